What follows belongs to an exercise in optimizing a design on an open flow for small area and few clock cycles; a production flow would make more cautious choices. Function was checked by simulation only, so behaviour that the tests miss may differ from the original. The runs stand in the order in which they began. Some may have run side by side, so a run need not build on the results above it, and the first need not be the original design. The series may have gaps, and a smaller design here may also do less where the tests do not look. Power is estimated from default activity; no workload was simulated.

### flow/design.v
module mcb_enc #(
    parameter N_PRE  = 32,
    parameter N_POST = 4
) (
    input  wire        clk,
    input  wire        rst,
    input  wire        start,
    input  wire [1:0]  kind,       
    input  wire [7:0]  arg,        
    input  wire [15:0] t_half,     
    input  wire [15:0] amp,        
    output wire        busy,
    output wire        smp_valid,
    input  wire        smp_ready,
    output wire [15:0] smp_data
);
    localparam K_PRE = 2'd0, K_BIT = 2'd1, K_BYTE = 2'd2, K_POST = 2'd3;
    reg [7:0]  halves;     
    reg [15:0] scnt;       
    reg [9:0]  sh;         
    reg        pre;        
    reg        post;       
    assign busy      = (halves != 8'd0);
    assign smp_valid = busy;
    wire cur_bit    = pre ? 1'b1 : sh[0];
    wire first_half = ~halves[0];           
    wire high_level = cur_bit ^ first_half;
    wire [15:0] neg_amp = (~amp) + 16'd1;
    assign smp_data = post ? 16'd0 : (high_level ? amp : neg_amp);
    always @(posedge clk) begin
        if (rst) begin
            halves <= 8'd0;
            scnt   <= 16'd0;
            pre    <= 1'b0;
            post   <= 1'b0;
        end else if (start) begin
            scnt <= 16'd0;
            pre  <= (kind == K_PRE);
            post <= (kind == K_POST);
            case (kind)
                K_PRE:  halves <= 2 * N_PRE;
                K_BIT:  begin halves <= 8'd2;  sh <= {9'd0, arg[0]}; end
                K_BYTE: begin halves <= 8'd20; sh <= {1'b1, arg, 1'b0}; end
                default: halves <= N_POST;
            endcase
        end else if (busy && smp_ready) begin
            if (scnt == t_half - 16'd1) begin
                scnt   <= 16'd0;
                halves <= halves - 8'd1;
                if (!first_half)
                    sh <= {1'b0, sh[9:1]};
            end else begin
                scnt <= scnt + 16'd1;
            end
        end
    end
endmodule
module mcb_top #(
    parameter N_PRE          = 32,
    parameter N_POST         = 4,
    parameter N_LOCK         = 16,
    parameter N_OUT          = 2,
    parameter T_MIN          = 1,
    parameter T_MAX          = 32767,
    parameter MAX_SEARCH     = 65536,
    parameter A_DEFAULT      = 24576,
    parameter MINVOL_DEFAULT = 2048
) (
    input  wire        clk,
    input  wire        rst,
    input  wire        cmd_valid,
    output wire        cmd_ready,
    input  wire [31:0] cmd_data,
    output wire        smp_valid,
    input  wire        smp_ready,
    output wire [15:0] smp_data,
    output reg         byte_valid,
    input  wire        byte_ready,
    output reg  [7:0]  byte_data,
    output reg         rd_valid,
    input  wire        rd_ready,
    output reg  [31:0] rd_data,
    output wire        irq
);
    localparam [2:0] S_IDLE = 3'd0, S_ONSET = 3'd1, S_CLOCK = 3'd2, S_SYNC = 3'd3,
                     S_DATA = 3'd4, S_DONE = 3'd5, S_FAIL = 3'd6;
    localparam [1:0] LV_NONE = 2'd0, LV_L = 2'd1, LV_H = 2'd2;
    localparam [2:0] E_CONFIG = 3'd1, E_CLOCK = 3'd2, E_DESYNC = 3'd3,
                     E_FRAMING = 3'd4, E_CMD = 3'd5;
    localparam [31:0] SAT = 32'hFFFF_FFFF;
    reg [2:0]  dstate;
    reg [5:0]  errflags;
    reg [2:0]  cause;
    reg [31:0] esmp, ebyte, cmdcnt;
    reg [15:0] enc_t, enc_a, minvol;
    reg [1:0]  ctrl;
    reg [31:0] smpcnt;
    reg [15:0] nf, thr, clk_t;
    reg [31:0] bitcnt, bytecnt, skipcnt;
    reg        be;
    reg [15:0] mv;
    reg [1:0]  lvl;
    reg [31:0] cnt, ncnt;
    reg        xs;
    reg [4:0]  bufn;
    reg [1:0]  outl;
    reg        ph;           
    reg [3:0]  nb;
    reg [9:0]  sh;
    reg        partial;
    reg [32*N_LOCK-1:0] buf_q;        
    wire       enc_busy;
    reg        enc_start;
    reg [1:0]  enc_kind;
    mcb_enc #(.N_PRE(N_PRE), .N_POST(N_POST)) u_enc (
        .clk(clk), .rst(rst),
        .start(enc_start), .kind(enc_kind), .arg(cmd_data[7:0]),
        .t_half(enc_t), .amp(enc_a), .busy(enc_busy),
        .smp_valid(smp_valid), .smp_ready(smp_ready), .smp_data(smp_data)
    );
    assign cmd_ready = !enc_busy && (!rd_valid || rd_ready) && (!byte_valid || byte_ready);
    wire accept = cmd_valid && cmd_ready;
    assign irq = ctrl[1] && ((errflags != 6'd0) || dstate == S_DONE || dstate == S_FAIL);
    wire [31:0] w   = cmd_data;
    wire [7:0]  op  = w[31:24];
    wire [7:0]  a   = w[23:16];
    wire [15:0] imm = w[15:0];
    wire c_nop    = (w == 32'h0000_0000);
    wire c_srst   = (w == 32'h0100_0000);
    wire c_wr     = (op == 8'h02);
    wire c_rd     = (op == 8'h03) && (imm == 16'd0);
    wire c_epre   = (w == 32'h1000_0000);
    wire c_ebit   = (w[31:1] == 31'h0880_0000);
    wire c_ebyte  = (w[31:8] == 24'h12_0000);
    wire c_epost  = (w == 32'h1300_0000);
    wire c_dstart = (w == 32'h2000_0000);
    wire c_dsmp   = (op == 8'h21) && (a == 8'h00);
    wire c_dend   = (w == 32'h2200_0000);
    wire c_fsbit  = (w[31:1] == 31'h1180_0000);
    wire c_fsend  = (w == 32'h2400_0000);
    wire c_enc    = c_epre | c_ebit | c_ebyte | c_epost;
    function [31:0] sat_inc;
        input [31:0] v;
        sat_inc = (v == SAT) ? SAT : v + 32'd1;
    endfunction
    reg        rd_mapped;
    reg [31:0] rd_value;
    wire [31:0] status_word = {25'd0, be, (skipcnt != 32'd0), partial, (clk_t != 16'd0), dstate};
    always @* begin
        rd_mapped = 1'b1;
        rd_value  = 32'd0;
        case (a)
            8'h00: rd_value = 32'h4D43_0100;
            8'h01: rd_value = status_word;
            8'h02: rd_value = {26'd0, errflags};
            8'h03: rd_value = {29'd0, cause};
            8'h04: rd_value = esmp;
            8'h05: rd_value = ebyte;
            8'h06: rd_value = sat_inc(cmdcnt);    
            8'h10: rd_value = {16'd0, enc_t};
            8'h11: rd_value = {16'd0, enc_a};
            8'h12: rd_value = {16'd0, minvol};
            8'h13: rd_value = {30'd0, ctrl};
            8'h20: rd_value = smpcnt;
            8'h21: rd_value = {16'd0, nf};
            8'h22: rd_value = {16'd0, thr};
            8'h23: rd_value = {16'd0, clk_t};
            8'h24: rd_value = bitcnt;
            8'h25: rd_value = bytecnt;
            8'h26: rd_value = skipcnt;
            default: rd_mapped = 1'b0;
        endcase
    end
    reg [2:0]  n_dstate;
    reg [5:0]  n_errflags;
    reg [2:0]  n_cause;
    reg [31:0] n_esmp, n_ebyte, n_cmdcnt;
    reg [15:0] n_enc_t, n_enc_a, n_minvol;
    reg [1:0]  n_ctrl;
    reg [31:0] n_smpcnt;
    reg [15:0] n_nf, n_thr, n_clk_t;
    reg [31:0] n_bitcnt, n_bytecnt, n_skipcnt;
    reg        n_be;
    reg [15:0] n_mv;
    reg [1:0]  n_lvl;
    reg [31:0] n_cnt, n_ncnt;
    reg        n_xs;
    reg [4:0]  n_bufn;
    reg [1:0]  n_outl;
    reg        n_ph;
    reg [3:0]  n_nb;
    reg [9:0]  n_sh;
    reg        n_partial;
    reg [32*N_LOCK-1:0] n_buf;
    reg        n_byte_valid;
    reg [7:0]  n_byte_data;
    reg        n_rd_valid;
    reg [31:0] n_rd_data;
    reg        n_reset;
    reg        raise_en;
    reg [2:0]  raise_code;
    reg [15:0] s;
    reg [16:0] mag;
    reg [1:0]  cls;
    reg [31:0] d;
    reg [31:0] med;
    reg [33:0] diff;
    reg        consistent;
    reg        do_insert, do_restart;
    reg [N_LOCK-1:0] gt;
    reg [31:0] lock_m;
    reg        lng, bitv, smp_done;
    reg        push_en, push_b;
    reg        finish_en, desync_en;
    reg [16:0] thr17;
    reg [17:0] t2, t3, t5;
    reg [33:0] d2, c2;
    reg [32:0] ebsum;
    integer    i;
    task do_raise;
        input [2:0] code;
        begin
            raise_en   = 1'b1;
            raise_code = code;
        end
    endtask
    always @* begin
        n_dstate   = dstate;   n_errflags = errflags; n_cause  = cause;
        n_esmp     = esmp;     n_ebyte    = ebyte;    n_cmdcnt = cmdcnt;
        n_enc_t    = enc_t;    n_enc_a    = enc_a;    n_minvol = minvol;
        n_ctrl     = ctrl;     n_smpcnt   = smpcnt;
        n_nf       = nf;       n_thr      = thr;      n_clk_t  = clk_t;
        n_bitcnt   = bitcnt;   n_bytecnt  = bytecnt;  n_skipcnt = skipcnt;
        n_be       = be;       n_mv       = mv;
        n_lvl      = lvl;      n_cnt      = cnt;      n_ncnt   = ncnt;
        n_xs       = xs;       n_bufn     = bufn;     n_outl   = outl;
        n_ph       = ph;       n_nb       = nb;       n_sh     = sh;
        n_partial  = partial;
        n_buf = buf_q;
        n_byte_valid = byte_valid && !byte_ready;
        n_byte_data  = byte_data;
        n_rd_valid   = rd_valid && !rd_ready;
        n_rd_data    = rd_data;
        n_reset      = 1'b0;
        enc_start    = 1'b0;
        enc_kind     = 2'd0;
        raise_en = 1'b0; raise_code = 3'd0;
        s = imm; mag = 17'd0; cls = LV_NONE; d = 32'd0; med = 32'd0; diff = 34'd0;
        consistent = 1'b0; do_insert = 1'b0; do_restart = 1'b0; lock_m = 32'd0;
        lng = 1'b0; bitv = 1'b0; smp_done = 1'b0;
        push_en = 1'b0; push_b = 1'b0; finish_en = 1'b0; desync_en = 1'b0;
        gt = {N_LOCK{1'b0}};
        thr17 = {1'b0, thr};
        t2 = {2'b0, clk_t} << 1;
        t3 = {2'b0, clk_t} + ({2'b0, clk_t} << 1);
        t5 = {2'b0, clk_t} + ({2'b0, clk_t} << 2);
        d2 = 34'd0; c2 = 34'd0;
        ebsum = 33'd0;
        if (accept) begin
            n_cmdcnt = sat_inc(cmdcnt);
            if (c_nop) begin
            end else if (c_srst) begin
                n_reset = 1'b1;
            end else if (c_wr) begin
                case (a)
                    8'h10: if (imm[15] == 1'b0 && imm >= T_MIN && imm <= T_MAX) n_enc_t = imm;
                           else do_raise(E_CONFIG);
                    8'h11: if (imm[15] == 1'b0 && imm != 16'd0) n_enc_a = imm;
                           else do_raise(E_CONFIG);
                    8'h12: if (imm[15] == 1'b0 && imm != 16'd0) n_minvol = imm;
                           else do_raise(E_CONFIG);
                    8'h13: n_ctrl = imm[1:0];
                    8'h02: n_errflags = errflags & ~(imm[5:0] & 6'b111110);
                    default: do_raise(E_CMD);
                endcase
            end else if (c_rd) begin
                n_rd_valid = 1'b1;
                n_rd_data  = rd_mapped ? rd_value : 32'd0;
                if (!rd_mapped) do_raise(E_CMD);
            end else if (c_enc) begin
                if (enc_t == 16'd0) begin
                    do_raise(E_CONFIG);
                end else if (!(c_epost && N_POST == 0)) begin
                    enc_start = 1'b1;
                    enc_kind  = c_epre ? 2'd0 : c_ebit ? 2'd1 : c_ebyte ? 2'd2 : 2'd3;
                end
            end else if (c_dstart) begin
                n_smpcnt = 32'd0; n_nf = 16'd0; n_thr = 16'd0; n_clk_t = 16'd0;
                n_bitcnt = 32'd0; n_bytecnt = 32'd0; n_skipcnt = 32'd0;
                n_lvl = LV_NONE; n_cnt = 32'd0; n_ncnt = 32'd0; n_xs = 1'b0;
                n_bufn = 5'd0; n_outl = 2'd0; n_ph = 1'b0; n_nb = 4'd0; n_partial = 1'b0;
                n_errflags = errflags & ~6'b011100;
                n_be = ctrl[0];
                n_mv = minvol;
                n_dstate = S_ONSET;
            end else if (c_dsmp) begin
                if (dstate == S_IDLE) begin
                    do_raise(E_CMD);
                end else if (dstate == S_DONE || dstate == S_FAIL) begin
                end else if ((dstate == S_ONSET || dstate == S_CLOCK) && smpcnt >= MAX_SEARCH) begin
                    do_raise(E_CLOCK);
                    n_dstate = S_FAIL;
                end else begin
                    mag = s[15] ? ({1'b0, ~s} + 17'd1) : {1'b0, s};
                    if (dstate == S_ONSET) begin
                        if (mag < {1'b0, mv}) begin
                            if (mag[15:0] > nf) n_nf = mag[15:0];
                        end else begin
                            thr17 = ({1'b0, nf} << 1) > {1'b0, mv} ? ({1'b0, nf} << 1) : {1'b0, mv};
                            n_thr = thr17[15:0];
                            n_dstate = S_CLOCK;
                        end
                    end
                    if (!s[15] && mag >= thr17)
                        cls = LV_H;
                    else if (s[15] && mag >= thr17)
                        cls = LV_L;
                    else
                        cls = LV_NONE;
                    if (n_dstate == S_CLOCK) begin
                        if (cls == LV_NONE) begin
                            if (lvl != LV_NONE) n_cnt = sat_inc(cnt);
                        end else if (lvl == LV_NONE) begin
                            n_lvl = cls; n_cnt = 32'd1;
                        end else if (cls == lvl) begin
                            n_cnt = sat_inc(cnt);
                        end else begin
                            d = cnt;
                            n_lvl = cls; n_cnt = 32'd1;
                            if (!xs) begin
                                n_xs = 1'b1;
                            end else begin
                                if (bufn == 5'd0) begin
                                    do_restart = 1'b1;
                                end else begin
                                    med = buf_q[32*((bufn - 5'd1) >> 1) +: 32];
                                    diff = (d >= med) ? ({2'b0, d} - {2'b0, med}) : ({2'b0, med} - {2'b0, d});
                                    consistent = ((diff << 1) <= {2'b0, med});
                                    if (consistent) begin
                                        do_insert = 1'b1;
                                    end else if (outl + 2'd1 >= N_OUT) begin
                                        do_restart = 1'b1;
                                    end else begin
                                        n_outl = outl + 2'd1;
                                    end
                                end
                                if (do_restart) begin
                                    n_buf[31:0] = d; n_bufn = 5'd1; n_outl = 2'd0;
                                end
                                if (do_insert) begin
                                    for (i = 0; i < N_LOCK; i = i + 1)
                                        gt[i] = (i >= bufn) || (buf_q[32*i +: 32] > d);
                                    for (i = 0; i < N_LOCK; i = i + 1) begin
                                        if (gt[i]) begin
                                            if (i > 0 && gt[i-1]) n_buf[32*i +: 32] = buf_q[32*(i-1) +: 32];
                                            else                  n_buf[32*i +: 32] = d;
                                        end
                                    end
                                    n_bufn = bufn + 5'd1; n_outl = 2'd0;
                                end
                                if (n_bufn == N_LOCK) begin
                                    lock_m = n_buf[32*((N_LOCK - 1) / 2) +: 32];
                                    if (lock_m >= T_MIN && lock_m <= T_MAX) begin
                                        n_clk_t  = lock_m[15:0];
                                        n_dstate = S_SYNC;
                                        n_ncnt   = 32'd0;
                                    end else begin
                                        n_bufn = 5'd0; n_outl = 2'd0;
                                    end
                                end
                            end
                        end
                    end else if (dstate == S_SYNC || dstate == S_DATA) begin
                        if (cls == LV_NONE) begin
                            n_ncnt = sat_inc(ncnt);
                            n_cnt  = sat_inc(cnt);
                            if ({2'b0, n_ncnt} > {16'd0, t2}) finish_en = 1'b1;
                        end else if (cls == lvl) begin
                            n_ncnt = 32'd0;
                            n_cnt  = sat_inc(cnt);
                            c2 = {2'b0, n_cnt} << 1;
                            if (c2 > {16'd0, t5}) desync_en = 1'b1;
                        end else begin
                            d = cnt;
                            n_ncnt = 32'd0; n_lvl = cls; n_cnt = 32'd1;
                            d2 = {2'b0, d} << 1;
                            if (d2 < {18'd0, clk_t} || d2 > {16'd0, t5}) begin
                                desync_en = 1'b1;
                            end else begin
                                lng  = (d2 >= {16'd0, t3});
                                bitv = (cls == LV_H);
                                if (dstate == S_SYNC) begin
                                    if (lng) begin
                                        n_dstate = S_DATA; n_ph = 1'b0;
                                        push_en = 1'b1; push_b = bitv;
                                    end
                                end else if (ph == 1'b0) begin
                                    if (lng) begin push_en = 1'b1; push_b = bitv; end
                                    else n_ph = 1'b1;
                                end else begin
                                    if (lng) desync_en = 1'b1;
                                    else begin n_ph = 1'b0; push_en = 1'b1; push_b = bitv; end
                                end
                            end
                        end
                        if (push_en) n_bitcnt = sat_inc(bitcnt);
                    end
                    smp_done = 1'b1;
                end
            end else if (c_dend) begin
                if (dstate == S_IDLE) do_raise(E_CMD);
                else if (dstate == S_ONSET || dstate == S_CLOCK) begin
                    do_raise(E_CLOCK);
                    n_dstate = S_FAIL;
                end else if (dstate == S_SYNC || dstate == S_DATA)
                    finish_en = 1'b1;
            end else if (c_fsbit) begin
                if (dstate == S_IDLE) do_raise(E_CMD);
                else if (dstate != S_DONE && dstate != S_FAIL) begin
                    push_en = 1'b1; push_b = w[0];
                end
            end else if (c_fsend) begin
                if (dstate == S_IDLE) do_raise(E_CMD);
                else if (dstate != S_DONE && dstate != S_FAIL)
                    finish_en = 1'b1;
            end else begin
                do_raise(E_CMD);    
            end
            if (push_en) begin
                n_sh[nb] = push_b;
                if (nb == 4'd9) begin
                    n_nb = 4'd0;
                    if (n_sh[0] == 1'b0 && n_sh[9] == 1'b1) begin
                        n_byte_valid = 1'b1;
                        n_byte_data  = n_sh[8:1];
                        n_bytecnt    = sat_inc(bytecnt);
                    end else begin
                        do_raise(E_FRAMING);
                        if (be) begin
                            n_skipcnt = sat_inc(skipcnt); n_partial = 1'b1;
                        end else begin
                            n_dstate = S_FAIL;
                        end
                    end
                end else begin
                    n_nb = nb + 4'd1;
                end
            end
            if (finish_en) begin
                if (nb != 4'd0) begin
                    n_nb = 4'd0;
                    do_raise(E_FRAMING);
                    if (be) begin
                        n_skipcnt = sat_inc(skipcnt); n_partial = 1'b1; n_dstate = S_DONE;
                    end else begin
                        n_dstate = S_FAIL;
                    end
                end else begin
                    n_dstate = S_DONE;
                end
            end
            if (desync_en) begin
                do_raise(E_DESYNC);
                if (be && bytecnt != 32'd0) begin
                    n_partial = 1'b1; n_dstate = S_DONE;
                end else begin
                    n_dstate = S_FAIL;
                end
            end
            if (smp_done) n_smpcnt = sat_inc(smpcnt);
            if (raise_en) begin
                n_errflags = n_errflags | (6'd1 << raise_code);
                n_cause    = raise_code;
                n_esmp     = smpcnt;
                ebsum      = {1'b0, bytecnt} + {1'b0, skipcnt};
                n_ebyte    = ebsum[32] ? SAT : ebsum[31:0];
            end
        end
    end
    always @(posedge clk) begin
        if (rst || n_reset) begin
            dstate <= S_IDLE; errflags <= 6'd0; cause <= 3'd0;
            esmp <= 32'd0; ebyte <= 32'd0; cmdcnt <= 32'd0;
            enc_t <= 16'd0; enc_a <= A_DEFAULT; minvol <= MINVOL_DEFAULT; ctrl <= 2'd0;
            smpcnt <= 32'd0; nf <= 16'd0; thr <= 16'd0; clk_t <= 16'd0;
            bitcnt <= 32'd0; bytecnt <= 32'd0; skipcnt <= 32'd0;
            be <= 1'b0; mv <= 16'd0; lvl <= LV_NONE; cnt <= 32'd0; ncnt <= 32'd0;
            xs <= 1'b0; bufn <= 5'd0; outl <= 2'd0; ph <= 1'b0; nb <= 4'd0; partial <= 1'b0;
        end else begin
            dstate <= n_dstate; errflags <= n_errflags; cause <= n_cause;
            esmp <= n_esmp; ebyte <= n_ebyte; cmdcnt <= n_cmdcnt;
            enc_t <= n_enc_t; enc_a <= n_enc_a; minvol <= n_minvol; ctrl <= n_ctrl;
            smpcnt <= n_smpcnt; nf <= n_nf; thr <= n_thr; clk_t <= n_clk_t;
            bitcnt <= n_bitcnt; bytecnt <= n_bytecnt; skipcnt <= n_skipcnt;
            be <= n_be; mv <= n_mv; lvl <= n_lvl; cnt <= n_cnt; ncnt <= n_ncnt;
            xs <= n_xs; bufn <= n_bufn; outl <= n_outl; ph <= n_ph; nb <= n_nb; partial <= n_partial;
        end
    end
    always @(posedge clk) begin
        if (rst) begin
            byte_valid <= 1'b0;
            rd_valid   <= 1'b0;
        end else begin
            byte_valid <= n_byte_valid;
            rd_valid   <= n_rd_valid;
        end
        byte_data <= n_byte_data;
        rd_data   <= n_rd_data;
    end
    always @(posedge clk) begin
        buf_q <= n_buf;
        sh <= n_sh;
    end
endmodule
### flow/run.sh
#!/bin/bash
# synth_recipe.tcl (not shown) runs the flow's synth.tcl, then flattens the netlist and writes it again
# the make line also repeats each setting of config.mk as NAME=value (left out here)
make -C /OpenROAD-flow-scripts/flow DESIGN_CONFIG=/design/flow/config.mk WORK_HOME=/design/flow/orfs CLKGATE_MAP_FILE= SYNTH_SCRIPT=/design/flow/synth_recipe.tcl finish
### flow/config.mk
export PLATFORM = sky130hd
export DESIGN_NAME = mcb_top
export DESIGN_NICKNAME = mcb_top
export VERILOG_FILES = /design/flow/design.v
export SDC_FILE = /design/flow/constraint.sdc
export NUM_CORES = 4
export LEC_CHECK = 0
export CAP_MARGIN = 20
export CORE_MARGIN = 2
export CORE_UTILIZATION = 40
export SLEW_MARGIN = 20
### flow/constraint.sdc
create_clock -name core_clock -period 16.0 [get_ports {clk}]
set_input_delay 3.2000 -clock core_clock [delete_from_list [all_inputs] [get_ports {clk}]]
set_output_delay 3.2000 -clock core_clock [all_outputs]
set_load 0.01 [all_outputs]
==> results of run 1 <==
-- Yosys cell counts, drive strengths merged, types with 112 or more instances --
cell / instances
o21ai: 538
ha: 848
dfxtp: 459
mux2i: 223
mux4: 128
nor2b: 112
xnor2: 131
nand4: 233
nor2: 559
clkbuf: 404
edfxtp: 572
nand2: 664
a21o: 191
and3: 120
inv: 237
o21a: 122
nand3: 216
a21oi: 638
nor3: 169
mux2: 423
-- where the power goes --
group          switching (mW)  total, mW  internal, mW
Combinational           0.106      0.153        0.0466
Clock                    1.25       2.93          1.68
Sequential            0.00579       2.78          2.77
-- worst max-delay path, delay by kind of cell --
family | cells | cell delay [ns]
AOI/OAI and AO/OA | 8 | 3.24
xor gates and xnor gates | 1 | 0.32
and+or+nand+nor | 14 | 3.96
adders and majority gates | 2 | 0.66
muxes | 1 | 0.45
buffers and inverters | 3 | 1.97
-- per-layer routing --
metal / share of wire (%) / wire length, microns / global-route usage (%) / up-vias
met5: 0.037 / 112 / 0 / -
met4: 4.5 / 13600 / 12.4 / 18
met3: 11 / 32400 / 7.09 / 637
met2: 43 / 128000 / 44.2 / 3617
met1: 42 / 128000 / 41.1 / 33800
li1: - / - / - / 30600
-- metrics by stage --
stage	total power, mW	utilization, %	setup WS [ns]	instance area (sq um)
2_1_floorplan	2.92	-	1.86	77000
3_3_place_gp	2.98	42.2	2.17	81000
3_5_place_dp	2.98	42.2	2.03	81000
4_1_cts	5.88	44.3	2.77	85100
5_1_grt	5.99	44.4	2.03	85200
6_report	5.86	44.4	2.76	85200
-- area by class of cell --
type                    instances  area (sq um)
flip-flops and latches       1031         26400
clock inverters                51           672
inverters                     240           901
fillers                     18300        107000
well taps                    2526          3160
diodes                          6          15.0
clock buffers                 176          3440
multi-input cells            6397         48300
repair buffers                280          2410
-- worst paths after layout --
path                      end  slack [ns]  depth (start not counted)
setup / recovery  bytecnt[24]        2.76                         29
hold / removal       esmp[20]        0.46                          2
setup reg to reg     ncnt[27]        3.41                         31
hold reg to reg      esmp[20]        0.46                          2
-- kinds of logic after synthesis --
family / synth area share [%]
simple gates: 15.8
flops: 34.3
compound gates: 17.1
mux: 12.8
fa+ha+maj: 13.9
buf+inv: 3.59
other cells: 0.00487
xor+xnor: 2.49
==> reports/qor.log, run 1 <==
[setup_path] launching point of the worst reg2reg path bufn[1]
[status] outcome no timing/DRC/antenna violations
[timing] RSZ-0062 raised after global routing no
[setup_path] CP Capture Type register
[routing] first drt pass iteration count 11
[yosys] share of Yosys cell area claimed by the top area cell type 22.3%
[yosys] most used flip-flop cell after synthesis sky130_fd_sc_hd__edfxtp_1
[timing] worst-case hold slack 0.459 ns
[floorplan] total I/O pin count 99
[setup_path] launching element type of the critical path input pin
[yosys] total standard cell area after synthesis 77000 sq um
[timing] number of max-slew violations in the final report 0
[final_layout] final cell count without fillers 10700
[clock_tree] number of clock buffers inserted by TritonCTS 120
[timing] final-layout setup total negative slack 0 ns
[routing] post-detailed-route via-to-cell ratio 6.42
[clock_tree] deepest clock path buffer count 3
[setup_path] worst path required time 16.60 ns
[floorplan] Die Span Y 443 microns
[final_layout] most common cell after layout, fill and taps aside sky130_fd_sc_hd__ha_1
[clock_tree] Worst-Skew Late Latency 0.83 ns
[final_layout] register name with the most flops buf_q
[clock_tree] TritonCTS clock tree built
[placement] sum of net half-perimeters after detailed placement 225000 microns
[routing] average wire per standard cell 28.2 microns
[clock_tree] master cell of the clock root buffer sky130_fd_sc_hd__clkbuf_16
[placement] number of placed instances, taps included 10500
[placement] routability cong. 0.999
[setup_path] Setup CP Type input pin to register
[pwr] power density over the cells 68.8 nW/um^2
[timing] clock skew 0.0962 ns
[clock_tree] Num Clock Sinks 1031
[timing] transition time of the tightest slew-check pin 1.17 ns
[timing] timing-limited maximum frequency 0.0755 GHz
[min_path] worst hold-check path type register to register
[clock_tree] clock-pin slew reported for the worst setup and hold paths after clock tree synthesis 0.06 ns
[floorplan] horizontal die dimension 443 microns
[yosys] post-synthesis sequential area ratio 34.3%
[timing] number of failing setup endpoints in the final timing report 0
[grt] pin count of the biggest net entering global routing 198
[yosys] cell taking the most area after synthesis sky130_fd_sc_hd__edfxtp_1
[clock_tree] Resized Gates After CTS 0
[pwr] maximum resistive drop on vdd 0.0000950 V
[floorplan] initial core utilization 40.1%
[yosys] dominant cells by area after synthesis sky130_fd_sc_hd__edfxtp_1 22%, sky130_fd_sc_hd__ha_1 14%, sky130_fd_sc_hd__dfxtp_1 12%, sky130_fd_sc_hd__mux2_2 6.2%, sky130_fd_sc_hd__a21oi_1 4.1%
[routing] detailed-route wire length 302000 microns
[grt] antenna violations before repair 17
[yosys] synthesis-stage register bit count 1031
[floorplan] Total Die Area 196000 sq um
[setup_path] endpoint arrival time on the critical path 13.85 ns
[timing] slew margin rel. 21.0%
[placement] count of buffers from port buffering 98
[final_layout] Total Nets Final 8961
[clock_tree] number of buffers inserted for hold repair after clock tree synthesis 0
[setup_path] maximum fanout encountered on the critical timing path 34
[grt] first-pass GRT wire length 441000 microns
[grt] Remaining Overflow, GRT 0
[yosys] post-synthesis cell count 8144
[yosys] average footprint of a synthesized cell 9.45 sq um
[yosys] asr flop ratio synth 0%
[min_path] critical hold path startpoint esmp[20]
[floorplan] placement row count 161
[final_layout] highest-count cells in the layout ignoring fill and taps 847 x sky130_fd_sc_hd__ha_1, 662 x sky130_fd_sc_hd__nand2_1, 628 x sky130_fd_sc_hd__a21oi_1, 572 x sky130_fd_sc_hd__edfxtp_1, 546 x sky130_fd_sc_hd__nor2_1
[routing] post-detailed-route count of antenna-violating nets 0
[timing] minimum clock period after layout 13.24 ns
[yosys] Yosys warning count 4
[setup_path] critical-path cell with the highest stage delay sky130_fd_sc_hd__clkinv_1
[yosys] number of enable-type register cells in the synthesized netlist 572
[routing] total number of vias 68700
[clock_tree] H-tree lvl count 3
[run] number of maximum-capacitance violations 0
[setup_path] CP Launch Point cmd_data[3]
[grt] via count of the first global-routing pass 65000
[floorplan] area of the core 192000 sq um
[routing] Residual DRC 0
[timing] number of hold-slack violations in the final timing report 0
[pwr] leakage 30.4 nW
[final_layout] max FFs per register 512
[clock_tree] number of buffers inserted to repair setup after CTS 0
[yosys] Distinct cells, synth 105
[final_layout] fraction of layout cells with a size suffix above 1 12.7%
[timing] fin crit share 82.8%
[yosys] net count after synthesis 9035
[setup_path] largest stage delay on the critical path 0.98 ns
[final_layout] post-synthesis to final-layout area growth 10.7%
[routing] initial detailed-routing violation count 9070
[grt] overall routing resource usage 29.7%
Testbench counts, summed over its fixed seeds: cycles 124,112.
==> inputs of run 2 (changes only) <==
==> flow/design.v (replaced) <==
module mcb_enc (
    input  wire        clk,
    input  wire        rst,
    input  wire        start,
    input  wire [1:0]  kind,       
    input  wire [7:0]  arg,
    input  wire [14:0] t_half,     
    input  wire [14:0] amp,        
    output wire        busy,
    output wire        smp_valid,
    input  wire        smp_ready,
    output wire [15:0] smp_data
);
    reg [6:0]  halves;     
    reg [14:0] scnt;       
    reg [9:0]  sh;         
    reg        pre, post;
    assign busy      = (halves != 7'd0);
    assign smp_valid = busy;
    wire cur_bit    = pre | sh[0];
    wire first_half = ~halves[0];
    wire high_level = cur_bit ^ first_half;
    wire [15:0] pa = {1'b0, amp};
    assign smp_data = post ? 16'd0 : (high_level ? pa : (~pa + 16'd1));
    wire [14:0] scnt1 = scnt + 15'd1;
    always @(posedge clk) begin
        if (rst) begin
            halves <= 7'd0;
        end else if (start) begin
            case (kind)
                2'd0:    halves <= 7'd64;
                2'd1:    halves <= 7'd2;
                2'd2:    halves <= 7'd20;
                default: halves <= 7'd4;
            endcase
        end else if (busy && smp_ready && scnt1 == t_half) begin
            halves <= halves - 7'd1;
        end
    end
    always @(posedge clk) begin
        if (start) begin
            scnt <= 15'd0;
            pre  <= (kind == 2'd0);
            post <= (kind == 2'd3);
            sh   <= (kind == 2'd2) ? {1'b1, arg, 1'b0} : {9'd0, arg[0]};
        end else if (busy && smp_ready) begin
            if (scnt1 == t_half) begin
                scnt <= 15'd0;
                if (!first_half) sh <= {1'b0, sh[9:1]};
            end else begin
                scnt <= scnt1;
            end
        end
    end
endmodule
module mcb_top (
    input  wire        clk,
    input  wire        rst,
    input  wire        cmd_valid,
    output wire        cmd_ready,
    input  wire [31:0] cmd_data,
    output wire        smp_valid,
    input  wire        smp_ready,
    output wire [15:0] smp_data,
    output reg         byte_valid,
    input  wire        byte_ready,
    output wire [7:0]  byte_data,
    output reg         rd_valid,
    input  wire        rd_ready,
    output reg  [31:0] rd_data,
    output wire        irq
);
    localparam [2:0] S_IDLE = 3'd0, S_ONSET = 3'd1, S_CLOCK = 3'd2, S_SYNC = 3'd3,
                     S_DATA = 3'd4, S_DONE = 3'd5, S_FAIL = 3'd6;
    localparam [1:0] LV_NONE = 2'd0, LV_L = 2'd1, LV_H = 2'd2;
    localparam [2:0] E_CONFIG = 3'd1, E_CLOCK = 3'd2, E_DESYNC = 3'd3,
                     E_FRAMING = 3'd4, E_CMD = 3'd5;
    localparam N_KEEP = 8;    
    reg [2:0]  dstate;
    reg [5:1]  errflags;      
    reg [2:0]  cause;
    reg [31:0] esmp, ebyte, cmdcnt;
    reg [14:0] enc_t, enc_a, minvol;
    reg [1:0]  ctrl;
    reg [31:0] smpcnt;
    reg [14:0] nf;            
    reg [15:0] thr;
    reg [14:0] clk_t;
    reg [31:0] bitcnt, bytecnt, skipcnt;
    reg        be;
    reg [14:0] mv;
    reg [1:0]  lvl;
    reg [17:0] cnt;           
    reg [15:0] ncnt;          
    reg        xs;
    reg [4:0]  bufn;
    reg        outl;
    reg        ph;
    reg [3:0]  nb;
    reg [9:0]  sh;
    reg        partial;
    reg [16:0] bq [0:N_KEEP-1];    
    reg [4:0]  rd_sel;
    wire       enc_busy;
    reg        enc_start;
    reg [1:0]  enc_kind;
    mcb_enc u_enc (
        .clk(clk), .rst(rst),
        .start(enc_start), .kind(enc_kind), .arg(cmd_data[7:0]),
        .t_half(enc_t), .amp(enc_a), .busy(enc_busy),
        .smp_valid(smp_valid), .smp_ready(smp_ready), .smp_data(smp_data)
    );
    assign cmd_ready = !enc_busy && (!rd_valid || rd_ready) && (!byte_valid || byte_ready);
    wire accept = cmd_valid && cmd_ready;
    assign irq = ctrl[1] && ((errflags != 5'd0) || dstate == S_DONE || dstate == S_FAIL);
    assign byte_data = sh[8:1];
    wire [31:0] w   = cmd_data;
    wire [7:0]  op  = w[31:24];
    wire [7:0]  a   = w[23:16];
    wire [15:0] imm = w[15:0];
    wire lo0 = (w[23:0] == 24'd0);
    wire c_nop    = (op == 8'h00) && lo0;
    wire c_srst   = (op == 8'h01) && lo0;
    wire c_wr     = (op == 8'h02);
    wire c_rd     = (op == 8'h03) && (imm == 16'd0);
    wire c_epre   = (op == 8'h10) && lo0;
    wire c_ebit   = (op == 8'h11) && (w[23:1] == 23'd0);
    wire c_ebyte  = (op == 8'h12) && (w[23:8] == 16'd0);
    wire c_epost  = (op == 8'h13) && lo0;
    wire c_dstart = (op == 8'h20) && lo0;
    wire c_dsmp   = (op == 8'h21) && (a == 8'h00);
    wire c_dend   = (op == 8'h22) && lo0;
    wire c_fsbit  = (op == 8'h23) && (w[23:1] == 23'd0);
    wire c_fsend  = (op == 8'h24) && lo0;
    wire c_enc    = c_epre | c_ebit | c_ebyte | c_epost;
    wire rd_mapped = (a[7:3] == 5'h00 && a[2:0] != 3'd7) ||
                     (a[7:2] == 6'h04) ||
                     (a[7:3] == 5'h04 && a[2:0] != 3'd7);
    always @* begin
        case (rd_sel)
            5'h00: rd_data = 32'h4D43_0100;
            5'h01: rd_data = {25'd0, be, (skipcnt != 32'd0), partial, (clk_t != 15'd0), dstate};
            5'h02: rd_data = {26'd0, errflags, 1'b0};
            5'h03: rd_data = {29'd0, cause};
            5'h04: rd_data = esmp;
            5'h05: rd_data = ebyte;
            5'h06: rd_data = cmdcnt;
            5'h08: rd_data = {17'd0, enc_t};
            5'h09: rd_data = {17'd0, enc_a};
            5'h0a: rd_data = {17'd0, minvol};
            5'h0b: rd_data = {30'd0, ctrl};
            5'h10: rd_data = smpcnt;
            5'h11: rd_data = {17'd0, nf};
            5'h12: rd_data = {16'd0, thr};
            5'h13: rd_data = {17'd0, clk_t};
            5'h14: rd_data = bitcnt;
            5'h15: rd_data = bytecnt;
            5'h16: rd_data = skipcnt;
            default: rd_data = 32'd0;
        endcase
    end
    function [31:0] sat_inc;
        input [31:0] v;
        sat_inc = (&v) ? v : v + 32'd1;
    endfunction
    reg [2:0]  n_dstate;
    reg [5:1]  n_errflags;
    reg [2:0]  n_cause;
    reg [31:0] n_esmp, n_ebyte, n_cmdcnt;
    reg [14:0] n_enc_t, n_enc_a, n_minvol;
    reg [1:0]  n_ctrl;
    reg [31:0] n_smpcnt;
    reg [14:0] n_nf, n_clk_t;
    reg [15:0] n_thr;
    reg [31:0] n_bitcnt, n_bytecnt, n_skipcnt;
    reg        n_be;
    reg [14:0] n_mv;
    reg [1:0]  n_lvl;
    reg [17:0] n_cnt;
    reg [15:0] n_ncnt;
    reg        n_xs;
    reg [4:0]  n_bufn;
    reg        n_outl;
    reg        n_ph;
    reg [3:0]  n_nb;
    reg [9:0]  n_sh;
    reg        n_partial;
    reg [16:0] n_bq [0:N_KEEP-1];
    reg        n_byte_valid, n_rd_valid;
    reg [4:0]  n_rd_sel;
    reg        n_reset;
    reg        raise_en;
    reg [2:0]  raise_code;
    reg [15:0] s;
    reg [16:0] mag;
    reg [16:0] thr17, nf2;
    reg [1:0]  cls;
    reg [16:0] d17;
    reg [17:0] d;
    reg [16:0] med;
    reg [17:0] diff;
    reg        consistent, do_insert, do_restart;
    reg [N_KEEP-1:0] gt;
    reg [16:0] lock_m;
    reg        lng, bitv, smp_done, push_en, push_b, finish_en, desync_en;
    reg [16:0] t2;
    reg [17:0] t3;
    reg [18:0] t5;
    reg [18:0] d2, c2;
    reg [32:0] ebsum;
    integer    i;
    always @* begin
        n_dstate   = dstate;   n_errflags = errflags; n_cause  = cause;
        n_esmp     = esmp;     n_ebyte    = ebyte;    n_cmdcnt = cmdcnt;
        n_enc_t    = enc_t;    n_enc_a    = enc_a;    n_minvol = minvol;
        n_ctrl     = ctrl;     n_smpcnt   = smpcnt;
        n_nf       = nf;       n_thr      = thr;      n_clk_t  = clk_t;
        n_bitcnt   = bitcnt;   n_bytecnt  = bytecnt;  n_skipcnt = skipcnt;
        n_be       = be;       n_mv       = mv;
        n_lvl      = lvl;      n_cnt      = cnt;      n_ncnt   = ncnt;
        n_xs       = xs;       n_bufn     = bufn;     n_outl   = outl;
        n_ph       = ph;       n_nb       = nb;       n_sh     = sh;
        n_partial  = partial;
        for (i = 0; i < N_KEEP; i = i + 1) n_bq[i] = bq[i];
        n_byte_valid = byte_valid && !byte_ready;
        n_rd_valid   = rd_valid && !rd_ready;
        n_rd_sel     = rd_sel;
        n_reset      = 1'b0;
        enc_start    = 1'b0;
        enc_kind     = c_epre ? 2'd0 : c_ebit ? 2'd1 : c_ebyte ? 2'd2 : 2'd3;
        raise_en = 1'b0; raise_code = 3'd0;
        s = imm;
        mag = s[15] ? ({1'b0, ~s} + 17'd1) : {1'b0, s};
        nf2 = {1'b0, nf, 1'b0};
        cls = LV_NONE; d = {1'b0, cnt[16:0]}; d17 = cnt[16:0];
        med = 17'd0; diff = 18'd0;
        consistent = 1'b0; do_insert = 1'b0; do_restart = 1'b0; lock_m = 17'd0;
        lng = 1'b0; bitv = 1'b0; smp_done = 1'b0;
        push_en = 1'b0; push_b = 1'b0; finish_en = 1'b0; desync_en = 1'b0;
        gt = {N_KEEP{1'b0}};
        thr17 = {1'b0, thr};
        t2 = {1'b0, clk_t, 1'b0};
        t3 = {3'b0, clk_t} + {2'b0, clk_t, 1'b0};
        t5 = {4'b0, clk_t} + {2'b0, clk_t, 2'b0};
        d2 = 19'd0; c2 = 19'd0;
        ebsum = 33'd0;
        if (accept) begin
            n_cmdcnt = sat_inc(cmdcnt);
            if (c_nop) begin
            end else if (c_srst) begin
                n_reset = 1'b1;
            end else if (c_wr) begin
                case (a)
                    8'h10: if (imm[15] == 1'b0 && imm != 16'd0) n_enc_t = imm[14:0];
                           else raise_en = 1'b1;
                    8'h11: if (imm[15] == 1'b0 && imm != 16'd0) n_enc_a = imm[14:0];
                           else raise_en = 1'b1;
                    8'h12: if (imm[15] == 1'b0 && imm != 16'd0) n_minvol = imm[14:0];
                           else raise_en = 1'b1;
                    8'h13: n_ctrl = imm[1:0];
                    8'h02: n_errflags = errflags & ~imm[5:1];
                    default: begin raise_en = 1'b1; raise_code = E_CMD; end
                endcase
                if (raise_en && raise_code == 3'd0) raise_code = E_CONFIG;
            end else if (c_rd) begin
                n_rd_valid = 1'b1;
                n_rd_sel   = rd_mapped ? {a[5:4], a[2:0]} : 5'h07;
                if (!rd_mapped) begin raise_en = 1'b1; raise_code = E_CMD; end
            end else if (c_enc) begin
                if (enc_t == 15'd0) begin
                    raise_en = 1'b1; raise_code = E_CONFIG;
                end else begin
                    enc_start = 1'b1;
                end
            end else if (c_dstart) begin
                n_smpcnt = 32'd0; n_nf = 15'd0; n_thr = 16'd0; n_clk_t = 15'd0;
                n_bitcnt = 32'd0; n_bytecnt = 32'd0; n_skipcnt = 32'd0;
                n_lvl = LV_NONE; n_cnt = 18'd0; n_ncnt = 16'd0; n_xs = 1'b0;
                n_bufn = 5'd0; n_outl = 1'b0; n_ph = 1'b0; n_nb = 4'd0; n_partial = 1'b0;
                n_errflags = errflags & 5'b10001;
                n_be = ctrl[0];
                n_mv = minvol;
                n_dstate = S_ONSET;
            end else if (c_dsmp) begin
                if (dstate == S_IDLE) begin
                    raise_en = 1'b1; raise_code = E_CMD;
                end else if (dstate == S_DONE || dstate == S_FAIL) begin
                end else if ((dstate == S_ONSET || dstate == S_CLOCK) && (smpcnt[31:16] != 16'd0)) begin
                    raise_en = 1'b1; raise_code = E_CLOCK;
                    n_dstate = S_FAIL;
                end else begin
                    if (dstate == S_ONSET) begin
                        if (mag < {2'b0, mv}) begin
                            if (mag[14:0] > nf) n_nf = mag[14:0];
                        end else begin
                            thr17 = (nf2 > {2'b0, mv}) ? nf2 : {2'b0, mv};
                            n_thr = thr17[15:0];
                            n_dstate = S_CLOCK;
                        end
                    end
                    if (mag >= thr17) cls = s[15] ? LV_L : LV_H;
                    else              cls = LV_NONE;
                    if (n_dstate == S_CLOCK) begin
                        if (cls == LV_NONE) begin
                            if (lvl != LV_NONE) n_cnt = cnt + 18'd1;
                        end else if (lvl == LV_NONE) begin
                            n_lvl = cls; n_cnt = 18'd1;
                        end else if (cls == lvl) begin
                            n_cnt = cnt + 18'd1;
                        end else begin
                            n_lvl = cls; n_cnt = 18'd1;
                            if (!xs) begin
                                n_xs = 1'b1;
                            end else begin
                                if (bufn == 5'd0) begin
                                    do_restart = 1'b1;
                                end else begin
                                    med = bq[(bufn - 5'd1) >> 1];
                                    diff = (d17 >= med) ? ({1'b0, d17} - {1'b0, med}) : ({1'b0, med} - {1'b0, d17});
                                    consistent = ({diff, 1'b0} <= {2'b0, med});
                                    if (consistent)   do_insert = 1'b1;
                                    else if (outl)    do_restart = 1'b1;
                                    else              n_outl = 1'b1;
                                end
                                if (do_restart) begin
                                    n_bq[0] = d17; n_bufn = 5'd1; n_outl = 1'b0;
                                end
                                if (do_insert) begin
                                    for (i = 0; i < N_KEEP; i = i + 1)
                                        gt[i] = (i >= bufn) || (bq[i] > d17);
                                    for (i = 0; i < N_KEEP; i = i + 1) begin
                                        if (gt[i]) begin
                                            if (i > 0 && gt[(i > 0) ? i - 1 : 0]) n_bq[i] = bq[(i > 0) ? i - 1 : 0];
                                            else                                  n_bq[i] = d17;
                                        end
                                    end
                                    n_bufn = bufn + 5'd1; n_outl = 1'b0;
                                end
                                if (n_bufn == 5'd16) begin
                                    lock_m = n_bq[7];
                                    if (lock_m != 17'd0 && lock_m[16:15] == 2'b00) begin
                                        n_clk_t  = lock_m[14:0];
                                        n_dstate = S_SYNC;
                                        n_ncnt   = 16'd0;
                                    end else begin
                                        n_bufn = 5'd0; n_outl = 1'b0;
                                    end
                                end
                            end
                        end
                    end else if (dstate == S_SYNC || dstate == S_DATA) begin
                        if (cls == LV_NONE) begin
                            n_ncnt = ncnt + 16'd1;
                            n_cnt  = cnt + 18'd1;
                            if ({1'b0, n_ncnt} > t2) finish_en = 1'b1;
                        end else if (cls == lvl) begin
                            n_ncnt = 16'd0;
                            n_cnt  = cnt + 18'd1;
                            c2 = {n_cnt, 1'b0};
                            if (c2 > t5) desync_en = 1'b1;
                        end else begin
                            n_ncnt = 16'd0; n_lvl = cls; n_cnt = 18'd1;
                            d2 = {cnt, 1'b0};
                            if (d2 < {4'b0, clk_t} || d2 > t5) begin
                                desync_en = 1'b1;
                            end else begin
                                lng  = (d2 >= {1'b0, t3});
                                bitv = (cls == LV_H);
                                if (dstate == S_SYNC) begin
                                    if (lng) begin
                                        n_dstate = S_DATA; n_ph = 1'b0;
                                        push_en = 1'b1; push_b = bitv;
                                    end
                                end else if (ph == 1'b0) begin
                                    if (lng) begin push_en = 1'b1; push_b = bitv; end
                                    else n_ph = 1'b1;
                                end else begin
                                    if (lng) desync_en = 1'b1;
                                    else begin n_ph = 1'b0; push_en = 1'b1; push_b = bitv; end
                                end
                            end
                        end
                        if (push_en) n_bitcnt = sat_inc(bitcnt);
                    end
                    smp_done = 1'b1;
                end
            end else if (c_dend) begin
                if (dstate == S_IDLE) begin
                    raise_en = 1'b1; raise_code = E_CMD;
                end else if (dstate == S_ONSET || dstate == S_CLOCK) begin
                    raise_en = 1'b1; raise_code = E_CLOCK;
                    n_dstate = S_FAIL;
                end else if (dstate == S_SYNC || dstate == S_DATA)
                    finish_en = 1'b1;
            end else if (c_fsbit) begin
                if (dstate == S_IDLE) begin
                    raise_en = 1'b1; raise_code = E_CMD;
                end else if (dstate != S_DONE && dstate != S_FAIL) begin
                    push_en = 1'b1; push_b = w[0];
                end
            end else if (c_fsend) begin
                if (dstate == S_IDLE) begin
                    raise_en = 1'b1; raise_code = E_CMD;
                end else if (dstate != S_DONE && dstate != S_FAIL)
                    finish_en = 1'b1;
            end else begin
                raise_en = 1'b1; raise_code = E_CMD;
            end
            if (push_en) begin
                n_sh[nb] = push_b;
                if (nb == 4'd9) begin
                    n_nb = 4'd0;
                    if (sh[0] == 1'b0 && push_b == 1'b1) begin
                        n_byte_valid = 1'b1;
                        n_bytecnt    = sat_inc(bytecnt);
                    end else begin
                        raise_en = 1'b1; raise_code = E_FRAMING;
                        if (be) begin
                            n_skipcnt = sat_inc(skipcnt); n_partial = 1'b1;
                        end else begin
                            n_dstate = S_FAIL;
                        end
                    end
                end else begin
                    n_nb = nb + 4'd1;
                end
            end
            if (finish_en) begin
                if (nb != 4'd0) begin
                    n_nb = 4'd0;
                    raise_en = 1'b1; raise_code = E_FRAMING;
                    if (be) begin
                        n_skipcnt = sat_inc(skipcnt); n_partial = 1'b1; n_dstate = S_DONE;
                    end else begin
                        n_dstate = S_FAIL;
                    end
                end else begin
                    n_dstate = S_DONE;
                end
            end
            if (desync_en) begin
                raise_en = 1'b1; raise_code = E_DESYNC;
                if (be && bytecnt != 32'd0) begin
                    n_partial = 1'b1; n_dstate = S_DONE;
                end else begin
                    n_dstate = S_FAIL;
                end
            end
            if (smp_done) n_smpcnt = sat_inc(smpcnt);
            if (raise_en) begin
                n_errflags[raise_code] = 1'b1;
                n_cause    = raise_code;
                n_esmp     = smpcnt;
                ebsum      = {1'b0, bytecnt} + {1'b0, skipcnt};
                n_ebyte    = ebsum[32] ? 32'hFFFF_FFFF : ebsum[31:0];
            end
        end
    end
    always @(posedge clk) begin
        if (rst || n_reset) begin
            dstate <= S_IDLE; errflags <= 5'd0; cause <= 3'd0;
            esmp <= 32'd0; ebyte <= 32'd0; cmdcnt <= 32'd0;
            enc_t <= 15'd0; enc_a <= 15'd24576; minvol <= 15'd2048; ctrl <= 2'd0;
            smpcnt <= 32'd0; nf <= 15'd0; thr <= 16'd0; clk_t <= 15'd0;
            bitcnt <= 32'd0; bytecnt <= 32'd0; skipcnt <= 32'd0;
            be <= 1'b0; mv <= 15'd0; lvl <= LV_NONE; cnt <= 18'd0; ncnt <= 16'd0;
            xs <= 1'b0; bufn <= 5'd0; outl <= 1'b0; ph <= 1'b0; nb <= 4'd0; partial <= 1'b0;
        end else begin
            dstate <= n_dstate; errflags <= n_errflags; cause <= n_cause;
            esmp <= n_esmp; ebyte <= n_ebyte; cmdcnt <= n_cmdcnt;
            enc_t <= n_enc_t; enc_a <= n_enc_a; minvol <= n_minvol; ctrl <= n_ctrl;
            smpcnt <= n_smpcnt; nf <= n_nf; thr <= n_thr; clk_t <= n_clk_t;
            bitcnt <= n_bitcnt; bytecnt <= n_bytecnt; skipcnt <= n_skipcnt;
            be <= n_be; mv <= n_mv; lvl <= n_lvl; cnt <= n_cnt; ncnt <= n_ncnt;
            xs <= n_xs; bufn <= n_bufn; outl <= n_outl; ph <= n_ph; nb <= n_nb; partial <= n_partial;
        end
    end
    always @(posedge clk) begin
        if (rst) begin
            byte_valid <= 1'b0;
            rd_valid   <= 1'b0;
        end else begin
            byte_valid <= n_byte_valid;
            rd_valid   <= n_rd_valid;
        end
        rd_sel <= n_rd_sel;
    end
    always @(posedge clk) begin
        for (i = 0; i < N_KEEP; i = i + 1) bq[i] <= n_bq[i];
        sh <= n_sh;
    end
endmodule
==> run 2 against run 1 <==
Clock power is 44% lower; clock-buffer cell count is 85 lower; combinational power is 13% higher; via count is 40% lower; synthesized area is 44% lower; critical path depth is 2 lower; non-clock buffer count is 81 lower; hold slack worse by 0.0070 ns; sequential share of layout area is 3.3 points lower; die area is 44% lower; total power is 43% lower; first-iteration DRC count is 54% lower.
==> reports/qor.log, run 2 <==
[status] outcome no timing/DRC/antenna violations [unchanged]
[yosys] synthesis-stage register bit count 579 [was 1031]
[yosys] post-synthesis sequential area ratio 30.7% [was 34.3%]
[setup_path] launching element type of the critical path input pin [unchanged]
[routing] first drt pass iteration count 9 [was 11]
[setup_path] Worst path top cell family by delay compound AO/OA/AOI/OAI gates [was simple AND/OR/NAND/NOR gates]
[timing] number of hold-slack violations in the final timing report 0 [unchanged]
[routing] detailed-route wire length 157000 microns [was 302000 microns]
[timing] timing-limited maximum frequency 0.0833 GHz [was 0.0755 GHz]
[clock_tree] Num Clock Sinks 579 [was 1031]
[yosys] average footprint of a synthesized cell 8.25 sq um [was 9.45 sq um]
[pwr] internal power component 2.52 mW [was 4.50 mW]
[yosys] complex-gate fraction of the synthesized area 21.6% [was 17.1%]
[pwr] leakage 17.8 nW [was 30.4 nW]
[yosys] net count after synthesis 5687 [was 9035]
[pwr] power density over the cells 69.9 nW/um^2 [was 68.8 nW/um^2]
[pwr] register share of total power 45.4% [was 47.4%]
[final_layout] register name with the most flops bq [was buf_q]
[timing] transition time of the tightest slew-check pin 1.19 ns [was 1.17 ns]
[floorplan] Total Die Area 110000 sq um [was 196000 sq um]
[timing] PnR worst setup slack 3.99 ns [was 2.76 ns]
[yosys] share of synthesized cell area in full adder, half adder and majority cells 12.5% [was 13.9%]
[floorplan] placement row count 120 [was 161]
[placement] routability cong. 0.930 [was 0.999]
[final_layout] fraction of layout cells with a size suffix above 1 7.61% [was 12.7%]
[timing] final-layout setup total negative slack 0 ns [unchanged]
[timing] fin crit share 75.1% [was 82.8%]
[pwr] overall power of the completed layout 3.34 mW [was 5.86 mW]
[yosys] cell taking the most area after synthesis sky130_fd_sc_hd__dfxtp_1 [was sky130_fd_sc_hd__edfxtp_1]
[timing] RSZ-0062 raised after global routing no [unchanged]
[routing] post-detailed-route via-to-cell ratio 6.16 [was 6.42]
[clock_tree] number of buffers inserted to repair setup after CTS 0 [unchanged]
[placement] setup slack after placement 3.65 ns [was 2.03 ns]
[pwr] NetSw 820 uW [was 1.36 mW]
[clock_tree] H-tree lvl count 3 [unchanged]
[yosys] asr flop ratio synth 0% [unchanged]
[yosys] Yosys warning count 4 [unchanged]
[grt] overall routing resource usage 27.5% [was 29.7%]
[pwr] maximum resistive drop on vdd 0.0000870 V [was 0.0000950 V]
[setup_path] endpoint arrival time on the critical path 12.51 ns [was 13.85 ns]
[min_path] worst hold-check path type register to register [unchanged]
[timing] slew margin rel. 21.0% [about the same]
[clock_tree] master cell of the clock root buffer sky130_fd_sc_hd__clkbuf_16 [unchanged]
[routing] initial detailed-routing violation count 4146 [was 9070]
[yosys] combinational family with the most area after synthesis simple AND/OR/NAND/NOR gates [was compound AO/OA/AOI/OAI gates]
[floorplan] horizontal die dimension 332 microns [was 443 microns]
[placement] number of placed instances, taps included 6524 [was 10500]
[clock_tree] number of clock buffers inserted by TritonCTS 69 [was 120]
[floorplan] Die Span Y 332 microns [was 443 microns]
[yosys] most used flip-flop cell after synthesis sky130_fd_sc_hd__dfxtp_1 [was sky130_fd_sc_hd__edfxtp_1]
[pwr] Switching Share 24.5% [was 23.2%]
[final_layout] number of diodes 0 [was 6]
[clock_tree] clock-pin slew reported for the worst setup and hold paths after clock tree synthesis 0.05 ns [was 0.06 ns]
[final_layout] final cell count without fillers 6648 [was 10700]
[grt] first-pass GRT wire length 238000 microns [was 441000 microns]
[yosys] basic-gate share of the synthesized area counting and, or, nand and nor cells 21.8% [was 15.8%]
[setup_path] most used cell, CP sky130_fd_sc_hd__a21oi_1
[grt] pin count of the biggest net entering global routing 123 [was 198]
[floorplan] initial core utilization 40.3% [was 40.1%]
[final_layout] most common cell after layout, fill and taps aside sky130_fd_sc_hd__nand2_1 [was sky130_fd_sc_hd__ha_1]
[grt] Remaining Overflow, GRT 0 [unchanged]
[floorplan] total I/O pin count 99 [unchanged]
[placement] count of buffers from port buffering 98 [unchanged]
[final_layout] post-synthesis to final-layout area growth 11.0% [was 10.7%]
[timing] minimum clock period after layout 12.01 ns [was 13.24 ns]
[timing] number of max-slew violations in the final report 0 [unchanged]
[floorplan] area of the core 107000 sq um [was 192000 sq um]
[routing] post-detailed-route count of antenna-violating nets 0 [unchanged]
[routing] Residual DRC 0 [unchanged]
[final_layout] final standard cell utilization of the core 44.7% [was 44.4%]
[grt] antenna violations before repair 9 [was 17]
[yosys] Commonest cells post-synth 564 x sky130_fd_sc_hd__nand2_1, 449 x sky130_fd_sc_hd__a21oi_1, 421 x sky130_fd_sc_hd__ha_1 [was 848 x sky130_fd_sc_hd__ha_1, 664 x sky130_fd_sc_hd__nand2_1, 634 x sky130_fd_sc_hd__a21oi_1]
[clock_tree] deepest clock path buffer count 3 [unchanged]
[yosys] XOR/XNOR Fraction of Synth Area 4.86% [was 2.49%]
[setup_path] worst path required time 16.50 ns [was 16.60 ns]
[setup_path] maximum fanout encountered on the critical timing path 72 [was 34]
[routing] average wire per standard cell 23.6 microns [was 28.2 microns]
[yosys] share of Yosys cell area claimed by the top area cell type 19.4% [was 22.3%]
[pwr] Comb power frac 5.2% [was 2.6%]
[timing] number of failing setup endpoints in the final timing report 0 [unchanged]
[timing] clock skew 0.0418 ns [was 0.0962 ns]
[yosys] multiplexer share of the synthesized area 4.31% [was 12.8%]
[grt] via count of the first global-routing pass 38100 [was 65000]
[setup_path] Setup CP Type input pin to register [unchanged]
[run] number of maximum-capacitance violations 0 [unchanged]
[clock_tree] Resized Gates After CTS 0 [unchanged]
[setup_path] largest stage delay on the critical path 0.67 ns [was 0.98 ns]
[final_layout] Total Nets Final 5656 [was 8961]
[yosys] total standard cell area after synthesis 43100 sq um [was 77000 sq um]
[yosys] Distinct cells, synth 112 [was 105]
[yosys] post-synthesis cell count 5223 [was 8144]
[pwr] proportion of power drawn by the clock network 49.4% [was 50.0%]
[setup_path] critical-path cell with the highest stage delay sky130_fd_sc_hd__clkdlybuf4s50_1 [was sky130_fd_sc_hd__clkinv_1]
[yosys] most frequently used cell type in the post-synthesis netlist sky130_fd_sc_hd__nand2_1 [was sky130_fd_sc_hd__ha_1]
[final_layout] highest-count cells in the layout ignoring fill and taps 562 x sky130_fd_sc_hd__nand2_1, 448 x sky130_fd_sc_hd__a21oi_1, 421 x sky130_fd_sc_hd__ha_1, 417 x sky130_fd_sc_hd__dfxtp_1, 371 x sky130_fd_sc_hd__nor2_1 [was 847 x sky130_fd_sc_hd__ha_1, 662 x sky130_fd_sc_hd__nand2_1, 628 x sky130_fd_sc_hd__a21oi_1, 572 x sky130_fd_sc_hd__edfxtp_1, 546 x sky130_fd_sc_hd__nor2_1]
[routing] total number of vias 40900 [was 68700]
[final_layout] max FFs per register 136 [was 512]
[clock_tree] Worst-Skew Late Latency 0.65 ns [was 0.83 ns]
[yosys] number of enable-type register cells in the synthesized netlist 162 [was 572]
[setup_path] Buf/Inv on CP 3 [unchanged]
[placement] sum of net half-perimeters after detailed placement 118000 microns [was 225000 microns]
[setup_path] CP Capture Type register [unchanged]
[clock_tree] number of buffers inserted for hold repair after clock tree synthesis 0 [unchanged]
[yosys] dominant cells by area after synthesis sky130_fd_sc_hd__dfxtp_1 19%, sky130_fd_sc_hd__ha_1 12%, sky130_fd_sc_hd__edfxtp_1 11%, sky130_fd_sc_hd__a21oi_1 5.2%, sky130_fd_sc_hd__nand2_1 4.9% [was sky130_fd_sc_hd__edfxtp_1 22%, sky130_fd_sc_hd__ha_1 14%, sky130_fd_sc_hd__dfxtp_1 12%, sky130_fd_sc_hd__mux2_2 6.2%, sky130_fd_sc_hd__a21oi_1 4.1%]
[clock_tree] TritonCTS clock tree built [unchanged]
## run 2: cell count changes after synthesis, sizes merged, moves of 85 or more
| cell | previous run | this run |
|---|---|---|
| ha | 848 | 421 |
| edfxtp | 572 | 162 |
| mux2 | 423 | 86 |
| a21oi | 638 | 449 |
| o21ai | 538 | 357 |
| clkbuf | 404 | 230 |
| nor2 | 559 | 385 |
| mux2i | 223 | 84 |
| mux4 | 128 | 2 |
| nand2 | 664 | 565 |
| a21o | 191 | 94 |
| nor3 | 169 | 84 |
## run 2: layout make-up
type                    instances  area [sq um]
fillers                     10600         59100
multi-input cells            4175         28200
flip-flops and latches        579         13200
clock buffers                  91          1910
well taps                    1403          1760
repair buffers                199          1750
inverters                     168           631
clock inverters                33           395
## run 2: through the flow
stage | area, sq um | hold WS, ns
floorplan | 43100 | 0.428
global placement | 45500 | 0.437
detailed placement | 45500 | 0.447
CTS | 47800 | 0.454
global route | 47800 | 0.470
finish | 47800 | 0.452
## run 2: worst paths after layout
kind,from,endpoint,slack [ns],cells past startpoint
worst max-delay path,cmd_data[5],ebyte[0],3.99,27
worst min-delay path,outl,outl,0.45,2
worst max register to register,bufn[1],ncnt[0],5.12,30
worst min register to register,outl,outl,0.45,2
## run 2: cell families (layout without fill, tap and decap cells)
family	Yosys count	after routing
and+or+nand+nor	1888	1888
AOI/OAI and AO/OA	1453	1453
DFF	579	579
buffers and inverters	469	491
adders and majority gates	426	426
xor gates and xnor gates	236	236
muxes	172	172
## run 2: per-layer routing
layer | global-route usage [%] | wire length [microns] | share of wire [%] | vias to the layer above
li1 | - | - | - | 19300
met1 | 37.1 | 67900 | 43 | 19700
met2 | 43.8 | 70200 | 45 | 1627
met3 | 4.42 | 12100 | 7.7 | 314
met4 | 11.0 | 6790 | 4.3 | 4
met5 | 0 | 27 | 0.017 | -
## run 2: worst reg2reg max path, delay by kind of cell (launching register included)
kind,cells,cell delay [ns]
AOI/OAI and AO/OA,16,5.03
xor gates and xnor gates,2,0.30
adders and majority gates,4,1.36
buffers and inverters,2,0.66
DFF,1,0.63
muxes,2,0.61
and+or+nand+nor,4,2.23
## run 2: power by group through the flow
| stage | clock [mW] | combinational, mW | sequential [mW] |
|---|---|---|---|
| finish | 1.65 | 0.173 | 1.52 |
| global route | 1.72 | 0.188 | 1.52 |
| CTS | 1.67 | 0.169 | 1.52 |
| detailed placement | 0 | 0.169 | 1.55 |
| global placement | 0 | 0.167 | 1.55 |
| floorplan | 0 | 0.111 | 1.54 |
Testbench counts for the RTL of run 2, summed over its fixed seeds: cycles 124,112.
==> inputs of run 3 (changes only) <==
--- a/flow/design.v
+++ b/flow/design.v
@@ -2,10 +2,12 @@
     input  wire        clk,
     input  wire        rst,
-    input  wire        start,
+    input  wire        start,      
     input  wire [1:0]  kind,       
-    input  wire [7:0]  arg,
+    input  wire [7:0]  arg,        
     input  wire [14:0] t_half,     
     input  wire [14:0] amp,        
     output wire        busy,
+    output wire        byte_full,  
+    output wire        post_pend,  
     output wire        smp_valid,
     input  wire        smp_ready,
@@ -16,6 +18,12 @@
     reg [9:0]  sh;         
     reg        pre, post;
+    reg [7:0]  bq [0:3];   
+    reg [1:0]  rp, wp;
+    reg [2:0]  bn;
+    reg        pp;         
     assign busy      = (halves != 7'd0);
     assign smp_valid = busy;
+    assign byte_full = bn[2];
+    assign post_pend = pp;
     wire cur_bit    = pre | sh[0];
     wire first_half = ~halves[0];
@@ -24,24 +32,52 @@
     assign smp_data = post ? 16'd0 : (high_level ? pa : (~pa + 16'd1));
     wire [14:0] scnt1 = scnt + 15'd1;
+    wire half_end = busy && smp_ready && (scnt1 == t_half);
+    wire done     = half_end && (halves == 7'd1);
+    wire next_byte = done && (bn != 3'd0);
+    wire next_post = done && (bn == 3'd0) && pp;
+    wire direct    = start && (!busy || (done && bn == 3'd0 && !pp));
+    wire push_byte = start && !direct && (kind == 2'd2);
+    wire push_post = start && !direct && (kind == 2'd3);
     always @(posedge clk) begin
         if (rst) begin
             halves <= 7'd0;
-        end else if (start) begin
-            case (kind)
-                2'd0:    halves <= 7'd64;
-                2'd1:    halves <= 7'd2;
-                2'd2:    halves <= 7'd20;
-                default: halves <= 7'd4;
-            endcase
-        end else if (busy && smp_ready && scnt1 == t_half) begin
-            halves <= halves - 7'd1;
+            bn     <= 3'd0;
+            pp     <= 1'b0;
+            rp     <= 2'd0;
+            wp     <= 2'd0;
+        end else begin
+            if (direct) begin
+                case (kind)
+                    2'd0:    halves <= 7'd64;
+                    2'd1:    halves <= 7'd2;
+                    2'd2:    halves <= 7'd20;
+                    default: halves <= 7'd4;
+                endcase
+            end else if (next_byte) begin
+                halves <= 7'd20;
+            end else if (next_post) begin
+                halves <= 7'd4;
+            end else if (half_end) begin
+                halves <= halves - 7'd1;
+            end
+            if (push_byte) wp <= wp + 2'd1;
+            if (next_byte) rp <= rp + 2'd1;
+            bn <= bn + {2'd0, push_byte} - {2'd0, next_byte};
+            if (push_post)      pp <= 1'b1;
+            else if (next_post) pp <= 1'b0;
         end
     end
     always @(posedge clk) begin
-        if (start) begin
+        if (push_byte) bq[wp] <= arg;
+        if (direct) begin
             scnt <= 15'd0;
             pre  <= (kind == 2'd0);
             post <= (kind == 2'd3);
             sh   <= (kind == 2'd2) ? {1'b1, arg, 1'b0} : {9'd0, arg[0]};
+        end else if (next_byte || next_post) begin
+            scnt <= 15'd0;
+            pre  <= 1'b0;
+            post <= next_post;
+            sh   <= {1'b1, bq[rp], 1'b0};
         end else if (busy && smp_ready) begin
             if (scnt1 == t_half) begin
@@ -85,5 +121,5 @@
     reg [31:0] smpcnt;
     reg [14:0] nf;            
-    reg [15:0] thr;
+    reg        thr_ok;        
     reg [14:0] clk_t;
     reg [31:0] bitcnt, bytecnt, skipcnt;
@@ -91,5 +127,6 @@
     reg [14:0] mv;
     reg [1:0]  lvl;
-    reg [17:0] cnt;           
+    reg [16:0] cnt;           
+    reg [1:0]  stg;           
     reg [15:0] ncnt;          
     reg        xs;
@@ -102,14 +139,20 @@
     reg [16:0] bq [0:N_KEEP-1];    
     reg [4:0]  rd_sel;
-    wire       enc_busy;
+    wire       enc_busy, enc_bfull, enc_ppend;
     reg        enc_start;
-    reg [1:0]  enc_kind;
     mcb_enc u_enc (
         .clk(clk), .rst(rst),
-        .start(enc_start), .kind(enc_kind), .arg(cmd_data[7:0]),
+        .start(enc_start), .kind(cmd_data[25:24]), .arg(cmd_data[7:0]),
         .t_half(enc_t), .amp(enc_a), .busy(enc_busy),
+        .byte_full(enc_bfull), .post_pend(enc_ppend),
         .smp_valid(smp_valid), .smp_ready(smp_ready), .smp_data(smp_data)
     );
-    assign cmd_ready = !enc_busy && (!rd_valid || rd_ready) && (!byte_valid || byte_ready);
+    wire [7:0] hop = cmd_data[31:24];
+    wire enc_hold = enc_busy && (
+        (hop == 8'h02 && cmd_data[23:17] == 7'h08) || (hop == 8'h01) ||
+        (hop == 8'h10) || (hop == 8'h11) ||
+        (hop == 8'h12 && (enc_bfull || enc_ppend)) ||
+        (hop == 8'h13 && enc_ppend));
+    assign cmd_ready = !enc_hold && (!rd_valid || rd_ready) && (!byte_valid || byte_ready);
     wire accept = cmd_valid && cmd_ready;
     assign irq = ctrl[1] && ((errflags != 5'd0) || dstate == S_DONE || dstate == S_FAIL);
@@ -160,4 +203,7 @@
         endcase
     end
+    wire [16:0] nf2   = {1'b0, nf, 1'b0};
+    wire [16:0] thr_c = (nf2 > {2'b0, mv}) ? nf2 : {2'b0, mv};
+    wire [15:0] thr   = thr_ok ? thr_c[15:0] : 16'd0;
     function [31:0] sat_inc;
         input [31:0] v;
@@ -172,10 +218,11 @@
     reg [31:0] n_smpcnt;
     reg [14:0] n_nf, n_clk_t;
-    reg [15:0] n_thr;
+    reg        n_thr_ok;
     reg [31:0] n_bitcnt, n_bytecnt, n_skipcnt;
     reg        n_be;
     reg [14:0] n_mv;
     reg [1:0]  n_lvl;
-    reg [17:0] n_cnt;
+    reg [16:0] n_cnt;
+    reg [1:0]  n_stg;
     reg [15:0] n_ncnt;
     reg        n_xs;
@@ -194,18 +241,16 @@
     reg [15:0] s;
     reg [16:0] mag;
-    reg [16:0] thr17, nf2;
     reg [1:0]  cls;
     reg [16:0] d17;
-    reg [17:0] d;
     reg [16:0] med;
-    reg [17:0] diff;
     reg        consistent, do_insert, do_restart;
     reg [N_KEEP-1:0] gt;
     reg [16:0] lock_m;
     reg        lng, bitv, smp_done, push_en, push_b, finish_en, desync_en;
-    reg [16:0] t2;
-    reg [17:0] t3;
-    reg [18:0] t5;
-    reg [18:0] d2, c2;
+    reg [16:0] cnt1;
+    reg [14:0] gap, t_new;
+    reg        adv, xreset;
+    reg [17:0] d2;
+    reg [18:0] m3;
     reg [32:0] ebsum;
     integer    i;
@@ -215,8 +260,8 @@
         n_enc_t    = enc_t;    n_enc_a    = enc_a;    n_minvol = minvol;
         n_ctrl     = ctrl;     n_smpcnt   = smpcnt;
-        n_nf       = nf;       n_thr      = thr;      n_clk_t  = clk_t;
+        n_nf       = nf;       n_thr_ok   = thr_ok;      n_clk_t  = clk_t;
         n_bitcnt   = bitcnt;   n_bytecnt  = bytecnt;  n_skipcnt = skipcnt;
         n_be       = be;       n_mv       = mv;
-        n_lvl      = lvl;      n_cnt      = cnt;      n_ncnt   = ncnt;
+        n_lvl      = lvl;      n_cnt      = cnt;      n_stg    = stg;      n_ncnt   = ncnt;
         n_xs       = xs;       n_bufn     = bufn;     n_outl   = outl;
         n_ph       = ph;       n_nb       = nb;       n_sh     = sh;
@@ -228,20 +273,18 @@
         n_reset      = 1'b0;
         enc_start    = 1'b0;
-        enc_kind     = c_epre ? 2'd0 : c_ebit ? 2'd1 : c_ebyte ? 2'd2 : 2'd3;
         raise_en = 1'b0; raise_code = 3'd0;
         s = imm;
         mag = s[15] ? ({1'b0, ~s} + 17'd1) : {1'b0, s};
-        nf2 = {1'b0, nf, 1'b0};
-        cls = LV_NONE; d = {1'b0, cnt[16:0]}; d17 = cnt[16:0];
-        med = 17'd0; diff = 18'd0;
+        cls = LV_NONE; d17 = cnt;
+        med = 17'd0;
         consistent = 1'b0; do_insert = 1'b0; do_restart = 1'b0; lock_m = 17'd0;
         lng = 1'b0; bitv = 1'b0; smp_done = 1'b0;
         push_en = 1'b0; push_b = 1'b0; finish_en = 1'b0; desync_en = 1'b0;
         gt = {N_KEEP{1'b0}};
-        thr17 = {1'b0, thr};
-        t2 = {1'b0, clk_t, 1'b0};
-        t3 = {3'b0, clk_t} + {2'b0, clk_t, 1'b0};
-        t5 = {4'b0, clk_t} + {2'b0, clk_t, 2'b0};
-        d2 = 19'd0; c2 = 19'd0;
+        cnt1 = cnt + 17'd1;
+        gap = (stg == 2'd0) ? {1'b0, clk_t[14:1]} : (stg == 2'd1) ? clk_t : (clk_t | 15'd1);
+        adv = (stg != 2'd3) && (cnt1 == {2'b0, gap});
+        t_new = clk_t; xreset = 1'b0;
+        d2 = {cnt, 1'b0}; m3 = 19'd0;
         ebsum = 33'd0;
         if (accept) begin
@@ -274,7 +317,7 @@
                 end
             end else if (c_dstart) begin
-                n_smpcnt = 32'd0; n_nf = 15'd0; n_thr = 16'd0; n_clk_t = 15'd0;
+                n_smpcnt = 32'd0; n_nf = 15'd0; n_thr_ok = 1'b0; n_clk_t = 15'd0;
                 n_bitcnt = 32'd0; n_bytecnt = 32'd0; n_skipcnt = 32'd0;
-                n_lvl = LV_NONE; n_cnt = 18'd0; n_ncnt = 16'd0; n_xs = 1'b0;
+                n_lvl = LV_NONE; n_cnt = 17'd0; n_ncnt = 16'd0; n_xs = 1'b0;
                 n_bufn = 5'd0; n_outl = 1'b0; n_ph = 1'b0; n_nb = 4'd0; n_partial = 1'b0;
                 n_errflags = errflags & 5'b10001;
@@ -294,20 +337,19 @@
                             if (mag[14:0] > nf) n_nf = mag[14:0];
                         end else begin
-                            thr17 = (nf2 > {2'b0, mv}) ? nf2 : {2'b0, mv};
-                            n_thr = thr17[15:0];
+                            n_thr_ok = 1'b1;
                             n_dstate = S_CLOCK;
                         end
                     end
-                    if (mag >= thr17) cls = s[15] ? LV_L : LV_H;
+                    if (mag >= thr_c) cls = s[15] ? LV_L : LV_H;
                     else              cls = LV_NONE;
                     if (n_dstate == S_CLOCK) begin
                         if (cls == LV_NONE) begin
-                            if (lvl != LV_NONE) n_cnt = cnt + 18'd1;
+                            if (lvl != LV_NONE) n_cnt = cnt1;
                         end else if (lvl == LV_NONE) begin
-                            n_lvl = cls; n_cnt = 18'd1;
+                            n_lvl = cls; n_cnt = 17'd1;
                         end else if (cls == lvl) begin
-                            n_cnt = cnt + 18'd1;
+                            n_cnt = cnt1;
                         end else begin
-                            n_lvl = cls; n_cnt = 18'd1;
+                            n_lvl = cls; n_cnt = 17'd1;
                             if (!xs) begin
                                 n_xs = 1'b1;
@@ -317,6 +359,6 @@
                                 end else begin
                                     med = bq[(bufn - 5'd1) >> 1];
-                                    diff = (d17 >= med) ? ({1'b0, d17} - {1'b0, med}) : ({1'b0, med} - {1'b0, d17});
-                                    consistent = ({diff, 1'b0} <= {2'b0, med});
+                                    m3 = {2'b0, med} + {1'b0, med, 1'b0};
+                                    consistent = ({1'b0, med} <= d2) && ({1'b0, d2} <= m3);
                                     if (consistent)   do_insert = 1'b1;
                                     else if (outl)    do_restart = 1'b1;
@@ -341,4 +383,6 @@
                                     if (lock_m != 17'd0 && lock_m[16:15] == 2'b00) begin
                                         n_clk_t  = lock_m[14:0];
+                                        t_new    = lock_m[14:0];
+                                        xreset   = 1'b1;
                                         n_dstate = S_SYNC;
                                         n_ncnt   = 16'd0;
@@ -350,20 +394,18 @@
                         end
                     end else if (dstate == S_SYNC || dstate == S_DATA) begin
+                        n_cnt = adv ? 17'd0 : cnt1;
+                        n_stg = adv ? stg + 2'd1 : stg;
                         if (cls == LV_NONE) begin
                             n_ncnt = ncnt + 16'd1;
-                            n_cnt  = cnt + 18'd1;
-                            if ({1'b0, n_ncnt} > t2) finish_en = 1'b1;
+                            if (ncnt == {clk_t, 1'b0}) finish_en = 1'b1;
                         end else if (cls == lvl) begin
                             n_ncnt = 16'd0;
-                            n_cnt  = cnt + 18'd1;
-                            c2 = {n_cnt, 1'b0};
-                            if (c2 > t5) desync_en = 1'b1;
+                            if (n_stg == 2'd3) desync_en = 1'b1;
                         end else begin
-                            n_ncnt = 16'd0; n_lvl = cls; n_cnt = 18'd1;
-                            d2 = {cnt, 1'b0};
-                            if (d2 < {4'b0, clk_t} || d2 > t5) begin
+                            n_ncnt = 16'd0; n_lvl = cls; xreset = 1'b1;
+                            if (stg == 2'd0 || stg == 2'd3) begin
                                 desync_en = 1'b1;
                             end else begin
-                                lng  = (d2 >= {1'b0, t3});
+                                lng  = (stg == 2'd2);
                                 bitv = (cls == LV_H);
                                 if (dstate == S_SYNC) begin
@@ -447,4 +489,11 @@
                 end
             end
+            if (xreset) begin
+                if (t_new[14:2] == 13'd0 && !(t_new[1] & t_new[0])) begin
+                    n_stg = 2'd1; n_cnt = 17'd0;
+                end else begin
+                    n_stg = 2'd0; n_cnt = {16'd0, ~t_new[0]};
+                end
+            end
             if (smp_done) n_smpcnt = sat_inc(smpcnt);
             if (raise_en) begin
@@ -462,7 +511,7 @@
             esmp <= 32'd0; ebyte <= 32'd0; cmdcnt <= 32'd0;
             enc_t <= 15'd0; enc_a <= 15'd24576; minvol <= 15'd2048; ctrl <= 2'd0;
-            smpcnt <= 32'd0; nf <= 15'd0; thr <= 16'd0; clk_t <= 15'd0;
+            smpcnt <= 32'd0; nf <= 15'd0; thr_ok <= 1'b0; clk_t <= 15'd0;
             bitcnt <= 32'd0; bytecnt <= 32'd0; skipcnt <= 32'd0;
-            be <= 1'b0; mv <= 15'd0; lvl <= LV_NONE; cnt <= 18'd0; ncnt <= 16'd0;
+            be <= 1'b0; mv <= 15'd0; lvl <= LV_NONE; cnt <= 17'd0; stg <= 2'd0; ncnt <= 16'd0;
             xs <= 1'b0; bufn <= 5'd0; outl <= 1'b0; ph <= 1'b0; nb <= 4'd0; partial <= 1'b0;
         end else begin
@@ -470,7 +519,7 @@
             esmp <= n_esmp; ebyte <= n_ebyte; cmdcnt <= n_cmdcnt;
             enc_t <= n_enc_t; enc_a <= n_enc_a; minvol <= n_minvol; ctrl <= n_ctrl;
-            smpcnt <= n_smpcnt; nf <= n_nf; thr <= n_thr; clk_t <= n_clk_t;
+            smpcnt <= n_smpcnt; nf <= n_nf; thr_ok <= n_thr_ok; clk_t <= n_clk_t;
             bitcnt <= n_bitcnt; bytecnt <= n_bytecnt; skipcnt <= n_skipcnt;
-            be <= n_be; mv <= n_mv; lvl <= n_lvl; cnt <= n_cnt; ncnt <= n_ncnt;
+            be <= n_be; mv <= n_mv; lvl <= n_lvl; cnt <= n_cnt; stg <= n_stg; ncnt <= n_ncnt;
             xs <= n_xs; bufn <= n_bufn; outl <= n_outl; ph <= n_ph; nb <= n_nb; partial <= n_partial;
         end
==> run 3 against run 2 <==
Still clean; sequential power grew 5%; cell count shrank 4.3%; critical path depth grew 3; via count shrank 3.8%; global-route usage grew 1.0 points; setup slack gained 1.6 ns; sequential cell count grew 28; clock skew is essentially flat; hold slack gained 0.0045 ns; critical endpoint is now errflags[5].
==> reports/qor.log, run 3 <==
[final_layout] post-synthesis to final-layout area growth 11.8% [was 11.0%]
[pwr] maximum resistive drop on vdd 0.0000834 V [was 0.0000870 V]
[yosys] Yosys warning count 4 [unchanged]
[setup_path] most used cell, CP sky130_fd_sc_hd__ha_1 [was sky130_fd_sc_hd__a21oi_1]
[clock_tree] deepest clock path buffer count 3 [unchanged]
[grt] via count of the first global-routing pass 36300 [was 38100]
[timing] fin crit share 65.2% [was 75.1%]
[yosys] post-synthesis sequential area ratio 33.9% [was 30.7%]
[setup_path] critical-path cell with the highest stage delay sky130_fd_sc_hd__clkdlybuf4s50_1 [unchanged]
[setup_path] endpoint arrival time on the critical path 11.05 ns [was 12.51 ns]
[final_layout] sequential cell area 14100 sq um [was 13200 sq um]
[clock_tree] Resized Gates After CTS 0 [unchanged]
[routing] initial detailed-routing violation count 4672 [was 4146]
[pwr] power density over the cells 78.8 nW/um^2 [was 69.9 nW/um^2]
[final_layout] final cell count without fillers 6359 [was 6648]
[final_layout] most common cell after layout, fill and taps aside sky130_fd_sc_hd__nand2_1 [unchanged]
[clock_tree] Num Clock Sinks 607 [was 579]
[routing] total number of vias 39400 [was 40900]
[setup_path] launching element type of the critical path input pin [unchanged]
[clock_tree] clock-pin slew reported for the worst setup and hold paths after clock tree synthesis 0.06 ns [was 0.05 ns]
[final_layout] Total Nets Final 5279 [was 5656]
[timing] worst-case hold slack 0.456 ns [was 0.452 ns]
[routing] post-detailed-route count of antenna-violating nets 0 [unchanged]
[timing] final-layout setup total negative slack 0 ns [unchanged]
[timing] number of failing setup endpoints in the final timing report 0 [unchanged]
[clock_tree] number of buffers inserted to repair setup after CTS 0 [unchanged]
[placement] setup slack after placement 4.98 ns [was 3.65 ns]
[yosys] dominant cells by area after synthesis sky130_fd_sc_hd__dfxtp_1 20%, sky130_fd_sc_hd__edfxtp_1 14%, sky130_fd_sc_hd__ha_1 9.7%, sky130_fd_sc_hd__a21oi_1 5.4%, sky130_fd_sc_hd__nand2_1 4.7% [was sky130_fd_sc_hd__dfxtp_1 19%, sky130_fd_sc_hd__ha_1 12%, sky130_fd_sc_hd__edfxtp_1 11%, sky130_fd_sc_hd__a21oi_1 5.2%, sky130_fd_sc_hd__nand2_1 4.9%]
[grt] Remaining Overflow, GRT 0 [unchanged]
[placement] dpl cell area 44000 sq um [was 45500 sq um]
[timing] clock skew 0.0416 ns [was 0.0418 ns]
[routing] average wire per standard cell 24.7 microns [was 23.6 microns]
[placement] number of placed instances, taps included 6221 [was 6524]
[timing] number of max-slew violations in the final report 0 [unchanged]
[yosys] cell taking the most area after synthesis sky130_fd_sc_hd__dfxtp_1 [unchanged]
[yosys] Commonest cells post-synth 520 x sky130_fd_sc_hd__nand2_1, 449 x sky130_fd_sc_hd__a21oi_1, 413 x sky130_fd_sc_hd__dfxtp_1 [was 564 x sky130_fd_sc_hd__nand2_1, 449 x sky130_fd_sc_hd__a21oi_1, 421 x sky130_fd_sc_hd__ha_1]
[floorplan] initial core utilization 40.2% [was 40.3%]
[placement] routability cong. 0.945 [was 0.930]
[yosys] most frequently used cell type in the post-synthesis netlist sky130_fd_sc_hd__nand2_1 [unchanged]
[placement] count of buffers from port buffering 98 [unchanged]
[yosys] most used flip-flop cell after synthesis sky130_fd_sc_hd__dfxtp_1 [unchanged]
[yosys] Distinct cells, synth 98 [was 112]
[yosys] total standard cell area after synthesis 41600 sq um [was 43100 sq um]
[yosys] average footprint of a synthesized cell 8.43 sq um [was 8.25 sq um]
[floorplan] horizontal die dimension 326 microns [was 332 microns]
[yosys] net count after synthesis 5294 [was 5687]
[setup_path] maximum fanout encountered on the critical timing path 14 [was 72]
[pwr] leakage 16.6 nW [was 17.8 nW]
[yosys] post-synthesis cell count 4932 [was 5223]
[timing] minimum clock period after layout 10.44 ns [was 12.01 ns]
[timing] PnR worst setup slack 5.56 ns [was 3.99 ns]
[floorplan] area of the core 103000 sq um [was 107000 sq um]
[routing] Residual DRC 0 [unchanged]
[floorplan] placement row count 118 [was 120]
[run] number of maximum-capacitance violations 0 [unchanged]
[final_layout] max FFs per register 136 [unchanged]
[final_layout] fraction of layout cells with a size suffix above 1 8.24% [was 7.61%]
[timing] timing-limited maximum frequency 0.0958 GHz [was 0.0833 GHz]
[routing] post-detailed-route via-to-cell ratio 6.19 [was 6.16]
[routing] detailed-route wire length 157000 microns [about the same]
[yosys] synthesis-stage register bit count 607 [was 579]
[timing] transition time of the tightest slew-check pin 1.23 ns [was 1.19 ns]
[floorplan] Die Span Y 326 microns [was 332 microns]
[status] outcome no timing/DRC/antenna violations [unchanged]
[clock_tree] Worst-Skew Late Latency 0.67 ns [was 0.65 ns]
[clock_tree] master cell of the clock root buffer sky130_fd_sc_hd__clkbuf_16 [unchanged]
[final_layout] highest-count cells in the layout ignoring fill and taps 518 x sky130_fd_sc_hd__nand2_1, 448 x sky130_fd_sc_hd__a21oi_1, 413 x sky130_fd_sc_hd__dfxtp_1, 378 x sky130_fd_sc_hd__nor2_1, 340 x sky130_fd_sc_hd__o21ai_0 [was 562 x sky130_fd_sc_hd__nand2_1, 448 x sky130_fd_sc_hd__a21oi_1, 421 x sky130_fd_sc_hd__ha_1, 417 x sky130_fd_sc_hd__dfxtp_1, 371 x sky130_fd_sc_hd__nor2_1]
[final_layout] register name with the most flops bq [unchanged]
[grt] pin count of the biggest net entering global routing 80 [was 123]
[setup_path] CP Capture Type register [unchanged]
[grt] antenna violations before repair 0 [was 9]
[floorplan] Total Die Area 107000 sq um [was 110000 sq um]
[final_layout] area of combinational cells with multiple inputs 25900 sq um [was 28200 sq um]
[yosys] share of Yosys cell area claimed by the top area cell type 19.9% [was 19.4%]
[min_path] worst hold-check path type register to register [unchanged]
[timing] RSZ-0062 raised after global routing no [unchanged]
[grt] first-pass GRT wire length 235000 microns [was 238000 microns]
[routing] first drt pass iteration count 9 [unchanged]
[grt] overall routing resource usage 28.5% [was 27.5%]
[yosys] asr flop ratio synth 0% [unchanged]
[timing] slew margin rel. 17.6% [was 21.0%]
[clock_tree] TritonCTS clock tree built [unchanged]
[final_layout] post-route standard cell area excluding fillers 46500 sq um [was 47800 sq um]
[setup_path] worst path required time 16.61 ns [was 16.50 ns]
[floorplan] total I/O pin count 99 [unchanged]
[clock_tree] number of clock buffers inserted by TritonCTS 74 [was 69]
[yosys] number of enable-type register cells in the synthesized netlist 194 [was 162]
[setup_path] Setup CP Type input pin to register [unchanged]
[clock_tree] number of buffers inserted for hold repair after clock tree synthesis 0 [unchanged]
[final_layout] number of fill cells 10200 [was 10600]
[timing] number of hold-slack violations in the final timing report 0 [unchanged]
[placement] sum of net half-perimeters after detailed placement 116000 microns [was 118000 microns]
[setup_path] largest stage delay on the critical path 0.79 ns [was 0.67 ns]
[clock_tree] H-tree lvl count 3 [unchanged]
run 3: cell count changes after synthesis, sizes merged, moves of 16 or more:
| cell | previous run | this run |
|---|---|---|
| nor3 | 84 | 103 |
| nand3 | 222 | 169 |
| nand2 | 565 | 520 |
| mux2i | 84 | 100 |
| a22oi | 66 | 108 |
| a22o | 73 | 23 |
| xnor2 | 123 | 102 |
| edfxtp | 162 | 194 |
| a211oi | 49 | 25 |
| ha | 421 | 321 |
| nand4 | 163 | 111 |
| a221oi | 55 | 24 |
| inv | 167 | 138 |
| a21o | 94 | 75 |
run 3: layer usage:
metal  global-route usage [%]  share of wire, %
met1                     40.3                44
met2                     43.7                44
met3                     4.09               7.8
met4                     11.5               4.5
met5                        0                 0
run 3: final cells by class:
type | instances | share of cell area (%)
diodes | 1 | 0.00538
clock buffers | 96 | 4.55
clock inverters | 41 | 0.853
inverters | 141 | 1.14
multi-input cells | 3899 | 55.7
flip-flops and latches | 607 | 30.3
well taps | 1380 | 3.71
repair buffers | 194 | 3.66
run 3: path summary, 6_finish.rpt:
check                            startpoint  slack (ns)  cells after the start          end
worst max-delay path            cmd_data[0]        5.56                     30  errflags[5]
worst min-delay path               esmp[14]        0.46                      2     esmp[14]
worst max register to register      bufn[1]        6.16                     32     clk_t[3]
worst min register to register     esmp[14]        0.46                      2     esmp[14]
run 3: metrics by stage:
| step | total power, mW | utilization (%) |
|---|---|---|
| floorplan | 1.83 | - |
| global placement | 1.92 | 42.5 |
| detailed placement | 1.92 | 42.5 |
| CTS | 3.67 | 45.0 |
| global route | 3.77 | 45.0 |
| finish | 3.66 | 45.0 |
run 3: critical path: cells and delay by family:
family / cells / cell delay, ns
AO/OA/AOI/OAI: 8 / 2.39
AND/OR/NAND/NOR: 10 / 1.94
buffers and inverters: 5 / 1.62
adder cells (fa/ha/maj): 4 / 1.09
XOR/XNOR: 2 / 0.48
multiplexers: 1 / 0.33
run 3: logic make-up after synthesis:
logic type,after synthesis,synth area share [%]
fa+ha+maj,325,9.83
xor+xnor,211,4.48
compound gates,1363,20.5
simple gates,1795,21.6
flops,607,33.9
buf+inv,426,4.09
mux,205,5.59
run 3: power breakdown:
part           switching, mW  internal, mW
clock network          0.749          1.02
logic                  0.186         0.104
registers             0.0114          1.59
total                  0.947          2.72
Testbench counts for the RTL of run 3, summed over its fixed seeds: cycles 108,164.
==> inputs of run 4 (changes only) <==
--- a/flow/config.mk
+++ b/flow/config.mk
@@ -9,3 +9,5 @@
 export CORE_MARGIN = 2
 export CORE_UTILIZATION = 40
+export CTS_BUF_LIST = sky130_fd_sc_hd__clkbuf_4
+export GPL_TIMING_DRIVEN = 0
 export SLEW_MARGIN = 20
==> run 4 against run 3 <==
Utilization increased by 0.12 points; design area increased by 0.27%; critical path depth increased by 1; critical path type unchanged.
==> reports/qor.log, run 4 <==
[timing] minimum clock period after layout 11.68 ns [was 10.44 ns]
[setup_path] most used cell, CP sky130_fd_sc_hd__ha_1 [unchanged]
[clock_tree] clock-pin slew reported for the worst setup and hold paths after clock tree synthesis 0.06 ns [about the same]
[setup_path] worst reg2reg setup slack 5.83 ns [was 6.16 ns]
[setup_path] launching element type of the critical path input pin [unchanged]
[clock_tree] number of buffers inserted to repair setup after CTS 0 [unchanged]
[routing] post-detailed-route count of antenna-violating nets 0 [unchanged]
[setup_path] maximum fanout encountered on the critical timing path 10 [was 14]
[final_layout] post-synthesis to final-layout area growth 12.1% [was 11.8%]
[grt] met3 track demand over resource in global routing 7.64% [was 4.09%]
[run] number of maximum-capacitance violations 0 [unchanged]
[setup_path] Setup CP Type input pin to register [unchanged]
[final_layout] max FFs per register 136 [unchanged]
[placement] count of buffers from port buffering 94 [was 98]
[yosys] post-synthesis sequential area ratio 33.9% [unchanged]
[yosys] total standard cell area after synthesis 41600 sq um [unchanged]
[final_layout] highest-count cells in the layout ignoring fill and taps 520 x sky130_fd_sc_hd__nand2_1, 449 x sky130_fd_sc_hd__a21oi_1, 412 x sky130_fd_sc_hd__dfxtp_1, 383 x sky130_fd_sc_hd__nor2_1, 340 x sky130_fd_sc_hd__o21ai_0 [was 518 x sky130_fd_sc_hd__nand2_1, 448 x sky130_fd_sc_hd__a21oi_1, 413 x sky130_fd_sc_hd__dfxtp_1, 378 x sky130_fd_sc_hd__nor2_1, 340 x sky130_fd_sc_hd__o21ai_0]
[timing] transition time of the tightest slew-check pin 1.22 ns [was 1.23 ns]
[grt] overall routing resource usage 32.8% [was 28.5%]
[final_layout] area of combinational cells with multiple inputs 25800 sq um [was 25900 sq um]
[setup_path] worst path required time 17.05 ns [was 16.61 ns]
[floorplan] area of the core 103000 sq um [unchanged]
[final_layout] register name with the most flops bq [unchanged]
[pwr] leakage 16.7 nW [was 16.6 nW]
[final_layout] sequential cell area 14100 sq um [about the same]
[routing] Residual DRC 0 [unchanged]
[min_path] worst hold-check path type register to register [unchanged]
[pwr] maximum resistive drop on vdd 0.0000575 V [was 0.0000834 V]
[final_layout] number of fill cells 10400 [was 10200]
[setup_path] endpoint arrival time on the critical path 12.72 ns [was 11.05 ns]
[yosys] most frequently used cell type in the post-synthesis netlist sky130_fd_sc_hd__nand2_1 [unchanged]
[clock_tree] Resized Gates After CTS 0 [unchanged]
[pwr] overall power of the completed layout 3.45 mW [was 3.66 mW]
[timing] timing-limited maximum frequency 0.0856 GHz [was 0.0958 GHz]
[timing] slew margin rel. 18.3% [was 17.6%]
[min_path] Worst Hold End esmp[4] [was esmp[14]]
[routing] first drt pass iteration count 8 [was 9]
[timing] PnR worst setup slack 4.32 ns [was 5.56 ns]
[grt] antenna violations before repair 7 [was 0]
[final_layout] Total Nets Final 5570 [was 5279]
[yosys] net count after synthesis 5294 [unchanged]
[yosys] number of enable-type register cells in the synthesized netlist 194 [unchanged]
[setup_path] worst reg2reg path endpoint bq[2][0] [was clk_t[3]]
[placement] sum of net half-perimeters after detailed placement 135000 microns [was 116000 microns]
[timing] fin crit share 73.0% [was 65.2%]
[floorplan] horizontal die dimension 326 microns [unchanged]
[yosys] synthesis-stage register bit count 607 [unchanged]
[yosys] Distinct cells, synth 98 [unchanged]
[timing] RSZ-0062 raised after global routing no [unchanged]
[timing] number of failing setup endpoints in the final timing report 0 [unchanged]
[grt] Remaining Overflow, GRT 0 [unchanged]
[yosys] dominant cells by area after synthesis sky130_fd_sc_hd__dfxtp_1 20%, sky130_fd_sc_hd__edfxtp_1 14%, sky130_fd_sc_hd__ha_1 9.7%, sky130_fd_sc_hd__a21oi_1 5.4%, sky130_fd_sc_hd__nand2_1 4.7% [unchanged]
[floorplan] total I/O pin count 99 [unchanged]
[yosys] cell taking the most area after synthesis sky130_fd_sc_hd__dfxtp_1 [unchanged]
[clock_tree] H-tree lvl count 4 [was 3]
[floorplan] Total Die Area 107000 sq um [unchanged]
[floorplan] placement row count 118 [unchanged]
[setup_path] largest stage delay on the critical path 0.74 ns [was 0.79 ns]
[grt] GR Layer Usage met2 49.9% [was 43.7%]
[yosys] Yosys warning count 4 [unchanged]
[timing] number of hold-slack violations in the final timing report 0 [unchanged]
[clock_tree] master cell of the clock root buffer sky130_fd_sc_hd__clkbuf_4 [was sky130_fd_sc_hd__clkbuf_16]
[yosys] most used flip-flop cell after synthesis sky130_fd_sc_hd__dfxtp_1 [unchanged]
[yosys] average footprint of a synthesized cell 8.43 sq um [unchanged]
[grt] via count of the first global-routing pass 38700 [was 36300]
[status] outcome no timing/DRC/antenna violations [unchanged]
[grt] most crowded layer after global routing met2 [unchanged]
[grt] Global Route met1 Usage 43.5% [was 40.3%]
[yosys] asr flop ratio synth 0% [unchanged]
[clock_tree] Num Clock Sinks 607 [unchanged]
[clock_tree] deepest clock path buffer count 3 [unchanged]
[setup_path] worst reg-to-reg path cell count 32 [unchanged]
[clock_tree] Worst-Skew Late Latency 1.18 ns [was 0.67 ns]
[grt] pin count of the biggest net entering global routing 18 [was 80]
[floorplan] Die Span Y 326 microns [unchanged]
[placement] routability cong. 1.02 [was 0.945]
[setup_path] critical-path cell with the highest stage delay sky130_fd_sc_hd__clkbuf_1 [was sky130_fd_sc_hd__clkdlybuf4s50_1]
[clock_tree] TritonCTS clock tree built [unchanged]
[floorplan] initial core utilization 40.2% [unchanged]
[min_path] critical hold path startpoint esmp[4] [was esmp[14]]
[yosys] share of Yosys cell area claimed by the top area cell type 19.9% [unchanged]
[routing] detailed-route wire length 180000 microns [was 157000 microns]
[final_layout] most common cell after layout, fill and taps aside sky130_fd_sc_hd__nand2_1 [unchanged]
[final_layout] fraction of layout cells with a size suffix above 1 9.41% [was 8.24%]
[setup_path] launching point of the worst reg2reg path bufn[1] [unchanged]
[routing] post-detailed-route via-to-cell ratio 6.27 [was 6.19]
[pwr] power density over the cells 74.1 nW/um^2 [was 78.8 nW/um^2]
[routing] initial detailed-routing violation count 5581 [was 4672]
[routing] average wire per standard cell 26.8 microns [was 24.7 microns]
[setup_path] CP Capture Type register [unchanged]
[clock_tree] number of buffers inserted for hold repair after clock tree synthesis 0 [unchanged]
[min_path] worst hold path cell count 2 [unchanged]
[grt] first-pass GRT wire length 262000 microns [was 235000 microns]
[routing] total number of vias 42200 [was 39400]
[clock_tree] number of clock buffers inserted by TritonCTS 173 [was 74]
[timing] clock skew 0.121 ns [was 0.0416 ns]
[yosys] Commonest cells post-synth 520 x sky130_fd_sc_hd__nand2_1, 449 x sky130_fd_sc_hd__a21oi_1, 413 x sky130_fd_sc_hd__dfxtp_1 [unchanged]
[yosys] post-synthesis cell count 4932 [unchanged]
[placement] setup slack after placement 3.60 ns [was 4.98 ns]
[timing] number of max-slew violations in the final report 0 [unchanged]
[run 4: cell count changes in the layout (fill, tap and decap cells not counted), sizes merged, moves of 4 or more]
cell           previous run  this run
clkbuf                   96       479
buf                      96        66
clkinv                   30        38
diode                     1         7
clkdlybuf4s50            98        94
inv                     139       143
[run 4: cells by family (layout without fill, tap and decap cells)]
logic type / after synthesis / in the layout / share of synthesized area, %
flops: 607 / 607 / 33.9
compound gates: 1363 / 1363 / 20.5
other cells: 0 / 7 / 0
fa+ha+maj: 325 / 325 / 9.83
buf+inv: 426 / 829 / 4.09
simple gates: 1795 / 1795 / 21.6
mux: 205 / 205 / 5.59
xor+xnor: 211 / 211 / 4.48
[run 4: cell type report]
class	instances	area share (%)
repair buffers	101	2.16
plain buffers	285	2.52
well taps	1380	3.70
clock buffers	253	4.08
flip-flops and latches	607	30.2
diodes	7	0.0376
clock inverters	49	0.685
inverters	141	1.14
multi-input cells	3899	55.4
[run 4: worst max-delay path: cells and delay by family]
| family | cells | cell delay, ns |
|---|---|---|
| compound gates | 8 | 2.48 |
| xor+xnor | 2 | 0.79 |
| simple gates | 10 | 2.38 |
| buf+inv | 6 | 2.33 |
| mux | 1 | 0.32 |
| fa+ha+maj | 4 | 1.21 |
[run 4: worst max-delay path by stage]
| stage | from | to | depth (start not counted) |
|---|---|---|---|
| 3_5_place_dp | cmd_data[0] | errflags[4] | 31 |
| 4_1_cts | cmd_data[0] | errflags[5] | 31 |
| 5_1_grt | cmd_data[0] | errflags[4] | 30 |
| 2_1_floorplan | cmd_data[4] | bq[2][0] | 17 |
| 3_3_place_gp | cmd_data[0] | bq[2][5] | 19 |
| 6_report | cmd_data[0] | errflags[5] | 31 |
[run 4: power breakdown]
group	switching, mW	internal [mW]	leakage [nW]
clock network	0.752	0.774	1.30
registers	0.0115	1.59	5.06
logic	0.217	0.107	10.4
total	0.981	2.47	16.7
[run 4: stage by stage]
step	hold WS (ns)	area [sq um]	instances	utilization, %	TNS [ns]
floorplan	0.432	41600	4932	-	0
global placement	0.442	44200	6406	42.8	-78.86
detailed placement	0.448	44400	6413	42.9	0
CTS	0.456	46600	6715	45.1	0
global route	0.468	46600	6717	45.1	0
finish	0.457	46600	6722	45.1	0
[run 4: per-layer routing]
layer  wire, microns  vias up  share of wire, %
li1                -    19000                 -
met1           74300    20200                41
met2           78000     2423                43
met3           18000      540                10
met4            9990        2               5.5
met5              14        -            0.0078
==> inputs of run 5 (changes only) <==
--- a/flow/design.v
+++ b/flow/design.v
@@ -127,5 +127,5 @@
     reg [14:0] mv;
     reg [1:0]  lvl;
-    reg [16:0] cnt;           
+    reg [15:0] cnt;           
     reg [1:0]  stg;           
     reg [15:0] ncnt;          
@@ -137,5 +137,5 @@
     reg [9:0]  sh;
     reg        partial;
-    reg [16:0] bq [0:N_KEEP-1];    
+    reg [15:0] bq [0:N_KEEP-1];    
     reg [4:0]  rd_sel;
     wire       enc_busy, enc_bfull, enc_ppend;
@@ -223,5 +223,5 @@
     reg [14:0] n_mv;
     reg [1:0]  n_lvl;
-    reg [16:0] n_cnt;
+    reg [15:0] n_cnt;
     reg [1:0]  n_stg;
     reg [15:0] n_ncnt;
@@ -233,5 +233,5 @@
     reg [9:0]  n_sh;
     reg        n_partial;
-    reg [16:0] n_bq [0:N_KEEP-1];
+    reg [15:0] n_bq [0:N_KEEP-1];
     reg        n_byte_valid, n_rd_valid;
     reg [4:0]  n_rd_sel;
@@ -242,15 +242,14 @@
     reg [16:0] mag;
     reg [1:0]  cls;
-    reg [16:0] d17;
-    reg [16:0] med;
+    reg [15:0] d17;
+    reg [15:0] med;
     reg        consistent, do_insert, do_restart;
     reg [N_KEEP-1:0] gt;
-    reg [16:0] lock_m;
+    reg [15:0] lock_m;
     reg        lng, bitv, smp_done, push_en, push_b, finish_en, desync_en;
-    reg [16:0] cnt1;
+    reg [15:0] cnt1;
     reg [14:0] gap, t_new;
     reg        adv, xreset;
-    reg [17:0] d2;
-    reg [18:0] m3;
+    reg [16:0] e;
     reg [32:0] ebsum;
     integer    i;
@@ -277,14 +276,14 @@
         mag = s[15] ? ({1'b0, ~s} + 17'd1) : {1'b0, s};
         cls = LV_NONE; d17 = cnt;
-        med = 17'd0;
-        consistent = 1'b0; do_insert = 1'b0; do_restart = 1'b0; lock_m = 17'd0;
+        med = 16'd0;
+        consistent = 1'b0; do_insert = 1'b0; do_restart = 1'b0; lock_m = 16'd0;
         lng = 1'b0; bitv = 1'b0; smp_done = 1'b0;
         push_en = 1'b0; push_b = 1'b0; finish_en = 1'b0; desync_en = 1'b0;
         gt = {N_KEEP{1'b0}};
-        cnt1 = cnt + 17'd1;
+        cnt1 = cnt + 16'd1;
         gap = (stg == 2'd0) ? {1'b0, clk_t[14:1]} : (stg == 2'd1) ? clk_t : (clk_t | 15'd1);
-        adv = (stg != 2'd3) && (cnt1 == {2'b0, gap});
+        adv = (stg != 2'd3) && (cnt1 == {1'b0, gap});
         t_new = clk_t; xreset = 1'b0;
-        d2 = {cnt, 1'b0}; m3 = 19'd0;
+        e = 17'd0;
         ebsum = 33'd0;
         if (accept) begin
@@ -319,5 +318,5 @@
                 n_smpcnt = 32'd0; n_nf = 15'd0; n_thr_ok = 1'b0; n_clk_t = 15'd0;
                 n_bitcnt = 32'd0; n_bytecnt = 32'd0; n_skipcnt = 32'd0;
-                n_lvl = LV_NONE; n_cnt = 17'd0; n_ncnt = 16'd0; n_xs = 1'b0;
+                n_lvl = LV_NONE; n_cnt = 16'd0; n_ncnt = 16'd0; n_xs = 1'b0;
                 n_bufn = 5'd0; n_outl = 1'b0; n_ph = 1'b0; n_nb = 4'd0; n_partial = 1'b0;
                 n_errflags = errflags & 5'b10001;
@@ -347,9 +346,9 @@
                             if (lvl != LV_NONE) n_cnt = cnt1;
                         end else if (lvl == LV_NONE) begin
-                            n_lvl = cls; n_cnt = 17'd1;
+                            n_lvl = cls; n_cnt = 16'd1;
                         end else if (cls == lvl) begin
                             n_cnt = cnt1;
                         end else begin
-                            n_lvl = cls; n_cnt = 17'd1;
+                            n_lvl = cls; n_cnt = 16'd1;
                             if (!xs) begin
                                 n_xs = 1'b1;
@@ -359,6 +358,6 @@
                                 end else begin
                                     med = bq[(bufn - 5'd1) >> 1];
-                                    m3 = {2'b0, med} + {1'b0, med, 1'b0};
-                                    consistent = ({1'b0, med} <= d2) && ({1'b0, d2} <= m3);
+                                    e = {1'b0, d17} - {2'b0, med[15:1]};
+                                    consistent = !e[16] && (e[15:0] != 16'd0 || !med[0]) && (e[15:0] <= med);
                                     if (consistent)   do_insert = 1'b1;
                                     else if (outl)    do_restart = 1'b1;
@@ -381,5 +380,5 @@
                                 if (n_bufn == 5'd16) begin
                                     lock_m = n_bq[7];
-                                    if (lock_m != 17'd0 && lock_m[16:15] == 2'b00) begin
+                                    if (lock_m != 16'd0 && lock_m[15] == 1'b0) begin
                                         n_clk_t  = lock_m[14:0];
                                         t_new    = lock_m[14:0];
@@ -394,5 +393,5 @@
                         end
                     end else if (dstate == S_SYNC || dstate == S_DATA) begin
-                        n_cnt = adv ? 17'd0 : cnt1;
+                        n_cnt = adv ? 16'd0 : cnt1;
                         n_stg = adv ? stg + 2'd1 : stg;
                         if (cls == LV_NONE) begin
@@ -491,7 +490,7 @@
             if (xreset) begin
                 if (t_new[14:2] == 13'd0 && !(t_new[1] & t_new[0])) begin
-                    n_stg = 2'd1; n_cnt = 17'd0;
+                    n_stg = 2'd1; n_cnt = 16'd0;
                 end else begin
-                    n_stg = 2'd0; n_cnt = {16'd0, ~t_new[0]};
+                    n_stg = 2'd0; n_cnt = {15'd0, ~t_new[0]};
                 end
             end
@@ -513,6 +512,5 @@
             smpcnt <= 32'd0; nf <= 15'd0; thr_ok <= 1'b0; clk_t <= 15'd0;
             bitcnt <= 32'd0; bytecnt <= 32'd0; skipcnt <= 32'd0;
-            be <= 1'b0; mv <= 15'd0; lvl <= LV_NONE; cnt <= 17'd0; stg <= 2'd0; ncnt <= 16'd0;
-            xs <= 1'b0; bufn <= 5'd0; outl <= 1'b0; ph <= 1'b0; nb <= 4'd0; partial <= 1'b0;
+            be <= 1'b0; partial <= 1'b0;
         end else begin
             dstate <= n_dstate; errflags <= n_errflags; cause <= n_cause;
@@ -521,9 +519,12 @@
             smpcnt <= n_smpcnt; nf <= n_nf; thr_ok <= n_thr_ok; clk_t <= n_clk_t;
             bitcnt <= n_bitcnt; bytecnt <= n_bytecnt; skipcnt <= n_skipcnt;
-            be <= n_be; mv <= n_mv; lvl <= n_lvl; cnt <= n_cnt; stg <= n_stg; ncnt <= n_ncnt;
-            xs <= n_xs; bufn <= n_bufn; outl <= n_outl; ph <= n_ph; nb <= n_nb; partial <= n_partial;
+            be <= n_be; partial <= n_partial;
         end
     end
     always @(posedge clk) begin
+        mv <= n_mv; lvl <= n_lvl; cnt <= n_cnt; stg <= n_stg; ncnt <= n_ncnt;
+        xs <= n_xs; bufn <= n_bufn; outl <= n_outl; ph <= n_ph; nb <= n_nb;
+    end
+    always @(posedge clk) begin
         if (rst) begin
             byte_valid <= 1'b0;
==> flow/flow/run.sh (new file) <==
#!/bin/bash
# Layout flow: the standard flow (standard.sh) with one change, the ABC
# script used to map the logic in synthesis is an area-oriented one
# (flow/abc_area.script) instead of ORFS's delay-oriented abc_speed.script.
# Everything else, the flip-flop mapping and names included, is the standard
# synthesis and layout. Each step's full output goes to a log file here.
set -euo pipefail
WORK=$(pwd)
# a private copy of ORFS's scripts folder with the ABC script replaced
rm -rf "$WORK/orfs_scripts"
cp -r "$FLOW_HOME/scripts" "$WORK/orfs_scripts"
cp "$WORK/flow/abc_area.script" "$WORK/orfs_scripts/abc_speed.script"
bash standard.sh synth "SCRIPTS_DIR=$WORK/orfs_scripts" > "$WORK/flow_synth.log" 2>&1
bash standard.sh finish "SCRIPTS_DIR=$WORK/orfs_scripts" > "$WORK/flow_layout.log" 2>&1
test -s "$WORK/out/final.def"
==> flow/flow/abc_area.script (new file) <==
strash
&get -n
&fraig -x
&put
dc2
dc2
strash
&get -n
&dch -f
&nf -a
&put
strash
&get -n
&dch -f
&nf -a
&put
==> flow/standard.sh (new file) <==
#!/bin/bash
# synth_recipe.tcl (not shown) runs the flow's synth.tcl, then flattens the netlist and writes it again
# the make line also repeats each setting of config.mk as NAME=value (left out here)
make -C /OpenROAD-flow-scripts/flow DESIGN_CONFIG=/design/flow/config.mk WORK_HOME=/design/flow/orfs CLKGATE_MAP_FILE= SYNTH_SCRIPT=/design/flow/synth_recipe.tcl "${@:-finish}"
--- a/flow/config.mk
+++ b/flow/config.mk
@@ -9,5 +9,3 @@
 export CORE_MARGIN = 2
 export CORE_UTILIZATION = 40
-export CTS_BUF_LIST = sky130_fd_sc_hd__clkbuf_4
-export GPL_TIMING_DRIVEN = 0
 export SLEW_MARGIN = 20
removed: flow/run.sh
==> run 5 against run 4 <==
Wire length fell by 26%; global-route usage fell by 5.0 points; sequential share of layout area up 4.1 points; hold slack improved by 0.019 ns; clock power grew 12%; fmax increased by 0.30%; clock-buffer cell count shrank 144; via count down 19%.
==> reports/qor.log, run 5 <==
[yosys] average footprint of a synthesized cell 8.72 sq um [was 8.43 sq um]
[routing] detailed-route wire length 133000 microns [was 180000 microns]
[placement] dpl cell area 39600 sq um [was 44400 sq um]
[timing] transition time of the tightest slew-check pin 1.19 ns [was 1.22 ns]
[setup_path] largest stage delay on the critical path 0.69 ns [was 0.74 ns]
[timing] number of failing setup endpoints in the final timing report 0 [unchanged]
[timing] minimum clock period after layout 11.64 ns [was 11.68 ns]
[setup_path] worst path required time 16.39 ns [was 17.05 ns]
[grt] via count of the first global-routing pass 32200 [was 38700]
[timing] clock skew 0.0316 ns [was 0.121 ns]
[floorplan] horizontal die dimension 306 microns [was 326 microns]
[yosys] most frequently used cell type in the post-synthesis netlist sky130_fd_sc_hd__a21oi_1 [was sky130_fd_sc_hd__nand2_1]
[final_layout] final standard cell utilization of the core 46.7% [was 45.1%]
[setup_path] critical-path cell with the highest stage delay sky130_fd_sc_hd__nand4b_1 [was sky130_fd_sc_hd__clkbuf_1]
[yosys] Commonest cells post-synth 507 x sky130_fd_sc_hd__a21oi_1, 497 x sky130_fd_sc_hd__nor2_1, 440 x sky130_fd_sc_hd__nand2_1 [was 520 x sky130_fd_sc_hd__nand2_1, 449 x sky130_fd_sc_hd__a21oi_1, 413 x sky130_fd_sc_hd__dfxtp_1]
[setup_path] Worst path top cell family by delay compound AO/OA/AOI/OAI gates [unchanged]
[clock_tree] Worst-Skew Late Latency 0.65 ns [was 1.18 ns]
[yosys] synthesis-stage register bit count 598 [was 607]
[pwr] power density over the cells 81.6 nW/um^2 [was 74.1 nW/um^2]
[floorplan] area of the core 90100 sq um [was 103000 sq um]
[final_layout] sequential cell area 14500 sq um [was 14100 sq um]
[setup_path] maximum fanout encountered on the critical timing path 30 [was 10]
[timing] final-layout setup total negative slack 0 ns [unchanged]
[setup_path] CP Capture Type register [unchanged]
[clock_tree] number of buffers inserted for hold repair after clock tree synthesis 0 [unchanged]
[yosys] net count after synthesis 4506 [was 5294]
[routing] initial detailed-routing violation count 3681 [was 5581]
[placement] setup slack after placement 4.50 ns [was 3.60 ns]
[timing] PnR worst setup slack 4.36 ns [was 4.32 ns]
[yosys] post-synthesis cell count 4180 [was 4932]
[final_layout] max FFs per register 128 [was 136]
[final_layout] fraction of layout cells with a size suffix above 1 5.07% [was 9.41%]
[final_layout] highest-count cells in the layout ignoring fill and taps 504 x sky130_fd_sc_hd__a21oi_1, 490 x sky130_fd_sc_hd__nor2_1, 438 x sky130_fd_sc_hd__nand2_1, 349 x sky130_fd_sc_hd__dfxtp_1, 310 x sky130_fd_sc_hd__o21ai_0 [was 520 x sky130_fd_sc_hd__nand2_1, 449 x sky130_fd_sc_hd__a21oi_1, 412 x sky130_fd_sc_hd__dfxtp_1, 383 x sky130_fd_sc_hd__nor2_1, 340 x sky130_fd_sc_hd__o21ai_0]
[routing] total number of vias 34200 [was 42200]
[final_layout] number of fill cells 8776 [was 10400]
[placement] routability cong. 0.934 [was 1.02]
[yosys] total standard cell area after synthesis 36500 sq um [was 41600 sq um]
[min_path] critical hold path startpoint minvol[7] [was esmp[4]]
[yosys] asr flop ratio synth 0% [unchanged]
[grt] pin count of the biggest net entering global routing 80 [was 18]
[grt] overall routing resource usage 27.8% [was 32.8%]
[clock_tree] number of clock buffers inserted by TritonCTS 73 [was 173]
[setup_path] endpoint arrival time on the critical path 12.03 ns [was 12.72 ns]
[clock_tree] master cell of the clock root buffer sky130_fd_sc_hd__clkbuf_16 [was sky130_fd_sc_hd__clkbuf_4]
[routing] Residual DRC 0 [unchanged]
[placement] count of buffers from port buffering 98 [was 94]
[final_layout] register name with the most flops bq [unchanged]
[yosys] cell taking the most area after synthesis sky130_fd_sc_hd__edfxtp_1 [was sky130_fd_sc_hd__dfxtp_1]
[timing] number of hold-slack violations in the final timing report 0 [unchanged]
[floorplan] Total Die Area 93600 sq um [was 107000 sq um]
[yosys] share of Yosys cell area claimed by the top area cell type 20.5% [was 19.9%]
[pwr] maximum resistive drop on vdd 0.0000697 V [was 0.0000575 V]
[status] outcome no timing/DRC/antenna violations [unchanged]
[run] number of maximum-capacitance violations 0 [unchanged]
[grt] first-pass GRT wire length 201000 microns [was 262000 microns]
[clock_tree] H-tree lvl count 3 [was 4]
[yosys] Distinct cells, synth 68 [was 98]
[routing] post-detailed-route count of antenna-violating nets 0 [unchanged]
[yosys] most used flip-flop cell after synthesis sky130_fd_sc_hd__dfxtp_1 [unchanged]
[clock_tree] Resized Gates After CTS 0 [unchanged]
[floorplan] initial core utilization 40.5% [was 40.2%]
[clock_tree] deepest clock path buffer count 3 [unchanged]
[routing] post-detailed-route via-to-cell ratio 6.05 [was 6.27]
[final_layout] post-route standard cell area excluding fillers 42100 sq um [was 46600 sq um]
[min_path] worst hold-check path type register to register [unchanged]
[setup_path] launching point of the worst reg2reg path bufn[1] [unchanged]
[timing] RSZ-0062 raised after global routing no [unchanged]
[clock_tree] clock-pin slew reported for the worst setup and hold paths after clock tree synthesis 0.06 ns [about the same]
[setup_path] Buf/Inv on CP 3 [was 6]
[final_layout] post-synthesis to final-layout area growth 15.4% [was 12.1%]
[timing] fin crit share 72.8% [was 73.0%]
[clock_tree] TritonCTS clock tree built [unchanged]
[setup_path] launching element type of the critical path register [was input pin]
[timing] worst-case hold slack 0.476 ns [was 0.457 ns]
[grt] antenna violations before repair 2 [was 7]
[placement] sum of net half-perimeters after detailed placement 96300 microns [was 135000 microns]
[yosys] Yosys warning count 4 [unchanged]
[clock_tree] number of buffers inserted to repair setup after CTS 0 [unchanged]
[final_layout] most common cell after layout, fill and taps aside sky130_fd_sc_hd__a21oi_1 [was sky130_fd_sc_hd__nand2_1]
[timing] number of max-slew violations in the final report 0 [unchanged]
[final_layout] Total Nets Final 4744 [was 5570]
[pwr] leakage 15.5 nW [was 16.7 nW]
[setup_path] CP Launch Point bufn[1] [was cmd_data[0]]
[floorplan] placement row count 110 [was 118]
[timing] timing-limited maximum frequency 0.0859 GHz [was 0.0856 GHz]
[grt] Remaining Overflow, GRT 0 [unchanged]
[yosys] number of enable-type register cells in the synthesized netlist 249 [was 194]
[setup_path] worst reg2reg setup slack 4.36 ns [was 5.83 ns]
[routing] average wire per standard cell 23.5 microns [was 26.8 microns]
[yosys] dominant cells by area after synthesis sky130_fd_sc_hd__edfxtp_1 21%, sky130_fd_sc_hd__dfxtp_1 19%, sky130_fd_sc_hd__ha_1 9.8%, sky130_fd_sc_hd__a21oi_1 7.0%, sky130_fd_sc_hd__nor2_1 5.1% [was sky130_fd_sc_hd__dfxtp_1 20%, sky130_fd_sc_hd__edfxtp_1 14%, sky130_fd_sc_hd__ha_1 9.7%, sky130_fd_sc_hd__a21oi_1 5.4%, sky130_fd_sc_hd__nand2_1 4.7%]
[clock_tree] Num Clock Sinks 598 [was 607]
[floorplan] total I/O pin count 99 [unchanged]
[floorplan] Die Span Y 306 microns [was 326 microns]
[timing] slew margin rel. 19.4% [was 18.3%]
[routing] first drt pass iteration count 7 [was 8]
[setup_path] Setup CP Type register to register [was input pin to register]
[final_layout] area of combinational cells with multiple inputs 21600 sq um [was 25800 sq um]
[yosys] post-synthesis sequential area ratio 39.7% [was 33.9%]
[setup_path] most used cell, CP sky130_fd_sc_hd__a21o_1 [was sky130_fd_sc_hd__ha_1]
run 5: changes by cell type in the layout (fill, tap and decap cells not counted), sizes merged, moves of 48 or more:
cell and delta:
xor2 -50, inv -142, nand3 -60, nand2 -80
clkinv +122, dfxtp -64, clkbuf -370, a21oi +58
a222oi +64, nor3 +48, edfxtp +55, a22oi -49
mux2 -84, nor2 +110
run 5: power breakdown:
| part | switching, mW | total [mW] | leakage, nW | internal, mW |
|---|---|---|---|---|
| logic | 0.0791 | 0.117 | 9.21 | 0.0377 |
| registers | 0.00826 | 1.59 | 5.04 | 1.58 |
| clock network | 0.709 | 1.72 | 1.20 | 1.01 |
run 5: worst paths after layout:
path	endpoint	depth (start not counted)
worst max register to register	cnt[0]	45
worst max-delay path	cnt[0]	45
worst min register to register	mv[7]	0
worst min-delay path	mv[7]	0
run 5: worst reg2reg max path: cells and delay by family, from the launching register on:
kind / cells / cell delay [ns]
AOI/OAI and AO/OA: 22 / 4.54
and+or+nand+nor: 12 / 3.13
adders and majority gates: 4 / 1.25
buffers and inverters: 3 / 0.74
muxes: 2 / 0.71
xor gates and xnor gates: 2 / 0.54
DFF: 1 / 0.50
run 5: stage by stage:
step | instances | power, mW
3_3_place_gp | 5519 | 1.74
4_1_cts | 5653 | 3.45
6_report | 5655 | 3.43
2_1_floorplan | 4180 | 1.69
5_1_grt | 5654 | 3.52
3_5_place_dp | 5519 | 1.74
run 5: metal layers:
metal  GRT usage (%)  vias to the layer above  wire length (microns)
met3            3.95                      316                   9200
met5               0                        -                      0
met4            14.1                        0                   7240
met2            44.8                     1352                  60700
met1            36.5                    16100                  55700
li1                -                    16400                      -
run 5: cell type report:
cell class	count	area share, %
clock inverters	25	0.723
diodes	2	0.0119
flip-flops and latches	598	34.4
clock buffers	109	5.11
well taps	1176	3.50
inverters	142	1.27
repair buffers	171	3.63
multi-input cells	3432	51.4
run 5: logic make-up after synthesis:
group / Yosys count / share of synthesized area, %
AO/OA/AOI/OAI: 1239 / 20.7
XOR/XNOR: 152 / 3.65
adder cells (fa/ha/maj): 289 / 9.97
buffers and inverters: 150 / 1.63
flip-flops: 598 / 39.7
multiplexers: 101 / 3.08
AND/OR/NAND/NOR: 1651 / 21.4
Testbench counts for the RTL of run 5, summed over its fixed seeds: cycles 108,164.
==> inputs of run 6 (changes only) <==
==> flow/flow/run.sh (replaced) <==
#!/bin/bash
# Layout flow: the standard flow (standard.sh) with these changes:
#  - synthesis maps the logic with an area-oriented ABC script
#    (flow/abc_area.script) instead of ORFS's delay-oriented abc_speed.script;
#    the flip-flop mapping and register names are the standard synthesis's;
#  - every input and output port still gets its own buffer, a buf_2 cell;
#  - clock tree synthesis without dummy loads.
# Everything else is the standard layout. Each step's full output goes to a
# log file here.
set -euo pipefail
WORK=$(pwd)
# a private copy of ORFS's scripts folder with the ABC script replaced
rm -rf "$WORK/orfs_scripts"
cp -r "$FLOW_HOME/scripts" "$WORK/orfs_scripts"
cp "$WORK/flow/abc_area.script" "$WORK/orfs_scripts/abc_speed.script"
export BUFFER_PORTS_ARGS="-buffer_cell sky130_fd_sc_hd__buf_2"
export CTS_ARGS="-sink_clustering_enable -repair_clock_nets -dont_use_dummy_load"
bash standard.sh synth "SCRIPTS_DIR=$WORK/orfs_scripts" > "$WORK/flow_synth.log" 2>&1
bash standard.sh finish "SCRIPTS_DIR=$WORK/orfs_scripts" > "$WORK/flow_layout.log" 2>&1
test -s "$WORK/out/final.def"
==> run 6 against run 5 <==
Global-route usage down 0.076 points; synthesized area did not move; cell count decreased by 1.1%; die area stayed put; clock power shrank 19%; register-to-register slack improved by 0.23 ns; largest power group is now sequential cells; sequential share of layout area up 0.96 points; still clean on timing, DRC and antenna; highest routed layer is now met5; largest cell class unchanged.
==> reports/qor.log, run 6 <==
[placement] routability cong. 0.953 [was 0.934]
[routing] detailed-route wire length 133000 microns [about the same]
[routing] post-detailed-route count of antenna-violating nets 0 [unchanged]
[yosys] dominant cells by area after synthesis sky130_fd_sc_hd__edfxtp_1 21%, sky130_fd_sc_hd__dfxtp_1 19%, sky130_fd_sc_hd__ha_1 9.8%, sky130_fd_sc_hd__a21oi_1 7.0%, sky130_fd_sc_hd__nor2_1 5.1% [unchanged]
[yosys] Yosys warning count 4 [unchanged]
[routing] first drt pass iteration count 10 [was 7]
[timing] worst-case hold slack 0.475 ns [was 0.476 ns]
[yosys] most used flip-flop cell after synthesis sky130_fd_sc_hd__dfxtp_1 [unchanged]
[floorplan] horizontal die dimension 306 microns [unchanged]
[yosys] post-synthesis cell count 4180 [unchanged]
[timing] slew margin rel. 23.7% [was 19.4%]
[pwr] NetSw 705 uW [was 796 uW]
[setup_path] critical-path cell with the highest stage delay sky130_fd_sc_hd__nand4b_1 [unchanged]
[floorplan] Die Span Y 306 microns [unchanged]
[grt] first-pass GRT wire length 200000 microns [was 201000 microns]
[timing] number of hold-slack violations in the final timing report 0 [unchanged]
[routing] Metal-1 WL 55200 microns [was 55700 microns]
[placement] count of buffers from port buffering 98 [unchanged]
[clock_tree] number of clock buffers inserted by TritonCTS 72 [was 73]
[pwr] Switching Share 22.7% [was 23.2%]
[setup_path] launching element type of the critical path register [unchanged]
[min_path] worst hold-check path type register to register [unchanged]
[routing] Top Layer Used met5 [was met4]
[setup_path] largest stage delay on the critical path 0.66 ns [was 0.69 ns]
[floorplan] placement row count 110 [unchanged]
[final_layout] max FFs per register 128 [unchanged]
[setup_path] worst reg-to-reg path cell count 45 [unchanged]
[run] number of maximum-capacitance violations 0 [unchanged]
[timing] RSZ-0062 raised after global routing no [unchanged]
[timing] number of max-slew violations in the final report 0 [unchanged]
[routing] total number of vias 34300 [was 34200]
[setup_path] launching point of the worst reg2reg path bufn[1] [unchanged]
[timing] transition time of the tightest slew-check pin 1.14 ns [was 1.19 ns]
[yosys] most frequently used cell type in the post-synthesis netlist sky130_fd_sc_hd__a21oi_1 [unchanged]
[setup_path] Worst path top cell family by delay compound AO/OA/AOI/OAI gates [unchanged]
[pwr] leakage 15.2 nW [was 15.5 nW]
[routing] wire length on met3 9330 microns [was 9200 microns]
[placement] number of placed instances, taps included 5519 [unchanged]
[yosys] Commonest cells post-synth 507 x sky130_fd_sc_hd__a21oi_1, 497 x sky130_fd_sc_hd__nor2_1, 440 x sky130_fd_sc_hd__nand2_1 [unchanged]
[routing] average wire per standard cell 23.7 microns [was 23.5 microns]
[status] outcome no timing/DRC/antenna violations [unchanged]
[setup_path] CP Launch Point bufn[1] [unchanged]
[yosys] share of Yosys cell area claimed by the top area cell type 20.5% [unchanged]
[yosys] average footprint of a synthesized cell 8.72 sq um [unchanged]
[clock_tree] number of buffers inserted to repair setup after CTS 0 [unchanged]
[clock_tree] clock-pin slew reported for the worst setup and hold paths after clock tree synthesis 0.06 ns [about the same]
[setup_path] Buf/Inv on CP 3 [unchanged]
[setup_path] maximum fanout encountered on the critical timing path 30 [unchanged]
[yosys] synthesis-stage register bit count 598 [unchanged]
[final_layout] register name with the most flops bq [unchanged]
[grt] overall routing resource usage 27.7% [was 27.8%]
[grt] antenna violations before repair 3 [was 2]
[yosys] number of enable-type register cells in the synthesized netlist 249 [unchanged]
[clock_tree] master cell of the clock root buffer sky130_fd_sc_hd__clkbuf_16 [unchanged]
[final_layout] sequential cell area 14500 sq um [unchanged]
[setup_path] endpoint arrival time on the critical path 11.79 ns [was 12.03 ns]
[final_layout] fraction of layout cells with a size suffix above 1 6.57% [was 5.07%]
[final_layout] number of fill cells 8764 [was 8776]
[setup_path] worst reg2reg path endpoint cnt[0] [unchanged]
[clock_tree] deepest clock path buffer count 3 [unchanged]
[setup_path] logic depth of the worst path, buffers included 45 [unchanged]
[clock_tree] number of buffers inserted for hold repair after clock tree synthesis 0 [unchanged]
[final_layout] Total Nets Final 4743 [was 4744]
[routing] post-detailed-route via-to-cell ratio 6.12 [was 6.05]
[timing] clock skew 0.0905 ns [was 0.0316 ns]
[routing] met2 layer wire length in the routed design 61300 microns [was 60700 microns]
[setup_path] most used cell, CP sky130_fd_sc_hd__a21o_1 [unchanged]
[clock_tree] TritonCTS clock tree built [unchanged]
[yosys] net count after synthesis 4506 [unchanged]
[grt] via count of the first global-routing pass 31900 [was 32200]
[floorplan] area of the core 90100 sq um [unchanged]
[setup_path] worst path required time 16.37 ns [was 16.39 ns]
[yosys] cell taking the most area after synthesis sky130_fd_sc_hd__edfxtp_1 [unchanged]
[setup_path] CP Capture Point cnt[0] [unchanged]
[yosys] post-synthesis sequential area ratio 39.7% [unchanged]
[clock_tree] Num Clock Sinks 598 [unchanged]
[timing] minimum clock period after layout 11.42 ns [was 11.64 ns]
[clock_tree] H-tree lvl count 3 [unchanged]
[yosys] asr flop ratio synth 0% [unchanged]
[pwr] maximum resistive drop on vdd 0.0000636 V [was 0.0000697 V]
[pwr] register share of total power 51.3% [was 46.4%]
[timing] fin crit share 71.4% [was 72.8%]
[grt] Remaining Overflow, GRT 0 [unchanged]
[floorplan] initial core utilization 40.5% [unchanged]
[yosys] total standard cell area after synthesis 36500 sq um [unchanged]
[final_layout] highest-count cells in the layout ignoring fill and taps 504 x sky130_fd_sc_hd__a21oi_1, 490 x sky130_fd_sc_hd__nor2_1, 437 x sky130_fd_sc_hd__nand2_1, 349 x sky130_fd_sc_hd__dfxtp_1, 310 x sky130_fd_sc_hd__o21ai_0 [was 504 x sky130_fd_sc_hd__a21oi_1, 490 x sky130_fd_sc_hd__nor2_1, 438 x sky130_fd_sc_hd__nand2_1, 349 x sky130_fd_sc_hd__dfxtp_1, 310 x sky130_fd_sc_hd__o21ai_0]
[floorplan] Total Die Area 93600 sq um [unchanged]
[timing] number of failing setup endpoints in the final timing report 0 [unchanged]
[setup_path] CP Capture Type register [unchanged]
[clock_tree] Worst-Skew Late Latency 0.65 ns [about the same]
[routing] Residual DRC 0 [unchanged]
[clock_tree] Resized Gates After CTS 0 [unchanged]
[pwr] power density over the cells 76.0 nW/um^2 [was 81.6 nW/um^2]
[grt] pin count of the biggest net entering global routing 79 [was 80]
[routing] initial detailed-routing violation count 3928 [was 3681]
[setup_path] Setup CP Type register to register [unchanged]
[final_layout] post-synthesis to final-layout area growth 12.2% [was 15.4%]
[pwr] proportion of power drawn by the clock network 45.1% [was 50.2%]
[final_layout] final cell count without fillers 5594 [was 5655]
[pwr] Comb power frac 3.6% [was 3.4%]
[setup_path] worst reg2reg setup slack 4.58 ns [was 4.36 ns]
[pwr] internal power component 2.40 mW [was 2.64 mW]
[yosys] Distinct cells, synth 68 [unchanged]
[final_layout] most common cell after layout, fill and taps aside sky130_fd_sc_hd__a21oi_1 [unchanged]
[floorplan] total I/O pin count 99 [unchanged]
[placement] dpl cell area 39100 sq um [was 39600 sq um]
[timing] timing-limited maximum frequency 0.0876 GHz [was 0.0859 GHz]
[final_layout] post-route standard cell area excluding fillers 40900 sq um [was 42100 sq um]
[placement] sum of net half-perimeters after detailed placement 96400 microns [was 96300 microns]
[final_layout] area of combinational cells with multiple inputs 21600 sq um [unchanged]
[timing] final-layout setup total negative slack 0 ns [unchanged]
run 6: cell counts after synthesis:
Identical to the previous run, type by type.
run 6: layout make-up:
cell class	instances	area share, %
multi-input combinational	3432	52.8
sequential	598	35.3
clock buffer	72	4.40
tap	1176	3.59
timing repair buffer	171	2.54
inverter	142	1.30
antenna	3	0.0183
run 6: power by group through the flow:
stage | registers [mW] | clock network, mW | logic, mW
2_1_floorplan | 1.62 | 0 | 0.0653
3_3_place_gp | 1.63 | 0 | 0.108
3_5_place_dp | 1.63 | 0 | 0.109
4_1_cts | 1.59 | 1.43 | 0.110
5_1_grt | 1.59 | 1.48 | 0.122
6_report | 1.59 | 1.40 | 0.112
run 6: logic make-up after synthesis:
family / Yosys count / synth area share [%]
DFF: 598 / 39.7
and+or+nand+nor: 1651 / 21.4
muxes: 101 / 3.08
buffers and inverters: 150 / 1.63
AOI/OAI and AO/OA: 1239 / 20.7
xor gates and xnor gates: 152 / 3.65
adders and majority gates: 289 / 9.97
run 6: worst register-to-register path: cells and delay by family (launching register included):
family	cells	cell delay [ns]
DFF	1	0.52
adders and majority gates	4	1.24
muxes	1	0.42
and+or+nand+nor	12	3.31
AOI/OAI and AO/OA	23	4.45
buffers and inverters	3	0.71
xor gates and xnor gates	2	0.58
run 6: through the flow:
stage               power [mW]  setup WS [ns]  utilization (%)
floorplan                 1.69           4.35                -
global placement          1.73           4.86             43.4
detailed placement        1.73           4.65             43.4
CTS                       3.13           4.66             45.4
global route              3.20           3.73             45.4
finish                    3.11           4.58             45.4
run 6: worst min-delay path by stage:
stage | cells past startpoint | startpoint | end
after floorplan | 2 | minvol[11] | minvol[11]
after global placement | 0 | minvol[2] | mv[2]
after detailed placement | 0 | minvol[2] | mv[2]
after CTS | 0 | minvol[2] | mv[2]
after global routing | 0 | minvol[2] | mv[2]
final | 0 | minvol[2] | mv[2]
run 6: per-layer routing:
metal / vias up / track usage (%)
li1: 16400 / -
met5: - / 0
met4: 2 / 13.0
met3: 312 / 3.77
met2: 1371 / 45.5
met1: 16200 / 36.2
==> inputs of run 7 (changes only) <==
==> flow/run.sh (new file) <==
#!/bin/bash
# synth_recipe.tcl (not shown) runs the flow's synth.tcl, then flattens the netlist and writes it again
# the make line also repeats each setting of config.mk as NAME=value (left out here)
make -C /OpenROAD-flow-scripts/flow DESIGN_CONFIG=/design/flow/config.mk WORK_HOME=/design/flow/orfs CLKGATE_MAP_FILE= SYNTH_SCRIPT=/design/flow/synth_recipe.tcl finish
removed: flow/flow/run.sh
removed: flow/flow/abc_area.script
removed: flow/standard.sh
==> run 7 against run 6 <==
Highest routed layer is now met4; hold slack worse by 0.022 ns; die area up 10%; design area up 11%; clock power up 31%.
==> reports/qor.log, run 7 <==
[grt] first-pass GRT wire length 219000 microns [was 200000 microns]
[final_layout] post-synthesis to final-layout area growth 12.3% [was 12.2%]
[clock_tree] deepest clock path buffer count 3 [unchanged]
[yosys] synthesis-stage register bit count 598 [unchanged]
[yosys] average footprint of a synthesized cell 8.61 sq um [was 8.72 sq um]
[clock_tree] number of buffers inserted to repair setup after CTS 0 [unchanged]
[final_layout] most common cell after layout, fill and taps aside sky130_fd_sc_hd__nand2_1 [was sky130_fd_sc_hd__a21oi_1]
[run] number of maximum-capacitance violations 0 [unchanged]
[routing] total number of vias 37400 [was 34300]
[timing] number of hold-slack violations in the final timing report 0 [unchanged]
[timing] number of max-slew violations in the final report 0 [unchanged]
[yosys] most used flip-flop cell after synthesis sky130_fd_sc_hd__dfxtp_1 [unchanged]
[yosys] most frequently used cell type in the post-synthesis netlist sky130_fd_sc_hd__nand2_1 [was sky130_fd_sc_hd__a21oi_1]
[timing] number of failing setup endpoints in the final timing report 0 [unchanged]
[setup_path] maximum fanout encountered on the critical timing path 24 [was 30]
[grt] pin count of the biggest net entering global routing 84 [was 79]
[clock_tree] TritonCTS clock tree built [unchanged]
[routing] post-detailed-route count of antenna-violating nets 0 [unchanged]
[clock_tree] clock-pin slew reported for the worst setup and hold paths after clock tree synthesis 0.06 ns [about the same]
[clock_tree] Num Clock Sinks 598 [unchanged]
[placement] routability cong. 0.931 [was 0.953]
[yosys] dominant cells by area after synthesis sky130_fd_sc_hd__edfxtp_1 19%, sky130_fd_sc_hd__dfxtp_1 17%, sky130_fd_sc_hd__ha_1 8.8%, sky130_fd_sc_hd__nand2_1 4.5%, sky130_fd_sc_hd__a21oi_1 4.3% [was sky130_fd_sc_hd__edfxtp_1 21%, sky130_fd_sc_hd__dfxtp_1 19%, sky130_fd_sc_hd__ha_1 9.8%, sky130_fd_sc_hd__a21oi_1 7.0%, sky130_fd_sc_hd__nor2_1 5.1%]
[min_path] worst hold path cell count 2 [was 0]
[setup_path] launching element type of the critical path input pin [was register]
[floorplan] placement row count 116 [was 110]
[setup_path] worst reg-to-reg path cell count 30 [was 45]
[placement] sum of net half-perimeters after detailed placement 107000 microns [was 96400 microns]
[min_path] worst hold-check path type register to register [unchanged]
[pwr] power density over the cells 78.7 nW/um^2 [was 76.0 nW/um^2]
[timing] minimum clock period after layout 9.46 ns [was 11.42 ns]
[clock_tree] master cell of the clock root buffer sky130_fd_sc_hd__clkbuf_16 [unchanged]
[final_layout] fraction of layout cells with a size suffix above 1 8.35% [was 6.57%]
[setup_path] worst reg2reg setup slack 7.01 ns [was 4.58 ns]
[placement] dpl cell area 42600 sq um [was 39100 sq um]
[routing] initial detailed-routing violation count 4153 [was 3928]
[yosys] share of synthesized cell area in full adder, half adder and majority cells 9.04% [was 9.97%]
[timing] timing-limited maximum frequency 0.106 GHz [was 0.0876 GHz]
[yosys] Distinct cells, synth 92 [was 68]
[clock_tree] Worst-Skew Late Latency 0.66 ns [was 0.65 ns]
[final_layout] register name with the most flops bq [unchanged]
[setup_path] worst path required time 16.56 ns [was 16.37 ns]
[routing] detailed-route wire length 145000 microns [was 133000 microns]
[floorplan] total I/O pin count 99 [unchanged]
[min_path] Worst Hold End esmp[17] [was mv[2]]
[yosys] total standard cell area after synthesis 40300 sq um [was 36500 sq um]
[yosys] XOR/XNOR Fraction of Synth Area 5.40% [was 3.65%]
[grt] antenna violations before repair 1 [was 3]
[floorplan] area of the core 100000 sq um [was 90100 sq um]
[yosys] asr flop ratio synth 0% [unchanged]
[final_layout] max FFs per register 128 [unchanged]
[final_layout] post-route standard cell area excluding fillers 45300 sq um [was 40900 sq um]
[yosys] Yosys warning count 4 [unchanged]
[timing] slew margin rel. 20.1% [was 23.7%]
[timing] fin crit share 59.1% [was 71.4%]
[floorplan] Total Die Area 103000 sq um [was 93600 sq um]
[clock_tree] Resized Gates After CTS 0 [unchanged]
[timing] RSZ-0062 raised after global routing no [unchanged]
[pwr] overall power of the completed layout 3.57 mW [was 3.11 mW]
[timing] clock skew 0.0372 ns [was 0.0905 ns]
[placement] count of buffers from port buffering 98 [unchanged]
[yosys] number of enable-type register cells in the synthesized netlist 249 [unchanged]
[yosys] share of Yosys cell area claimed by the top area cell type 18.5% [was 20.5%]
[yosys] post-synthesis cell count 4686 [was 4180]
[grt] Remaining Overflow, GRT 0 [unchanged]
[routing] first drt pass iteration count 8 [was 10]
[yosys] cell taking the most area after synthesis sky130_fd_sc_hd__edfxtp_1 [unchanged]
[floorplan] horizontal die dimension 322 microns [was 306 microns]
[yosys] Commonest cells post-synth 482 x sky130_fd_sc_hd__nand2_1, 413 x sky130_fd_sc_hd__nor2_1, 350 x sky130_fd_sc_hd__a21oi_1 [was 507 x sky130_fd_sc_hd__a21oi_1, 497 x sky130_fd_sc_hd__nor2_1, 440 x sky130_fd_sc_hd__nand2_1]
[yosys] multiplexer share of the synthesized area 5.73% [was 3.08%]
[pwr] maximum resistive drop on vdd 0.0000703 V [was 0.0000636 V]
[setup_path] CP Capture Type register [unchanged]
[routing] Residual DRC 0 [unchanged]
[grt] via count of the first global-routing pass 35200 [was 31900]
[setup_path] Setup CP Type input pin to register [was register to register]
[final_layout] Total Nets Final 4995 [was 4743]
[routing] post-detailed-route via-to-cell ratio 6.20 [was 6.12]
[timing] final-layout setup total negative slack 0 ns [unchanged]
[floorplan] Die Span Y 322 microns [was 306 microns]
[yosys] net count after synthesis 5012 [was 4506]
[floorplan] initial core utilization 40.3% [was 40.5%]
[yosys] basic-gate share of the synthesized area counting and, or, nand and nor cells 20.9% [was 21.4%]
[clock_tree] number of clock buffers inserted by TritonCTS 74 [was 72]
[pwr] leakage 16.4 nW [was 15.2 nW]
[timing] transition time of the tightest slew-check pin 1.19 ns [was 1.14 ns]
[setup_path] endpoint arrival time on the critical path 10.02 ns [was 11.79 ns]
[yosys] complex-gate fraction of the synthesized area 19.0% [was 20.7%]
[clock_tree] H-tree lvl count 3 [unchanged]
[routing] average wire per standard cell 24.0 microns [was 23.7 microns]
[min_path] critical hold path startpoint esmp[17] [was minvol[2]]
[yosys] combinational family with the most area after synthesis simple AND/OR/NAND/NOR gates [unchanged]
[clock_tree] number of buffers inserted for hold repair after clock tree synthesis 0 [unchanged]
[setup_path] launching point of the worst reg2reg path bufn[2] [was bufn[1]]
[grt] overall routing resource usage 27.4% [was 27.7%]
[yosys] post-synthesis sequential area ratio 35.9% [was 39.7%]
[final_layout] highest-count cells in the layout ignoring fill and taps 481 x sky130_fd_sc_hd__nand2_1, 406 x sky130_fd_sc_hd__nor2_1, 349 x sky130_fd_sc_hd__dfxtp_1, 347 x sky130_fd_sc_hd__a21oi_1, 285 x sky130_fd_sc_hd__ha_1 [was 504 x sky130_fd_sc_hd__a21oi_1, 490 x sky130_fd_sc_hd__nor2_1, 437 x sky130_fd_sc_hd__nand2_1, 349 x sky130_fd_sc_hd__dfxtp_1, 310 x sky130_fd_sc_hd__o21ai_0]
[status] outcome no timing/DRC/antenna violations [unchanged]
[setup_path] worst reg2reg path endpoint stg[0] [was cnt[0]]
[run 7: changes by cell type after synthesis, moves of 72 or more]
cell / delta
sky130_fd_sc_hd__nand3_1: +72
sky130_fd_sc_hd__inv_1: +143
sky130_fd_sc_hd__mux2_2: +109
sky130_fd_sc_hd__clkinv_1: -138
sky130_fd_sc_hd__nor2_1: -84
sky130_fd_sc_hd__a21oi_1: -157
sky130_fd_sc_hd__clkbuf_1: +230
[run 7: worst max-delay path, cell delays in order]
cell                              delay [ns]
sky130_fd_sc_hd__clkdlybuf4s50_1        0.79
sky130_fd_sc_hd__nor4_1                 0.92
sky130_fd_sc_hd__nand3_1                0.32
sky130_fd_sc_hd__o31ai_1                0.33
sky130_fd_sc_hd__xnor2_1                0.21
sky130_fd_sc_hd__ha_1                   0.26
sky130_fd_sc_hd__a2111oi_0              0.54
sky130_fd_sc_hd__nor3_1                 0.14
sky130_fd_sc_hd__o41a_1                 0.52
sky130_fd_sc_hd__o21ai_0                0.60
sky130_fd_sc_hd__a21oi_1                0.20
sky130_fd_sc_hd__a2bb2oi_1              0.21
sky130_fd_sc_hd__nand4_1                0.39
sky130_fd_sc_hd__o21ai_2                0.32
sky130_fd_sc_hd__buf_4                  0.30
sky130_fd_sc_hd__or4b_2                 0.61
sky130_fd_sc_hd__a21oi_1                0.15
[run 7: cell families (layout without fill, tap and decap cells)]
logic type,after synthesis,in the layout
other,0,1
muxes,204,204
buffers and inverters,428,472
adders and majority gates,290,290
and+or+nand+nor,1723,1723
AOI/OAI and AO/OA,1199,1199
DFF,598,598
xor gates and xnor gates,244,244
[run 7: metal layers]
metal  track usage [%]  vias up  routed length, microns
met1              37.3    18200                   62300
met3              3.90      287                   11500
met5                 0        -                       0
li1                  -    17300                       -
met2              43.3     1591                   64900
met4              11.7        0                    6120
[run 7: stage by stage]
stage          std cells  worst slack (ns)  hold slack, ns  util [%]
2_1_floorplan       4686              4.81           0.425         -
3_3_place_gp        5890              6.31           0.433      42.6
3_5_place_dp        5890              6.16           0.443      42.6
4_1_cts             6027              6.61           0.454      45.3
5_1_grt             6028              5.94           0.466      45.3
6_report            6029              6.54           0.454      45.3
[run 7: where the power goes]
part / leakage [nW] / switching (mW) / internal, mW
logic: 9.97 / 0.0899 / 0.0439
clock network: 1.29 / 0.722 / 1.12
registers: 5.11 / 0.00732 / 1.59
total: 16.4 / 0.819 / 2.75
[run 7: how the worst max path moves through the flow]
stage / cells past startpoint / start / slack (ns) / end
finish: 17 / cmd_data[5] / 6.54 / bytecnt[8]
global route: 18 / cmd_data[5] / 5.94 / ebyte[6]
CTS: 7 / cmd_data[24] / 6.61 / cmd_ready
detailed placement: 17 / cmd_data[4] / 6.16 / bytecnt[8]
global placement: 17 / cmd_data[5] / 6.31 / bytecnt[8]
floorplan: 17 / cmd_data[4] / 4.81 / bq[6][0]
[run 7: cell type report]
| type | instances | area (sq um) |
|---|---|---|
| antenna | 1 | 2.50 |
| clock buffer | 102 | 2140 |
| clock inverter | 35 | 500 |
| fill | 9719 | 54700 |
| inverter | 147 | 552 |
| multi-input combinational | 3660 | 24400 |
| sequential | 598 | 14500 |
| tap | 1298 | 1620 |
| timing repair buffer | 188 | 1670 |
==> inputs of run 8 (changes only) <==
--- a/flow/design.v
+++ b/flow/design.v
@@ -18,5 +18,5 @@
     reg [9:0]  sh;         
     reg        pre, post;
-    reg [7:0]  bq [0:3];   
+    reg [31:0] bq;         
     reg [1:0]  rp, wp;
     reg [2:0]  bn;
@@ -39,4 +39,13 @@
     wire push_byte = start && !direct && (kind == 2'd2);
     wire push_post = start && !direct && (kind == 2'd3);
+    reg [7:0] bq_head;
+    always @* begin
+        case (rp)
+            2'd0: bq_head = bq[7:0];
+            2'd1: bq_head = bq[15:8];
+            2'd2: bq_head = bq[23:16];
+            default: bq_head = bq[31:24];
+        endcase
+    end
     always @(posedge clk) begin
         if (rst) begin
@@ -69,5 +78,12 @@
     end
     always @(posedge clk) begin
-        if (push_byte) bq[wp] <= arg;
+        if (push_byte) begin
+            case (wp)
+                2'd0: bq[7:0]   <= arg;
+                2'd1: bq[15:8]  <= arg;
+                2'd2: bq[23:16] <= arg;
+                default: bq[31:24] <= arg;
+            endcase
+        end
         if (direct) begin
             scnt <= 15'd0;
@@ -79,5 +95,5 @@
             pre  <= 1'b0;
             post <= next_post;
-            sh   <= {1'b1, bq[rp], 1'b0};
+            sh   <= {1'b1, bq_head, 1'b0};
         end else if (busy && smp_ready) begin
             if (scnt1 == t_half) begin
==> flow/flow/run.sh (new file) <==
#!/bin/bash
# Layout flow: the standard flow (standard.sh) with these changes:
#  - synthesis maps the logic with an area-oriented ABC script
#    (flow/abc_area.script, with a 60 s &deepsyn run) instead of ORFS's delay-oriented abc_speed.script;
#    the flip-flop mapping and register names are the standard synthesis's;
#  - every input and output port still gets its own buffer, a buf_2 cell;
#  - clock tree synthesis without dummy loads, with clusters of up to 24 sinks.
# Everything else is the standard layout. Each step's full output goes to a
# log file here.
set -euo pipefail
WORK=$(pwd)
# a private copy of ORFS's scripts folder with the ABC script replaced
rm -rf "$WORK/orfs_scripts"
cp -r "$FLOW_HOME/scripts" "$WORK/orfs_scripts"
cp "$WORK/flow/abc_area.script" "$WORK/orfs_scripts/abc_speed.script"
export BUFFER_PORTS_ARGS="-buffer_cell sky130_fd_sc_hd__buf_2"
export CTS_ARGS="-sink_clustering_enable -repair_clock_nets -dont_use_dummy_load -sink_clustering_size 24 -sink_clustering_max_diameter 100"
bash standard.sh synth "SCRIPTS_DIR=$WORK/orfs_scripts" > "$WORK/flow_synth.log" 2>&1
bash standard.sh finish "SCRIPTS_DIR=$WORK/orfs_scripts" > "$WORK/flow_layout.log" 2>&1
test -s "$WORK/out/final.def"
==> flow/flow/abc_area.script (new file) <==
strash
&get -n
&fraig -x
&put
dc2
dc2
strash
&get -n
&deepsyn -T 60
&dch -f
&nf -a
&put
==> flow/standard.sh (new file) <==
#!/bin/bash
# synth_recipe.tcl (not shown) runs the flow's synth.tcl, then flattens the netlist and writes it again
# the make line also repeats each setting of config.mk as NAME=value (left out here)
make -C /OpenROAD-flow-scripts/flow DESIGN_CONFIG=/design/flow/config.mk WORK_HOME=/design/flow/orfs CLKGATE_MAP_FILE= SYNTH_SCRIPT=/design/flow/synth_recipe.tcl "${@:-finish}"
removed: flow/run.sh
==> run 8 against run 7 <==
Cell count decreased by 14%; global-route usage decreased by 0.45 points; utilization decreased by 1.1 points.
==> reports/qor.log, run 8 <==
[yosys] number of enable-type register cells in the synthesized netlist 249 [unchanged]
[yosys] most frequently used cell type in the post-synthesis netlist sky130_fd_sc_hd__a21oi_1 [was sky130_fd_sc_hd__nand2_1]
[timing] number of failing setup endpoints in the final timing report 0 [unchanged]
[yosys] share of Yosys cell area claimed by the top area cell type 21.4% [was 18.5%]
[setup_path] worst path required time 16.50 ns [was 16.56 ns]
[min_path] critical hold path startpoint minvol[2] [was esmp[17]]
[routing] average wire per standard cell 24.1 microns [was 24.0 microns]
[setup_path] CP Capture Point cnt[5] [was bytecnt[8]]
[setup_path] worst reg2reg path endpoint cnt[5] [was stg[0]]
[yosys] average footprint of a synthesized cell 9.09 sq um [was 8.61 sq um]
[grt] most crowded layer after global routing met2 [unchanged]
[routing] initial detailed-routing violation count 4416 [was 4153]
[floorplan] placement row count 108 [was 116]
[status] outcome no timing/DRC/antenna violations [unchanged]
[placement] routability cong. 0.931 [about the same]
[grt] met3 track demand over resource in global routing 2.75% [was 3.90%]
[yosys] post-synthesis sequential area ratio 41.3% [was 35.9%]
[routing] total number of vias 32200 [was 37400]
[yosys] Commonest cells post-synth 420 x sky130_fd_sc_hd__a21oi_1, 347 x sky130_fd_sc_hd__dfxtp_1, 333 x sky130_fd_sc_hd__nand2_1 [was 482 x sky130_fd_sc_hd__nand2_1, 413 x sky130_fd_sc_hd__nor2_1, 350 x sky130_fd_sc_hd__a21oi_1]
[floorplan] Die Span Y 300 microns [was 322 microns]
[yosys] dominant cells by area after synthesis sky130_fd_sc_hd__edfxtp_1 21%, sky130_fd_sc_hd__dfxtp_1 20%, sky130_fd_sc_hd__ha_1 11%, sky130_fd_sc_hd__a21oi_1 6.0%, sky130_fd_sc_hd__o21ai_0 3.9% [was sky130_fd_sc_hd__edfxtp_1 19%, sky130_fd_sc_hd__dfxtp_1 17%, sky130_fd_sc_hd__ha_1 8.8%, sky130_fd_sc_hd__nand2_1 4.5%, sky130_fd_sc_hd__a21oi_1 4.3%]
[setup_path] CP Capture Type register [unchanged]
[setup_path] worst reg-to-reg path cell count 43 [was 30]
[setup_path] critical-path cell with the highest stage delay sky130_fd_sc_hd__nor2_1 [was sky130_fd_sc_hd__nor4_1]
[clock_tree] clock-pin slew reported for the worst setup and hold paths after clock tree synthesis 0.10 ns [was 0.06 ns]
[floorplan] Total Die Area 89800 sq um [was 103000 sq um]
[timing] slew margin rel. 22.3% [was 20.1%]
[final_layout] register name with the most flops bq [unchanged]
[setup_path] Setup CP Type register to register [was input pin to register]
[final_layout] final cell count without fillers 5190 [was 6029]
[timing] timing-limited maximum frequency 0.0906 GHz [was 0.106 GHz]
[timing] minimum clock period after layout 11.03 ns [was 9.46 ns]
[timing] number of max-slew violations in the final report 0 [unchanged]
[clock_tree] TritonCTS clock tree built [unchanged]
[floorplan] total I/O pin count 99 [unchanged]
[routing] post-detailed-route count of antenna-violating nets 0 [unchanged]
[routing] first drt pass iteration count 9 [was 8]
[setup_path] most used cell, CP sky130_fd_sc_hd__a21o_1 [was sky130_fd_sc_hd__a21oi_1]
[clock_tree] Resized Gates After CTS 0 [unchanged]
[clock_tree] Num Clock Sinks 596 [was 598]
[final_layout] Total Nets Final 4371 [was 4995]
[final_layout] highest-count cells in the layout ignoring fill and taps 416 x sky130_fd_sc_hd__a21oi_1, 347 x sky130_fd_sc_hd__dfxtp_1, 331 x sky130_fd_sc_hd__nand2_1, 294 x sky130_fd_sc_hd__ha_1, 279 x sky130_fd_sc_hd__nor2_1 [was 481 x sky130_fd_sc_hd__nand2_1, 406 x sky130_fd_sc_hd__nor2_1, 349 x sky130_fd_sc_hd__dfxtp_1, 347 x sky130_fd_sc_hd__a21oi_1, 285 x sky130_fd_sc_hd__ha_1]
[grt] pin count of the biggest net entering global routing 65 [was 84]
[timing] fin crit share 69.0% [was 59.1%]
[timing] RSZ-0062 raised after global routing no [unchanged]
[setup_path] maximum fanout encountered on the critical timing path 18 [was 24]
[yosys] Yosys warning count 4 [unchanged]
[clock_tree] deepest clock path buffer count 3 [unchanged]
[timing] transition time of the tightest slew-check pin 1.16 ns [was 1.19 ns]
[setup_path] CP Launch Point bufn[2] [was cmd_data[5]]
[timing] clock skew 0.0839 ns [was 0.0372 ns]
[setup_path] launching point of the worst reg2reg path bufn[2] [unchanged]
[floorplan] horizontal die dimension 300 microns [was 322 microns]
[run] number of maximum-capacitance violations 0 [unchanged]
[pwr] maximum resistive drop on vdd 0.0000825 V [was 0.0000703 V]
[yosys] asr flop ratio synth 0% [unchanged]
[clock_tree] Worst-Skew Late Latency 0.66 ns [about the same]
[grt] first-pass GRT wire length 188000 microns [was 219000 microns]
[final_layout] post-synthesis to final-layout area growth 9.55% [was 12.3%]
[timing] final-layout setup total negative slack 0 ns [unchanged]
[routing] post-detailed-route via-to-cell ratio 6.21 [was 6.20]
[placement] sum of net half-perimeters after detailed placement 92700 microns [was 107000 microns]
[timing] number of hold-slack violations in the final timing report 0 [unchanged]
[yosys] Distinct cells, synth 70 [was 92]
[setup_path] largest stage delay on the critical path 0.89 ns [was 0.92 ns]
[yosys] most used flip-flop cell after synthesis sky130_fd_sc_hd__dfxtp_1 [unchanged]
[floorplan] initial core utilization 40.4% [was 40.3%]
[setup_path] endpoint arrival time on the critical path 11.54 ns [was 10.02 ns]
[clock_tree] number of buffers inserted for hold repair after clock tree synthesis 0 [unchanged]
[final_layout] fraction of layout cells with a size suffix above 1 5.75% [was 8.35%]
[clock_tree] number of clock buffers inserted by TritonCTS 30 [was 74]
[placement] count of buffers from port buffering 98 [unchanged]
[grt] Remaining Overflow, GRT 0 [unchanged]
[setup_path] launching element type of the critical path register [was input pin]
[grt] GR Layer Usage met2 42.5% [was 43.3%]
[floorplan] area of the core 86600 sq um [was 100000 sq um]
[setup_path] worst reg2reg setup slack 4.97 ns [was 7.01 ns]
[final_layout] most common cell after layout, fill and taps aside sky130_fd_sc_hd__a21oi_1 [was sky130_fd_sc_hd__nand2_1]
[grt] antenna violations before repair 2 [was 1]
[final_layout] max FFs per register 128 [unchanged]
[yosys] total standard cell area after synthesis 35000 sq um [was 40300 sq um]
[grt] via count of the first global-routing pass 29500 [was 35200]
[routing] detailed-route wire length 125000 microns [was 145000 microns]
[pwr] power density over the cells 66.1 nW/um^2 [was 78.7 nW/um^2]
[yosys] synthesis-stage register bit count 596 [was 598]
[clock_tree] H-tree lvl count 1 [was 3]
[min_path] worst hold-check path type register to register [unchanged]
[routing] Residual DRC 0 [unchanged]
[clock_tree] master cell of the clock root buffer sky130_fd_sc_hd__clkbuf_16 [unchanged]
[yosys] cell taking the most area after synthesis sky130_fd_sc_hd__edfxtp_1 [unchanged]
[placement] number of placed instances, taps included 5158 [was 5890]
[grt] Global Route met1 Usage 39.1% [was 37.3%]
[yosys] post-synthesis cell count 3846 [was 4686]
[clock_tree] number of buffers inserted to repair setup after CTS 0 [unchanged]
[yosys] net count after synthesis 4181 [was 5012]
[grt] overall routing resource usage 27.0% [was 27.4%]
[pwr] leakage 14.4 nW [was 16.4 nW]
==> run 8: cell types whose count changed in the layout (fill, tap and decap cells not counted), moves of 71 or more <==
| cell | delta |
|---|---|
| sky130_fd_sc_hd__clkinv_1 | +199 |
| sky130_fd_sc_hd__mux2_2 | -109 |
| sky130_fd_sc_hd__clkdlybuf4s50_1 | -98 |
| sky130_fd_sc_hd__nand2_1 | -150 |
| sky130_fd_sc_hd__nor2_1 | -127 |
| sky130_fd_sc_hd__inv_1 | -143 |
| sky130_fd_sc_hd__a222oi_1 | +71 |
| sky130_fd_sc_hd__buf_2 | +98 |
| sky130_fd_sc_hd__a22o_1 | +87 |
==> run 8: worst min path at each step <==
stage                           to  cells past startpoint
after global placement    cause[0]                      2
after global routing         mv[2]                      0
after CTS                    mv[2]                      0
after detailed placement  cause[1]                      2
final                        mv[2]                      0
after floorplan           cause[0]                      2
==> run 8: layer usage <==
layer | part of all wire [%] | wire (microns) | up-vias
met5 | 0.011 | 14 | -
met4 | 3.1 | 3930 | 2
met3 | 8.4 | 10500 | 206
met2 | 45 | 55800 | 1428
met1 | 44 | 55000 | 15400
li1 | - | - | 15100
==> run 8: cell type report <==
cell class / count / area [sq um]
flip-flops and latches: 596 / 14400
diodes: 1 / 2.50
inverters: 208 / 781
multi-input cells: 3034 / 19900
fillers: 8541 / 48300
repair buffers: 166 / 1020
clock buffers: 30 / 751
well taps: 1155 / 1450
==> run 8: kinds of logic after synthesis <==
logic type,Yosys count,share of synthesized area [%]
AND/OR/NAND/NOR,1378,19.7
AO/OA/AOI/OAI,1225,22.5
flip-flops,596,41.3
adder cells (fa/ha/maj),297,10.7
buffers and inverters,216,2.41
XOR/XNOR,114,2.86
multiplexers,20,0.576
==> run 8: power by group <==
part	leakage, nW	switching [mW]	total (mW)	internal [mW]
Sequential	5.01	0.00615	1.58	1.58
Clock	0.370	0.514	0.847	0.333
Combinational	9.03	0.0719	0.101	0.0291
Total	14.4	0.592	2.53	1.94
==> run 8: critical path: cells and delay by family, from the launching register on <==
kind / cells / cell delay [ns]
AO/OA/AOI/OAI: 20 / 4.76
XOR/XNOR: 2 / 0.63
adder cells (fa/ha/maj): 2 / 0.51
flip-flops: 1 / 0.56
buffers and inverters: 2 / 0.31
AND/OR/NAND/NOR: 17 / 4.09
==> run 8: through the flow <==
step                power (mW)  hold slack, ns  area [sq um]  util [%]  setup WS, ns
floorplan                 1.67           0.425         35000         -          4.72
global placement          1.71           0.449         37500      43.3          4.92
detailed placement        1.72           0.453         37500      43.3          4.76
CTS                       2.54           0.449         38300      44.2          4.74
global route              2.59           0.500         38300      44.2          4.02
finish                    2.53           0.468         38300      44.2          4.97
Testbench counts for the RTL of run 8, summed over its fixed seeds: cycles 108,164.
==> inputs of run 9 (changes only) <==
--- a/flow/flow/run.sh
+++ b/flow/flow/run.sh
@@ -1,6 +1,8 @@
 #!/bin/bash
 # Layout flow: the standard flow (standard.sh) with these changes:
-#  - synthesis maps the logic with an area-oriented ABC script
-#    (flow/abc_area.script, with a 60 s &deepsyn run) instead of ORFS's delay-oriented abc_speed.script;
+#  - synthesis leaves the adders and comparators to ABC as plain logic (no
+#    mapping to the fixed full/half-adder cells first, ADDER_MAP_FILE empty) and
+#    maps the logic with an area-oriented ABC script (flow/abc_area.script, with
+#    a 60 s &deepsyn run) instead of ORFS's delay-oriented abc_speed.script;
 #    the flip-flop mapping and register names are the standard synthesis's;
 #  - every input and output port still gets its own buffer, a buf_2 cell;
@@ -16,5 +18,5 @@
 export BUFFER_PORTS_ARGS="-buffer_cell sky130_fd_sc_hd__buf_2"
 export CTS_ARGS="-sink_clustering_enable -repair_clock_nets -dont_use_dummy_load -sink_clustering_size 24 -sink_clustering_max_diameter 100"
-bash standard.sh synth "SCRIPTS_DIR=$WORK/orfs_scripts" > "$WORK/flow_synth.log" 2>&1
+bash standard.sh synth "SCRIPTS_DIR=$WORK/orfs_scripts" "ADDER_MAP_FILE=" > "$WORK/flow_synth.log" 2>&1
 bash standard.sh finish "SCRIPTS_DIR=$WORK/orfs_scripts" > "$WORK/flow_layout.log" 2>&1
 test -s "$WORK/out/final.def"
==> run 9 against run 8 <==
Critical endpoint is now ebyte[8]; sequential power about the same; sequential cell count unchanged; register-to-register slack better by 1.3 ns.
==> reports/qor.log, run 9 <==
[final_layout] Total Nets Final 3852 [was 4371]
[clock_tree] number of buffers inserted for hold repair after clock tree synthesis 0 [unchanged]
[routing] first drt pass iteration count 6 [was 9]
[clock_tree] TritonCTS clock tree built [unchanged]
[pwr] NetSw 601 uW [was 592 uW]
[setup_path] Buf/Inv on CP 5 [was 2]
[final_layout] most common cell after layout, fill and taps aside sky130_fd_sc_hd__nand2_1 [was sky130_fd_sc_hd__a21oi_1]
[grt] pin count of the biggest net entering global routing 59 [was 65]
[timing] number of max-slew violations in the final report 0 [unchanged]
[setup_path] Setup CP Type input pin to register [was register to register]
[setup_path] worst path required time 16.47 ns [was 16.50 ns]
[setup_path] CP Launch Point cmd_data[1] [was bufn[2]]
[grt] Remaining Overflow, GRT 0 [unchanged]
[min_path] worst hold-check path type register to register [unchanged]
[yosys] most frequently used cell type in the post-synthesis netlist sky130_fd_sc_hd__nand2_1 [was sky130_fd_sc_hd__a21oi_1]
[floorplan] initial core utilization 40.5% [was 40.4%]
[routing] average wire per standard cell 25.1 microns [was 24.1 microns]
[setup_path] launching point of the worst reg2reg path bufn[0] [was bufn[2]]
[final_layout] area of combinational cells with multiple inputs 17100 sq um [was 19900 sq um]
[placement] sum of net half-perimeters after detailed placement 88800 microns [was 92700 microns]
[yosys] post-synthesis cell count 3621 [was 3846]
[clock_tree] Worst-Skew Late Latency 0.60 ns [was 0.66 ns]
[clock_tree] master cell of the clock root buffer sky130_fd_sc_hd__clkbuf_16 [unchanged]
[clock_tree] Resized Gates After CTS 0 [unchanged]
[grt] antenna violations before repair 6 [was 2]
[routing] initial detailed-routing violation count 4095 [was 4416]
[grt] met3 track demand over resource in global routing 5.67% [was 2.75%]
[placement] dpl cell area 34400 sq um [was 37500 sq um]
[grt] first-pass GRT wire length 183000 microns [was 188000 microns]
[clock_tree] Num Clock Sinks 596 [unchanged]
[yosys] average footprint of a synthesized cell 8.84 sq um [was 9.09 sq um]
[floorplan] Total Die Area 82300 sq um [was 89800 sq um]
[placement] count of buffers from port buffering 98 [unchanged]
[yosys] net count after synthesis 3659 [was 4181]
[grt] GR Layer Usage met2 43.2% [was 42.5%]
[yosys] multiplexer share of the synthesized area 0.582% [was 0.576%]
[min_path] critical hold path startpoint ebyte[31] [was minvol[2]]
[clock_tree] number of clock buffers inserted by TritonCTS 34 [was 30]
[timing] transition time of the tightest slew-check pin 1.10 ns [was 1.16 ns]
[final_layout] highest-count cells in the layout ignoring fill and taps 423 x sky130_fd_sc_hd__nand2_1, 350 x sky130_fd_sc_hd__nor2_1, 347 x sky130_fd_sc_hd__dfxtp_1, 296 x sky130_fd_sc_hd__a21oi_1, 288 x sky130_fd_sc_hd__o21ai_0 [was 416 x sky130_fd_sc_hd__a21oi_1, 347 x sky130_fd_sc_hd__dfxtp_1, 331 x sky130_fd_sc_hd__nand2_1, 294 x sky130_fd_sc_hd__ha_1, 279 x sky130_fd_sc_hd__nor2_1]
[final_layout] fraction of layout cells with a size suffix above 1 6.11% [was 5.75%]
[timing] fin crit share 61.9% [was 69.0%]
[clock_tree] clock-pin slew reported for the worst setup and hold paths after clock tree synthesis 0.10 ns [about the same]
[pwr] power density over the cells 73.1 nW/um^2 [was 66.1 nW/um^2]
[yosys] synthesis-stage register bit count 596 [unchanged]
[status] outcome no timing/DRC/antenna violations [unchanged]
[setup_path] CP Capture Type register [unchanged]
[final_layout] number of fill cells 7853 [was 8541]
[pwr] internal power component 1.98 mW [was 1.94 mW]
[final_layout] max FFs per register 128 [unchanged]
[yosys] cell taking the most area after synthesis sky130_fd_sc_hd__edfxtp_1 [unchanged]
[setup_path] critical-path cell with the highest stage delay sky130_fd_sc_hd__a21oi_2 [was sky130_fd_sc_hd__nor2_1]
[grt] overall routing resource usage 29.0% [was 27.0%]
[floorplan] placement row count 103 [was 108]
[final_layout] final cell count without fillers 4865 [was 5190]
[grt] via count of the first global-routing pass 28300 [was 29500]
[timing] RSZ-0062 raised after global routing no [unchanged]
[routing] total number of vias 30600 [was 32200]
[timing] final-layout setup total negative slack 0 ns [unchanged]
[yosys] Yosys warning count 4 [unchanged]
[final_layout] post-route standard cell area excluding fillers 35300 sq um [was 38300 sq um]
[pwr] proportion of power drawn by the clock network 35.1% [was 33.5%]
[setup_path] logic depth of the worst path, buffers included 26 [was 43]
[timing] slew margin rel. 26.3% [was 22.3%]
[timing] minimum clock period after layout 9.91 ns [was 11.03 ns]
[pwr] leakage 12.1 nW [was 14.4 nW]
[yosys] total standard cell area after synthesis 32000 sq um [was 35000 sq um]
[grt] most crowded layer after global routing met2 [unchanged]
[yosys] post-synthesis sequential area ratio 45.1% [was 41.3%]
[yosys] Commonest cells post-synth 423 x sky130_fd_sc_hd__nand2_1, 361 x sky130_fd_sc_hd__nor2_1, 347 x sky130_fd_sc_hd__dfxtp_1 [was 420 x sky130_fd_sc_hd__a21oi_1, 347 x sky130_fd_sc_hd__dfxtp_1, 333 x sky130_fd_sc_hd__nand2_1]
[pwr] register share of total power 61.3% [was 62.6%]
[yosys] basic-gate share of the synthesized area counting and, or, nand and nor cells 20.3% [was 19.7%]
[yosys] XOR/XNOR Fraction of Synth Area 5.01% [was 2.86%]
[yosys] share of synthesized cell area in full adder, half adder and majority cells 1.38% [was 10.7%]
[clock_tree] deepest clock path buffer count 3 [unchanged]
[final_layout] post-synthesis to final-layout area growth 10.4% [was 9.55%]
[timing] clock skew 0.0806 ns [was 0.0839 ns]
[timing] timing-limited maximum frequency 0.101 GHz [was 0.0906 GHz]
[yosys] share of Yosys cell area claimed by the top area cell type 23.4% [was 21.4%]
[yosys] complex-gate fraction of the synthesized area 25.6% [was 22.5%]
[yosys] combinational family with the most area after synthesis compound AO/OA/AOI/OAI gates [unchanged]
[setup_path] CP Capture Point ebyte[8] [was cnt[5]]
[routing] detailed-route wire length 122000 microns [was 125000 microns]
[placement] routability cong. 0.989 [was 0.931]
[timing] number of failing setup endpoints in the final timing report 0 [unchanged]
[placement] number of placed instances, taps included 4826 [was 5158]
[timing] number of hold-slack violations in the final timing report 0 [unchanged]
[routing] Residual DRC 0 [unchanged]
[setup_path] endpoint arrival time on the critical path 10.38 ns [was 11.54 ns]
[yosys] dominant cells by area after synthesis sky130_fd_sc_hd__edfxtp_1 23%, sky130_fd_sc_hd__dfxtp_1 22%, sky130_fd_sc_hd__nand2_1 5.0%, sky130_fd_sc_hd__a21oi_1 4.7%, sky130_fd_sc_hd__o21ai_0 4.5% [was sky130_fd_sc_hd__edfxtp_1 21%, sky130_fd_sc_hd__dfxtp_1 20%, sky130_fd_sc_hd__ha_1 11%, sky130_fd_sc_hd__a21oi_1 6.0%, sky130_fd_sc_hd__o21ai_0 3.9%]
[final_layout] final standard cell utilization of the core 44.7% [was 44.2%]
[final_layout] register name with the most flops bq [unchanged]
[setup_path] maximum fanout encountered on the critical timing path 34 [was 18]
[floorplan] Die Span Y 287 microns [was 300 microns]
[setup_path] Worst path top cell family by delay compound AO/OA/AOI/OAI gates [unchanged]
[routing] post-detailed-route count of antenna-violating nets 0 [unchanged]
[routing] post-detailed-route via-to-cell ratio 6.30 [was 6.21]
[grt] Global Route met1 Usage 41.6% [was 39.1%]
[pwr] maximum resistive drop on vdd 0.0000524 V [was 0.0000825 V]
[yosys] most used flip-flop cell after synthesis sky130_fd_sc_hd__dfxtp_1 [unchanged]
[clock_tree] H-tree lvl count 2 [was 1]
[clock_tree] number of buffers inserted to repair setup after CTS 0 [unchanged]
[setup_path] launching element type of the critical path input pin [was register]
[floorplan] total I/O pin count 99 [unchanged]
[yosys] number of enable-type register cells in the synthesized netlist 249 [unchanged]
[final_layout] sequential cell area 14400 sq um [unchanged]
[pwr] Comb power frac 3.6% [was 4.0%]
[setup_path] worst reg2reg path endpoint cnt[4] [was cnt[5]]
[yosys] asr flop ratio synth 0% [unchanged]
[setup_path] worst reg-to-reg path cell count 30 [was 43]
[floorplan] horizontal die dimension 287 microns [was 300 microns]
[pwr] Switching Share 23.3% [was 23.4%]
[floorplan] area of the core 79100 sq um [was 86600 sq um]
[setup_path] largest stage delay on the critical path 0.69 ns [was 0.89 ns]
[yosys] Distinct cells, synth 67 [was 70]
[run] number of maximum-capacitance violations 0 [unchanged]
[setup_path] worst reg2reg setup slack 6.23 ns [was 4.97 ns]
run 9: cell count changes after synthesis, sizes merged, moves of 56 or more:
cell / delta
xnor2: +56
o22ai: +59
a21oi: -119
nand2: +90
ha: -294
nor2: +74
run 9: per-stage QoR:
stage / hold slack [ns] / power [mW] / setup WS (ns)
CTS: 0.454 / 2.59 / 6.20
finish: 0.452 / 2.58 / 6.09
floorplan: 0.422 / 1.66 / 5.77
global placement: 0.442 / 1.71 / 5.80
global route: 0.476 / 2.65 / 5.36
detailed placement: 0.438 / 1.71 / 5.62
run 9: final cells by class:
| type | instances | area share (%) |
|---|---|---|
| Sequential cell | 596 | 40.8 |
| Antenna cell | 3 | 0.0212 |
| Multi-Input combinational cell | 2858 | 48.4 |
| Tap cell | 1050 | 3.72 |
| Clock buffer | 34 | 2.41 |
| Timing Repair Buffer | 165 | 2.92 |
| Inverter | 159 | 1.69 |
run 9: power by group through the flow:
stage | clock network [mW] | logic (mW) | registers, mW
global placement | 0 | 0.0905 | 1.62
finish | 0.907 | 0.0940 | 1.58
CTS | 0.921 | 0.0912 | 1.58
floorplan | 0 | 0.0471 | 1.62
detailed placement | 0 | 0.0908 | 1.62
global route | 0.964 | 0.101 | 1.58
run 9: kinds of logic after synthesis:
logic type,count (synthesis)
xor+xnor,183
flops,596
buf+inv,167
mux,17
simple gates,1381
compound gates,1233
fa+ha+maj,44
run 9: metal layers:
layer	share of wire (%)	vias to the layer above	wire [microns]
li1	-	14200	-
met1	43	14700	53000
met2	43	1495	52500
met3	10	227	12200
met4	3.5	2	4260
met5	0.011	-	13
run 9: how the worst min path moves through the flow:
stage                     endpoint  cells past startpoint
floorplan                ebyte[31]                      2
global placement    u_enc.scnt[10]                      2
detailed placement       ebyte[31]                      2
CTS                      ebyte[31]                      2
global route             ebyte[31]                      2
finish                   ebyte[31]                      2
run 9: worst register-to-register path: cells and delay by family, from the launching register on:
family | cells | cell delay [ns]
AOI/OAI and AO/OA | 21 | 5.89
and+or+nand+nor | 6 | 2.00
adders and majority gates | 2 | 0.78
DFF | 1 | 0.58
buffers and inverters | 1 | 0.29
==> inputs of run 10 (changes only) <==
--- a/flow/flow/run.sh
+++ b/flow/flow/run.sh
@@ -6,5 +6,5 @@
 #    a 60 s &deepsyn run) instead of ORFS's delay-oriented abc_speed.script;
 #    the flip-flop mapping and register names are the standard synthesis's;
-#  - every input and output port still gets its own buffer, a buf_2 cell;
+#  - every input and output port still gets its own buffer, a buf_1 cell;
 #  - clock tree synthesis without dummy loads, with clusters of up to 24 sinks.
 # Everything else is the standard layout. Each step's full output goes to a
@@ -16,5 +16,5 @@
 cp -r "$FLOW_HOME/scripts" "$WORK/orfs_scripts"
 cp "$WORK/flow/abc_area.script" "$WORK/orfs_scripts/abc_speed.script"
-export BUFFER_PORTS_ARGS="-buffer_cell sky130_fd_sc_hd__buf_2"
+export BUFFER_PORTS_ARGS="-buffer_cell sky130_fd_sc_hd__buf_1"
 export CTS_ARGS="-sink_clustering_enable -repair_clock_nets -dont_use_dummy_load -sink_clustering_size 24 -sink_clustering_max_diameter 100"
 bash standard.sh synth "SCRIPTS_DIR=$WORK/orfs_scripts" "ADDER_MAP_FILE=" > "$WORK/flow_synth.log" 2>&1
--- a/flow/config.mk
+++ b/flow/config.mk
@@ -6,6 +6,6 @@
 export NUM_CORES = 4
 export LEC_CHECK = 0
-export CAP_MARGIN = 20
+export CAP_MARGIN = 0
 export CORE_MARGIN = 2
-export CORE_UTILIZATION = 40
-export SLEW_MARGIN = 20
+export CORE_UTILIZATION = 55
+export SLEW_MARGIN = 0
==> run 10 against run 9 <==
Die area decreased by 27%; combinational power increased by 3.6%; cell count decreased by 6.0%; clock skew decreased by 0.027 ns; synthesized area unchanged; wire length decreased by 1.9%; design area decreased by 1.8%; sequential cell count unchanged; first-iteration DRC count increased by 8.7%; hold slack improved by 0.0018 ns; total power decreased by 2.8%; largest cell class unchanged; highest routed layer unchanged.
==> reports/qor.log, run 10 <==
[status] outcome no timing/DRC/antenna violations [unchanged]
[setup_path] worst reg2reg path endpoint cnt[12] [was cnt[4]]
[grt] first-pass GRT wire length 179000 microns [was 183000 microns]
[setup_path] endpoint arrival time on the critical path 10.91 ns [was 10.38 ns]
[min_path] worst hold-check path type register to register [unchanged]
[final_layout] Total Nets Final 3849 [was 3852]
[yosys] post-synthesis sequential area ratio 45.1% [unchanged]
[final_layout] fraction of layout cells with a size suffix above 1 3.39% [was 6.11%]
[routing] first drt pass iteration count 9 [was 6]
[yosys] most frequently used cell type in the post-synthesis netlist sky130_fd_sc_hd__nand2_1 [unchanged]
[grt] antenna violations before repair 2 [was 6]
[timing] transition time of the tightest slew-check pin 1.37 ns [was 1.10 ns]
[routing] total number of vias 31700 [was 30600]
[pwr] leakage 11.7 nW [was 12.1 nW]
[clock_tree] number of clock buffers inserted by TritonCTS 30 [was 34]
[timing] fin crit share 65.9% [was 61.9%]
[clock_tree] Num Clock Sinks 596 [unchanged]
[clock_tree] Worst-Skew Late Latency 0.64 ns [was 0.60 ns]
[yosys] post-synthesis cell count 3621 [unchanged]
[yosys] asr flop ratio synth 0% [unchanged]
[clock_tree] number of buffers inserted to repair setup after CTS 0 [unchanged]
[floorplan] placement row count 88 [was 103]
[yosys] number of enable-type register cells in the synthesized netlist 249 [unchanged]
[yosys] basic-gate share of the synthesized area counting and, or, nand and nor cells 20.3% [unchanged]
[routing] detailed-route wire length 120000 microns [was 122000 microns]
[clock_tree] number of buffers inserted for hold repair after clock tree synthesis 0 [unchanged]
[grt] via count of the first global-routing pass 29500 [was 28300]
[placement] count of buffers from port buffering 98 [unchanged]
[run] number of maximum-capacitance violations 0 [unchanged]
[setup_path] CP Capture Type register [unchanged]
[yosys] net count after synthesis 3659 [unchanged]
[routing] post-detailed-route via-to-cell ratio 6.93 [was 6.30]
[pwr] maximum resistive drop on vdd 0.0000961 V [was 0.0000524 V]
[setup_path] launching point of the worst reg2reg path bufn[0] [unchanged]
[grt] pin count of the biggest net entering global routing 50 [was 59]
[routing] average wire per standard cell 26.2 microns [was 25.1 microns]
[yosys] synthesis-stage register bit count 596 [unchanged]
[timing] RSZ-0062 raised after global routing no [unchanged]
[floorplan] Total Die Area 60100 sq um [was 82300 sq um]
[min_path] critical hold path startpoint cause[2] [was ebyte[31]]
[setup_path] most used cell, CP sky130_fd_sc_hd__a21oi_1
[final_layout] post-route standard cell area excluding fillers 34700 sq um [was 35300 sq um]
[yosys] average footprint of a synthesized cell 8.84 sq um [unchanged]
[floorplan] total I/O pin count 99 [unchanged]
[floorplan] Die Span Y 245 microns [was 287 microns]
[final_layout] area of combinational cells with multiple inputs 17100 sq um [about the same]
[placement] routability cong. 0.979 [was 0.989]
[yosys] share of synthesized cell area in full adder, half adder and majority cells 1.38% [unchanged]
[floorplan] area of the core 57600 sq um [was 79100 sq um]
[clock_tree] TritonCTS clock tree built [unchanged]
[yosys] cell taking the most area after synthesis sky130_fd_sc_hd__edfxtp_1 [unchanged]
[placement] sum of net half-perimeters after detailed placement 86400 microns [was 88800 microns]
[setup_path] maximum fanout encountered on the critical timing path 19 [was 34]
[timing] number of max-slew violations in the final report 0 [unchanged]
[yosys] total standard cell area after synthesis 32000 sq um [unchanged]
[setup_path] worst reg-to-reg path cell count 30 [unchanged]
[clock_tree] clock-pin slew reported for the worst setup and hold paths after clock tree synthesis 0.11 ns [was 0.10 ns]
[yosys] Distinct cells, synth 67 [unchanged]
[timing] number of hold-slack violations in the final timing report 0 [unchanged]
[clock_tree] Resized Gates After CTS 0 [unchanged]
[yosys] multiplexer share of the synthesized area 0.582% [unchanged]
[timing] minimum clock period after layout 10.55 ns [was 9.91 ns]
[routing] post-detailed-route count of antenna-violating nets 0 [unchanged]
[timing] PnR worst setup slack 5.45 ns [was 6.09 ns]
[timing] clock skew 0.0533 ns [was 0.0806 ns]
[pwr] power density over the cells 72.4 nW/um^2 [was 73.1 nW/um^2]
[placement] setup slack after placement 5.13 ns [was 5.62 ns]
[timing] final-layout setup total negative slack 0 ns [unchanged]
[setup_path] largest stage delay on the critical path 0.91 ns [was 0.69 ns]
[placement] number of placed instances, taps included 4544 [was 4826]
[yosys] combinational family with the most area after synthesis compound AO/OA/AOI/OAI gates [unchanged]
[setup_path] worst path required time 16.37 ns [was 16.47 ns]
[final_layout] highest-count cells in the layout ignoring fill and taps 423 x sky130_fd_sc_hd__nand2_1, 351 x sky130_fd_sc_hd__nor2_1, 347 x sky130_fd_sc_hd__dfxtp_1, 296 x sky130_fd_sc_hd__a21oi_1, 288 x sky130_fd_sc_hd__o21ai_0 [was 423 x sky130_fd_sc_hd__nand2_1, 350 x sky130_fd_sc_hd__nor2_1, 347 x sky130_fd_sc_hd__dfxtp_1, 296 x sky130_fd_sc_hd__a21oi_1, 288 x sky130_fd_sc_hd__o21ai_0]
[clock_tree] H-tree lvl count 1 [was 2]
[final_layout] number of fill cells 5152 [was 7853]
[min_path] worst hold path cell count 2 [unchanged]
[setup_path] Setup CP Type register to register [was input pin to register]
[timing] slew margin rel. 8.61% [was 26.3%]
[yosys] Commonest cells post-synth 423 x sky130_fd_sc_hd__nand2_1, 361 x sky130_fd_sc_hd__nor2_1, 347 x sky130_fd_sc_hd__dfxtp_1 [unchanged]
[setup_path] worst reg2reg setup slack 5.45 ns [was 6.23 ns]
[routing] Residual DRC 0 [unchanged]
[final_layout] final cell count without fillers 4575 [was 4865]
[final_layout] max FFs per register 128 [unchanged]
[yosys] XOR/XNOR Fraction of Synth Area 5.01% [unchanged]
[yosys] most used flip-flop cell after synthesis sky130_fd_sc_hd__dfxtp_1 [unchanged]
[yosys] dominant cells by area after synthesis sky130_fd_sc_hd__edfxtp_1 23%, sky130_fd_sc_hd__dfxtp_1 22%, sky130_fd_sc_hd__nand2_1 5.0%, sky130_fd_sc_hd__a21oi_1 4.7%, sky130_fd_sc_hd__o21ai_0 4.5% [unchanged]
[yosys] complex-gate fraction of the synthesized area 25.6% [unchanged]
[grt] overall routing resource usage 38.6% [was 29.0%]
[final_layout] post-synthesis to final-layout area growth 8.43% [was 10.4%]
[final_layout] most common cell after layout, fill and taps aside sky130_fd_sc_hd__nand2_1 [unchanged]
[floorplan] initial core utilization 55.6% [was 40.5%]
[clock_tree] master cell of the clock root buffer sky130_fd_sc_hd__clkbuf_16 [unchanged]
[placement] dpl cell area 34000 sq um [was 34400 sq um]
[final_layout] sequential cell area 14400 sq um [unchanged]
[floorplan] horizontal die dimension 245 microns [was 287 microns]
[yosys] Yosys warning count 4 [unchanged]
[yosys] share of Yosys cell area claimed by the top area cell type 23.4% [unchanged]
[timing] timing-limited maximum frequency 0.0948 GHz [was 0.101 GHz]
[routing] initial detailed-routing violation count 4453 [was 4095]
[grt] Remaining Overflow, GRT 0 [unchanged]
[min_path] Worst Hold End cause[2] [was ebyte[31]]
[timing] number of failing setup endpoints in the final timing report 0 [unchanged]
[setup_path] critical-path cell with the highest stage delay sky130_fd_sc_hd__o221a_1 [was sky130_fd_sc_hd__a21oi_2]
[final_layout] register name with the most flops bq [unchanged]
[setup_path] launching element type of the critical path register [was input pin]
[clock_tree] deepest clock path buffer count 3 [unchanged]
-- run 10: cell counts after synthesis --
No cell type changed its count.
-- run 10: final cells by class --
class                           instances  share of cell area, %
Clock buffer                           30                   2.16
Multi-Input combinational cell       2858                   49.3
Antenna cell                            1                0.00721
Inverter                              159                   1.72
Tap cell                              765                   2.76
Sequential cell                       596                   41.6
Timing Repair Buffer                  166                   2.53
-- run 10: report_power, final --
| group | leakage, nW | internal, mW | switching (mW) |
|---|---|---|---|
| logic | 6.23 | 0.0228 | 0.0745 |
| clock network | 0.370 | 0.333 | 0.499 |
| registers | 5.08 | 1.58 | 0.00581 |
| total | 11.7 | 1.93 | 0.579 |
-- run 10: per-stage QoR --
stage               total power, mW  util [%]  hold WS (ns)
finish                         2.51      60.3         0.454
global route                   2.56      60.3         0.478
CTS                            2.51      60.3         0.454
detailed placement             1.71      59.0         0.437
global placement               1.71      59.0         0.433
floorplan                      1.66         -         0.422
-- run 10: cell families after synthesis --
| kind of cell | Yosys count |
|---|---|
| and+or+nand+nor | 1381 |
| AOI/OAI and AO/OA | 1233 |
| DFF | 596 |
| xor gates and xnor gates | 183 |
| buffers and inverters | 167 |
| adders and majority gates | 44 |
| muxes | 17 |
-- run 10: per-layer routing --
metal  vias up  routed length, microns  global-route usage, %
met1     15200                   47200                   51.5
met4         2                    6790                   19.4
met3       403                   12200                   5.70
li1      14200                       -                      -
met2      1908                   53500                   61.3
met5         -                      13                      0
-- run 10: worst max-delay path, delay by kind of cell (launching register included) --
family	cells	cell delay, ns
AOI/OAI and AO/OA	20	6.41
and+or+nand+nor	7	2.16
adders and majority gates	2	0.79
DFF	1	0.65
buffers and inverters	1	0.26
-- run 10: how the worst max path moves through the flow --
| stage | start | to | slack, ns |
|---|---|---|---|
| floorplan | cmd_data[18] | bytecnt[10] | 5.77 |
| global placement | cmd_data[1] | ebyte[29] | 5.59 |
| detailed placement | cmd_data[1] | ebyte[29] | 5.13 |
| CTS | cmd_data[1] | ebyte[29] | 5.79 |
| global route | bufn[1] | clk_t[3] | 5.02 |
| finish | bufn[0] | cnt[12] | 5.45 |
==> inputs of run 11 (changes only) <==
--- a/flow/config.mk
+++ b/flow/config.mk
@@ -9,3 +9,4 @@
 export CORE_MARGIN = 2
 export CORE_UTILIZATION = 55
+export GPL_TIMING_DRIVEN = 0
 export SLEW_MARGIN = 0
==> run 11 against run 10 <==
Now fails the layout checks on max-capacitance violations, max-slew violations; cell count shrank 0.37%; synthesized cell count is the same; sequential cell count is the same; sequential power is essentially flat; largest power group unchanged.
==> reports/qor.log, run 11 <==
[status] outcome complete, but fails checks [was no timing/DRC/antenna violations]
[status] SO Viols max-capacitance violations, max-slew violations
[routing] first drt pass iteration count 9 [unchanged]
[yosys] Commonest cells post-synth 423 x sky130_fd_sc_hd__nand2_1, 361 x sky130_fd_sc_hd__nor2_1, 347 x sky130_fd_sc_hd__dfxtp_1 [unchanged]
[setup_path] Setup CP Type input pin to register [was register to register]
[yosys] Distinct cells, synth 67 [unchanged]
[placement] count of buffers from port buffering 98 [unchanged]
[yosys] share of synthesized cell area in full adder, half adder and majority cells 1.38% [unchanged]
[clock_tree] H-tree lvl count 1 [unchanged]
[routing] post-detailed-route via-to-cell ratio 6.91 [was 6.93]
[yosys] asr flop ratio synth 0% [unchanged]
[placement] sum of net half-perimeters after detailed placement 84800 microns [was 86400 microns]
[timing] number of max-slew violations in the final report 7 [was 0]
[grt] Remaining Overflow, GRT 0 [unchanged]
[yosys] XOR/XNOR Fraction of Synth Area 5.01% [unchanged]
[floorplan] placement row count 88 [unchanged]
[timing] fin crit share 75.9% [was 65.9%]
[pwr] maximum resistive drop on vdd 0.0000942 V [was 0.0000961 V]
[clock_tree] master cell of the clock root buffer sky130_fd_sc_hd__clkbuf_16 [unchanged]
[final_layout] final cell count without fillers 4558 [was 4575]
[final_layout] max FFs per register 128 [unchanged]
[clock_tree] clock-pin slew reported for the worst setup and hold paths after clock tree synthesis 0.10 ns [was 0.11 ns]
[grt] first-pass GRT wire length 175000 microns [was 179000 microns]
[yosys] average footprint of a synthesized cell 8.84 sq um [unchanged]
[yosys] complex-gate fraction of the synthesized area 25.6% [unchanged]
[clock_tree] number of buffers inserted to repair setup after CTS 0 [unchanged]
[timing] number of failing setup endpoints in the final timing report 0 [unchanged]
[yosys] cell taking the most area after synthesis sky130_fd_sc_hd__edfxtp_1 [unchanged]
[yosys] dominant cells by area after synthesis sky130_fd_sc_hd__edfxtp_1 23%, sky130_fd_sc_hd__dfxtp_1 22%, sky130_fd_sc_hd__nand2_1 5.0%, sky130_fd_sc_hd__a21oi_1 4.7%, sky130_fd_sc_hd__o21ai_0 4.5% [unchanged]
[setup_path] most used cell, CP sky130_fd_sc_hd__a21oi_1 [unchanged]
[pwr] NetSw 588 uW [was 579 uW]
[floorplan] total I/O pin count 99 [unchanged]
[clock_tree] Worst-Skew Late Latency 0.66 ns [was 0.64 ns]
[timing] number of hold-slack violations in the final timing report 0 [unchanged]
[yosys] post-synthesis sequential area ratio 45.1% [unchanged]
[routing] average wire per standard cell 25.3 microns [was 26.2 microns]
[placement] number of placed instances, taps included 4522 [was 4544]
[setup_path] Worst path top cell family by delay compound AO/OA/AOI/OAI gates [unchanged]
[run] number of maximum-capacitance violations 1 [was 0]
[min_path] worst hold-check path type register to register [unchanged]
[floorplan] Die Span Y 245 microns [unchanged]
[timing] RSZ-0062 raised after global routing no [unchanged]
[yosys] basic-gate share of the synthesized area counting and, or, nand and nor cells 20.3% [unchanged]
[clock_tree] Num Clock Sinks 596 [unchanged]
[timing] clock skew 0.0546 ns [was 0.0533 ns]
[yosys] net count after synthesis 3659 [unchanged]
[grt] overall routing resource usage 37.4% [was 38.6%]
[setup_path] Buf/Inv on CP 4 [was 1]
[yosys] post-synthesis cell count 3621 [unchanged]
[grt] antenna violations before repair 5 [was 2]
[final_layout] post-synthesis to final-layout area growth 9.43% [was 8.43%]
[yosys] Yosys warning count 4 [unchanged]
[yosys] most used flip-flop cell after synthesis sky130_fd_sc_hd__dfxtp_1 [unchanged]
[floorplan] Total Die Area 60100 sq um [unchanged]
[timing] timing-limited maximum frequency 0.0823 GHz [was 0.0948 GHz]
[yosys] synthesis-stage register bit count 596 [unchanged]
[routing] detailed-route wire length 115000 microns [was 120000 microns]
[timing] slew margin rel. -7.06% [was 8.61%]
[pwr] Comb power frac 4.0% [was 3.9%]
[grt] via count of the first global-routing pass 29300 [was 29500]
[final_layout] fraction of layout cells with a size suffix above 1 3.19% [was 3.39%]
[clock_tree] TritonCTS clock tree built [unchanged]
[floorplan] initial core utilization 55.6% [unchanged]
[routing] Residual DRC 0 [unchanged]
[clock_tree] Resized Gates After CTS 0 [unchanged]
[pwr] leakage 11.7 nW [about the same]
[timing] transition time of the tightest slew-check pin 1.59 ns [was 1.37 ns]
[routing] post-detailed-route count of antenna-violating nets 0 [unchanged]
[setup_path] CP Capture Type register [unchanged]
[setup_path] launching element type of the critical path input pin [was register]
[yosys] combinational family with the most area after synthesis compound AO/OA/AOI/OAI gates [unchanged]
[yosys] total standard cell area after synthesis 32000 sq um [unchanged]
[clock_tree] number of clock buffers inserted by TritonCTS 31 [was 30]
[pwr] internal power component 1.95 mW [was 1.93 mW]
[floorplan] area of the core 57600 sq um [unchanged]
[clock_tree] number of buffers inserted for hold repair after clock tree synthesis 0 [unchanged]
[setup_path] worst path required time 16.52 ns [was 16.37 ns]
[routing] total number of vias 31500 [was 31700]
[setup_path] largest stage delay on the critical path 1.04 ns [was 0.91 ns]
[yosys] most frequently used cell type in the post-synthesis netlist sky130_fd_sc_hd__nand2_1 [unchanged]
[final_layout] highest-count cells in the layout ignoring fill and taps 422 x sky130_fd_sc_hd__nand2_1, 347 x sky130_fd_sc_hd__nor2_1, 347 x sky130_fd_sc_hd__dfxtp_1, 296 x sky130_fd_sc_hd__a21oi_1, 287 x sky130_fd_sc_hd__o21ai_0 [was 423 x sky130_fd_sc_hd__nand2_1, 351 x sky130_fd_sc_hd__nor2_1, 347 x sky130_fd_sc_hd__dfxtp_1, 296 x sky130_fd_sc_hd__a21oi_1, 288 x sky130_fd_sc_hd__o21ai_0]
[timing] final-layout setup total negative slack 0 ns [unchanged]
[setup_path] critical-path cell with the highest stage delay sky130_fd_sc_hd__o221ai_1 [was sky130_fd_sc_hd__o221a_1]
[placement] routability cong. 0.958 [was 0.979]
[grt] pin count of the biggest net entering global routing 35 [was 50]
[yosys] multiplexer share of the synthesized area 0.582% [unchanged]
[final_layout] number of fill cells 5023 [was 5152]
[pwr] power density over the cells 72.3 nW/um^2 [was 72.4 nW/um^2]
[final_layout] register name with the most flops bq [unchanged]
[final_layout] most common cell after layout, fill and taps aside sky130_fd_sc_hd__nand2_1 [unchanged]
[yosys] number of enable-type register cells in the synthesized netlist 249 [unchanged]
[routing] initial detailed-routing violation count 4137 [was 4453]
[setup_path] endpoint arrival time on the critical path 12.66 ns [was 10.91 ns]
[clock_tree] deepest clock path buffer count 3 [unchanged]
[setup_path] maximum fanout encountered on the critical timing path 34 [was 19]
[pwr] proportion of power drawn by the clock network 33.6% [was 33.1%]
[final_layout] Total Nets Final 3830 [was 3849]
[yosys] share of Yosys cell area claimed by the top area cell type 23.4% [unchanged]
[pwr] Switching Share 23.2% [was 23.1%]
[timing] minimum clock period after layout 12.14 ns [was 10.55 ns]
[floorplan] horizontal die dimension 245 microns [unchanged]
[pwr] register share of total power 62.4% [was 63.0%]
==> run 11: cell counts after synthesis <==
Identical to the previous run, type by type.
==> run 11: stage by stage <==
stage	hold slack, ns	area (sq um)	utilization, %	setup WS, ns	power, mW
6_report	0.475	35000	60.8	3.86	2.53
5_1_grt	0.483	35000	60.8	3.64	2.59
4_1_cts	0.471	35000	60.7	4.38	2.53
3_5_place_dp	0.443	34200	59.4	3.72	1.71
3_3_place_gp	0.433	33300	57.9	-1.92	1.70
2_1_floorplan	0.422	32000	-	5.77	1.66
==> run 11: worst register-to-register path: cells and delay by family, from the launching register on <==
| family | cells | cell delay [ns] |
|---|---|---|
| adder cells (fa/ha/maj) | 2 | 0.82 |
| flip-flops | 1 | 1.00 |
| AND/OR/NAND/NOR | 6 | 2.76 |
| AO/OA/AOI/OAI | 20 | 6.94 |
==> run 11: kinds of logic after synthesis <==
kind of cell    count (synthesis)
simple gates                 1381
xor+xnor                      183
buf+inv                       167
fa+ha+maj                      44
mux                            17
compound gates               1233
flops                         596
==> run 11: final timing paths <==
kind	from	endpoint	slack (ns)	cells past startpoint
worst max register to register	bufn[3]	clk_t[5]	4.46	28
worst max-delay path	cmd_data[0]	ebyte[11]	3.86	25
worst min register to register	thr_ok	thr_ok	0.48	2
worst min-delay path	thr_ok	thr_ok	0.48	2
==> run 11: cell type report <==
type	count	area (sq um)	share of cell area [%]
buffer	8	60.1	0.171
antenna	3	7.51	0.0214
sequential	596	14400	41.2
clock buffer	31	776	2.21
inverter	159	597	1.70
multi-input combinational	2858	17200	49.1
timing repair buffer	138	1020	2.90
tap	765	957	2.73
==> run 11: power by group through the flow <==
stage | clock (mW) | sequential, mW | combinational [mW]
final | 0.851 | 1.58 | 0.101
after CTS | 0.852 | 1.58 | 0.0963
after floorplan | 0 | 1.62 | 0.0471
after detailed placement | 0 | 1.62 | 0.0959
after global placement | 0 | 1.62 | 0.0877
after global routing | 0.902 | 1.58 | 0.106
==> run 11: routing by layer <==
| layer | vias to the layer above | wire (microns) | GRT usage, % | part of all wire (%) |
|---|---|---|---|---|
| met2 | 1747 | 52400 | 59.6 | 45 |
| li1 | 14100 | - | - | - |
| met3 | 384 | 11600 | 6.56 | 10 |
| met5 | - | 14 | 0 | 0.012 |
| met4 | 2 | 5640 | 17.4 | 4.9 |
| met1 | 15200 | 45700 | 49.4 | 40 |
==> inputs of run 12 (changes only) <==
--- a/flow/flow/run.sh
+++ b/flow/flow/run.sh
@@ -7,5 +7,5 @@
 #    the flip-flop mapping and register names are the standard synthesis's;
 #  - every input and output port still gets its own buffer, a buf_1 cell;
-#  - clock tree synthesis without dummy loads, with clusters of up to 24 sinks.
+#  - clock tree synthesis without dummy loads, with clusters of up to 30 sinks.
 # Everything else is the standard layout. Each step's full output goes to a
 # log file here.
@@ -17,5 +17,5 @@
 cp "$WORK/flow/abc_area.script" "$WORK/orfs_scripts/abc_speed.script"
 export BUFFER_PORTS_ARGS="-buffer_cell sky130_fd_sc_hd__buf_1"
-export CTS_ARGS="-sink_clustering_enable -repair_clock_nets -dont_use_dummy_load -sink_clustering_size 24 -sink_clustering_max_diameter 100"
+export CTS_ARGS="-sink_clustering_enable -repair_clock_nets -dont_use_dummy_load -sink_clustering_size 30 -sink_clustering_max_diameter 90"
 bash standard.sh synth "SCRIPTS_DIR=$WORK/orfs_scripts" "ADDER_MAP_FILE=" > "$WORK/flow_synth.log" 2>&1
 bash standard.sh finish "SCRIPTS_DIR=$WORK/orfs_scripts" > "$WORK/flow_layout.log" 2>&1
--- a/flow/config.mk
+++ b/flow/config.mk
@@ -9,4 +9,3 @@
 export CORE_MARGIN = 2
 export CORE_UTILIZATION = 55
-export GPL_TIMING_DRIVEN = 0
 export SLEW_MARGIN = 0
==> run 12 against run 11 <==
The run now finishes clean; synthesized area stayed put; cell count grew 0.44%; first-iteration DRC count increased by 13%; sequential cell count did not move; clock power increased by 4.8%; total power rose by 1.5%; critical endpoint is now cnt[12]; highest routed layer unchanged.
==> reports/qor.log, run 12 <==
[status] outcome no timing/DRC/antenna violations [was complete, but fails checks]
[placement] routability cong. 0.979 [was 0.958]
[grt] Remaining Overflow, GRT 0 [unchanged]
[yosys] Distinct cells, synth 67 [unchanged]
[grt] antenna violations before repair 1 [was 5]
[yosys] cell taking the most area after synthesis sky130_fd_sc_hd__edfxtp_1 [unchanged]
[placement] count of buffers from port buffering 98 [unchanged]
[floorplan] placement row count 88 [unchanged]
[yosys] asr flop ratio synth 0% [unchanged]
[routing] wire length on met3 12300 microns [was 11600 microns]
[routing] average wire per standard cell 26.2 microns [was 25.3 microns]
[clock_tree] number of buffers inserted to repair setup after CTS 0 [unchanged]
[yosys] average footprint of a synthesized cell 8.84 sq um [unchanged]
[final_layout] post-synthesis to final-layout area growth 8.74% [was 9.43%]
[routing] first drt pass iteration count 10 [was 9]
[timing] transition time of the tightest slew-check pin 1.35 ns [was 1.59 ns]
[pwr] Comb power frac 3.8% [was 4.0%]
[floorplan] Die Span Y 245 microns [unchanged]
[yosys] dominant cells by area after synthesis sky130_fd_sc_hd__edfxtp_1 23%, sky130_fd_sc_hd__dfxtp_1 22%, sky130_fd_sc_hd__nand2_1 5.0%, sky130_fd_sc_hd__a21oi_1 4.7%, sky130_fd_sc_hd__o21ai_0 4.5% [unchanged]
[timing] final-layout setup total negative slack 0 ns [unchanged]
[setup_path] worst reg2reg setup slack 5.39 ns [was 4.46 ns]
[routing] Metal-1 WL 47300 microns [was 45700 microns]
[clock_tree] deepest clock path buffer count 3 [unchanged]
[pwr] proportion of power drawn by the clock network 34.7% [was 33.6%]
[grt] via count of the first global-routing pass 29600 [was 29300]
[yosys] combinational family with the most area after synthesis compound AO/OA/AOI/OAI gates [unchanged]
[pwr] power density over the cells 73.9 nW/um^2 [was 72.3 nW/um^2]
[setup_path] worst path required time 16.30 ns [was 16.52 ns]
[timing] RSZ-0062 raised after global routing no [unchanged]
[yosys] total standard cell area after synthesis 32000 sq um [unchanged]
[final_layout] highest-count cells in the layout ignoring fill and taps 423 x sky130_fd_sc_hd__nand2_1, 351 x sky130_fd_sc_hd__nor2_1, 347 x sky130_fd_sc_hd__dfxtp_1, 296 x sky130_fd_sc_hd__a21oi_1, 288 x sky130_fd_sc_hd__o21ai_0 [was 422 x sky130_fd_sc_hd__nand2_1, 347 x sky130_fd_sc_hd__nor2_1, 347 x sky130_fd_sc_hd__dfxtp_1, 296 x sky130_fd_sc_hd__a21oi_1, 287 x sky130_fd_sc_hd__o21ai_0]
[yosys] Commonest cells post-synth 423 x sky130_fd_sc_hd__nand2_1, 361 x sky130_fd_sc_hd__nor2_1, 347 x sky130_fd_sc_hd__dfxtp_1 [unchanged]
[setup_path] launching element type of the critical path register [was input pin]
[clock_tree] TritonCTS clock tree built [unchanged]
[final_layout] number of diodes 0 [was 3]
[grt] first-pass GRT wire length 180000 microns [was 175000 microns]
[pwr] internal power component 1.98 mW [was 1.95 mW]
[setup_path] most used cell, CP sky130_fd_sc_hd__a21oi_1 [unchanged]
[timing] timing-limited maximum frequency 0.0943 GHz [was 0.0823 GHz]
[clock_tree] number of clock buffers inserted by TritonCTS 34 [was 31]
[routing] Residual DRC 0 [unchanged]
[clock_tree] clock-pin slew reported for the worst setup and hold paths after clock tree synthesis 0.10 ns [about the same]
[final_layout] max FFs per register 128 [unchanged]
[pwr] leakage 11.7 nW [about the same]
[placement] dpl cell area 34000 sq um [was 34200 sq um]
[yosys] number of enable-type register cells in the synthesized netlist 249 [unchanged]
[final_layout] post-route standard cell area excluding fillers 34800 sq um [was 35000 sq um]
[pwr] maximum resistive drop on vdd 0.0000806 V [was 0.0000942 V]
[timing] number of max-slew violations in the final report 0 [was 7]
[setup_path] Buf/Inv on CP 1 [was 4]
[floorplan] total I/O pin count 99 [unchanged]
[yosys] basic-gate share of the synthesized area counting and, or, nand and nor cells 20.3% [unchanged]
[yosys] share of synthesized cell area in full adder, half adder and majority cells 1.38% [unchanged]
[final_layout] register name with the most flops bq [unchanged]
[routing] initial detailed-routing violation count 4669 [was 4137]
[floorplan] Total Die Area 60100 sq um [unchanged]
[timing] slew margin rel. 9.90% [was -7.06%]
[routing] post-detailed-route count of antenna-violating nets 0 [unchanged]
[setup_path] largest stage delay on the critical path 0.92 ns [was 1.04 ns]
[pwr] register share of total power 61.5% [was 62.4%]
[final_layout] fraction of layout cells with a size suffix above 1 3.49% [was 3.19%]
[clock_tree] Num Clock Sinks 596 [unchanged]
[routing] total number of vias 31700 [was 31500]
[yosys] XOR/XNOR Fraction of Synth Area 5.01% [unchanged]
[placement] sum of net half-perimeters after detailed placement 86400 microns [was 84800 microns]
[routing] post-detailed-route via-to-cell ratio 6.92 [was 6.91]
[pwr] Switching Share 23.0% [was 23.2%]
[pwr] overall power of the completed layout 2.57 mW [was 2.53 mW]
[setup_path] maximum fanout encountered on the critical timing path 19 [was 34]
[timing] fin crit share 66.3% [was 75.9%]
[floorplan] initial core utilization 55.6% [unchanged]
[yosys] synthesis-stage register bit count 596 [unchanged]
[floorplan] horizontal die dimension 245 microns [unchanged]
[setup_path] launching point of the worst reg2reg path bufn[0] [was bufn[3]]
[min_path] worst hold path cell count 2 [unchanged]
[timing] clock skew 0.0718 ns [was 0.0546 ns]
[min_path] Worst Hold End cause[2] [was thr_ok]
[setup_path] worst reg-to-reg path cell count 30 [was 28]
[clock_tree] master cell of the clock root buffer sky130_fd_sc_hd__clkbuf_16 [unchanged]
[yosys] most frequently used cell type in the post-synthesis netlist sky130_fd_sc_hd__nand2_1 [unchanged]
[clock_tree] number of buffers inserted for hold repair after clock tree synthesis 0 [unchanged]
[yosys] share of Yosys cell area claimed by the top area cell type 23.4% [unchanged]
[routing] met2 layer wire length in the routed design 53100 microns [was 52400 microns]
[grt] pin count of the biggest net entering global routing 50 [was 35]
[run] number of maximum-capacitance violations 0 [was 1]
[routing] detailed-route wire length 120000 microns [was 115000 microns]
[yosys] net count after synthesis 3659 [unchanged]
[final_layout] final standard cell utilization of the core 60.4% [was 60.8%]
[yosys] multiplexer share of the synthesized area 0.582% [unchanged]
[floorplan] area of the core 57600 sq um [unchanged]
[yosys] most used flip-flop cell after synthesis sky130_fd_sc_hd__dfxtp_1 [unchanged]
[yosys] complex-gate fraction of the synthesized area 25.6% [unchanged]
[setup_path] worst reg2reg path endpoint cnt[12] [was clk_t[5]]
[clock_tree] H-tree lvl count 2 [was 1]
[setup_path] endpoint arrival time on the critical path 10.91 ns [was 12.66 ns]
[final_layout] most common cell after layout, fill and taps aside sky130_fd_sc_hd__nand2_1 [unchanged]
[setup_path] critical-path cell with the highest stage delay sky130_fd_sc_hd__o221a_1 [was sky130_fd_sc_hd__o221ai_1]
[yosys] post-synthesis cell count 3621 [unchanged]
[yosys] post-synthesis sequential area ratio 45.1% [unchanged]
[routing] Top Layer Used met5 [unchanged]
[setup_path] CP Launch Point bufn[0] [was cmd_data[0]]
[pwr] NetSw 591 uW [was 588 uW]
[timing] number of hold-slack violations in the final timing report 0 [unchanged]
[setup_path] Worst path top cell family by delay compound AO/OA/AOI/OAI gates [unchanged]
[timing] number of failing setup endpoints in the final timing report 0 [unchanged]
[grt] overall routing resource usage 38.8% [was 37.4%]
[timing] minimum clock period after layout 10.61 ns [was 12.14 ns]
[final_layout] Total Nets Final 3853 [was 3830]
[clock_tree] Worst-Skew Late Latency 0.60 ns [was 0.66 ns]
[clock_tree] Resized Gates After CTS 0 [unchanged]
[setup_path] Setup CP Type register to register [was input pin to register]
[min_path] critical hold path startpoint cause[2] [was thr_ok]
[yosys] Yosys warning count 4 [unchanged]
[setup_path] CP Capture Type register [unchanged]
[min_path] worst hold-check path type register to register [unchanged]
-- run 12: stage by stage --
step                cells  setup slack [ns]  hold slack (ns)
finish               4578              5.39            0.453
global route         4578              5.02            0.481
CTS                  4578              5.76            0.451
detailed placement   4544              5.13            0.437
global placement     4544              5.59            0.433
floorplan            3621              5.77            0.422
-- run 12: worst max-delay path by stage --
stage                     cells after the start           to  slack [ns]
after floorplan                              13  bytecnt[10]        5.77
after global placement                       26    ebyte[29]        5.59
after detailed placement                     26    ebyte[29]        5.13
after CTS                                    26    ebyte[22]        5.76
after global routing                         26    ebyte[22]        5.02
final                                        30      cnt[12]        5.39
-- run 12: area by class of cell --
class,instances,area [sq um]
Tap cell,765,957
Inverter,159,597
Sequential cell,596,14400
Fill cell,5135,22800
Clock buffer,34,851
Multi-Input combinational cell,2858,17100
Timing Repair Buffer,166,878
-- run 12: worst reg2reg max path, delay by kind of cell, from the launching register on --
family	cells	cell delay, ns
simple gates	7	2.23
fa+ha+maj	2	0.78
flops	1	0.64
compound gates	20	6.45
buf+inv	1	0.27
-- run 12: logic make-up after synthesis --
kind of cell             count (synthesis)
flip-flops                             596
buffers and inverters                  167
multiplexers                            17
adder cells (fa/ha/maj)                 44
AND/OR/NAND/NOR                       1381
XOR/XNOR                               183
AO/OA/AOI/OAI                         1233
-- run 12: metal layers --
metal / global-route usage, % / vias to the layer above
met1: 51.4 / 15100
met3: 6.44 / 437
met4: 19.9 / 2
met5: 0 / -
li1: - / 14200
met2: 61.2 / 1955
-- run 12: power by group through the flow --
| stage | combinational (mW) | clock [mW] | sequential, mW |
|---|---|---|---|
| after global routing | 0.102 | 0.949 | 1.58 |
| after global placement | 0.0913 | 0 | 1.62 |
| after CTS | 0.0937 | 0.896 | 1.58 |
| after detailed placement | 0.0930 | 0 | 1.62 |
| final | 0.0974 | 0.892 | 1.58 |
| after floorplan | 0.0471 | 0 | 1.62 |
==> inputs of run 13 (changes only) <==
--- a/flow/design.v
+++ b/flow/design.v
@@ -2,12 +2,10 @@
     input  wire        clk,
     input  wire        rst,
-    input  wire        start,      
+    input  wire        start,
     input  wire [1:0]  kind,       
-    input  wire [7:0]  arg,        
+    input  wire [7:0]  arg,
     input  wire [14:0] t_half,     
     input  wire [14:0] amp,        
     output wire        busy,
-    output wire        byte_full,  
-    output wire        post_pend,  
     output wire        smp_valid,
     input  wire        smp_ready,
@@ -18,12 +16,6 @@
     reg [9:0]  sh;         
     reg        pre, post;
-    reg [31:0] bq;         
-    reg [1:0]  rp, wp;
-    reg [2:0]  bn;
-    reg        pp;         
     assign busy      = (halves != 7'd0);
     assign smp_valid = busy;
-    assign byte_full = bn[2];
-    assign post_pend = pp;
     wire cur_bit    = pre | sh[0];
     wire first_half = ~halves[0];
@@ -32,68 +24,24 @@
     assign smp_data = post ? 16'd0 : (high_level ? pa : (~pa + 16'd1));
     wire [14:0] scnt1 = scnt + 15'd1;
-    wire half_end = busy && smp_ready && (scnt1 == t_half);
-    wire done     = half_end && (halves == 7'd1);
-    wire next_byte = done && (bn != 3'd0);
-    wire next_post = done && (bn == 3'd0) && pp;
-    wire direct    = start && (!busy || (done && bn == 3'd0 && !pp));
-    wire push_byte = start && !direct && (kind == 2'd2);
-    wire push_post = start && !direct && (kind == 2'd3);
-    reg [7:0] bq_head;
-    always @* begin
-        case (rp)
-            2'd0: bq_head = bq[7:0];
-            2'd1: bq_head = bq[15:8];
-            2'd2: bq_head = bq[23:16];
-            default: bq_head = bq[31:24];
-        endcase
-    end
     always @(posedge clk) begin
         if (rst) begin
             halves <= 7'd0;
-            bn     <= 3'd0;
-            pp     <= 1'b0;
-            rp     <= 2'd0;
-            wp     <= 2'd0;
-        end else begin
-            if (direct) begin
-                case (kind)
-                    2'd0:    halves <= 7'd64;
-                    2'd1:    halves <= 7'd2;
-                    2'd2:    halves <= 7'd20;
-                    default: halves <= 7'd4;
-                endcase
-            end else if (next_byte) begin
-                halves <= 7'd20;
-            end else if (next_post) begin
-                halves <= 7'd4;
-            end else if (half_end) begin
-                halves <= halves - 7'd1;
-            end
-            if (push_byte) wp <= wp + 2'd1;
-            if (next_byte) rp <= rp + 2'd1;
-            bn <= bn + {2'd0, push_byte} - {2'd0, next_byte};
-            if (push_post)      pp <= 1'b1;
-            else if (next_post) pp <= 1'b0;
+        end else if (start) begin
+            case (kind)
+                2'd0:    halves <= 7'd64;
+                2'd1:    halves <= 7'd2;
+                2'd2:    halves <= 7'd20;
+                default: halves <= 7'd4;
+            endcase
+        end else if (busy && smp_ready && scnt1 == t_half) begin
+            halves <= halves - 7'd1;
         end
     end
     always @(posedge clk) begin
-        if (push_byte) begin
-            case (wp)
-                2'd0: bq[7:0]   <= arg;
-                2'd1: bq[15:8]  <= arg;
-                2'd2: bq[23:16] <= arg;
-                default: bq[31:24] <= arg;
-            endcase
-        end
-        if (direct) begin
+        if (start) begin
             scnt <= 15'd0;
             pre  <= (kind == 2'd0);
             post <= (kind == 2'd3);
             sh   <= (kind == 2'd2) ? {1'b1, arg, 1'b0} : {9'd0, arg[0]};
-        end else if (next_byte || next_post) begin
-            scnt <= 15'd0;
-            pre  <= 1'b0;
-            post <= next_post;
-            sh   <= {1'b1, bq_head, 1'b0};
         end else if (busy && smp_ready) begin
             if (scnt1 == t_half) begin
@@ -155,5 +103,5 @@
     reg [15:0] bq [0:N_KEEP-1];    
     reg [4:0]  rd_sel;
-    wire       enc_busy, enc_bfull, enc_ppend;
+    wire       enc_busy;
     reg        enc_start;
     mcb_enc u_enc (
@@ -161,14 +109,7 @@
         .start(enc_start), .kind(cmd_data[25:24]), .arg(cmd_data[7:0]),
         .t_half(enc_t), .amp(enc_a), .busy(enc_busy),
-        .byte_full(enc_bfull), .post_pend(enc_ppend),
         .smp_valid(smp_valid), .smp_ready(smp_ready), .smp_data(smp_data)
     );
-    wire [7:0] hop = cmd_data[31:24];
-    wire enc_hold = enc_busy && (
-        (hop == 8'h02 && cmd_data[23:17] == 7'h08) || (hop == 8'h01) ||
-        (hop == 8'h10) || (hop == 8'h11) ||
-        (hop == 8'h12 && (enc_bfull || enc_ppend)) ||
-        (hop == 8'h13 && enc_ppend));
-    assign cmd_ready = !enc_hold && (!rd_valid || rd_ready) && (!byte_valid || byte_ready);
+    assign cmd_ready = !enc_busy && (!rd_valid || rd_ready) && (!byte_valid || byte_ready);
     wire accept = cmd_valid && cmd_ready;
     assign irq = ctrl[1] && ((errflags != 5'd0) || dstate == S_DONE || dstate == S_FAIL);
--- a/flow/flow/run.sh
+++ b/flow/flow/run.sh
@@ -6,6 +6,6 @@
 #    a 60 s &deepsyn run) instead of ORFS's delay-oriented abc_speed.script;
 #    the flip-flop mapping and register names are the standard synthesis's;
-#  - every input and output port still gets its own buffer, a buf_1 cell;
-#  - clock tree synthesis without dummy loads, with clusters of up to 30 sinks.
+#  - every input and output port still gets its own buffer, a buf_2 cell;
+#  - clock tree synthesis without dummy loads, with clusters of up to 24 sinks.
 # Everything else is the standard layout. Each step's full output goes to a
 # log file here.
@@ -16,6 +16,6 @@
 cp -r "$FLOW_HOME/scripts" "$WORK/orfs_scripts"
 cp "$WORK/flow/abc_area.script" "$WORK/orfs_scripts/abc_speed.script"
-export BUFFER_PORTS_ARGS="-buffer_cell sky130_fd_sc_hd__buf_1"
-export CTS_ARGS="-sink_clustering_enable -repair_clock_nets -dont_use_dummy_load -sink_clustering_size 30 -sink_clustering_max_diameter 90"
+export BUFFER_PORTS_ARGS="-buffer_cell sky130_fd_sc_hd__buf_2"
+export CTS_ARGS="-sink_clustering_enable -repair_clock_nets -dont_use_dummy_load -sink_clustering_size 24 -sink_clustering_max_diameter 100"
 bash standard.sh synth "SCRIPTS_DIR=$WORK/orfs_scripts" "ADDER_MAP_FILE=" > "$WORK/flow_synth.log" 2>&1
 bash standard.sh finish "SCRIPTS_DIR=$WORK/orfs_scripts" > "$WORK/flow_layout.log" 2>&1
--- a/flow/config.mk
+++ b/flow/config.mk
@@ -6,6 +6,6 @@
 export NUM_CORES = 4
 export LEC_CHECK = 0
-export CAP_MARGIN = 0
+export CAP_MARGIN = 20
 export CORE_MARGIN = 2
-export CORE_UTILIZATION = 55
-export SLEW_MARGIN = 0
+export CORE_UTILIZATION = 40
+export SLEW_MARGIN = 20
==> run 13 against run 12 <==
Still clean on timing, DRC and antenna; clock-buffer cell count fell by 5; clock power fell by about 10%; synthesized area fell by 6.3%; global-route usage shrank 12 points; wire length is 9.4% lower; hold slack worse by 0.0084 ns; register-to-register slack got worse by 0.77 ns; sequential power fell by 6%; via count decreased by 9.9%; synthesized cell count is 5.8% lower; largest power group unchanged.
==> reports/qor.log, run 13 <==
[grt] met3 track demand over resource in global routing 2.86% [was 6.44%]
[status] outcome no timing/DRC/antenna violations [unchanged]
[setup_path] CP Capture Type register [unchanged]
[placement] count of buffers from port buffering 98 [unchanged]
[pwr] overall power of the completed layout 2.39 mW [was 2.57 mW]
[floorplan] initial core utilization 40.3% [was 55.6%]
[yosys] dominant cells by area after synthesis sky130_fd_sc_hd__dfxtp_1 23%, sky130_fd_sc_hd__edfxtp_1 22%, sky130_fd_sc_hd__a21oi_1 5.3%, sky130_fd_sc_hd__nor2_1 4.4%, sky130_fd_sc_hd__nand2_1 4.4% [was sky130_fd_sc_hd__edfxtp_1 23%, sky130_fd_sc_hd__dfxtp_1 22%, sky130_fd_sc_hd__nand2_1 5.0%, sky130_fd_sc_hd__a21oi_1 4.7%, sky130_fd_sc_hd__o21ai_0 4.5%]
[yosys] net count after synthesis 3450 [was 3659]
[placement] sum of net half-perimeters after detailed placement 78500 microns [was 86400 microns]
[yosys] total standard cell area after synthesis 30000 sq um [was 32000 sq um]
[clock_tree] H-tree lvl count 1 [was 2]
[clock_tree] number of buffers inserted to repair setup after CTS 0 [unchanged]
[routing] post-detailed-route via-to-cell ratio 6.26 [was 6.92]
[timing] number of failing setup endpoints in the final timing report 0 [unchanged]
[grt] overall routing resource usage 27.2% [was 38.8%]
[routing] Residual DRC 0 [unchanged]
[min_path] worst hold-check path type register to register [unchanged]
[floorplan] total I/O pin count 99 [unchanged]
[min_path] critical hold path startpoint ebyte[31] [was cause[2]]
[floorplan] Total Die Area 77200 sq um [was 60100 sq um]
[timing] fin crit share 71.1% [was 66.3%]
[routing] total number of vias 28600 [was 31700]
[grt] most crowded layer after global routing met2 [unchanged]
[grt] pin count of the biggest net entering global routing 62 [was 50]
[routing] first drt pass iteration count 7 [was 10]
[routing] post-detailed-route count of antenna-violating nets 0 [unchanged]
[run] number of maximum-capacitance violations 0 [unchanged]
[routing] detailed-route wire length 108000 microns [was 120000 microns]
[floorplan] placement row count 100 [was 88]
[final_layout] Total Nets Final 3628 [was 3853]
[yosys] asr flop ratio synth 0% [unchanged]
[timing] PnR worst setup slack 4.62 ns [was 5.39 ns]
[clock_tree] clock-pin slew reported for the worst setup and hold paths after clock tree synthesis 0.11 ns [was 0.10 ns]
[grt] via count of the first global-routing pass 26300 [was 29600]
[floorplan] Die Span Y 278 microns [was 245 microns]
[timing] clock skew 0.107 ns [was 0.0718 ns]
[placement] routability cong. 0.948 [was 0.979]
[timing] RSZ-0062 raised after global routing no [unchanged]
[timing] transition time of the tightest slew-check pin 1.20 ns [was 1.35 ns]
[routing] average wire per standard cell 23.8 microns [was 26.2 microns]
[setup_path] maximum fanout encountered on the critical timing path 31 [was 19]
[clock_tree] number of clock buffers inserted by TritonCTS 29 [was 34]
[timing] final-layout setup total negative slack 0 ns [unchanged]
[yosys] most used flip-flop cell after synthesis sky130_fd_sc_hd__dfxtp_1 [unchanged]
[setup_path] launching point of the worst reg2reg path bytecnt[1] [was bufn[0]]
[clock_tree] number of buffers inserted for hold repair after clock tree synthesis 0 [unchanged]
[final_layout] register name with the most flops bq [unchanged]
[final_layout] highest-count cells in the layout ignoring fill and taps 349 x sky130_fd_sc_hd__nand2_1, 345 x sky130_fd_sc_hd__nor2_1, 339 x sky130_fd_sc_hd__dfxtp_1, 314 x sky130_fd_sc_hd__a21oi_1, 261 x sky130_fd_sc_hd__o21ai_0 [was 423 x sky130_fd_sc_hd__nand2_1, 351 x sky130_fd_sc_hd__nor2_1, 347 x sky130_fd_sc_hd__dfxtp_1, 296 x sky130_fd_sc_hd__a21oi_1, 288 x sky130_fd_sc_hd__o21ai_0]
[pwr] maximum resistive drop on vdd 0.0000846 V [was 0.0000806 V]
[setup_path] Setup CP Type register to register [unchanged]
[final_layout] max FFs per register 128 [unchanged]
[grt] Remaining Overflow, GRT 0 [unchanged]
[yosys] number of enable-type register cells in the synthesized netlist 217 [was 249]
[pwr] leakage 10.9 nW [was 11.7 nW]
[yosys] share of Yosys cell area claimed by the top area cell type 22.6% [was 23.4%]
[timing] minimum clock period after layout 11.38 ns [was 10.61 ns]
[final_layout] most common cell after layout, fill and taps aside sky130_fd_sc_hd__nand2_1 [unchanged]
[setup_path] most used cell, CP sky130_fd_sc_hd__maj3_1 [was sky130_fd_sc_hd__a21oi_1]
[yosys] cell taking the most area after synthesis sky130_fd_sc_hd__dfxtp_1 [was sky130_fd_sc_hd__edfxtp_1]
[yosys] post-synthesis sequential area ratio 44.4% [was 45.1%]
[grt] first-pass GRT wire length 164000 microns [was 180000 microns]
[floorplan] horizontal die dimension 278 microns [was 245 microns]
[setup_path] worst path required time 16.53 ns [was 16.30 ns]
[floorplan] area of the core 74300 sq um [was 57600 sq um]
[final_layout] fraction of layout cells with a size suffix above 1 5.94% [was 3.49%]
[grt] Global Route met1 Usage 36.6% [was 51.4%]
[grt] GR Layer Usage met2 44.6% [was 61.2%]
[clock_tree] deepest clock path buffer count 3 [unchanged]
[clock_tree] Num Clock Sinks 556 [was 596]
[timing] timing-limited maximum frequency 0.0878 GHz [was 0.0943 GHz]
[placement] number of placed instances, taps included 4528 [was 4544]
[setup_path] launching element type of the critical path register [unchanged]
[yosys] post-synthesis cell count 3412 [was 3621]
[timing] number of hold-slack violations in the final timing report 0 [unchanged]
[final_layout] number of fill cells 7392 [was 5135]
[placement] setup slack after placement 4.77 ns [was 5.13 ns]
[setup_path] worst reg-to-reg path cell count 30 [unchanged]
[timing] number of max-slew violations in the final report 0 [unchanged]
[pwr] power density over the cells 72.5 nW/um^2 [was 73.9 nW/um^2]
[yosys] Commonest cells post-synth 353 x sky130_fd_sc_hd__nor2_1, 351 x sky130_fd_sc_hd__nand2_1, 339 x sky130_fd_sc_hd__dfxtp_1 [was 423 x sky130_fd_sc_hd__nand2_1, 361 x sky130_fd_sc_hd__nor2_1, 347 x sky130_fd_sc_hd__dfxtp_1]
[clock_tree] Resized Gates After CTS 0 [unchanged]
[final_layout] post-synthesis to final-layout area growth 9.86% [was 8.74%]
[timing] slew margin rel. 18.7% [was 9.90%]
[routing] initial detailed-routing violation count 3198 [was 4669]
[grt] antenna violations before repair 1 [unchanged]
[setup_path] CP Launch Point bytecnt[1] [was bufn[0]]
[yosys] synthesis-stage register bit count 556 [was 596]
[yosys] average footprint of a synthesized cell 8.79 sq um [was 8.84 sq um]
[setup_path] endpoint arrival time on the critical path 11.92 ns [was 10.91 ns]
[clock_tree] TritonCTS clock tree built [unchanged]
[setup_path] largest stage delay on the critical path 0.58 ns [was 0.92 ns]
[yosys] Distinct cells, synth 66 [was 67]
[clock_tree] Worst-Skew Late Latency 0.67 ns [was 0.60 ns]
[yosys] Yosys warning count 4 [unchanged]
[yosys] most frequently used cell type in the post-synthesis netlist sky130_fd_sc_hd__nor2_1 [was sky130_fd_sc_hd__nand2_1]
[clock_tree] master cell of the clock root buffer sky130_fd_sc_hd__clkbuf_16 [unchanged]
[min_path] worst hold path cell count 2 [unchanged]
[final_layout] final cell count without fillers 4558 [was 4578]
[setup_path] critical-path cell with the highest stage delay sky130_fd_sc_hd__o311ai_0 [was sky130_fd_sc_hd__o221a_1]
-- run 13: changes by cell type after synthesis, moves of 26 or more --
| cell | delta |
|---|---|
| sky130_fd_sc_hd__nand2_1 | -72 |
| sky130_fd_sc_hd__edfxtp_1 | -32 |
| sky130_fd_sc_hd__a22o_1 | -29 |
| sky130_fd_sc_hd__o21ai_0 | -28 |
| sky130_fd_sc_hd__nand3_1 | -27 |
| sky130_fd_sc_hd__and3_1 | -26 |
-- run 13: final timing paths --
| check | slack, ns | end |
|---|---|---|
| worst max-delay path | 4.62 | ebyte[12] |
| worst max register to register | 4.62 | ebyte[12] |
| worst min-delay path | 0.44 | ebyte[31] |
| worst min register to register | 0.44 | ebyte[31] |
-- run 13: layer usage --
layer | vias up | share of wire (%)
met5 | - | 0
met4 | 0 | 4.5
met3 | 237 | 7.2
met2 | 1154 | 46
met1 | 13800 | 42
li1 | 13400 | -
-- run 13: layout make-up --
type	instances	area [sq um]	share of cell area (%)
Inverter	169	634	1.93
Timing Repair Buffer	155	918	2.79
Clock buffer	29	726	2.20
Tap cell	969	1210	3.68
Multi-Input combinational cell	2679	16100	49.0
Sequential cell	556	13300	40.4
Antenna cell	1	2.50	0.00760
-- run 13: worst max-delay path, delay by kind of cell (launching register included) --
family | cells | cell delay (ns)
buffers and inverters | 1 | 0.40
flip-flops | 1 | 0.53
XOR/XNOR | 1 | 0.18
adder cells (fa/ha/maj) | 20 | 8.10
AO/OA/AOI/OAI | 8 | 2.02
-- run 13: cell families after synthesis --
logic type / share of synthesized area (%)
AO/OA/AOI/OAI: 25.7
XOR/XNOR: 4.82
adder cells (fa/ha/maj): 2.14
buffers and inverters: 2.32
flip-flops: 44.4
multiplexers: 0.905
AND/OR/NAND/NOR: 19.8
-- run 13: per-stage QoR --
| stage | hold WS [ns] | area, sq um | util, % |
|---|---|---|---|
| floorplan | 0.415 | 30000 | - |
| global placement | 0.426 | 32200 | 43.3 |
| detailed placement | 0.430 | 32200 | 43.3 |
| CTS | 0.445 | 32900 | 44.3 |
| global route | 0.475 | 32900 | 44.3 |
| finish | 0.445 | 32900 | 44.3 |
-- run 13: report_power, final --
part / switching, mW / total, mW / internal, mW
Sequential: 0.0146 / 1.48 / 1.47
Clock: 0.480 / 0.802 / 0.322
Combinational: 0.0731 / 0.103 / 0.0300
Testbench counts for the RTL of run 13, summed over its fixed seeds: cycles 124,112.

[separate check: timing with driven ports]
The flow's constraints put no driver on any port. The routed layouts listed below were extracted and timed again, unchanged, in two steps.
Step 1, drivers: a clkbuf_16 drives clk and a buf_2 each remaining input, both assumed.
Step 2 adds t to the input delays and takes it off the output delays; t is the mean of the earliest and latest rising clock arrival at the registers after step 1. Input paths then give back, and output paths get back, about the clock's delay inside the block.
Slacks: ideal ports / drivers / drivers and shift; pairs: ideal ports / drivers.
| run | t (ns) | slack for setup (ns) | hold slack, ns | worst setup path after step 2 | cell pins on the clock port's net |
|---|---|---|---|---|---|
| run 1 | 0.872 | 2.757 / 2.816 / 1.944 | 0.459 / 0.459 / 0.459 | input to register | 1 |
| run 2 | 0.701 | 3.989 / 4.040 / 3.339 | 0.452 / 0.452 / 0.452 | input to register | 1 |
| run 3 | 0.714 | 5.563 / 5.592 / 4.878 | 0.456 / 0.456 / 0.456 | input to register | 1 |
| run 4 | 1.183 | 4.322 / 4.351 / 3.168 | 0.457 / 0.457 / 0.457 | input to register | 1 |
| run 5 | 0.702 | 4.357 / 4.357 / 4.357 | 0.476 / 0.476 / 0.476 | register to register | 1 |
| run 6 | 0.675 | 4.582 / 4.582 / 4.582 | 0.475 / 0.475 / 0.475 | register to register | 1 |
| run 7 | 0.722 | 6.544 / 6.545 / 5.866 | 0.454 / 0.454 / 0.454 | input to register | 1 |
| run 8 | 0.684 | 4.967 / 4.967 / 4.674 | 0.468 / 0.468 / 0.468 | input to register | 1 |
| run 9 | 0.627 | 6.089 / 6.140 / 5.513 | 0.452 / 0.452 / 0.452 | input to register | 1 |
| run 10 | 0.686 | 5.453 / 5.453 / 4.904 | 0.454 / 0.454 / 0.454 | input to register | 1 |
| run 11 | 0.697 | 3.857 / 3.898 / 3.201 | 0.475 / 0.475 / 0.475 | input to register | 1 |
| run 12 | 0.633 | 5.392 / 5.392 / 4.857 | 0.453 / 0.453 / 0.453 | input to register | 1 |
| run 13 | 0.680 | 4.617 / 4.617 / 4.617 | 0.445 / 0.445 / 0.445 | register to register | 1 |
For run 4, which loses most, drivers alone change the setup slack by +0.029 ns; drivers and shift together by -1.154 ns.
